Source: an optimization exercise on an open RTL-to-GDS flow (aim: small area, a short achievable clock period and few clock cycles). Production flows keep margins and buffers that such runs may drop.
The RTL was checked by simulation tests, not by an equivalence proof against the original design.
Runs are listed by start time; runs that overlapped did not see each other's results, and the first one shown may already differ from the original design.
Some runs may be left out. An edit can pass the tests and still lose a function that they never use.

$ cat flow/design.v
module gcg_sine_rom (
    input  wire [7:0] phase,
    output reg  [7:0] value
);
    always @* begin
        case (phase)
            8'd0: value = 8'd128;
            8'd1: value = 8'd131;
            8'd2: value = 8'd134;
            8'd3: value = 8'd137;
            8'd4: value = 8'd140;
            8'd5: value = 8'd143;
            8'd6: value = 8'd146;
            8'd7: value = 8'd149;
            8'd8: value = 8'd152;
            8'd9: value = 8'd155;
            8'd10: value = 8'd158;
            8'd11: value = 8'd162;
            8'd12: value = 8'd165;
            8'd13: value = 8'd167;
            8'd14: value = 8'd170;
            8'd15: value = 8'd173;
            8'd16: value = 8'd176;
            8'd17: value = 8'd179;
            8'd18: value = 8'd182;
            8'd19: value = 8'd185;
            8'd20: value = 8'd188;
            8'd21: value = 8'd190;
            8'd22: value = 8'd193;
            8'd23: value = 8'd196;
            8'd24: value = 8'd198;
            8'd25: value = 8'd201;
            8'd26: value = 8'd203;
            8'd27: value = 8'd206;
            8'd28: value = 8'd208;
            8'd29: value = 8'd211;
            8'd30: value = 8'd213;
            8'd31: value = 8'd215;
            8'd32: value = 8'd218;
            8'd33: value = 8'd220;
            8'd34: value = 8'd222;
            8'd35: value = 8'd224;
            8'd36: value = 8'd226;
            8'd37: value = 8'd228;
            8'd38: value = 8'd230;
            8'd39: value = 8'd232;
            8'd40: value = 8'd234;
            8'd41: value = 8'd235;
            8'd42: value = 8'd237;
            8'd43: value = 8'd238;
            8'd44: value = 8'd240;
            8'd45: value = 8'd241;
            8'd46: value = 8'd243;
            8'd47: value = 8'd244;
            8'd48: value = 8'd245;
            8'd49: value = 8'd246;
            8'd50: value = 8'd248;
            8'd51: value = 8'd249;
            8'd52: value = 8'd250;
            8'd53: value = 8'd250;
            8'd54: value = 8'd251;
            8'd55: value = 8'd252;
            8'd56: value = 8'd253;
            8'd57: value = 8'd253;
            8'd58: value = 8'd254;
            8'd59: value = 8'd254;
            8'd60: value = 8'd254;
            8'd61: value = 8'd255;
            8'd62: value = 8'd255;
            8'd63: value = 8'd255;
            8'd64: value = 8'd255;
            8'd65: value = 8'd255;
            8'd66: value = 8'd255;
            8'd67: value = 8'd255;
            8'd68: value = 8'd254;
            8'd69: value = 8'd254;
            8'd70: value = 8'd254;
            8'd71: value = 8'd253;
            8'd72: value = 8'd253;
            8'd73: value = 8'd252;
            8'd74: value = 8'd251;
            8'd75: value = 8'd250;
            8'd76: value = 8'd250;
            8'd77: value = 8'd249;
            8'd78: value = 8'd248;
            8'd79: value = 8'd246;
            8'd80: value = 8'd245;
            8'd81: value = 8'd244;
            8'd82: value = 8'd243;
            8'd83: value = 8'd241;
            8'd84: value = 8'd240;
            8'd85: value = 8'd238;
            8'd86: value = 8'd237;
            8'd87: value = 8'd235;
            8'd88: value = 8'd234;
            8'd89: value = 8'd232;
            8'd90: value = 8'd230;
            8'd91: value = 8'd228;
            8'd92: value = 8'd226;
            8'd93: value = 8'd224;
            8'd94: value = 8'd222;
            8'd95: value = 8'd220;
            8'd96: value = 8'd218;
            8'd97: value = 8'd215;
            8'd98: value = 8'd213;
            8'd99: value = 8'd211;
            8'd100: value = 8'd208;
            8'd101: value = 8'd206;
            8'd102: value = 8'd203;
            8'd103: value = 8'd201;
            8'd104: value = 8'd198;
            8'd105: value = 8'd196;
            8'd106: value = 8'd193;
            8'd107: value = 8'd190;
            8'd108: value = 8'd188;
            8'd109: value = 8'd185;
            8'd110: value = 8'd182;
            8'd111: value = 8'd179;
            8'd112: value = 8'd176;
            8'd113: value = 8'd173;
            8'd114: value = 8'd170;
            8'd115: value = 8'd167;
            8'd116: value = 8'd165;
            8'd117: value = 8'd162;
            8'd118: value = 8'd158;
            8'd119: value = 8'd155;
            8'd120: value = 8'd152;
            8'd121: value = 8'd149;
            8'd122: value = 8'd146;
            8'd123: value = 8'd143;
            8'd124: value = 8'd140;
            8'd125: value = 8'd137;
            8'd126: value = 8'd134;
            8'd127: value = 8'd131;
            8'd128: value = 8'd128;
            8'd129: value = 8'd124;
            8'd130: value = 8'd121;
            8'd131: value = 8'd118;
            8'd132: value = 8'd115;
            8'd133: value = 8'd112;
            8'd134: value = 8'd109;
            8'd135: value = 8'd106;
            8'd136: value = 8'd103;
            8'd137: value = 8'd100;
            8'd138: value = 8'd97;
            8'd139: value = 8'd93;
            8'd140: value = 8'd90;
            8'd141: value = 8'd88;
            8'd142: value = 8'd85;
            8'd143: value = 8'd82;
            8'd144: value = 8'd79;
            8'd145: value = 8'd76;
            8'd146: value = 8'd73;
            8'd147: value = 8'd70;
            8'd148: value = 8'd67;
            8'd149: value = 8'd65;
            8'd150: value = 8'd62;
            8'd151: value = 8'd59;
            8'd152: value = 8'd57;
            8'd153: value = 8'd54;
            8'd154: value = 8'd52;
            8'd155: value = 8'd49;
            8'd156: value = 8'd47;
            8'd157: value = 8'd44;
            8'd158: value = 8'd42;
            8'd159: value = 8'd40;
            8'd160: value = 8'd37;
            8'd161: value = 8'd35;
            8'd162: value = 8'd33;
            8'd163: value = 8'd31;
            8'd164: value = 8'd29;
            8'd165: value = 8'd27;
            8'd166: value = 8'd25;
            8'd167: value = 8'd23;
            8'd168: value = 8'd21;
            8'd169: value = 8'd20;
            8'd170: value = 8'd18;
            8'd171: value = 8'd17;
            8'd172: value = 8'd15;
            8'd173: value = 8'd14;
            8'd174: value = 8'd12;
            8'd175: value = 8'd11;
            8'd176: value = 8'd10;
            8'd177: value = 8'd9;
            8'd178: value = 8'd7;
            8'd179: value = 8'd6;
            8'd180: value = 8'd5;
            8'd181: value = 8'd5;
            8'd182: value = 8'd4;
            8'd183: value = 8'd3;
            8'd184: value = 8'd2;
            8'd185: value = 8'd2;
            8'd186: value = 8'd1;
            8'd187: value = 8'd1;
            8'd188: value = 8'd1;
            8'd189: value = 8'd0;
            8'd190: value = 8'd0;
            8'd191: value = 8'd0;
            8'd192: value = 8'd0;
            8'd193: value = 8'd0;
            8'd194: value = 8'd0;
            8'd195: value = 8'd0;
            8'd196: value = 8'd1;
            8'd197: value = 8'd1;
            8'd198: value = 8'd1;
            8'd199: value = 8'd2;
            8'd200: value = 8'd2;
            8'd201: value = 8'd3;
            8'd202: value = 8'd4;
            8'd203: value = 8'd5;
            8'd204: value = 8'd5;
            8'd205: value = 8'd6;
            8'd206: value = 8'd7;
            8'd207: value = 8'd9;
            8'd208: value = 8'd10;
            8'd209: value = 8'd11;
            8'd210: value = 8'd12;
            8'd211: value = 8'd14;
            8'd212: value = 8'd15;
            8'd213: value = 8'd17;
            8'd214: value = 8'd18;
            8'd215: value = 8'd20;
            8'd216: value = 8'd21;
            8'd217: value = 8'd23;
            8'd218: value = 8'd25;
            8'd219: value = 8'd27;
            8'd220: value = 8'd29;
            8'd221: value = 8'd31;
            8'd222: value = 8'd33;
            8'd223: value = 8'd35;
            8'd224: value = 8'd37;
            8'd225: value = 8'd40;
            8'd226: value = 8'd42;
            8'd227: value = 8'd44;
            8'd228: value = 8'd47;
            8'd229: value = 8'd49;
            8'd230: value = 8'd52;
            8'd231: value = 8'd54;
            8'd232: value = 8'd57;
            8'd233: value = 8'd59;
            8'd234: value = 8'd62;
            8'd235: value = 8'd65;
            8'd236: value = 8'd67;
            8'd237: value = 8'd70;
            8'd238: value = 8'd73;
            8'd239: value = 8'd76;
            8'd240: value = 8'd79;
            8'd241: value = 8'd82;
            8'd242: value = 8'd85;
            8'd243: value = 8'd88;
            8'd244: value = 8'd90;
            8'd245: value = 8'd93;
            8'd246: value = 8'd97;
            8'd247: value = 8'd100;
            8'd248: value = 8'd103;
            8'd249: value = 8'd106;
            8'd250: value = 8'd109;
            8'd251: value = 8'd112;
            8'd252: value = 8'd115;
            8'd253: value = 8'd118;
            8'd254: value = 8'd121;
            8'd255: value = 8'd124;
            default: value = 8'd0;
        endcase
    end
endmodule
module gcg_freq_rom (
    input  wire [6:0] note,
    output reg  [7:0] tuning_word
);
    always @* begin
        case (note)
            7'd0: tuning_word = 8'd0;
            7'd1: tuning_word = 8'd0;
            7'd2: tuning_word = 8'd0;
            7'd3: tuning_word = 8'd0;
            7'd4: tuning_word = 8'd0;
            7'd5: tuning_word = 8'd0;
            7'd6: tuning_word = 8'd0;
            7'd7: tuning_word = 8'd0;
            7'd8: tuning_word = 8'd0;
            7'd9: tuning_word = 8'd0;
            7'd10: tuning_word = 8'd0;
            7'd11: tuning_word = 8'd0;
            7'd12: tuning_word = 8'd0;
            7'd13: tuning_word = 8'd0;
            7'd14: tuning_word = 8'd0;
            7'd15: tuning_word = 8'd0;
            7'd16: tuning_word = 8'd0;
            7'd17: tuning_word = 8'd0;
            7'd18: tuning_word = 8'd0;
            7'd19: tuning_word = 8'd0;
            7'd20: tuning_word = 8'd0;
            7'd21: tuning_word = 8'd0;
            7'd22: tuning_word = 8'd0;
            7'd23: tuning_word = 8'd0;
            7'd24: tuning_word = 8'd1;
            7'd25: tuning_word = 8'd1;
            7'd26: tuning_word = 8'd1;
            7'd27: tuning_word = 8'd1;
            7'd28: tuning_word = 8'd1;
            7'd29: tuning_word = 8'd1;
            7'd30: tuning_word = 8'd1;
            7'd31: tuning_word = 8'd1;
            7'd32: tuning_word = 8'd1;
            7'd33: tuning_word = 8'd1;
            7'd34: tuning_word = 8'd1;
            7'd35: tuning_word = 8'd1;
            7'd36: tuning_word = 8'd1;
            7'd37: tuning_word = 8'd1;
            7'd38: tuning_word = 8'd1;
            7'd39: tuning_word = 8'd1;
            7'd40: tuning_word = 8'd1;
            7'd41: tuning_word = 8'd1;
            7'd42: tuning_word = 8'd1;
            7'd43: tuning_word = 8'd2;
            7'd44: tuning_word = 8'd2;
            7'd45: tuning_word = 8'd2;
            7'd46: tuning_word = 8'd2;
            7'd47: tuning_word = 8'd2;
            7'd48: tuning_word = 8'd2;
            7'd49: tuning_word = 8'd2;
            7'd50: tuning_word = 8'd2;
            7'd51: tuning_word = 8'd2;
            7'd52: tuning_word = 8'd3;
            7'd53: tuning_word = 8'd3;
            7'd54: tuning_word = 8'd3;
            7'd55: tuning_word = 8'd3;
            7'd56: tuning_word = 8'd3;
            7'd57: tuning_word = 8'd4;
            7'd58: tuning_word = 8'd4;
            7'd59: tuning_word = 8'd4;
            7'd60: tuning_word = 8'd4;
            7'd61: tuning_word = 8'd4;
            7'd62: tuning_word = 8'd5;
            7'd63: tuning_word = 8'd5;
            7'd64: tuning_word = 8'd5;
            7'd65: tuning_word = 8'd6;
            7'd66: tuning_word = 8'd6;
            7'd67: tuning_word = 8'd6;
            7'd68: tuning_word = 8'd7;
            7'd69: tuning_word = 8'd7;
            7'd70: tuning_word = 8'd7;
            7'd71: tuning_word = 8'd8;
            7'd72: tuning_word = 8'd8;
            7'd73: tuning_word = 8'd9;
            7'd74: tuning_word = 8'd9;
            7'd75: tuning_word = 8'd10;
            7'd76: tuning_word = 8'd11;
            7'd77: tuning_word = 8'd11;
            7'd78: tuning_word = 8'd12;
            7'd79: tuning_word = 8'd13;
            7'd80: tuning_word = 8'd13;
            7'd81: tuning_word = 8'd14;
            7'd82: tuning_word = 8'd15;
            7'd83: tuning_word = 8'd16;
            7'd84: tuning_word = 8'd17;
            7'd85: tuning_word = 8'd18;
            7'd86: tuning_word = 8'd19;
            7'd87: tuning_word = 8'd20;
            7'd88: tuning_word = 8'd21;
            7'd89: tuning_word = 8'd22;
            7'd90: tuning_word = 8'd24;
            7'd91: tuning_word = 8'd25;
            7'd92: tuning_word = 8'd27;
            7'd93: tuning_word = 8'd28;
            7'd94: tuning_word = 8'd30;
            7'd95: tuning_word = 8'd32;
            7'd96: tuning_word = 8'd33;
            7'd97: tuning_word = 8'd35;
            7'd98: tuning_word = 8'd38;
            7'd99: tuning_word = 8'd40;
            7'd100: tuning_word = 8'd42;
            7'd101: tuning_word = 8'd45;
            7'd102: tuning_word = 8'd47;
            7'd103: tuning_word = 8'd50;
            7'd104: tuning_word = 8'd53;
            7'd105: tuning_word = 8'd56;
            7'd106: tuning_word = 8'd60;
            7'd107: tuning_word = 8'd63;
            7'd108: tuning_word = 8'd67;
            7'd109: tuning_word = 8'd71;
            7'd110: tuning_word = 8'd75;
            7'd111: tuning_word = 8'd80;
            7'd112: tuning_word = 8'd84;
            7'd113: tuning_word = 8'd89;
            7'd114: tuning_word = 8'd95;
            7'd115: tuning_word = 8'd100;
            7'd116: tuning_word = 8'd106;
            7'd117: tuning_word = 8'd113;
            7'd118: tuning_word = 8'd119;
            7'd119: tuning_word = 8'd126;
            7'd120: tuning_word = 8'd134;
            7'd121: tuning_word = 8'd142;
            7'd122: tuning_word = 8'd150;
            7'd123: tuning_word = 8'd159;
            7'd124: tuning_word = 8'd169;
            7'd125: tuning_word = 8'd179;
            7'd126: tuning_word = 8'd189;
            7'd127: tuning_word = 8'd201;
            default: tuning_word = 8'd0;
        endcase
    end
endmodule
module gcg_synth (
    input  wire        clk,
    input  wire        rst,           
    input  wire        sample_tick,   
    output wire        ready,
    input  wire [16:0] stream_len,    
    output wire        mem_req,
    output wire [15:0] mem_addr,
    input  wire        mem_ack,
    input  wire [7:0]  mem_rdata,
    output reg         sample_valid,
    output reg  [7:0]  sample_out,
    output reg         stream_end,
    output wire        halted
);
    localparam N           = 6;
    localparam P           = 16;
    localparam SAMPLE_RATE = 16000;
    localparam [31:0] TEMPO_DEFAULT_COMPARE = SAMPLE_RATE / (1000 / 1) - 1;   
    localparam [31:0] NOISE_SEED            = 32'h2545F491;
    localparam [3:0] C_NOP       = 4'd0,  C_TEMPO    = 4'd1,  C_WAVE     = 4'd2,
                     C_VOLUME    = 4'd3,  C_GVOLUME  = 4'd4,  C_NOTEON   = 4'd5,
                     C_NOTEOFF   = 4'd6,  C_EOS      = 4'd7,  C_SWRESET  = 4'd8,
                     C_SYNC      = 4'd9,  C_RESETOSC = 4'd10, C_SETADSR  = 4'd11,
                     C_JUMP      = 4'd12, C_DUTY     = 4'd13, C_DIRECT   = 4'd14,
                     C_ADSRVALS  = 4'd15;
    localparam [1:0] E_ATTACK = 2'd0, E_DECAY = 2'd1, E_SUSTAIN = 2'd2, E_RELEASE = 2'd3;
    localparam [4:0] S_IDLE    = 5'd0,
                     S_TEMPO   = 5'd1,
                     S_FETCH   = 5'd2,
                     S_EXEC    = 5'd3,
                     S_NEXT    = 5'd4,
                     S_MS0     = 5'd5,
                     S_MS1     = 5'd6,
                     S_MS2     = 5'd7,
                     S_MSDONE  = 5'd8,
                     S_EC0     = 5'd9,
                     S_EC1     = 5'd10,
                     S_V_OSC   = 5'd11,
                     S_V_MIX1  = 5'd12,
                     S_V_MIX2  = 5'd13,
                     S_REMAP   = 5'd14,
                     S_REMAP_W = 5'd15;
    reg [7:0]  v_wave   [0:N-1];
    reg [7:0]  v_duty   [0:N-1];
    reg [7:0]  v_tw     [0:N-1];
    reg [7:0]  v_phase  [0:N-1];
    reg [7:0]  v_vol    [0:N-1];
    reg [4:0]  v_type   [0:N-1];
    reg [1:0]  v_state  [0:N-1];
    reg        v_ended  [0:N-1];
    reg [7:0]  v_value  [0:N-1];
    reg [31:0] v_cmp    [0:N-1];
    reg [31:0] v_cnt    [0:N-1];
    reg [15:0] pre_a [1:P];
    reg [15:0] pre_d [1:P];
    reg [7:0]  pre_s [1:P];
    reg [15:0] pre_r [1:P];
    reg [7:0]  gvol;
    reg [31:0] tempo_cmp;
    reg [31:0] tempo_cnt;
    reg [15:0] cursor;
    reg        halted_r;
    reg [31:0] noise;
    reg [4:0]  state;
    reg [3:0]  burst_left;      
    reg [23:0] pending;         
    reg        top_direct;      
    reg [7:0]  op;
    reg [7:0]  opb [0:6];       
    reg [2:0]  byte_idx;
    reg [15:0] ms_in;
    reg [15:0] ms_res;
    reg [1:0]  ms_step;         
    reg [15:0] ms_ta, ms_td;
    reg [2:0]  ec_voice;
    reg        ec_from_synth;
    reg [15:0] ec_t;
    reg [7:0]  ec_steps;
    reg [2:0]  vc;
    reg [7:0]  o_reg, e_reg, a_reg;
    reg signed [12:0] acc;
    reg [25:0] div_q;
    reg [16:0] div_r;
    reg [15:0] div_d;
    reg [4:0]  div_cnt;
    integer i;
    function [7:0] scale;
        input [7:0] v;
        input [7:0] s;
        reg [15:0] p;
        begin
            p = v * s;
            if (v == 8'd0 || s == 8'd0) scale = 8'd0;
            else                        scale = p[15:8] + 8'd1;
        end
    endfunction
    function [3:0] cmd_len;
        input [3:0] c;
        begin
            case (c)
                C_NOP, C_NOTEOFF, C_EOS, C_SWRESET, C_RESETOSC: cmd_len = 4'd1;
                C_TEMPO, C_JUMP:                                cmd_len = 4'd3;
                C_ADSRVALS:                                     cmd_len = 4'd8;
                default:                                        cmd_len = 4'd2;
            endcase
        end
    endfunction
    function [7:0] triangle;
        input [7:0] p;
        begin
            if (p < 8'd64)       triangle = 8'd127 - {p[6:0], 1'b0};
            else if (p < 8'd192) triangle = {p[6:0], 1'b0} - 8'd128;
            else                 triangle = 8'd255 - {p[6:0] - 7'd64, 1'b0};
        end
    endfunction
    wire [3:0]  cmd    = op[7:4];
    wire [3:0]  ch     = op[3:0];
    wire        ch_ok  = (ch < N);
    wire [2:0]  chv    = ch[2:0];
    wire [15:0] w0     = {opb[0], opb[1]};
    wire [7:0]  b0     = opb[0];
    wire [4:0]  ch_type = v_type[chv];
    wire [15:0] ch_pa   = (ch_type == 5'd0) ? 16'd0   : pre_a[ch_type];
    wire [7:0]  ch_ps   = (ch_type == 5'd0) ? 8'd255  : pre_s[ch_type];
    wire [15:0] ch_pr   = (ch_type == 5'd0) ? 16'd0   : pre_r[ch_type];
    wire [4:0]  sa_k    = b0[4:0];
    wire        sa_ok   = (b0 <= P);
    wire [15:0] sa_pa   = (sa_k == 5'd0) ? 16'd0 : pre_a[sa_k];
    wire [7:0]  note_tw;
    gcg_freq_rom u_freq (.note(b0[6:0]), .tuning_word(note_tw));
    wire [7:0]  cur_phase = v_phase[vc];
    wire [7:0]  cur_duty  = v_duty[vc];
    wire [4:0]  cur_type  = v_type[vc];
    wire [7:0]  cur_value = v_value[vc];
    wire [15:0] cur_pd    = (cur_type == 5'd0) ? 16'd0  : pre_d[cur_type];
    wire [7:0]  cur_ps    = (cur_type == 5'd0) ? 8'd255 : pre_s[cur_type];
    wire [7:0]  sine_val;
    gcg_sine_rom u_sine (.phase(cur_phase), .value(sine_val));
    wire [31:0] noise_a = noise   ^ (noise   << 13);
    wire [31:0] noise_b = noise_a ^ (noise_a >> 17);
    wire [31:0] noise_n = noise_b ^ (noise_b << 5);
    reg [7:0] osc;
    always @* begin
        case (v_wave[vc])
            8'd0:    osc = 8'd127;
            8'd1:    osc = sine_val;
            8'd2:    osc = triangle(cur_phase);
            8'd3:    osc = (cur_phase <= cur_duty) ? 8'd255 : 8'd0;
            8'd4:    osc = cur_phase + 8'd127;
            8'd5:    osc = noise_n[7:0];
            8'd6:    osc = cur_duty;
            default: osc = 8'd127;
        endcase
    end
    wire [31:0] env_sum  = v_cnt[vc] + 32'd1024;
    wire        env_fire = (env_sum >= v_cmp[vc]);
    wire [12:0] acc_sum   = acc + 13'sd762;
    wire [10:0] acc_bias  = acc_sum[10:0];
    wire [18:0] remap_num = {acc_bias, 8'd0} - {8'd0, acc_bias};
    wire [31:0] tempo_next = tempo_cnt + 32'd1;
    wire [16:0] div_shift = {div_r[15:0], div_q[25]};
    assign ready    = (state == S_IDLE);
    assign halted   = halted_r;
    assign mem_req  = (state == S_FETCH);
    assign mem_addr = cursor;
    always @(posedge clk) begin
        sample_valid <= 1'b0;
        stream_end   <= 1'b0;
        if (div_cnt != 5'd0) begin
            if (div_shift >= {1'b0, div_d}) begin
                div_r <= div_shift - {1'b0, div_d};
                div_q <= {div_q[24:0], 1'b1};
            end else begin
                div_r <= div_shift;
                div_q <= {div_q[24:0], 1'b0};
            end
            div_cnt <= div_cnt - 5'd1;
        end
        if (rst) begin
            state      <= S_IDLE;
            gvol       <= 8'd0;
            tempo_cmp  <= TEMPO_DEFAULT_COMPARE;
            tempo_cnt  <= 32'd0;
            cursor     <= 16'd0;
            halted_r   <= 1'b0;
            noise      <= NOISE_SEED;
            div_cnt    <= 5'd0;
            sample_out <= 8'd0;
            for (i = 0; i < N; i = i + 1) begin
                v_wave[i]  <= 8'd0;
                v_duty[i]  <= 8'd127;
                v_tw[i]    <= 8'd0;
                v_phase[i] <= 8'd0;
                v_vol[i]   <= 8'd0;
                v_type[i]  <= 5'd0;
                v_state[i] <= E_ATTACK;
                v_ended[i] <= 1'b1;
                v_value[i] <= 8'd0;
                v_cmp[i]   <= 32'd0;
                v_cnt[i]   <= 32'd0;
            end
            for (i = 1; i <= P; i = i + 1) begin
                pre_a[i] <= 16'd0;
                pre_d[i] <= 16'd0;
                pre_s[i] <= 8'd0;
                pre_r[i] <= 16'd0;
            end
        end else begin
            case (state)
                S_IDLE: begin
                    if (sample_tick && !halted_r)
                        state <= S_TEMPO;
                end
                S_TEMPO: begin
                    if (tempo_next >= tempo_cmp) begin
                        tempo_cnt  <= 32'd0;
                        if ({1'b0, cursor} >= stream_len)
                            cursor <= 16'd0;
                        burst_left <= N;
                        pending    <= 24'd0;
                        top_direct <= 1'b0;
                        byte_idx   <= 3'd0;
                        state      <= S_FETCH;
                    end else begin
                        tempo_cnt <= tempo_next;
                        vc        <= 3'd0;
                        acc       <= 13'sd0;
                        state     <= S_V_OSC;
                    end
                end
                S_FETCH: begin
                    if (mem_ack) begin
                        cursor <= cursor + 16'd1;
                        if (byte_idx == 3'd0) begin
                            op <= mem_rdata;
                            if (cmd_len(mem_rdata[7:4]) == 4'd1)
                                state <= S_EXEC;
                            else
                                byte_idx <= 3'd1;
                        end else begin
                            opb[byte_idx - 3'd1] <= mem_rdata;
                            if ({1'b0, byte_idx} == cmd_len(cmd) - 4'd1) begin
                                byte_idx <= 3'd0;
                                state    <= S_EXEC;
                            end else begin
                                byte_idx <= byte_idx + 3'd1;
                            end
                        end
                    end
                end
                S_EXEC: begin
                    if (pending != 24'd0) begin
                        if (cmd == C_DIRECT) pending <= pending - 24'd1 + {16'd0, b0};
                        else                 pending <= pending - 24'd1;
                    end else begin
                        burst_left <= burst_left - 4'd1;
                        if (cmd == C_DIRECT) begin
                            top_direct <= 1'b1;
                            pending    <= {16'd0, b0};
                        end
                    end
                    state <= S_NEXT;
                    case (cmd)
                        C_TEMPO: begin
                            ms_in   <= w0;
                            ms_step <= 2'd0;
                            state   <= S_MS0;
                        end
                        C_WAVE:    if (ch_ok) v_wave[chv] <= b0;
                        C_VOLUME:  if (ch_ok) v_vol[chv]  <= b0;
                        C_GVOLUME: gvol <= b0;
                        C_NOTEON: if (ch_ok) begin
                            v_tw[chv]    <= note_tw;
                            v_value[chv] <= 8'd0;
                            v_cnt[chv]   <= 32'd0;
                            v_state[chv] <= E_ATTACK;
                            v_ended[chv] <= 1'b0;
                            ec_voice      <= chv;
                            ec_from_synth <= 1'b0;
                            ec_t          <= ch_pa;
                            ec_steps      <= 8'd255;
                            state         <= S_EC0;
                        end
                        C_NOTEOFF: if (ch_ok) begin
                            if (ch_type == 5'd0) begin
                                v_tw[chv] <= 8'd0;
                            end else if (!v_ended[chv]) begin
                                v_value[chv] <= ch_ps;
                                v_cnt[chv]   <= 32'd0;
                                v_state[chv] <= E_RELEASE;
                                ec_voice      <= chv;
                                ec_from_synth <= 1'b0;
                                ec_t          <= ch_pr;
                                ec_steps      <= ch_ps;
                                state         <= S_EC0;
                            end
                        end
                        C_EOS: begin
                            halted_r   <= 1'b1;
                            stream_end <= 1'b1;
                        end
                        C_SWRESET: begin
                            gvol <= 8'd0;
                            for (i = 0; i < N; i = i + 1) begin
                                v_wave[i]  <= 8'd0;
                                v_duty[i]  <= 8'd127;
                                v_tw[i]    <= 8'd0;
                                v_phase[i] <= 8'd0;
                                v_vol[i]   <= 8'd0;
                                v_type[i]  <= 5'd0;
                                v_state[i] <= E_ATTACK;
                                v_ended[i] <= 1'b1;
                                v_value[i] <= 8'd0;
                                v_cmp[i]   <= 32'd0;
                                v_cnt[i]   <= 32'd0;
                            end
                        end
                        C_SYNC:     if (ch_ok && b0[3:0] < N) v_phase[chv] <= v_phase[b0[2:0]];
                        C_RESETOSC: if (ch_ok) v_phase[chv] <= 8'd0;
                        C_SETADSR: if (ch_ok && sa_ok) begin
                            v_type[chv]  <= sa_k;
                            v_value[chv] <= 8'd0;
                            v_cnt[chv]   <= 32'd0;
                            v_state[chv] <= E_ATTACK;
                            v_ended[chv] <= 1'b1;
                            ec_voice      <= chv;
                            ec_from_synth <= 1'b0;
                            ec_t          <= sa_pa;
                            ec_steps      <= 8'd255;
                            state         <= S_EC0;
                        end
                        C_JUMP:  cursor <= w0;
                        C_DUTY:  if (ch_ok) v_duty[chv] <= b0;
                        C_ADSRVALS: if (ch_ok && ch_type != 5'd0) begin
                            ms_in   <= {opb[0], opb[1]};
                            ms_step <= 2'd1;
                            state   <= S_MS0;
                        end
                        default: ;   
                    endcase
                end
                S_NEXT: begin
                    if (halted_r) begin
                        state <= S_IDLE;
                    end else if (pending != 24'd0 ||
                                 (!top_direct && burst_left != 4'd0)) begin
                        byte_idx <= 3'd0;
                        state    <= S_FETCH;
                    end else begin
                        vc    <= 3'd0;
                        acc   <= 13'sd0;
                        state <= S_V_OSC;
                    end
                end
                S_MS0: begin
                    if (ms_in == 16'd0) begin
                        ms_res <= 16'd0;
                        state  <= S_MSDONE;
                    end else if (ms_in > 16'd1000) begin
                        ms_res <= SAMPLE_RATE - 1;
                        state  <= S_MSDONE;
                    end else begin
                        div_q   <= 26'd1000;
                        div_r   <= 17'd0;
                        div_d   <= ms_in;
                        div_cnt <= 5'd26;
                        state   <= S_MS1;
                    end
                end
                S_MS1: begin
                    if (div_cnt == 5'd0) begin
                        div_q   <= SAMPLE_RATE;
                        div_r   <= 17'd0;
                        div_d   <= div_q[15:0];
                        div_cnt <= 5'd26;
                        state   <= S_MS2;
                    end
                end
                S_MS2: begin
                    if (div_cnt == 5'd0) begin
                        ms_res <= div_q[15:0] - 16'd1;
                        state  <= S_MSDONE;
                    end
                end
                S_MSDONE: begin
                    case (ms_step)
                        2'd0: begin
                            tempo_cmp <= {16'd0, ms_res};
                            tempo_cnt <= 32'd0;
                            state     <= S_NEXT;
                        end
                        2'd1: begin
                            ms_ta   <= ms_res;
                            ms_in   <= {opb[2], opb[3]};
                            ms_step <= 2'd2;
                            state   <= S_MS0;
                        end
                        2'd2: begin
                            ms_td   <= ms_res;
                            ms_in   <= {opb[5], opb[6]};
                            ms_step <= 2'd3;
                            state   <= S_MS0;
                        end
                        default: begin
                            pre_a[ch_type] <= ms_ta;
                            pre_d[ch_type] <= ms_td;
                            pre_s[ch_type] <= opb[4];
                            pre_r[ch_type] <= ms_res;
                            state          <= S_NEXT;
                        end
                    endcase
                end
                S_EC0: begin
                    if (ec_steps == 8'd0) begin
                        v_cmp[ec_voice] <= 32'd0;
                        state <= ec_from_synth ? S_V_MIX1 : S_NEXT;
                    end else begin
                        div_q   <= {ec_t, 10'd0} + {18'd0, ec_steps} - 26'd1;
                        div_r   <= 17'd0;
                        div_d   <= {8'd0, ec_steps};
                        div_cnt <= 5'd26;
                        state   <= S_EC1;
                    end
                end
                S_EC1: begin
                    if (div_cnt == 5'd0) begin
                        v_cmp[ec_voice] <= {6'd0, div_q};
                        state <= ec_from_synth ? S_V_MIX1 : S_NEXT;
                    end
                end
                S_V_OSC: begin
                    o_reg       <= osc;
                    v_phase[vc] <= cur_phase + v_tw[vc];
                    if (v_wave[vc] == 8'd5)
                        noise <= noise_n;
                    state <= S_V_MIX1;
                    if (cur_type == 5'd0) begin
                        e_reg <= 8'd255;
                    end else if (v_ended[vc]) begin
                        e_reg <= 8'd0;
                    end else if (!env_fire) begin
                        v_cnt[vc] <= env_sum;
                        e_reg     <= cur_value;
                    end else begin
                        v_cnt[vc] <= 32'd0;
                        case (v_state[vc])
                            E_ATTACK: begin
                                if (cur_value >= 8'd254) begin
                                    v_value[vc]   <= 8'd255;
                                    v_state[vc]   <= E_DECAY;
                                    v_ended[vc]   <= 1'b0;
                                    e_reg         <= 8'd255;
                                    ec_voice      <= vc;
                                    ec_from_synth <= 1'b1;
                                    ec_t          <= cur_pd;
                                    ec_steps      <= 8'd255 - cur_ps;
                                    state         <= S_EC0;
                                end else begin
                                    v_value[vc] <= cur_value + 8'd1;
                                    e_reg       <= cur_value + 8'd1;
                                end
                            end
                            E_DECAY: begin
                                if ({1'b0, cur_value} <= {1'b0, cur_ps} + 9'd1) begin
                                    v_value[vc] <= cur_ps;
                                    v_state[vc] <= E_SUSTAIN;
                                    v_cmp[vc]   <= 32'h8000_0000;
                                    v_ended[vc] <= 1'b0;
                                    e_reg       <= cur_ps;
                                end else begin
                                    v_value[vc] <= cur_value - 8'd1;
                                    e_reg       <= cur_value - 8'd1;
                                end
                            end
                            E_SUSTAIN: begin
                                e_reg <= cur_value;
                            end
                            default: begin   
                                if (cur_value <= 8'd1) begin
                                    v_value[vc] <= 8'd0;
                                    v_ended[vc] <= 1'b1;
                                    e_reg       <= 8'd0;
                                end else begin
                                    v_value[vc] <= cur_value - 8'd1;
                                    e_reg       <= cur_value - 8'd1;
                                end
                            end
                        endcase
                    end
                end
                S_V_MIX1: begin
                    a_reg <= scale(o_reg, e_reg);
                    state <= S_V_MIX2;
                end
                S_V_MIX2: begin
                    acc <= acc + $signed({5'd0, scale(a_reg, v_vol[vc])}) - 13'sd127;
                    if (vc == N - 1) begin
                        state <= S_REMAP;
                    end else begin
                        vc    <= vc + 3'd1;
                        state <= S_V_OSC;
                    end
                end
                S_REMAP: begin
                    div_q   <= {7'd0, remap_num};
                    div_r   <= 17'd0;
                    div_d   <= 16'd1524;
                    div_cnt <= 5'd26;
                    state   <= S_REMAP_W;
                end
                S_REMAP_W: begin
                    if (div_cnt == 5'd0) begin
                        sample_out   <= scale((div_q > 26'd255) ? 8'd255 : div_q[7:0], gvol);
                        sample_valid <= 1'b1;
                        state        <= S_IDLE;
                    end
                end
                default: state <= S_IDLE;
            endcase
        end
    end
endmodule
$ cat flow/run.sh
#!/bin/bash
# synth_recipe.tcl (not shown) runs the flow's synth.tcl, then flattens the netlist and writes it again
# the make line also repeats each setting of config.mk as NAME=value (left out here)
make -C /OpenROAD-flow-scripts/flow DESIGN_CONFIG=/design/flow/config.mk WORK_HOME=/design/flow/orfs CLKGATE_MAP_FILE= SYNTH_SCRIPT=/design/flow/synth_recipe.tcl finish
$ cat flow/config.mk
export PLATFORM = sky130hd
export DESIGN_NAME = gcg_synth
export DESIGN_NICKNAME = gcg_synth
export VERILOG_FILES = /design/flow/design.v
export SDC_FILE = /design/flow/constraint.sdc
export NUM_CORES = 4
export LEC_CHECK = 0
export CAP_MARGIN = 20
export CORE_MARGIN = 2
export CORE_UTILIZATION = 25
export SLEW_MARGIN = 20
$ cat flow/constraint.sdc
create_clock -name core_clock -period 10.0 [get_ports {clk}]
set_input_delay 2.0000 -clock core_clock [delete_from_list [all_inputs] [get_ports {clk}]]
set_output_delay 2.0000 -clock core_clock [all_outputs]
set_load 0.01 [all_outputs]
==> run summary, run 1 <==
* Status: timing/DRC/antenna clean
* DRC at 0
* Largest regs: pre_a x512, pre_d x512, pre_r x512
* Initial antenna violation count at 46
* Xor/xnor cell area share of the yosys netlist at 1.69%
* Arrival time worst endpoint at 9520 ps
* Clock sinks at 3131
* Via Count at 114k
* Setup TNS at 0 ps
* Total CTS buffers at 331
* Unique masters post-synth at 115
* Starting density of the core at 25.1%
* Worst hold-check path type: flop to flop
* Minimum clock period at 8840 ps
* # IOs at 58
* Yosys reg bits at 3131
* Fraction of layout cells with a size suffix above 1 at 11.0%
* Multiplexer share of the synthesized area at 8.45%
* Post-synth top area share at 55.7%
* Routed wire per std cell at 24.3 um
* FMAX at 0.113 GHz
* Root Buffer: clkbuf_16
* CP Launch Type: flop
* Adder-cell share of the synthesized area at 3.58%
* Post-synth EDFFs at 2950
* Syn_area_per_cell at 11.8 um2
* Vias in the first global route at 109k
* Core area at 633000 um2
* Simple-Gate Fraction of Synth Area at 16.9%
* Post-synthesis compound-gate area fraction at 7.94%
* # rows at 292
* Slew Limit Fails at 0
* # Post-CTS Setup Buffers at 0
* Dominant cell type by area after synthesis: edfxtp_1
* Gpl congestion at 0.891
* Drt total wl at 535000 um
* Hold Fails Final Rpt at 0
* Vias per cell at 5.16
* CP max FO at 34
* Final Core Density at 28.6%
* Max Root-Sink Buffers at 4
* Combinational family with the most area after synthesis: simple AND/OR/NAND/NOR gates
* DIE AREA at 643000 um2
* Mapped Cells at 13.5k
* Worst rel slew slack at 16.9%
* CTS tree: done
* Worst Setup End Kind: flop
* Clock Latency Late Sink at 1000 ps
* # resized after CTS at 0
* Synthesis-to-finish area growth at 13.7%
* Setup CP Type: flop to flop
* Largest net degree at the start of global routing at 149
* Main flop type after synthesis: edfxtp_1
* Min Hold Slack at 457 ps
* Final setup viols at 0
* 1st-iter DRT viols at 16.0k
* Req. time, crit path at 10690 ps
* Gr ovfl total at 0
* Post-Syn Area at 159000 um2
* Ys async rst share at 0%
* Top cells by area, synth: edfxtp_1, mux4_2, nand2_1
* Synth warn at 3
* Number of I/O port buffers at 57
* Die Height at 802 um
* RSZ-0062 raised after global routing: no
* Tot GR Track Use at 15.9%
* Maxcap violations at 0
* Register area share after synthesis at 58.0%
* Crit share post-route at 88.4%
* First-pass GRT wire length at 768000 um
* CTS H-tree lvls at 5
* Detailed Place HPWL at 320000 um
* Die W at 802 um
* Worst reg-to-reg setup slack at 1160 ps
* Hold_buf cts at 0
* Clock-pin slew on the worst setup and hold paths at 60 ps
* Remaining antenna violation count at 0
* First-pass detailed-route iteration total at 6
* Worst-margin pin slew at 1240 ps
* Clock skew at 87.4 ps
* Layout Nets at 13.8k
layout by cell type (no fill, tap or decap), drive strengths merged, types with 281 or more instances in the layout:
master / n
nand3: 548
buf: 333
inv: 414
o21ai: 296
clkbuf: 399
mux4: 422
mux2i: 351
ha: 281
nor2: 1010
edfxtp: 2950
nand2: 2050
a21oi: 447
and2: 1152
metrics by stage:
step | cell area, um2 | worst slack (ps) | instances
detailed placement | 170000 | 1190 | 21383
floorplan | 159000 | 667 | 13595
finish | 181000 | 1160 | 22022
global route | 181000 | 546 | 22001
CTS | 181000 | 1160 | 21984
global placement | 170000 | 1170 | 21380
synth_stat cells, types with 181 or more instances:
library cell	instances
edfxtp_1	2950
a31oi_1	186
mux4_2	422
mux2i_1	348
nand2_1	2047
nor2_1	1003
a21oi_1	439
o21ai_0	288
xnor2_1	198
nor3_1	264
inv_1	387
dfxtp_1	181
and2_1	1150
ha_1	281
clkbuf_1	737
nand3_1	546
a211oi_1	192
final timing paths:
kind,from,end,cells after the start
hold reg to reg,tempo_cmp[11],tempo_cmp[11],2
hold / removal,tempo_cmp[11],tempo_cmp[11],2
setup / recovery,flop,acc[10],26
setup reg to reg,flop,acc[10],26
final cells by class:
class | instances | area [um2]
Timing Repair Buffer | 385 | 3450
Clock buffer | 399 | 8720
Inverter | 399 | 1510
Tap cell | 8379 | 10500
Sequential cell | 3131 | 92200
Multi-Input combinational cell | 9094 | 62400
Fill cell | 64236 | 452000
Antenna cell | 33 | 82.6
Clock inverter | 202 | 2000
cell families (layout without fill, tap and decap cells):
family                     count (synthesis)  count (layout)
buffers and inverters                   1370            1385
DFF                                     3131            3131
muxes                                    809             809
other                                      1             107
xor gates and xnor gates                 303             303
and+or+nand+nor                         5632            5632
adders and majority gates                390             390
AOI/OAI and AO/OA                       1886            1886
critical path: stages (launching register included):
cell	delay, ps
dfxtp_4	780
mux4_2	580
mux2i_1	640
nand2b_1	220
fa_1	440
fa_1	490
inv_1	50
fa_1	490
fa_1	410
ha_1	200
a2111oi_0	590
a211oi_1	240
o41ai_1	630
xnor2_1	330
o211ai_1	160
a221oi_1	360
xor2_1	180
nor2_1	60
ha_1	300
ha_1	320
a21oi_1	210
o21bai_1	90
a21oi_1	250
o21bai_1	110
a21oi_1	180
xnor2_1	150
nor2_1	60
per-layer routing:
layer  global-route usage (%)  up-vias  part of all wire (%)
met5                        0        -                 0.017
met4                     7.33       12                   5.1
met3                     3.04     1242                    11
met2                     25.1     6576                    45
met1                     21.0    56745                    39
li1                         -    49084                     -
Testbench counts, summed over its fixed seeds: cycles 715,450.
Power of run 1 is not shown: the default activity estimate is doubtful for this run.
==> inputs of run 2 (changes only) <==
==> flow/design.v (replaced) <==
module gcg_sine_rom (
    input  wire [7:0] phase,
    output reg  [7:0] value
);
    always @* begin
        case (phase)
            8'd0: value = 8'd128;
            8'd1: value = 8'd131;
            8'd2: value = 8'd134;
            8'd3: value = 8'd137;
            8'd4: value = 8'd140;
            8'd5: value = 8'd143;
            8'd6: value = 8'd146;
            8'd7: value = 8'd149;
            8'd8: value = 8'd152;
            8'd9: value = 8'd155;
            8'd10: value = 8'd158;
            8'd11: value = 8'd162;
            8'd12: value = 8'd165;
            8'd13: value = 8'd167;
            8'd14: value = 8'd170;
            8'd15: value = 8'd173;
            8'd16: value = 8'd176;
            8'd17: value = 8'd179;
            8'd18: value = 8'd182;
            8'd19: value = 8'd185;
            8'd20: value = 8'd188;
            8'd21: value = 8'd190;
            8'd22: value = 8'd193;
            8'd23: value = 8'd196;
            8'd24: value = 8'd198;
            8'd25: value = 8'd201;
            8'd26: value = 8'd203;
            8'd27: value = 8'd206;
            8'd28: value = 8'd208;
            8'd29: value = 8'd211;
            8'd30: value = 8'd213;
            8'd31: value = 8'd215;
            8'd32: value = 8'd218;
            8'd33: value = 8'd220;
            8'd34: value = 8'd222;
            8'd35: value = 8'd224;
            8'd36: value = 8'd226;
            8'd37: value = 8'd228;
            8'd38: value = 8'd230;
            8'd39: value = 8'd232;
            8'd40: value = 8'd234;
            8'd41: value = 8'd235;
            8'd42: value = 8'd237;
            8'd43: value = 8'd238;
            8'd44: value = 8'd240;
            8'd45: value = 8'd241;
            8'd46: value = 8'd243;
            8'd47: value = 8'd244;
            8'd48: value = 8'd245;
            8'd49: value = 8'd246;
            8'd50: value = 8'd248;
            8'd51: value = 8'd249;
            8'd52: value = 8'd250;
            8'd53: value = 8'd250;
            8'd54: value = 8'd251;
            8'd55: value = 8'd252;
            8'd56: value = 8'd253;
            8'd57: value = 8'd253;
            8'd58: value = 8'd254;
            8'd59: value = 8'd254;
            8'd60: value = 8'd254;
            8'd61: value = 8'd255;
            8'd62: value = 8'd255;
            8'd63: value = 8'd255;
            8'd64: value = 8'd255;
            8'd65: value = 8'd255;
            8'd66: value = 8'd255;
            8'd67: value = 8'd255;
            8'd68: value = 8'd254;
            8'd69: value = 8'd254;
            8'd70: value = 8'd254;
            8'd71: value = 8'd253;
            8'd72: value = 8'd253;
            8'd73: value = 8'd252;
            8'd74: value = 8'd251;
            8'd75: value = 8'd250;
            8'd76: value = 8'd250;
            8'd77: value = 8'd249;
            8'd78: value = 8'd248;
            8'd79: value = 8'd246;
            8'd80: value = 8'd245;
            8'd81: value = 8'd244;
            8'd82: value = 8'd243;
            8'd83: value = 8'd241;
            8'd84: value = 8'd240;
            8'd85: value = 8'd238;
            8'd86: value = 8'd237;
            8'd87: value = 8'd235;
            8'd88: value = 8'd234;
            8'd89: value = 8'd232;
            8'd90: value = 8'd230;
            8'd91: value = 8'd228;
            8'd92: value = 8'd226;
            8'd93: value = 8'd224;
            8'd94: value = 8'd222;
            8'd95: value = 8'd220;
            8'd96: value = 8'd218;
            8'd97: value = 8'd215;
            8'd98: value = 8'd213;
            8'd99: value = 8'd211;
            8'd100: value = 8'd208;
            8'd101: value = 8'd206;
            8'd102: value = 8'd203;
            8'd103: value = 8'd201;
            8'd104: value = 8'd198;
            8'd105: value = 8'd196;
            8'd106: value = 8'd193;
            8'd107: value = 8'd190;
            8'd108: value = 8'd188;
            8'd109: value = 8'd185;
            8'd110: value = 8'd182;
            8'd111: value = 8'd179;
            8'd112: value = 8'd176;
            8'd113: value = 8'd173;
            8'd114: value = 8'd170;
            8'd115: value = 8'd167;
            8'd116: value = 8'd165;
            8'd117: value = 8'd162;
            8'd118: value = 8'd158;
            8'd119: value = 8'd155;
            8'd120: value = 8'd152;
            8'd121: value = 8'd149;
            8'd122: value = 8'd146;
            8'd123: value = 8'd143;
            8'd124: value = 8'd140;
            8'd125: value = 8'd137;
            8'd126: value = 8'd134;
            8'd127: value = 8'd131;
            8'd128: value = 8'd128;
            8'd129: value = 8'd124;
            8'd130: value = 8'd121;
            8'd131: value = 8'd118;
            8'd132: value = 8'd115;
            8'd133: value = 8'd112;
            8'd134: value = 8'd109;
            8'd135: value = 8'd106;
            8'd136: value = 8'd103;
            8'd137: value = 8'd100;
            8'd138: value = 8'd97;
            8'd139: value = 8'd93;
            8'd140: value = 8'd90;
            8'd141: value = 8'd88;
            8'd142: value = 8'd85;
            8'd143: value = 8'd82;
            8'd144: value = 8'd79;
            8'd145: value = 8'd76;
            8'd146: value = 8'd73;
            8'd147: value = 8'd70;
            8'd148: value = 8'd67;
            8'd149: value = 8'd65;
            8'd150: value = 8'd62;
            8'd151: value = 8'd59;
            8'd152: value = 8'd57;
            8'd153: value = 8'd54;
            8'd154: value = 8'd52;
            8'd155: value = 8'd49;
            8'd156: value = 8'd47;
            8'd157: value = 8'd44;
            8'd158: value = 8'd42;
            8'd159: value = 8'd40;
            8'd160: value = 8'd37;
            8'd161: value = 8'd35;
            8'd162: value = 8'd33;
            8'd163: value = 8'd31;
            8'd164: value = 8'd29;
            8'd165: value = 8'd27;
            8'd166: value = 8'd25;
            8'd167: value = 8'd23;
            8'd168: value = 8'd21;
            8'd169: value = 8'd20;
            8'd170: value = 8'd18;
            8'd171: value = 8'd17;
            8'd172: value = 8'd15;
            8'd173: value = 8'd14;
            8'd174: value = 8'd12;
            8'd175: value = 8'd11;
            8'd176: value = 8'd10;
            8'd177: value = 8'd9;
            8'd178: value = 8'd7;
            8'd179: value = 8'd6;
            8'd180: value = 8'd5;
            8'd181: value = 8'd5;
            8'd182: value = 8'd4;
            8'd183: value = 8'd3;
            8'd184: value = 8'd2;
            8'd185: value = 8'd2;
            8'd186: value = 8'd1;
            8'd187: value = 8'd1;
            8'd188: value = 8'd1;
            8'd189: value = 8'd0;
            8'd190: value = 8'd0;
            8'd191: value = 8'd0;
            8'd192: value = 8'd0;
            8'd193: value = 8'd0;
            8'd194: value = 8'd0;
            8'd195: value = 8'd0;
            8'd196: value = 8'd1;
            8'd197: value = 8'd1;
            8'd198: value = 8'd1;
            8'd199: value = 8'd2;
            8'd200: value = 8'd2;
            8'd201: value = 8'd3;
            8'd202: value = 8'd4;
            8'd203: value = 8'd5;
            8'd204: value = 8'd5;
            8'd205: value = 8'd6;
            8'd206: value = 8'd7;
            8'd207: value = 8'd9;
            8'd208: value = 8'd10;
            8'd209: value = 8'd11;
            8'd210: value = 8'd12;
            8'd211: value = 8'd14;
            8'd212: value = 8'd15;
            8'd213: value = 8'd17;
            8'd214: value = 8'd18;
            8'd215: value = 8'd20;
            8'd216: value = 8'd21;
            8'd217: value = 8'd23;
            8'd218: value = 8'd25;
            8'd219: value = 8'd27;
            8'd220: value = 8'd29;
            8'd221: value = 8'd31;
            8'd222: value = 8'd33;
            8'd223: value = 8'd35;
            8'd224: value = 8'd37;
            8'd225: value = 8'd40;
            8'd226: value = 8'd42;
            8'd227: value = 8'd44;
            8'd228: value = 8'd47;
            8'd229: value = 8'd49;
            8'd230: value = 8'd52;
            8'd231: value = 8'd54;
            8'd232: value = 8'd57;
            8'd233: value = 8'd59;
            8'd234: value = 8'd62;
            8'd235: value = 8'd65;
            8'd236: value = 8'd67;
            8'd237: value = 8'd70;
            8'd238: value = 8'd73;
            8'd239: value = 8'd76;
            8'd240: value = 8'd79;
            8'd241: value = 8'd82;
            8'd242: value = 8'd85;
            8'd243: value = 8'd88;
            8'd244: value = 8'd90;
            8'd245: value = 8'd93;
            8'd246: value = 8'd97;
            8'd247: value = 8'd100;
            8'd248: value = 8'd103;
            8'd249: value = 8'd106;
            8'd250: value = 8'd109;
            8'd251: value = 8'd112;
            8'd252: value = 8'd115;
            8'd253: value = 8'd118;
            8'd254: value = 8'd121;
            8'd255: value = 8'd124;
            default: value = 8'd0;
        endcase
    end
endmodule
module gcg_freq_rom (
    input  wire [6:0] note,
    output reg  [7:0] tuning_word
);
    always @* begin
        case (note)
            7'd0: tuning_word = 8'd0;
            7'd1: tuning_word = 8'd0;
            7'd2: tuning_word = 8'd0;
            7'd3: tuning_word = 8'd0;
            7'd4: tuning_word = 8'd0;
            7'd5: tuning_word = 8'd0;
            7'd6: tuning_word = 8'd0;
            7'd7: tuning_word = 8'd0;
            7'd8: tuning_word = 8'd0;
            7'd9: tuning_word = 8'd0;
            7'd10: tuning_word = 8'd0;
            7'd11: tuning_word = 8'd0;
            7'd12: tuning_word = 8'd0;
            7'd13: tuning_word = 8'd0;
            7'd14: tuning_word = 8'd0;
            7'd15: tuning_word = 8'd0;
            7'd16: tuning_word = 8'd0;
            7'd17: tuning_word = 8'd0;
            7'd18: tuning_word = 8'd0;
            7'd19: tuning_word = 8'd0;
            7'd20: tuning_word = 8'd0;
            7'd21: tuning_word = 8'd0;
            7'd22: tuning_word = 8'd0;
            7'd23: tuning_word = 8'd0;
            7'd24: tuning_word = 8'd1;
            7'd25: tuning_word = 8'd1;
            7'd26: tuning_word = 8'd1;
            7'd27: tuning_word = 8'd1;
            7'd28: tuning_word = 8'd1;
            7'd29: tuning_word = 8'd1;
            7'd30: tuning_word = 8'd1;
            7'd31: tuning_word = 8'd1;
            7'd32: tuning_word = 8'd1;
            7'd33: tuning_word = 8'd1;
            7'd34: tuning_word = 8'd1;
            7'd35: tuning_word = 8'd1;
            7'd36: tuning_word = 8'd1;
            7'd37: tuning_word = 8'd1;
            7'd38: tuning_word = 8'd1;
            7'd39: tuning_word = 8'd1;
            7'd40: tuning_word = 8'd1;
            7'd41: tuning_word = 8'd1;
            7'd42: tuning_word = 8'd1;
            7'd43: tuning_word = 8'd2;
            7'd44: tuning_word = 8'd2;
            7'd45: tuning_word = 8'd2;
            7'd46: tuning_word = 8'd2;
            7'd47: tuning_word = 8'd2;
            7'd48: tuning_word = 8'd2;
            7'd49: tuning_word = 8'd2;
            7'd50: tuning_word = 8'd2;
            7'd51: tuning_word = 8'd2;
            7'd52: tuning_word = 8'd3;
            7'd53: tuning_word = 8'd3;
            7'd54: tuning_word = 8'd3;
            7'd55: tuning_word = 8'd3;
            7'd56: tuning_word = 8'd3;
            7'd57: tuning_word = 8'd4;
            7'd58: tuning_word = 8'd4;
            7'd59: tuning_word = 8'd4;
            7'd60: tuning_word = 8'd4;
            7'd61: tuning_word = 8'd4;
            7'd62: tuning_word = 8'd5;
            7'd63: tuning_word = 8'd5;
            7'd64: tuning_word = 8'd5;
            7'd65: tuning_word = 8'd6;
            7'd66: tuning_word = 8'd6;
            7'd67: tuning_word = 8'd6;
            7'd68: tuning_word = 8'd7;
            7'd69: tuning_word = 8'd7;
            7'd70: tuning_word = 8'd7;
            7'd71: tuning_word = 8'd8;
            7'd72: tuning_word = 8'd8;
            7'd73: tuning_word = 8'd9;
            7'd74: tuning_word = 8'd9;
            7'd75: tuning_word = 8'd10;
            7'd76: tuning_word = 8'd11;
            7'd77: tuning_word = 8'd11;
            7'd78: tuning_word = 8'd12;
            7'd79: tuning_word = 8'd13;
            7'd80: tuning_word = 8'd13;
            7'd81: tuning_word = 8'd14;
            7'd82: tuning_word = 8'd15;
            7'd83: tuning_word = 8'd16;
            7'd84: tuning_word = 8'd17;
            7'd85: tuning_word = 8'd18;
            7'd86: tuning_word = 8'd19;
            7'd87: tuning_word = 8'd20;
            7'd88: tuning_word = 8'd21;
            7'd89: tuning_word = 8'd22;
            7'd90: tuning_word = 8'd24;
            7'd91: tuning_word = 8'd25;
            7'd92: tuning_word = 8'd27;
            7'd93: tuning_word = 8'd28;
            7'd94: tuning_word = 8'd30;
            7'd95: tuning_word = 8'd32;
            7'd96: tuning_word = 8'd33;
            7'd97: tuning_word = 8'd35;
            7'd98: tuning_word = 8'd38;
            7'd99: tuning_word = 8'd40;
            7'd100: tuning_word = 8'd42;
            7'd101: tuning_word = 8'd45;
            7'd102: tuning_word = 8'd47;
            7'd103: tuning_word = 8'd50;
            7'd104: tuning_word = 8'd53;
            7'd105: tuning_word = 8'd56;
            7'd106: tuning_word = 8'd60;
            7'd107: tuning_word = 8'd63;
            7'd108: tuning_word = 8'd67;
            7'd109: tuning_word = 8'd71;
            7'd110: tuning_word = 8'd75;
            7'd111: tuning_word = 8'd80;
            7'd112: tuning_word = 8'd84;
            7'd113: tuning_word = 8'd89;
            7'd114: tuning_word = 8'd95;
            7'd115: tuning_word = 8'd100;
            7'd116: tuning_word = 8'd106;
            7'd117: tuning_word = 8'd113;
            7'd118: tuning_word = 8'd119;
            7'd119: tuning_word = 8'd126;
            7'd120: tuning_word = 8'd134;
            7'd121: tuning_word = 8'd142;
            7'd122: tuning_word = 8'd150;
            7'd123: tuning_word = 8'd159;
            7'd124: tuning_word = 8'd169;
            7'd125: tuning_word = 8'd179;
            7'd126: tuning_word = 8'd189;
            7'd127: tuning_word = 8'd201;
            default: tuning_word = 8'd0;
        endcase
    end
endmodule
module gcg_ms_enc (
    input  wire [15:0] ms,
    output reg  [5:0]  idx
);
    always @* begin
        if (ms[15:9] != 7'd0) idx = 6'd62;
        else if (ms[8:0] >= 9'd501) idx = 6'd62;
        else if (ms[8:0] >= 9'd334) idx = 6'd61;
        else if (ms[8:0] >= 9'd251) idx = 6'd60;
        else if (ms[8:0] >= 9'd201) idx = 6'd59;
        else if (ms[8:0] >= 9'd167) idx = 6'd58;
        else if (ms[8:0] >= 9'd143) idx = 6'd57;
        else if (ms[8:0] >= 9'd126) idx = 6'd56;
        else if (ms[8:0] >= 9'd112) idx = 6'd55;
        else if (ms[8:0] >= 9'd101) idx = 6'd54;
        else if (ms[8:0] >= 9'd91) idx = 6'd53;
        else if (ms[8:0] >= 9'd84) idx = 6'd52;
        else if (ms[8:0] >= 9'd77) idx = 6'd51;
        else if (ms[8:0] >= 9'd72) idx = 6'd50;
        else if (ms[8:0] >= 9'd67) idx = 6'd49;
        else if (ms[8:0] >= 9'd63) idx = 6'd48;
        else if (ms[8:0] >= 9'd59) idx = 6'd47;
        else if (ms[8:0] >= 9'd56) idx = 6'd46;
        else if (ms[8:0] >= 9'd53) idx = 6'd45;
        else if (ms[8:0] >= 9'd51) idx = 6'd44;
        else if (ms[8:0] >= 9'd48) idx = 6'd43;
        else if (ms[8:0] >= 9'd46) idx = 6'd42;
        else if (ms[8:0] >= 9'd44) idx = 6'd41;
        else if (ms[8:0] >= 9'd42) idx = 6'd40;
        else if (ms[8:0] >= 9'd41) idx = 6'd39;
        else if (ms[8:0] >= 9'd39) idx = 6'd38;
        else if (ms[8:0] >= 9'd38) idx = 6'd37;
        else if (ms[8:0] >= 9'd36) idx = 6'd36;
        else idx = ms[5:0];
    end
endmodule
module gcg_ms_dec (
    input  wire [5:0]  idx,
    output reg  [13:0] ticks
);
    always @* begin
        case (idx)
            6'd0: ticks = 14'd0;
            6'd1: ticks = 14'd15;
            6'd2: ticks = 14'd31;
            6'd3: ticks = 14'd47;
            6'd4: ticks = 14'd63;
            6'd5: ticks = 14'd79;
            6'd6: ticks = 14'd95;
            6'd7: ticks = 14'd111;
            6'd8: ticks = 14'd127;
            6'd9: ticks = 14'd143;
            6'd10: ticks = 14'd159;
            6'd11: ticks = 14'd176;
            6'd12: ticks = 14'd191;
            6'd13: ticks = 14'd209;
            6'd14: ticks = 14'd224;
            6'd15: ticks = 14'd241;
            6'd16: ticks = 14'd257;
            6'd17: ticks = 14'd274;
            6'd18: ticks = 14'd289;
            6'd19: ticks = 14'd306;
            6'd20: ticks = 14'd319;
            6'd21: ticks = 14'd339;
            6'd22: ticks = 14'd354;
            6'd23: ticks = 14'd371;
            6'd24: ticks = 14'd389;
            6'd25: ticks = 14'd399;
            6'd26: ticks = 14'd420;
            6'd27: ticks = 14'd431;
            6'd28: ticks = 14'd456;
            6'd29: ticks = 14'd469;
            6'd30: ticks = 14'd483;
            6'd31: ticks = 14'd499;
            6'd32: ticks = 14'd515;
            6'd33: ticks = 14'd532;
            6'd34: ticks = 14'd550;
            6'd35: ticks = 14'd570;
            6'd36: ticks = 14'd591;
            6'd37: ticks = 14'd614;
            6'd38: ticks = 14'd639;
            6'd39: ticks = 14'd665;
            6'd40: ticks = 14'd694;
            6'd41: ticks = 14'd726;
            6'd42: ticks = 14'd760;
            6'd43: ticks = 14'd799;
            6'd44: ticks = 14'd841;
            6'd45: ticks = 14'd887;
            6'd46: ticks = 14'd940;
            6'd47: ticks = 14'd999;
            6'd48: ticks = 14'd1065;
            6'd49: ticks = 14'd1141;
            6'd50: ticks = 14'd1229;
            6'd51: ticks = 14'd1332;
            6'd52: ticks = 14'd1453;
            6'd53: ticks = 14'd1599;
            6'd54: ticks = 14'd1776;
            6'd55: ticks = 14'd1999;
            6'd56: ticks = 14'd2284;
            6'd57: ticks = 14'd2665;
            6'd58: ticks = 14'd3199;
            6'd59: ticks = 14'd3999;
            6'd60: ticks = 14'd5332;
            6'd61: ticks = 14'd7999;
            6'd62: ticks = 14'd15999;
            default: ticks = 14'd0;
        endcase
    end
endmodule
module gcg_synth (
    input  wire        clk,
    input  wire        rst,           
    input  wire        sample_tick,   
    output wire        ready,
    input  wire [16:0] stream_len,    
    output wire        mem_req,
    output wire [15:0] mem_addr,
    input  wire        mem_ack,
    input  wire [7:0]  mem_rdata,
    output reg         sample_valid,
    output reg  [7:0]  sample_out,
    output reg         stream_end,
    output wire        halted
);
    localparam N = 6;
    localparam P = 16;
    localparam [3:0] C_NOP       = 4'd0,  C_TEMPO    = 4'd1,  C_WAVE     = 4'd2,
                     C_VOLUME    = 4'd3,  C_GVOLUME  = 4'd4,  C_NOTEON   = 4'd5,
                     C_NOTEOFF   = 4'd6,  C_EOS      = 4'd7,  C_SWRESET  = 4'd8,
                     C_SYNC      = 4'd9,  C_RESETOSC = 4'd10, C_SETADSR  = 4'd11,
                     C_JUMP      = 4'd12, C_DUTY     = 4'd13, C_DIRECT   = 4'd14,
                     C_ADSRVALS  = 4'd15;
    localparam [1:0] E_ATTACK = 2'd0, E_DECAY = 2'd1, E_SUSTAIN = 2'd2, E_RELEASE = 2'd3;
    reg [2:0]  v_wave   [0:N-1];    
    reg [7:0]  v_duty   [0:N-1];
    reg [7:0]  v_tw     [0:N-1];
    reg [7:0]  v_phase  [0:N-1];
    reg [7:0]  v_vol    [0:N-1];
    reg [4:0]  v_type   [0:N-1];
    reg [1:0]  v_state  [0:N-1];
    reg        v_ended  [0:N-1];    
    reg [7:0]  v_value  [0:N-1];
    reg [13:0] v_t      [0:N-1];    
    reg [7:0]  v_s      [0:N-1];    
    reg [13:0] v_acc    [0:N-1];    
    reg [13:0] v_cd     [0:N-1];    
    reg [7:0]  v_cs     [0:N-1];    
    reg [5:0]  pre_a [1:P];         
    reg [5:0]  pre_d [1:P];
    reg [7:0]  pre_s [1:P];
    reg [5:0]  pre_r [1:P];
    reg [7:0]  gvol;
    reg [13:0] tempo_cmp;
    reg [13:0] tempo_cnt;
    reg [15:0] cursor;
    reg        at_end;              
    reg        halted_r;            
    reg        halted_o;
    reg [31:0] noise;
    integer i;
    function [7:0] scale;
        input [7:0] v;
        input [7:0] s;
        reg [15:0] p;
        begin
            p = v * s;
            if (v == 8'd0 || s == 8'd0) scale = 8'd0;
            else                        scale = p[15:8] + 8'd1;
        end
    endfunction
    function [2:0] cmd_last;         
        input [3:0] c;
        begin
            case (c)
                C_NOP, C_NOTEOFF, C_EOS, C_SWRESET, C_RESETOSC: cmd_last = 3'd0;
                C_TEMPO, C_JUMP:                                cmd_last = 3'd2;
                C_ADSRVALS:                                     cmd_last = 3'd7;
                default:                                        cmd_last = 3'd1;
            endcase
        end
    endfunction
    function [7:0] triangle;
        input [7:0] p;
        begin
            if (p < 8'd64)       triangle = 8'd127 - {p[6:0], 1'b0};
            else if (p < 8'd192) triangle = {p[6:0], 1'b0} - 8'd128;
            else                 triangle = 8'd255 - {p[6:0] - 7'd64, 1'b0};
        end
    endfunction
    function [31:0] xorshift;
        input [31:0] x;
        reg [31:0] a, b;
        begin
            a = x ^ (x << 13);
            b = a ^ (a >> 17);
            xorshift = b ^ (b << 5);
        end
    endfunction
    reg        ready_r;
    reg        tick_r;              
    wire       fire_next = ({1'b0, tempo_cnt} + 15'd1 >= {1'b0, tempo_cmp});
    wire       accept    = ready_r && sample_tick && !halted_r;
    assign ready    = ready_r;
    assign halted   = halted_o;
    reg        b_fetch;             
    reg        b_exec;              
    reg        ex_step;             
    reg [2:0]  byte_idx;
    reg [7:0]  op;
    reg [55:0] sh;                  
    reg [2:0]  burst_left;
    reg [23:0] pending;
    reg        top_direct;
    reg [5:0]  enc_a, enc_d;
    assign mem_req  = b_fetch;
    assign mem_addr = cursor;
    wire [3:0]  cmd   = op[7:4];
    wire [3:0]  ch    = op[3:0];
    wire        ch_ok = (ch < N);
    wire [2:0]  chv   = ch[2:0];
    wire [7:0]  b0    = sh[7:0];
    wire [15:0] w0    = sh[15:0];
    wire [5:0] enc_w;
    gcg_ms_enc u_enc (.ms(sh[15:0]), .idx(enc_w));
    wire [4:0] ch_type = v_type[chv];
    wire [4:0] pr_k    = (cmd == C_SETADSR) ? b0[4:0] : ch_type;
    wire       pr_z    = (pr_k == 5'd0) || (pr_k > P);
    wire [5:0] pr_a    = pr_z ? 6'd0 : pre_a[pr_k];
    wire [5:0] pr_d    = pr_z ? 6'd0 : pre_d[pr_k];
    wire [7:0] pr_s    = pr_z ? 8'd0 : pre_s[pr_k];
    wire [5:0] pr_r    = pr_z ? 6'd0 : pre_r[pr_k];
    reg  [5:0] dec_in;
    always @* begin
        case (cmd)
            C_NOTEON:  dec_in = pr_a;
            C_NOTEOFF: dec_in = pr_r;
            C_SETADSR: dec_in = pr_d;
            default:   dec_in = enc_d;
        endcase
    end
    wire [13:0] dec_t;
    gcg_ms_dec u_dec (.idx(dec_in), .ticks(dec_t));
    wire [7:0] note_tw;
    gcg_freq_rom u_freq (.note(b0[6:0]), .tuning_word(note_tw));
    reg [23:0] pending_n;
    reg [2:0]  burst_left_n;
    reg        top_direct_n;
    always @* begin
        pending_n    = pending;
        burst_left_n = burst_left;
        top_direct_n = top_direct;
        if (pending != 24'd0) begin
            if (cmd == C_DIRECT) pending_n = pending - 24'd1 + {16'd0, b0};
            else                 pending_n = pending - 24'd1;
        end else begin
            burst_left_n = burst_left - 3'd1;
            if (cmd == C_DIRECT) begin
                top_direct_n = 1'b1;
                pending_n    = {16'd0, b0};
            end
        end
    end
    wire more = (pending_n != 24'd0) || (!top_direct_n && burst_left_n != 3'd0);
    wire exec_done = b_exec && !(cmd == C_TEMPO && !ex_step);
    wire [7:0]  sine_val [0:N-1];
    reg  [31:0] nz       [0:N];
    reg  [7:0]  osc      [0:N-1];
    genvar g;
    generate
        for (g = 0; g < N; g = g + 1) begin : g_sine
            gcg_sine_rom u_sine (.phase(v_phase[g]), .value(sine_val[g]));
        end
    endgenerate
    always @* begin
        nz[0] = noise;
        for (i = 0; i < N; i = i + 1) begin
            nz[i+1] = (v_wave[i] == 3'd5) ? xorshift(nz[i]) : nz[i];
            case (v_wave[i])
                3'd1:    osc[i] = sine_val[i];
                3'd2:    osc[i] = triangle(v_phase[i]);
                3'd3:    osc[i] = (v_phase[i] <= v_duty[i]) ? 8'd255 : 8'd0;
                3'd4:    osc[i] = v_phase[i] + 8'd127;
                3'd5:    osc[i] = nz[i+1][7:0];
                3'd6:    osc[i] = v_duty[i];
                default: osc[i] = 8'd127;
            endcase
        end
    end
    reg        p1_v, p1_e, p2_v, p2_e, p3_v, p3_e, p4_v, p4_e, p5_v, p5_e;
    reg [7:0]  p1_o [0:N-1];
    reg [7:0]  p2_a [0:N-1];
    reg [7:0]  p3_b [0:N-1];
    reg [7:0]  p3_g, p4_g, p5_g;
    reg [10:0] p4_sum;
    reg [7:0]  p5_m;
    wire [10:0] b_sum = p3_b[0] + p3_b[1] + p3_b[2] + p3_b[3] + p3_b[4] + p3_b[5];
    wire [26:0] m_prod = p4_sum * 16'd43863;    
    wire [8:0]  m_full = m_prod[26:18];
    always @(posedge clk) begin
        for (i = 0; i < N; i = i + 1) begin
            p2_a[i] <= scale(p1_o[i], (v_type[i] == 5'd0) ? 8'd255 : v_value[i]);
            p3_b[i] <= scale(p2_a[i], v_vol[i]);
        end
        p3_g   <= gvol;
        p4_sum <= b_sum;
        p4_g   <= p3_g;
        p5_m   <= m_full[8] ? 8'd255 : m_full[7:0];
        p5_g   <= p4_g;
        sample_out <= scale(p5_m, p5_g);
        if (rst) begin
            p1_v <= 1'b0; p1_e <= 1'b0;
            p2_v <= 1'b0; p2_e <= 1'b0;
            p3_v <= 1'b0; p3_e <= 1'b0;
            p4_v <= 1'b0; p4_e <= 1'b0;
            p5_v <= 1'b0; p5_e <= 1'b0;
            sample_valid <= 1'b0;
            stream_end   <= 1'b0;
            halted_o     <= 1'b0;
        end else begin
            p1_v <= tick_r;
            p1_e <= exec_done && cmd == C_EOS;
            p2_v <= p1_v; p2_e <= p1_e;
            p3_v <= p2_v; p3_e <= p2_e;
            p4_v <= p3_v; p4_e <= p3_e;
            p5_v <= p4_v; p5_e <= p4_e;
            sample_valid <= p5_v;
            stream_end   <= p5_e;
            if (p5_e) halted_o <= 1'b1;
        end
    end
    reg [13:0] e_sum;
    reg        e_fire;
    always @(posedge clk) begin
        at_end <= ({1'b0, rst ? 16'd0 : (b_exec && cmd == C_JUMP) ? w0 : cursor} >= stream_len);
        if (b_fetch && byte_idx == 3'd3) enc_a <= enc_w;
        if ((b_fetch && byte_idx == 3'd5) || (b_exec && !ex_step)) enc_d <= enc_w;
        if (tick_r) begin
            noise <= nz[N];
            for (i = 0; i < N; i = i + 1) begin
                p1_o[i]    <= osc[i];
                v_phase[i] <= v_phase[i] + v_tw[i];
            end
        end
        if (rst) begin
            ready_r    <= 1'b1;
            tick_r     <= 1'b0;
            b_fetch    <= 1'b0;
            b_exec     <= 1'b0;
            ex_step    <= 1'b0;
            byte_idx   <= 3'd0;
            gvol       <= 8'd0;
            tempo_cmp  <= 14'd15;
            tempo_cnt  <= 14'd0;
            cursor     <= 16'd0;
            halted_r   <= 1'b0;
            noise      <= 32'h2545F491;
            for (i = 0; i < N; i = i + 1) begin
                v_wave[i]  <= 3'd0;
                v_duty[i]  <= 8'd127;
                v_tw[i]    <= 8'd0;
                v_phase[i] <= 8'd0;
                v_vol[i]   <= 8'd0;
                v_type[i]  <= 5'd0;
                v_state[i] <= E_ATTACK;
                v_ended[i] <= 1'b1;
                v_value[i] <= 8'd0;
                v_t[i]     <= 14'd0;
                v_s[i]     <= 8'd255;
                v_acc[i]   <= 14'd0;
                v_cd[i]    <= 14'd0;
                v_cs[i]    <= 8'd0;
            end
            for (i = 1; i <= P; i = i + 1) begin
                pre_a[i] <= 6'd0;
                pre_d[i] <= 6'd0;
                pre_s[i] <= 8'd0;
                pre_r[i] <= 6'd0;
            end
        end else begin
            tick_r <= 1'b0;
            if (accept) begin
                if (fire_next) begin
                    tempo_cnt  <= 14'd0;
                    ready_r    <= 1'b0;
                    if (at_end) cursor <= 16'd0;
                    burst_left <= N;
                    pending    <= 24'd0;
                    top_direct <= 1'b0;
                    byte_idx   <= 3'd0;
                    b_fetch    <= 1'b1;
                end else begin
                    tempo_cnt <= tempo_cnt + 14'd1;
                    tick_r    <= 1'b1;
                end
            end
            if (tick_r) begin
                for (i = 0; i < N; i = i + 1) begin
                    e_sum  = v_acc[i] + {6'd0, v_s[i]};
                    e_fire = (e_sum >= v_t[i]);
                    if (v_type[i] != 5'd0 && !v_ended[i] && v_state[i] != E_SUSTAIN) begin
                        if (!e_fire) begin
                            v_acc[i] <= e_sum;
                        end else begin
                            v_acc[i] <= 14'd0;
                            case (v_state[i])
                                E_ATTACK: begin
                                    if (v_value[i] >= 8'd254) begin
                                        v_value[i] <= 8'd255;
                                        v_state[i] <= E_DECAY;
                                        v_s[i]     <= 8'd255 - v_cs[i];
                                        v_t[i]     <= (v_cs[i] == 8'd255) ? 14'd0 : v_cd[i];
                                    end else begin
                                        v_value[i] <= v_value[i] + 8'd1;
                                    end
                                end
                                E_DECAY: begin
                                    if ({1'b0, v_value[i]} <= {1'b0, v_cs[i]} + 9'd1) begin
                                        v_value[i] <= v_cs[i];
                                        v_state[i] <= E_SUSTAIN;
                                    end else begin
                                        v_value[i] <= v_value[i] - 8'd1;
                                    end
                                end
                                default: begin   
                                    if (v_value[i] <= 8'd1) begin
                                        v_value[i] <= 8'd0;
                                        v_ended[i] <= 1'b1;
                                    end else begin
                                        v_value[i] <= v_value[i] - 8'd1;
                                    end
                                end
                            endcase
                        end
                    end
                end
            end
            if (b_fetch && mem_ack) begin
                cursor <= cursor + 16'd1;
                if (byte_idx == 3'd0) begin
                    op <= mem_rdata;
                    if (cmd_last(mem_rdata[7:4]) == 3'd0) begin
                        b_fetch <= 1'b0;
                        b_exec  <= 1'b1;
                    end else begin
                        byte_idx <= 3'd1;
                    end
                end else begin
                    sh <= {sh[47:0], mem_rdata};
                    if (byte_idx == cmd_last(cmd)) begin
                        byte_idx <= 3'd0;
                        b_fetch  <= 1'b0;
                        b_exec   <= 1'b1;
                    end else begin
                        byte_idx <= byte_idx + 3'd1;
                    end
                end
            end
            if (b_exec) begin
                if (!exec_done) begin
                    ex_step <= 1'b1;
                end else begin
                    ex_step    <= 1'b0;
                    b_exec     <= 1'b0;
                    pending    <= pending_n;
                    burst_left <= burst_left_n;
                    top_direct <= top_direct_n;
                    if (cmd == C_EOS) begin
                        ready_r <= 1'b1;
                    end else if (more) begin
                        b_fetch <= 1'b1;
                    end else begin
                        tick_r  <= 1'b1;
                        ready_r <= 1'b1;
                    end
                end
                case (cmd)
                    C_TEMPO: if (ex_step) begin
                        tempo_cmp <= dec_t;
                        tempo_cnt <= 14'd0;
                    end
                    C_WAVE:    if (ch_ok) v_wave[chv] <= (b0 < 8'd7) ? b0[2:0] : 3'd0;
                    C_VOLUME:  if (ch_ok) v_vol[chv]  <= b0;
                    C_GVOLUME: gvol <= b0;
                    C_NOTEON: if (ch_ok) begin
                        v_tw[chv]    <= note_tw;
                        v_value[chv] <= 8'd0;
                        v_acc[chv]   <= 14'd0;
                        v_state[chv] <= E_ATTACK;
                        v_ended[chv] <= 1'b0;
                        v_s[chv]     <= 8'd255;
                        v_t[chv]     <= dec_t;
                    end
                    C_NOTEOFF: if (ch_ok) begin
                        if (ch_type == 5'd0) begin
                            v_tw[chv] <= 8'd0;
                        end else if (!v_ended[chv]) begin
                            v_value[chv] <= v_cs[chv];
                            v_acc[chv]   <= 14'd0;
                            v_state[chv] <= E_RELEASE;
                            v_s[chv]     <= v_cs[chv];
                            v_t[chv]     <= (v_cs[chv] == 8'd0) ? 14'd0 : dec_t;
                        end
                    end
                    C_EOS: halted_r <= 1'b1;
                    C_SWRESET: begin
                        gvol <= 8'd0;
                        for (i = 0; i < N; i = i + 1) begin
                            v_wave[i]  <= 3'd0;
                            v_duty[i]  <= 8'd127;
                            v_tw[i]    <= 8'd0;
                            v_phase[i] <= 8'd0;
                            v_vol[i]   <= 8'd0;
                            v_type[i]  <= 5'd0;
                            v_state[i] <= E_ATTACK;
                            v_ended[i] <= 1'b1;
                            v_value[i] <= 8'd0;
                            v_acc[i]   <= 14'd0;
                        end
                    end
                    C_SYNC:     if (ch_ok && b0[3:0] < N) v_phase[chv] <= v_phase[b0[2:0]];
                    C_RESETOSC: if (ch_ok) v_phase[chv] <= 8'd0;
                    C_SETADSR: if (ch_ok && b0 <= P) begin
                        v_type[chv]  <= b0[4:0];
                        v_value[chv] <= 8'd0;
                        v_acc[chv]   <= 14'd0;
                        v_state[chv] <= E_ATTACK;
                        v_ended[chv] <= 1'b1;
                        v_cd[chv]    <= dec_t;
                        v_cs[chv]    <= pr_s;
                    end
                    C_JUMP:  cursor <= w0;
                    C_DUTY:  if (ch_ok) v_duty[chv] <= b0;
                    C_ADSRVALS: if (ch_ok && ch_type != 5'd0) begin
                        pre_a[ch_type] <= enc_a;
                        pre_d[ch_type] <= enc_d;
                        pre_s[ch_type] <= sh[23:16];
                        pre_r[ch_type] <= enc_w;
                        for (i = 0; i < N; i = i + 1) begin
                            if (v_type[i] == ch_type) begin
                                v_cd[i] <= dec_t;
                                v_cs[i] <= sh[23:16];
                            end
                        end
                    end
                    default: ;   
                endcase
            end
        end
    end
endmodule
==> run 2 against run 1 <==
Against the previous run:
- still clean
- count of clock-buffer cells in the layout shrank 163
- synthesized cell count is 5.3% higher
- sequential cell count down 1576
- cell count is 4.3% lower
- via count down 7.7%
- highest routed layer unchanged
==> run summary, run 2 <==
* Max reg flops at 143
* RR Endpoint: noise[10]
* # Post-CTS Setup Buffers at 0 (unchanged)
* Initial antenna violation count at 28 (-39%)
* Vias per cell at 4.98 (-3.6%)
* Register area share after synthesis at 32.7% (-25 points)
* Total CTS buffers at 180 (-46%)
* Crit share post-route at 79.9% (-8.4 points)
* RSZ-0062 raised after global routing: no
* Routed wire per std cell at 19.5 um (-20%)
* Status: timing/DRC/antenna clean
* Starting density of the core at 25.1% (about the same)
* Fin cells at 21.1k (-4.3%)
* Cell count after placement at 20.7k (-3.0%)
* Fraction of layout cells with a size suffix above 1 at 6.37% (-4.6 points)
* # IOs at 58 (unchanged)
* Post-synth top area share at 27.2% (-28 points)
* Unique masters post-synth at 115 (unchanged)
* Tot GR Track Use at 14.9% (-0.92 points)
* Die W at 730 um (-8.9%)
* Clock-pin slew on the worst setup and hold paths at 60 ps (about the same)
* Most frequent cells in the layout: nand2_1, nor2_1, edfxtp_1
* Gpl congestion at 0.945 (+6.1%)
* # fillers at 55.2k (-14%)
* Via Count at 105k (-7.7%)
* Dominant cell type by area after synthesis: edfxtp_1
* Yosys reg bits at 1555 (-50%)
* Mapped Cells at 14.2k (+5.3%)
* # rows at 266 (-8.9%)
* Root Buffer: clkbuf_16
* DIE AREA at 533000 um2 (-17%)
* Worst Setup End Kind: flop
* Reg2reg start: v_wave[0][2]
* Req. time, crit path at 10750 ps (+60 ps)
* First-pass detailed-route iteration total at 7 (+1)
* First-pass GRT wire length at 626000 um (-19%)
* 1st-iter DRT viols at 10.3k (-35%)
* Worst hold-check path type: flop to flop
* Top cells by area, synth: edfxtp_1, ha_1, fa_1
* Hold Fails Final Rpt at 0 (unchanged)
* Count leader, synth: nand2_1
* Hold_buf cts at 0 (unchanged)
* Main flop type after synthesis: edfxtp_1
* Synth warn at 15 (+12)
* Layout Nets at 15.6k (+13%)
* Hold Path End: p4_g[4]
* Top reg by flops: pre_s
* Worst reg-to-reg setup slack at 2010 ps (+840 ps)
* Synthesis-to-finish area growth at 10.9%
* # resized after CTS at 0 (unchanged)
* Arrival time worst endpoint at 8740 ps (-780 ps)
* Maxcap violations at 0 (unchanged)
* Pre-CTS WS at 2160 ps (+964 ps)
* DRC at 0 (unchanged)
* Core area at 525000 um2 (-17%)
* Largest net degree at the start of global routing at 70 (-53%)
* FMAX at 0.125 GHz (+11%)
* Die Height at 730 um (-8.9%)
* Clock Latency Late Sink at 930 ps (-70 ps)
* R2R depth at 21 (-19%)
* Setup TNS at 0 ps (unchanged)
* Gr ovfl total at 0 (unchanged)
* Slew Limit Fails at 0 (unchanged)
* Worst Min Path Start: p3_g[4]
* Detailed Place HPWL at 301000 um (-5.9%)
* Commonest cells post-synth: nand2_1, nor2_1, edfxtp_1, inv_1, ha_1
* Drt total wl at 411000 um (-23%)
* Post-synth EDFFs at 1194 (-60%)
* Largest regs: pre_s x143, pre_d x108, pre_r x108
* Clock sinks at 1555 (-50%)
* Commonest non-fill, non-tap cell in the layout: nand2_1
* Max Root-Sink Buffers at 4 (unchanged)
* Number of I/O port buffers at 57 (unchanged)
* Setup CP Type: flop to flop
* Final setup viols at 0 (unchanged)
* Worst rel slew slack at 17.8% (+0.81 points)
* CTS H-tree lvls at 4 (-1)
* Ys async rst share at 0% (unchanged)
* Minimum clock period at 7990 ps (-841 ps)
* Syn_area_per_cell at 9.25 um2 (-21%)
* CP max FO at 28 (-18%)
* CP Launch Type: flop
* Post-Syn Area at 132000 um2 (-17%)
* Post-route worst setup slack at 2010 ps (+841 ps)
* Vias in the first global route at 102k (-6.3%)
* Worst-margin pin slew at 1230 ps (-13.5 ps)
* Remaining antenna violation count at 0 (unchanged)
* Clock skew at 148 ps (+60.4 ps)
* CTS tree: done
* Hold path cells at 0 (-2)
[run 2: cell types whose count changed after synthesis, moves of 527 or more]
cell      before   now
and2_1      1150   623
edfxtp_1    2950  1194
ha_1         281  1031
inv_1        387  1080
nand2_1     2047  1472
o21ai_0      288   887
[run 2: routing by layer]
metal	vias up	global-route usage (%)	share of wire, %
met4	12	4.96	3.6
met1	51164	20.0	43
met5	-	0.426	0.089
met2	4013	24.2	45
met3	751	2.69	8.3
li1	48942	-	-
[run 2: cell type report]
type	count	area [um2]	area share, %
inverter	1100	4130	2.83
timing repair buffer	287	2320	1.59
clock buffer	236	4930	3.37
sequential	1555	43100	29.5
clock inverter	88	967	0.662
antenna	14	35.0	0.0240
multi-input combinational	10825	81900	56.1
tap	6968	8720	5.97
[run 2: how the worst max path moves through the flow]
stage	start	end	cells past startpoint
global placement	v_wave[0][2]	noise[16]	20
finish	v_wave[0][2]	noise[10]	21
floorplan	op[7]	v_t[1][1]	27
CTS	v_wave[0][2]	p1_o[5][7]	20
detailed placement	v_wave[0][2]	p1_o[5][7]	20
global route	v_wave[0][2]	p1_o[5][7]	20
[run 2: metrics by stage]
step / hold WS [ps] / util [%] / instance area, um2
2_1_floorplan: 310 / - / 132000
3_3_place_gp: 314 / 26.7 / 140000
3_5_place_dp: 312 / 26.7 / 140000
4_1_cts: 327 / 27.8 / 146000
5_1_grt: 328 / 27.8 / 146000
6_report: 326 / 27.8 / 146000
[run 2: critical path, stage by stage (launching register included)]
cell and delay [ps]:
edfxtp_1 810, nand3b_1 740, buf_4 470, o21ai_1 170, xor2_1 390, xor2_1 110
o21ai_1 430, xnor3_1 600, xor2_1 390, mux2_2 380, o2111ai_1 200, xor3_1 360
mux2i_4 260, xnor2_1 220, xnor2_1 450, xor2_1 360, nor2_1 90, xnor2_1 440
xnor3_1 360, xnor2_1 240, nor3_1 80, o311ai_1 310
[run 2: cells by family (layout without fill, tap and decap cells)]
logic type / Yosys count / after routing / synth area share, %
simple gates: 5037 / 5037 / 18.4
flops: 1555 / 1555 / 32.7
mux: 280 / 280 / 3.30
buf+inv: 1934 / 1711 / 5.61
xor+xnor: 1034 / 1034 / 8.26
fa+ha+maj: 1594 / 1594 / 18.3
compound gates: 2810 / 2810 / 13.4
other cells: 1 / 84 / 0.00285
Testbench counts for the RTL of run 2, summed over its fixed seeds: cycles 17,591.
Power of run 2 is not shown: the default activity estimate is doubtful for this run.
==> inputs of run 3 (changes only) <==
==> flow/design.v (replaced) <==
module gcg_sine_rom (
    input  wire [7:0] phase,
    output wire [7:0] value
);
    wire [6:0] q   = phase[6:0];
    wire [6:0] idx = q[6] ? (7'd0 - q) : q;      
    reg  [6:0] lo;                                
    always @* begin
        case (idx)
            7'd0: lo = 7'd0;
            7'd1: lo = 7'd3;
            7'd2: lo = 7'd6;
            7'd3: lo = 7'd9;
            7'd4: lo = 7'd12;
            7'd5: lo = 7'd15;
            7'd6: lo = 7'd18;
            7'd7: lo = 7'd21;
            7'd8: lo = 7'd24;
            7'd9: lo = 7'd27;
            7'd10: lo = 7'd30;
            7'd11: lo = 7'd34;
            7'd12: lo = 7'd37;
            7'd13: lo = 7'd39;
            7'd14: lo = 7'd42;
            7'd15: lo = 7'd45;
            7'd16: lo = 7'd48;
            7'd17: lo = 7'd51;
            7'd18: lo = 7'd54;
            7'd19: lo = 7'd57;
            7'd20: lo = 7'd60;
            7'd21: lo = 7'd62;
            7'd22: lo = 7'd65;
            7'd23: lo = 7'd68;
            7'd24: lo = 7'd70;
            7'd25: lo = 7'd73;
            7'd26: lo = 7'd75;
            7'd27: lo = 7'd78;
            7'd28: lo = 7'd80;
            7'd29: lo = 7'd83;
            7'd30: lo = 7'd85;
            7'd31: lo = 7'd87;
            7'd32: lo = 7'd90;
            7'd33: lo = 7'd92;
            7'd34: lo = 7'd94;
            7'd35: lo = 7'd96;
            7'd36: lo = 7'd98;
            7'd37: lo = 7'd100;
            7'd38: lo = 7'd102;
            7'd39: lo = 7'd104;
            7'd40: lo = 7'd106;
            7'd41: lo = 7'd107;
            7'd42: lo = 7'd109;
            7'd43: lo = 7'd110;
            7'd44: lo = 7'd112;
            7'd45: lo = 7'd113;
            7'd46: lo = 7'd115;
            7'd47: lo = 7'd116;
            7'd48: lo = 7'd117;
            7'd49: lo = 7'd118;
            7'd50: lo = 7'd120;
            7'd51: lo = 7'd121;
            7'd52: lo = 7'd122;
            7'd53: lo = 7'd122;
            7'd54: lo = 7'd123;
            7'd55: lo = 7'd124;
            7'd56: lo = 7'd125;
            7'd57: lo = 7'd125;
            7'd58: lo = 7'd126;
            7'd59: lo = 7'd126;
            7'd60: lo = 7'd126;
            7'd61: lo = 7'd127;
            7'd62: lo = 7'd127;
            7'd63: lo = 7'd127;
            7'd64: lo = 7'd127;
            default: lo = 7'd0;
        endcase
    end
    wire [7:0] quarter = {1'b1, lo};
    assign value = !phase[7] ? quarter : (q == 7'd0) ? 8'd128 : 8'd255 - quarter;
endmodule
module gcg_freq_rom (
    input  wire [6:0] note,
    output reg  [7:0] tuning_word
);
    always @* begin
        case (note)
            7'd0: tuning_word = 8'd0;
            7'd1: tuning_word = 8'd0;
            7'd2: tuning_word = 8'd0;
            7'd3: tuning_word = 8'd0;
            7'd4: tuning_word = 8'd0;
            7'd5: tuning_word = 8'd0;
            7'd6: tuning_word = 8'd0;
            7'd7: tuning_word = 8'd0;
            7'd8: tuning_word = 8'd0;
            7'd9: tuning_word = 8'd0;
            7'd10: tuning_word = 8'd0;
            7'd11: tuning_word = 8'd0;
            7'd12: tuning_word = 8'd0;
            7'd13: tuning_word = 8'd0;
            7'd14: tuning_word = 8'd0;
            7'd15: tuning_word = 8'd0;
            7'd16: tuning_word = 8'd0;
            7'd17: tuning_word = 8'd0;
            7'd18: tuning_word = 8'd0;
            7'd19: tuning_word = 8'd0;
            7'd20: tuning_word = 8'd0;
            7'd21: tuning_word = 8'd0;
            7'd22: tuning_word = 8'd0;
            7'd23: tuning_word = 8'd0;
            7'd24: tuning_word = 8'd1;
            7'd25: tuning_word = 8'd1;
            7'd26: tuning_word = 8'd1;
            7'd27: tuning_word = 8'd1;
            7'd28: tuning_word = 8'd1;
            7'd29: tuning_word = 8'd1;
            7'd30: tuning_word = 8'd1;
            7'd31: tuning_word = 8'd1;
            7'd32: tuning_word = 8'd1;
            7'd33: tuning_word = 8'd1;
            7'd34: tuning_word = 8'd1;
            7'd35: tuning_word = 8'd1;
            7'd36: tuning_word = 8'd1;
            7'd37: tuning_word = 8'd1;
            7'd38: tuning_word = 8'd1;
            7'd39: tuning_word = 8'd1;
            7'd40: tuning_word = 8'd1;
            7'd41: tuning_word = 8'd1;
            7'd42: tuning_word = 8'd1;
            7'd43: tuning_word = 8'd2;
            7'd44: tuning_word = 8'd2;
            7'd45: tuning_word = 8'd2;
            7'd46: tuning_word = 8'd2;
            7'd47: tuning_word = 8'd2;
            7'd48: tuning_word = 8'd2;
            7'd49: tuning_word = 8'd2;
            7'd50: tuning_word = 8'd2;
            7'd51: tuning_word = 8'd2;
            7'd52: tuning_word = 8'd3;
            7'd53: tuning_word = 8'd3;
            7'd54: tuning_word = 8'd3;
            7'd55: tuning_word = 8'd3;
            7'd56: tuning_word = 8'd3;
            7'd57: tuning_word = 8'd4;
            7'd58: tuning_word = 8'd4;
            7'd59: tuning_word = 8'd4;
            7'd60: tuning_word = 8'd4;
            7'd61: tuning_word = 8'd4;
            7'd62: tuning_word = 8'd5;
            7'd63: tuning_word = 8'd5;
            7'd64: tuning_word = 8'd5;
            7'd65: tuning_word = 8'd6;
            7'd66: tuning_word = 8'd6;
            7'd67: tuning_word = 8'd6;
            7'd68: tuning_word = 8'd7;
            7'd69: tuning_word = 8'd7;
            7'd70: tuning_word = 8'd7;
            7'd71: tuning_word = 8'd8;
            7'd72: tuning_word = 8'd8;
            7'd73: tuning_word = 8'd9;
            7'd74: tuning_word = 8'd9;
            7'd75: tuning_word = 8'd10;
            7'd76: tuning_word = 8'd11;
            7'd77: tuning_word = 8'd11;
            7'd78: tuning_word = 8'd12;
            7'd79: tuning_word = 8'd13;
            7'd80: tuning_word = 8'd13;
            7'd81: tuning_word = 8'd14;
            7'd82: tuning_word = 8'd15;
            7'd83: tuning_word = 8'd16;
            7'd84: tuning_word = 8'd17;
            7'd85: tuning_word = 8'd18;
            7'd86: tuning_word = 8'd19;
            7'd87: tuning_word = 8'd20;
            7'd88: tuning_word = 8'd21;
            7'd89: tuning_word = 8'd22;
            7'd90: tuning_word = 8'd24;
            7'd91: tuning_word = 8'd25;
            7'd92: tuning_word = 8'd27;
            7'd93: tuning_word = 8'd28;
            7'd94: tuning_word = 8'd30;
            7'd95: tuning_word = 8'd32;
            7'd96: tuning_word = 8'd33;
            7'd97: tuning_word = 8'd35;
            7'd98: tuning_word = 8'd38;
            7'd99: tuning_word = 8'd40;
            7'd100: tuning_word = 8'd42;
            7'd101: tuning_word = 8'd45;
            7'd102: tuning_word = 8'd47;
            7'd103: tuning_word = 8'd50;
            7'd104: tuning_word = 8'd53;
            7'd105: tuning_word = 8'd56;
            7'd106: tuning_word = 8'd60;
            7'd107: tuning_word = 8'd63;
            7'd108: tuning_word = 8'd67;
            7'd109: tuning_word = 8'd71;
            7'd110: tuning_word = 8'd75;
            7'd111: tuning_word = 8'd80;
            7'd112: tuning_word = 8'd84;
            7'd113: tuning_word = 8'd89;
            7'd114: tuning_word = 8'd95;
            7'd115: tuning_word = 8'd100;
            7'd116: tuning_word = 8'd106;
            7'd117: tuning_word = 8'd113;
            7'd118: tuning_word = 8'd119;
            7'd119: tuning_word = 8'd126;
            7'd120: tuning_word = 8'd134;
            7'd121: tuning_word = 8'd142;
            7'd122: tuning_word = 8'd150;
            7'd123: tuning_word = 8'd159;
            7'd124: tuning_word = 8'd169;
            7'd125: tuning_word = 8'd179;
            7'd126: tuning_word = 8'd189;
            7'd127: tuning_word = 8'd201;
            default: tuning_word = 8'd0;
        endcase
    end
endmodule
module gcg_ms_enc (
    input  wire [15:0] ms,
    output reg  [5:0]  idx
);
    always @* begin
        if (ms[15:9] != 7'd0) idx = 6'd62;
        else if (ms[8:0] >= 9'd501) idx = 6'd62;
        else if (ms[8:0] >= 9'd334) idx = 6'd61;
        else if (ms[8:0] >= 9'd251) idx = 6'd60;
        else if (ms[8:0] >= 9'd201) idx = 6'd59;
        else if (ms[8:0] >= 9'd167) idx = 6'd58;
        else if (ms[8:0] >= 9'd143) idx = 6'd57;
        else if (ms[8:0] >= 9'd126) idx = 6'd56;
        else if (ms[8:0] >= 9'd112) idx = 6'd55;
        else if (ms[8:0] >= 9'd101) idx = 6'd54;
        else if (ms[8:0] >= 9'd91) idx = 6'd53;
        else if (ms[8:0] >= 9'd84) idx = 6'd52;
        else if (ms[8:0] >= 9'd77) idx = 6'd51;
        else if (ms[8:0] >= 9'd72) idx = 6'd50;
        else if (ms[8:0] >= 9'd67) idx = 6'd49;
        else if (ms[8:0] >= 9'd63) idx = 6'd48;
        else if (ms[8:0] >= 9'd59) idx = 6'd47;
        else if (ms[8:0] >= 9'd56) idx = 6'd46;
        else if (ms[8:0] >= 9'd53) idx = 6'd45;
        else if (ms[8:0] >= 9'd51) idx = 6'd44;
        else if (ms[8:0] >= 9'd48) idx = 6'd43;
        else if (ms[8:0] >= 9'd46) idx = 6'd42;
        else if (ms[8:0] >= 9'd44) idx = 6'd41;
        else if (ms[8:0] >= 9'd42) idx = 6'd40;
        else if (ms[8:0] >= 9'd41) idx = 6'd39;
        else if (ms[8:0] >= 9'd39) idx = 6'd38;
        else if (ms[8:0] >= 9'd38) idx = 6'd37;
        else if (ms[8:0] >= 9'd36) idx = 6'd36;
        else idx = ms[5:0];
    end
endmodule
module gcg_ms_dec (
    input  wire [5:0]  idx,
    output reg  [13:0] ticks     
);
    always @* begin
        case (idx)
            6'd0: ticks = 14'd0;
            6'd1: ticks = 14'd14;
            6'd2: ticks = 14'd30;
            6'd3: ticks = 14'd46;
            6'd4: ticks = 14'd62;
            6'd5: ticks = 14'd78;
            6'd6: ticks = 14'd94;
            6'd7: ticks = 14'd110;
            6'd8: ticks = 14'd126;
            6'd9: ticks = 14'd142;
            6'd10: ticks = 14'd158;
            6'd11: ticks = 14'd175;
            6'd12: ticks = 14'd190;
            6'd13: ticks = 14'd208;
            6'd14: ticks = 14'd223;
            6'd15: ticks = 14'd240;
            6'd16: ticks = 14'd256;
            6'd17: ticks = 14'd273;
            6'd18: ticks = 14'd288;
            6'd19: ticks = 14'd305;
            6'd20: ticks = 14'd318;
            6'd21: ticks = 14'd338;
            6'd22: ticks = 14'd353;
            6'd23: ticks = 14'd370;
            6'd24: ticks = 14'd388;
            6'd25: ticks = 14'd398;
            6'd26: ticks = 14'd419;
            6'd27: ticks = 14'd430;
            6'd28: ticks = 14'd455;
            6'd29: ticks = 14'd468;
            6'd30: ticks = 14'd482;
            6'd31: ticks = 14'd498;
            6'd32: ticks = 14'd514;
            6'd33: ticks = 14'd531;
            6'd34: ticks = 14'd549;
            6'd35: ticks = 14'd569;
            6'd36: ticks = 14'd590;
            6'd37: ticks = 14'd613;
            6'd38: ticks = 14'd638;
            6'd39: ticks = 14'd664;
            6'd40: ticks = 14'd693;
            6'd41: ticks = 14'd725;
            6'd42: ticks = 14'd759;
            6'd43: ticks = 14'd798;
            6'd44: ticks = 14'd840;
            6'd45: ticks = 14'd886;
            6'd46: ticks = 14'd939;
            6'd47: ticks = 14'd998;
            6'd48: ticks = 14'd1064;
            6'd49: ticks = 14'd1140;
            6'd50: ticks = 14'd1228;
            6'd51: ticks = 14'd1331;
            6'd52: ticks = 14'd1452;
            6'd53: ticks = 14'd1598;
            6'd54: ticks = 14'd1775;
            6'd55: ticks = 14'd1998;
            6'd56: ticks = 14'd2283;
            6'd57: ticks = 14'd2664;
            6'd58: ticks = 14'd3198;
            6'd59: ticks = 14'd3998;
            6'd60: ticks = 14'd5331;
            6'd61: ticks = 14'd7998;
            6'd62: ticks = 14'd15998;
            default: ticks = 14'd0;
        endcase
    end
endmodule
module gcg_synth (
    input  wire        clk,
    input  wire        rst,           
    input  wire        sample_tick,   
    output wire        ready,
    input  wire [16:0] stream_len,    
    output wire        mem_req,
    output wire [15:0] mem_addr,
    input  wire        mem_ack,
    input  wire [7:0]  mem_rdata,
    output reg         sample_valid,
    output reg  [7:0]  sample_out,
    output reg         stream_end,
    output wire        halted
);
    localparam N = 6;
    localparam P = 16;
    localparam [3:0] C_NOP       = 4'd0,  C_TEMPO    = 4'd1,  C_WAVE     = 4'd2,
                     C_VOLUME    = 4'd3,  C_GVOLUME  = 4'd4,  C_NOTEON   = 4'd5,
                     C_NOTEOFF   = 4'd6,  C_EOS      = 4'd7,  C_SWRESET  = 4'd8,
                     C_SYNC      = 4'd9,  C_RESETOSC = 4'd10, C_SETADSR  = 4'd11,
                     C_JUMP      = 4'd12, C_DUTY     = 4'd13, C_DIRECT   = 4'd14,
                     C_ADSRVALS  = 4'd15;
    localparam [1:0] E_ATTACK = 2'd0, E_DECAY = 2'd1, E_SUSTAIN = 2'd2, E_RELEASE = 2'd3;
    reg [2:0]  v_wave   [0:N-1];    
    reg [7:0]  v_duty   [0:N-1];
    reg [7:0]  v_tw     [0:N-1];
    reg [7:0]  v_phase  [0:N-1];
    reg [7:0]  v_vol    [0:N-1];
    reg [4:0]  v_type   [0:N-1];
    reg [1:0]  v_state  [0:N-1];
    reg        v_ended  [0:N-1];    
    reg [7:0]  v_value  [0:N-1];
    reg [13:0] v_t      [0:N-1];    
    reg [7:0]  v_s      [0:N-1];    
    reg [13:0] v_q      [0:N-1];    
    reg [13:0] v_cd     [0:N-1];    
    reg [7:0]  v_cs     [0:N-1];    
    reg [5:0]  pre_a [1:P];         
    reg [5:0]  pre_d [1:P];
    reg [7:0]  pre_s [1:P];
    reg [5:0]  pre_r [1:P];
    reg        pre_v [1:P];         
    reg [7:0]  gvol;
    reg [13:0] tempo_cmp;
    reg [13:0] tempo_cnt;
    reg [15:0] cursor;
    reg        at_end;              
    reg        halted_r;            
    reg        halted_o;
    reg [31:0] noise;
    integer i, j, k;
    function [7:0] scale;
        input [7:0] v;
        input [7:0] s;
        reg [15:0] p;
        integer b;
        begin
            p = 16'd256;
            for (b = 0; b < 8; b = b + 1)
                p = p + ((s[b] ? {8'd0, v} : 16'd0) << b);
            if (v == 8'd0 || s == 8'd0) scale = 8'd0;
            else                        scale = p[15:8];
        end
    endfunction
    function [2:0] cmd_last;         
        input [3:0] c;
        begin
            case (c)
                C_NOP, C_NOTEOFF, C_EOS, C_SWRESET, C_RESETOSC: cmd_last = 3'd0;
                C_TEMPO, C_JUMP:                                cmd_last = 3'd2;
                C_ADSRVALS:                                     cmd_last = 3'd7;
                default:                                        cmd_last = 3'd1;
            endcase
        end
    endfunction
    function [7:0] triangle;
        input [7:0] p;
        begin
            if (p < 8'd64)       triangle = 8'd127 - {p[6:0], 1'b0};
            else if (p < 8'd192) triangle = {p[6:0], 1'b0} - 8'd128;
            else                 triangle = 8'd255 - {p[6:0] - 7'd64, 1'b0};
        end
    endfunction
    function [31:0] xorshift;
        input [31:0] x;
        reg [31:0] a, b;
        begin
            a = x ^ (x << 13);
            b = a ^ (a >> 17);
            xorshift = b ^ (b << 5);
        end
    endfunction
    reg        ready_r;
    reg        tick_r;              
    wire       fire_next = (tempo_cnt == tempo_cmp);    
    wire       accept    = ready_r && !b_dead && sample_tick && !halted_r;
    assign ready    = ready_r && !b_dead;
    assign halted   = halted_o;
    reg        b_fetch;             
    reg        b_exec;              
    reg        ex_step;             
    reg        b_dead;              
    reg [2:0]  byte_idx;
    reg [7:0]  op;
    reg [55:0] sh;                  
    reg [2:0]  burst_left;
    reg [23:0] pending;
    reg        top_direct;
    reg [5:0]  enc_a, enc_d;
    assign mem_req  = b_fetch;
    assign mem_addr = cursor;
    wire [3:0]  cmd   = op[7:4];
    wire [3:0]  ch    = op[3:0];
    wire        ch_ok = (ch < N);
    wire [2:0]  chv   = ch[2:0];
    wire [7:0]  b0    = sh[7:0];
    wire [15:0] w0    = sh[15:0];
    wire [5:0] enc_w;
    gcg_ms_enc u_enc (.ms(sh[15:0]), .idx(enc_w));
    reg  [4:0] ch_type;
    reg  [7:0] sync_ph;
    reg  [5:0] pr_a, pr_d, pr_r;
    reg  [7:0] pr_s;
    wire [4:0] pr_k = (cmd == C_SETADSR) ? b0[4:0] : ch_type;
    always @* begin
        ch_type = 5'd0;
        sync_ph = 8'd0;
        for (j = 0; j < N; j = j + 1) begin
            if (chv == j)     ch_type = v_type[j];
            if (b0[2:0] == j) sync_ph = v_phase[j];
        end
        pr_a = 6'd0; pr_d = 6'd0; pr_s = 8'd0; pr_r = 6'd0;
        for (j = 1; j <= P; j = j + 1) begin
            if (pr_k == j && pre_v[j]) begin
                pr_a = pre_a[j]; pr_d = pre_d[j]; pr_s = pre_s[j]; pr_r = pre_r[j];
            end
        end
    end
    reg  [5:0] dec_in;
    reg  [7:0] ch_cs;
    always @* begin
        ch_cs = 8'd0;
        for (j = 0; j < N; j = j + 1)
            if (chv == j) ch_cs = v_cs[j];
    end
    always @* begin
        case (cmd)
            C_NOTEON:   dec_in = pr_a;
            C_NOTEOFF:  dec_in = (ch_cs == 8'd0) ? 6'd0 : pr_r;
            C_SETADSR:  dec_in = (pr_s == 8'd255) ? 6'd0 : pr_d;
            C_ADSRVALS: dec_in = (sh[23:16] == 8'd255) ? 6'd0 : enc_d;
            default:    dec_in = enc_d;
        endcase
    end
    wire [7:0] ex_s = (cmd == C_NOTEON) ? 8'd255 : (ch_cs == 8'd0) ? 8'd1 : ch_cs;
    wire [13:0] dec_t;
    gcg_ms_dec u_dec (.idx(dec_in), .ticks(dec_t));
    wire [7:0] note_tw;
    gcg_freq_rom u_freq (.note(b0[6:0]), .tuning_word(note_tw));
    reg [23:0] pending_n;
    reg [2:0]  burst_left_n;
    reg        top_direct_n;
    always @* begin
        pending_n    = pending;
        burst_left_n = burst_left;
        top_direct_n = top_direct;
        if (pending != 24'd0) begin
            if (cmd == C_DIRECT) pending_n = pending - 24'd1 + {16'd0, b0};
            else                 pending_n = pending - 24'd1;
        end else begin
            burst_left_n = burst_left - 3'd1;
            if (cmd == C_DIRECT) begin
                top_direct_n = 1'b1;
                pending_n    = {16'd0, b0};
            end
        end
    end
    wire more = (pending_n != 24'd0) || (!top_direct_n && burst_left_n != 3'd0);
    wire exec_done = b_exec && !(cmd == C_TEMPO && !ex_step);
    wire b_stop    = exec_done && (cmd == C_EOS || !more);    
    wire [7:0]  sine_val [0:N-1];
    reg  [7:0]  osc      [0:N-1];
    genvar g;
    generate
        for (g = 0; g < N; g = g + 1) begin : g_sine
            gcg_sine_rom u_sine (.phase(v_phase[g]), .value(sine_val[g]));
        end
    endgenerate
    always @* begin
        for (k = 0; k < N; k = k + 1) begin
            case (v_wave[k])
                3'd1:    osc[k] = sine_val[k];
                3'd2:    osc[k] = triangle(v_phase[k]);
                3'd3:    osc[k] = (v_phase[k] <= v_duty[k]) ? 8'd255 : 8'd0;
                3'd4:    osc[k] = v_phase[k] + 8'd127;
                3'd6:    osc[k] = v_duty[k];
                default: osc[k] = 8'd127;
            endcase
        end
    end
    reg  [2:0]  n_pos [0:N-1];
    reg  [2:0]  n_cnt;
    reg  [1:0]  np;                  
    always @* begin
        n_cnt = 3'd0;
        for (k = 0; k < N; k = k + 1) begin
            n_pos[k] = n_cnt;
            if (v_wave[k] == 3'd5) n_cnt = n_cnt + 3'd1;
        end
    end
    wire [2:0]  n_cm1      = n_cnt - 3'd1;
    wire [1:0]  n_last     = (n_cnt == 3'd0) ? 2'd0 : n_cm1[2:1];    
    wire        final_pass = (np == n_last);
    wire [2:0]  n_rem      = n_cnt - {np, 1'b0};
    wire [31:0] ns1 = xorshift(noise);
    wire [31:0] ns2 = xorshift(ns1);
    reg        p1_v, p1_e, p2_v, p2_e, p3_v, p3_e, p4_v, p4_e, p5_v, p5_e;
    reg [7:0]  p1_o [0:N-1];
    reg [7:0]  p2_a [0:N-1];
    reg [7:0]  p3_b [0:N-1];
    reg [7:0]  p3_g, p4_g, p5_g;
    reg [10:0] p4_sum;
    reg [7:0]  p5_m;
    wire [10:0] b_sum = p3_b[0] + p3_b[1] + p3_b[2] + p3_b[3] + p3_b[4] + p3_b[5];
    wire [27:0] m_x    = {17'd0, p4_sum};
    wire [27:0] m_prod = (m_x << 16) - (m_x << 14) - (m_x << 12) - (m_x << 10)
                       - (m_x << 7) - (m_x << 5) - (m_x << 3) - m_x;
    wire [8:0]  m_full = m_prod[26:18];
    always @(posedge clk) begin
        for (i = 0; i < N; i = i + 1) begin
            p2_a[i] <= scale(p1_o[i], (v_type[i] == 5'd0) ? 8'd255 : v_value[i]);
            p3_b[i] <= scale(p2_a[i], v_vol[i]);
        end
        p3_g   <= gvol;
        p4_sum <= b_sum;
        p4_g   <= p3_g;
        p5_m   <= m_full[8] ? 8'd255 : m_full[7:0];
        p5_g   <= p4_g;
        sample_out <= scale(p5_m, p5_g);
        if (rst) begin
            p1_v <= 1'b0; p1_e <= 1'b0;
            p2_v <= 1'b0; p2_e <= 1'b0;
            p3_v <= 1'b0; p3_e <= 1'b0;
            p4_v <= 1'b0; p4_e <= 1'b0;
            p5_v <= 1'b0; p5_e <= 1'b0;
            sample_valid <= 1'b0;
            stream_end   <= 1'b0;
            halted_o     <= 1'b0;
        end else begin
            p1_v <= tick_r && final_pass;
            p1_e <= exec_done && cmd == C_EOS;
            p2_v <= p1_v; p2_e <= p1_e;
            p3_v <= p2_v; p3_e <= p2_e;
            p4_v <= p3_v; p4_e <= p3_e;
            p5_v <= p4_v; p5_e <= p4_e;
            sample_valid <= p5_v;
            stream_end   <= p5_e;
            if (p5_e) halted_o <= 1'b1;
        end
    end
    reg [14:0] e_dif;
    always @(posedge clk) begin
        at_end <= ({1'b0, rst ? 16'd0 : cursor} >= stream_len);
        if (b_fetch && byte_idx == 3'd3) enc_a <= enc_w;
        if ((b_fetch && byte_idx == 3'd5) || (b_exec && !ex_step)) enc_d <= enc_w;
        if (tick_r) begin
            noise <= (n_rem >= 3'd2) ? ns2 : (n_rem == 3'd1) ? ns1 : noise;
            for (i = 0; i < N; i = i + 1) begin
                if (v_wave[i] == 3'd5) begin
                    if (n_pos[i][2:1] == np) p1_o[i] <= n_pos[i][0] ? ns2[7:0] : ns1[7:0];
                end else if (final_pass) begin
                    p1_o[i] <= osc[i];
                end
                if (final_pass) v_phase[i] <= v_phase[i] + v_tw[i];
            end
        end
        if (rst) begin
            ready_r    <= 1'b1;
            tick_r     <= 1'b0;
            np         <= 2'd0;
            b_fetch    <= 1'b0;
            b_exec     <= 1'b0;
            b_dead     <= 1'b0;
            ex_step    <= 1'b0;
            byte_idx   <= 3'd0;
            gvol       <= 8'd0;
            tempo_cmp  <= 14'd14;
            tempo_cnt  <= 14'd0;
            cursor     <= 16'd0;
            halted_r   <= 1'b0;
            noise      <= 32'h2545F491;
            for (i = 0; i < N; i = i + 1) begin
                v_wave[i]  <= 3'd0;
                v_duty[i]  <= 8'd127;
                v_tw[i]    <= 8'd0;
                v_phase[i] <= 8'd0;
                v_vol[i]   <= 8'd0;
                v_type[i]  <= 5'd0;
                v_ended[i] <= 1'b1;
            end
            for (i = 1; i <= P; i = i + 1)
                pre_v[i] <= 1'b0;
        end else begin
            if (tick_r) begin
                if (final_pass) begin
                    tick_r  <= 1'b0;
                    np      <= 2'd0;
                    ready_r <= 1'b1;
                end else begin
                    np <= np + 2'd1;
                    if (np + 2'd1 == n_last) ready_r <= 1'b1;
                end
            end
            if (accept) begin
                if (fire_next) begin
                    tempo_cnt  <= 14'd0;
                    ready_r    <= 1'b0;
                    if (at_end) cursor <= 16'd0;
                    burst_left <= N;
                    pending    <= 24'd0;
                    top_direct <= 1'b0;
                    byte_idx   <= 3'd0;
                    b_fetch    <= 1'b1;
                end else begin
                    tempo_cnt <= tempo_cnt + 14'd1;
                    tick_r    <= 1'b1;
                    ready_r   <= (n_last == 2'd0);
                end
            end
            if (tick_r && final_pass) begin
                for (i = 0; i < N; i = i + 1) begin
                    e_dif = {1'b0, v_q[i]} - {7'd0, v_s[i]};
                    if (v_type[i] != 5'd0 && !v_ended[i] && v_state[i] != E_SUSTAIN) begin
                        if (!e_dif[14]) begin
                            v_q[i] <= e_dif[13:0];
                        end else begin
                            v_q[i] <= v_t[i];
                            case (v_state[i])
                                E_ATTACK: begin
                                    if (v_value[i] >= 8'd254) begin
                                        v_value[i] <= 8'd255;
                                        v_state[i] <= E_DECAY;
                                        v_s[i]     <= ~v_cs[i] | {7'd0, v_cs[i] == 8'd255};
                                        v_t[i]     <= v_cd[i];
                                        v_q[i]     <= v_cd[i];
                                    end else begin
                                        v_value[i] <= v_value[i] + 8'd1;
                                    end
                                end
                                E_DECAY: begin
                                    if ({1'b0, v_value[i]} <= {1'b0, v_cs[i]} + 9'd1) begin
                                        v_value[i] <= v_cs[i];
                                        v_state[i] <= E_SUSTAIN;
                                    end else begin
                                        v_value[i] <= v_value[i] - 8'd1;
                                    end
                                end
                                default: begin   
                                    if (v_value[i] <= 8'd1) begin
                                        v_value[i] <= 8'd0;
                                        v_ended[i] <= 1'b1;
                                    end else begin
                                        v_value[i] <= v_value[i] - 8'd1;
                                    end
                                end
                            endcase
                        end
                    end
                end
            end
            if (exec_done) b_exec <= 1'b0;
            if (b_fetch && mem_ack) begin
                if (b_dead || b_stop) begin
                    b_fetch <= 1'b0;
                    b_dead  <= 1'b0;
                end else begin
                    cursor <= cursor + 16'd1;
                    if (byte_idx == 3'd0) begin
                        op <= mem_rdata;
                        if (cmd_last(mem_rdata[7:4]) == 3'd0)
                            b_exec <= 1'b1;
                        else
                            byte_idx <= 3'd1;
                    end else begin
                        sh <= {sh[47:0], mem_rdata};
                        if (byte_idx == cmd_last(cmd)) begin
                            byte_idx <= 3'd0;
                            b_exec   <= 1'b1;
                            if (cmd == C_TEMPO) b_fetch <= 1'b0;    
                            if (cmd == C_JUMP)  cursor  <= {sh[7:0], mem_rdata};
                        end else begin
                            byte_idx <= byte_idx + 3'd1;
                        end
                    end
                end
            end else if (b_fetch && b_stop) begin
                b_dead <= 1'b1;
            end
            if (b_exec) begin
                if (!exec_done) begin
                    ex_step <= 1'b1;
                end else begin
                    ex_step    <= 1'b0;
                    pending    <= pending_n;
                    burst_left <= burst_left_n;
                    top_direct <= top_direct_n;
                    if (cmd == C_EOS) begin
                        ready_r <= 1'b1;
                    end else if (more) begin
                        if (cmd == C_TEMPO) b_fetch <= 1'b1;
                    end else begin
                        tick_r  <= 1'b1;
                        ready_r <= (n_last == 2'd0) && cmd != C_WAVE;
                    end
                end
                case (cmd)
                    C_TEMPO: if (ex_step) begin
                        tempo_cmp <= dec_t;
                        tempo_cnt <= 14'd0;
                    end
                    C_GVOLUME: gvol <= b0;
                    C_EOS:     halted_r <= 1'b1;
                    C_SWRESET: gvol <= 8'd0;
                    C_ADSRVALS: if (ch_ok && ch_type != 5'd0) begin
                        for (i = 1; i <= P; i = i + 1) begin
                            if (ch_type == i) begin
                                pre_a[i] <= enc_a;
                                pre_d[i] <= enc_d;
                                pre_s[i] <= sh[23:16];
                                pre_r[i] <= enc_w;
                                pre_v[i] <= 1'b1;
                            end
                        end
                    end
                    default: ;   
                endcase
                for (i = 0; i < N; i = i + 1) begin
                    if (ch_ok && chv == i) begin
                        case (cmd)
                            C_WAVE:   v_wave[i] <= (b0 < 8'd7) ? b0[2:0] : 3'd0;
                            C_VOLUME: v_vol[i]  <= b0;
                            C_DUTY:   v_duty[i] <= b0;
                            C_NOTEON: begin
                                v_tw[i]    <= note_tw;
                                v_value[i] <= 8'd0;
                                v_q[i]     <= dec_t;
                                v_state[i] <= E_ATTACK;
                                v_ended[i] <= 1'b0;
                                v_s[i]     <= ex_s;
                                v_t[i]     <= dec_t;
                            end
                            C_NOTEOFF: begin
                                if (v_type[i] == 5'd0) begin
                                    v_tw[i] <= 8'd0;
                                end else if (!v_ended[i]) begin
                                    v_value[i] <= v_cs[i];
                                    v_q[i]     <= dec_t;
                                    v_state[i] <= E_RELEASE;
                                    v_s[i]     <= ex_s;
                                    v_t[i]     <= dec_t;
                                end
                            end
                            C_SYNC:     if (b0[3:0] < N) v_phase[i] <= sync_ph;
                            C_RESETOSC: v_phase[i] <= 8'd0;
                            C_SETADSR: if (b0 <= P) begin
                                v_type[i]  <= b0[4:0];
                                v_value[i] <= 8'd0;
                                v_state[i] <= E_ATTACK;
                                v_ended[i] <= 1'b1;
                                v_cd[i]    <= dec_t;
                                v_cs[i]    <= pr_s;
                            end
                            default: ;
                        endcase
                    end
                    if (cmd == C_SWRESET) begin
                        v_wave[i]  <= 3'd0;
                        v_duty[i]  <= 8'd127;
                        v_tw[i]    <= 8'd0;
                        v_phase[i] <= 8'd0;
                        v_vol[i]   <= 8'd0;
                        v_type[i]  <= 5'd0;
                        v_ended[i] <= 1'b1;
                    end
                    if (cmd == C_ADSRVALS && ch_ok && ch_type != 5'd0 && v_type[i] == ch_type) begin
                        v_cd[i] <= dec_t;
                        v_cs[i] <= sh[23:16];
                    end
                end
            end
        end
    end
endmodule
==> run 3 against run 2 <==
Against the previous run:
- still clean on timing, DRC and antenna
- global-route usage increased by 1.5 points
- setup slack lost 900 ps
- critical path depth up 4
- routed wire length is 4.4% lower
- register-to-register slack lost 900 ps
- sequential cell count fell by 81
- area after synthesis down 13%
- worst hold slack lost 3.3 ps
- count of clock-buffer cells in the layout shrank 29
- non-clock buffer count rose by 16
- clock skew fell by 5.0 ps
- largest cell class unchanged
==> run summary, run 3 <==
* First-pass GRT wire length at 590000 um (-5.8%)
* Initial antenna violation count at 23 (-18%)
* Starting density of the core at 25.1% (-0.042 points)
* Largest net degree at the start of global routing at 167 (+140%)
* # rows at 248 (-6.8%)
* FMAX at 0.112 GHz (-10%)
* Register area share after synthesis at 34.2% (+1.5 points)
* Post-synth EDFFs at 944 (-21%)
* Core area at 455000 um2 (-13%)
* Hold_buf cts at 0 (unchanged)
* # Post-CTS Setup Buffers at 0 (unchanged)
* Req. time, crit path at 10680 ps (-70 ps)
* Crit share post-route at 88.9% (+9.0 points)
* First-pass detailed-route iteration total at 6 (-1)
* Synthesis-to-finish area growth at 11.4%
* Main flop type after synthesis: edfxtp_1
* Final setup viols at 0 (unchanged)
* Worst rel slew slack at 19.1% (+1.3 points)
* Hold path cells at 0 (unchanged)
* Hold Fails Final Rpt at 0 (unchanged)
* Minimum clock period at 8890 ps (+900 ps)
* Min Hold Slack at 322 ps (-3.26 ps)
* Clock Latency Late Sink at 960 ps (+30 ps)
* # IOs at 58 (unchanged)
* # resized after CTS at 0 (unchanged)
* Commonest cells post-synth: nand2_1, nor2_1, inv_1, edfxtp_1
* Setup TNS at 0 ps (unchanged)
* Number of I/O port buffers at 57 (unchanged)
* Vias in the first global route at 91.2k (-10%)
* Layout Nets at 13.5k (-13%)
* CP Launch Type: flop
* Via Count at 96.0k (-8.4%)
* Worst hold-check path type: flop to flop
* CTS tree: done
* Die W at 679 um (-6.9%)
* Top cells by area, synth: edfxtp_1, fa_1, dfxtp_1
* Ys async rst share at 0% (unchanged)
* Most frequent cells in the layout: nand2_1, nor2_1, inv_1
* Maxcap violations at 0 (unchanged)
* Dominant cell type by area after synthesis: edfxtp_1
* Clock skew at 143 ps (-4.96 ps)
* Mapped Cells at 12.5k (-12%)
* Setup CP Type: flop to flop
* CP max FO at 23 (-18%)
* Detailed Place HPWL at 287000 um (-4.7%)
* DRC at 0 (unchanged)
* CTS H-tree lvls at 4 (unchanged)
* Max Root-Sink Buffers at 4 (unchanged)
* 1st-iter DRT viols at 11.3k (+9.1%)
* Worst Min Path Start: p3_g[7]
* Vias per cell at 5.24 (+5.3%)
* Worst-margin pin slew at 1210 ps (-15.7 ps)
* Clock-pin slew on the worst setup and hold paths at 70 ps (about the same)
* Max reg flops at 128 (-10%)
* Fraction of layout cells with a size suffix above 1 at 6.50% (+0.13 points)
* Routed wire per std cell at 21.5 um (+9.9%)
* Remaining antenna violation count at 0 (unchanged)
* Root Buffer: clkbuf_16
* R2R depth at 25 (+19%)
* Top reg by flops: pre_s
* Gpl congestion at 0.948 (+0.29%)
* Die Height at 679 um (-6.9%)
* Crit-path slowest cell: nor2_1
* Yosys reg bits at 1474 (-5.2%)
* Arrival time worst endpoint at 9570 ps (+830 ps)
* Reg2reg start: v_wave[0][2]
* Drt total wl at 393000 um (-4.4%)
* Clock sinks at 1474 (-5.2%)
* DIE AREA at 462000 um2 (-13%)
* Post-Syn Area at 114000 um2 (-13%)
* Commonest non-fill, non-tap cell in the layout: nand2_1
* Total CTS buffers at 169 (-6.1%)
* RSZ-0062 raised after global routing: no
* Gr ovfl total at 0 (unchanged)
* Synth warn at 53 (+38)
* Worst Setup End Kind: flop
* Tot GR Track Use at 16.4% (+1.5 points)
* Slew Limit Fails at 0 (unchanged)
* Setup crit start: v_wave[0][2]
* Unique masters post-synth at 118 (+2.6%)
* Post-synth top area share at 24.9% (-2.4 points)
* Count leader, synth: nand2_1
* Slowest stage delay, CP at 1070 ps (+260 ps)
* Syn_area_per_cell at 9.12 um2 (-1.4%)
* Status: timing/DRC/antenna clean
[run 3: cell count changes after synthesis, moves of 169 or more]
cell	before	now
and2_1	623	265
ha_1	1031	740
edfxtp_1	1194	944
o21ai_0	887	671
xnor2_1	609	411
nor2_1	1250	1057
mux2i_1	107	281
dfxtp_1	361	530
[run 3: final timing paths]
kind	to	slack (ps)
max	v_t[3][6]	1110
min	p4_g[7]	320
max reg2reg	v_t[3][6]	1110
min reg2reg	p4_g[7]	320
[run 3: metrics by stage]
stage	utilization [%]	instances	cell area, um2	worst slack, ps
after floorplan	-	12503	114000	1670
after global placement	26.6	18002	121000	1300
after detailed placement	26.7	18005	121000	1300
after CTS	27.9	18314	127000	1210
after global routing	27.9	18318	127000	466
final	27.9	18322	127000	1110
[run 3: cell type report]
| cell class | count | area, um2 |
|---|---|---|
| fill | 47763 | 328000 |
| multi-input combinational | 9272 | 68800 |
| sequential | 1474 | 39000 |
| tap | 6000 | 7510 |
| clock buffer | 207 | 4540 |
| inverter | 959 | 3610 |
| timing repair buffer | 303 | 2490 |
| clock inverter | 102 | 1120 |
| antenna | 5 | 12.5 |
[run 3: critical path: cells and delay by family (launching register included)]
kind                       cells  cell delay [ps]
adders and majority gates      4             1460
buffers and inverters          1              340
DFF                            1              760
AOI/OAI and AO/OA              5             1190
xor gates and xnor gates       3             1190
and+or+nand+nor               12             3690
[run 3: per-layer routing]
metal	vias to the layer above	routed length (um)	track usage (%)
met4	10	16900	6.26
met3	793	37900	3.30
met1	47059	169000	22.8
met2	4481	169000	25.1
met5	-	77	0
li1	43686	-	-
[run 3: cells by family after synthesis]
| logic type | count (synthesis) | synth area share [%] |
|---|---|---|
| adders and majority gates | 1308 | 18.1 |
| muxes | 398 | 3.86 |
| xor gates and xnor gates | 637 | 4.93 |
| DFF | 1474 | 34.2 |
| and+or+nand+nor | 3906 | 16.0 |
| buffers and inverters | 1757 | 5.93 |
| AOI/OAI and AO/OA | 3023 | 17.1 |
Testbench counts for the RTL of run 3, summed over its fixed seeds: cycles 16,846.
Power of run 3 is not shown: the default activity estimate is doubtful for this run.
==> inputs of run 4 (changes only) <==
--- a/flow/design.v
+++ b/flow/design.v
@@ -364,4 +364,6 @@
     reg [13:0] v_cd     [0:N-1];    
     reg [7:0]  v_cs     [0:N-1];    
+    reg        v_cz     [0:N-1];    
+    reg        v_byp    [0:N-1];    
     reg [5:0]  pre_a [1:P];         
     reg [5:0]  pre_d [1:P];
@@ -427,5 +429,4 @@
     reg        b_fetch;             
     reg        b_exec;              
-    reg        ex_step;             
     reg        b_dead;              
     reg [2:0]  byte_idx;
@@ -447,41 +448,52 @@
     gcg_ms_enc u_enc (.ms(sh[15:0]), .idx(enc_w));
     reg  [4:0] ch_type;
+    reg        ch_ended;
     reg  [7:0] sync_ph;
-    reg  [5:0] pr_a, pr_d, pr_r;
-    reg  [7:0] pr_s;
-    wire [4:0] pr_k = (cmd == C_SETADSR) ? b0[4:0] : ch_type;
     always @* begin
-        ch_type = 5'd0;
-        sync_ph = 8'd0;
+        ch_type  = 5'd0;
+        ch_ended = 1'b1;
+        sync_ph  = 8'd0;
         for (j = 0; j < N; j = j + 1) begin
-            if (chv == j)     ch_type = v_type[j];
-            if (b0[2:0] == j) sync_ph = v_phase[j];
+            if (chv == j)     ch_type  = v_type[j];
+            if (chv == j)     ch_ended = v_ended[j];
+            if (b0[2:0] == j) sync_ph  = v_phase[j];
         end
+    end
+    reg        x2_on, x2_off, x2_sa, x2_av, x2_tp;    
+    reg [N-1:0] x2_mask;            
+    reg [P:1]  x2_sel;              
+    reg [5:0]  x2_enc;              
+    reg [7:0]  x2_s;                
+    reg        fin_d;               
+    reg  [5:0] pr_a, pr_d, pr_r;
+    reg  [7:0] pr_s;
+    reg  [7:0] x2_cs;
+    reg        x2_cz;
+    always @* begin
         pr_a = 6'd0; pr_d = 6'd0; pr_s = 8'd0; pr_r = 6'd0;
         for (j = 1; j <= P; j = j + 1) begin
-            if (pr_k == j && pre_v[j]) begin
-                pr_a = pre_a[j]; pr_d = pre_d[j]; pr_s = pre_s[j]; pr_r = pre_r[j];
+            if (x2_sel[j]) begin
+                pr_a = pr_a | pre_a[j]; pr_d = pr_d | pre_d[j];
+                pr_s = pr_s | pre_s[j]; pr_r = pr_r | pre_r[j];
             end
         end
-    end
-    reg  [5:0] dec_in;
-    reg  [7:0] ch_cs;
-    always @* begin
-        ch_cs = 8'd0;
+        x2_cs = 8'd0;
+        x2_cz = 1'b0;
         for (j = 0; j < N; j = j + 1)
-            if (chv == j) ch_cs = v_cs[j];
+            if (x2_mask[j]) begin
+                x2_cs = x2_cs | v_cs[j];
+                x2_cz = x2_cz | v_cz[j];
+            end
     end
+    reg  [5:0] dec_in;
     always @* begin
-        case (cmd)
-            C_NOTEON:   dec_in = pr_a;
-            C_NOTEOFF:  dec_in = (ch_cs == 8'd0) ? 6'd0 : pr_r;
-            C_SETADSR:  dec_in = (pr_s == 8'd255) ? 6'd0 : pr_d;
-            C_ADSRVALS: dec_in = (sh[23:16] == 8'd255) ? 6'd0 : enc_d;
-            default:    dec_in = enc_d;
-        endcase
+        if (x2_on)       dec_in = pr_a;
+        else if (x2_off) dec_in = x2_cz ? 6'd0 : pr_r;
+        else if (x2_sa)  dec_in = pr_d;
+        else             dec_in = x2_enc;
     end
-    wire [7:0] ex_s = (cmd == C_NOTEON) ? 8'd255 : (ch_cs == 8'd0) ? 8'd1 : ch_cs;
     wire [13:0] dec_t;
     gcg_ms_dec u_dec (.idx(dec_in), .ticks(dec_t));
+    wire        x2_any = x2_on || x2_off || x2_sa || x2_av || x2_tp;
     wire [7:0] note_tw;
     gcg_freq_rom u_freq (.note(b0[6:0]), .tuning_word(note_tw));
@@ -504,7 +516,19 @@
         end
     end
-    wire more = (pending_n != 24'd0) || (!top_direct_n && burst_left_n != 3'd0);
-    wire exec_done = b_exec && !(cmd == C_TEMPO && !ex_step);
+    wire [23:0] one_m_pend = 24'd1 - pending;
+    reg         pend_nz;
+    always @* begin
+        if (pending != 24'd0) begin
+            if (cmd == C_DIRECT) pend_nz = !(one_m_pend[23:8] == 16'd0 && one_m_pend[7:0] == b0);
+            else                 pend_nz = (pending != 24'd1);
+        end else begin
+            pend_nz = (cmd == C_DIRECT) && (b0 != 8'd0);
+        end
+    end
+    wire more = pend_nz || (!top_direct_n && burst_left_n != 3'd0);
+    wire exec_done = b_exec;
     wire b_stop    = exec_done && (cmd == C_EOS || !more);    
+    wire x1_to_x2  = (cmd == C_NOTEON || cmd == C_NOTEOFF || cmd == C_SETADSR ||
+                      cmd == C_ADSRVALS || cmd == C_TEMPO);
     wire [7:0]  sine_val [0:N-1];
     reg  [7:0]  osc      [0:N-1];
@@ -527,16 +551,111 @@
         end
     end
+    reg  [N-1:0] nz_r;               
+    reg  [N-1:0] nzn;
     reg  [2:0]  n_pos [0:N-1];
     reg  [2:0]  n_cnt;
+    reg  [1:0]  n_last;              
+    reg  [2:0]  nn_pos [0:N-1];
+    reg  [2:0]  nn_cnt;
     reg  [1:0]  np;                  
+    function [2:0] popc6;            
+        input [5:0] x;
+        integer b;
+        begin
+            case (x)
+                6'd0: popc6 = 3'd0;
+                6'd1: popc6 = 3'd1;
+                6'd2: popc6 = 3'd1;
+                6'd3: popc6 = 3'd2;
+                6'd4: popc6 = 3'd1;
+                6'd5: popc6 = 3'd2;
+                6'd6: popc6 = 3'd2;
+                6'd7: popc6 = 3'd3;
+                6'd8: popc6 = 3'd1;
+                6'd9: popc6 = 3'd2;
+                6'd10: popc6 = 3'd2;
+                6'd11: popc6 = 3'd3;
+                6'd12: popc6 = 3'd2;
+                6'd13: popc6 = 3'd3;
+                6'd14: popc6 = 3'd3;
+                6'd15: popc6 = 3'd4;
+                6'd16: popc6 = 3'd1;
+                6'd17: popc6 = 3'd2;
+                6'd18: popc6 = 3'd2;
+                6'd19: popc6 = 3'd3;
+                6'd20: popc6 = 3'd2;
+                6'd21: popc6 = 3'd3;
+                6'd22: popc6 = 3'd3;
+                6'd23: popc6 = 3'd4;
+                6'd24: popc6 = 3'd2;
+                6'd25: popc6 = 3'd3;
+                6'd26: popc6 = 3'd3;
+                6'd27: popc6 = 3'd4;
+                6'd28: popc6 = 3'd3;
+                6'd29: popc6 = 3'd4;
+                6'd30: popc6 = 3'd4;
+                6'd31: popc6 = 3'd5;
+                6'd32: popc6 = 3'd1;
+                6'd33: popc6 = 3'd2;
+                6'd34: popc6 = 3'd2;
+                6'd35: popc6 = 3'd3;
+                6'd36: popc6 = 3'd2;
+                6'd37: popc6 = 3'd3;
+                6'd38: popc6 = 3'd3;
+                6'd39: popc6 = 3'd4;
+                6'd40: popc6 = 3'd2;
+                6'd41: popc6 = 3'd3;
+                6'd42: popc6 = 3'd3;
+                6'd43: popc6 = 3'd4;
+                6'd44: popc6 = 3'd3;
+                6'd45: popc6 = 3'd4;
+                6'd46: popc6 = 3'd4;
+                6'd47: popc6 = 3'd5;
+                6'd48: popc6 = 3'd2;
+                6'd49: popc6 = 3'd3;
+                6'd50: popc6 = 3'd3;
+                6'd51: popc6 = 3'd4;
+                6'd52: popc6 = 3'd3;
+                6'd53: popc6 = 3'd4;
+                6'd54: popc6 = 3'd4;
+                6'd55: popc6 = 3'd5;
+                6'd56: popc6 = 3'd3;
+                6'd57: popc6 = 3'd4;
+                6'd58: popc6 = 3'd4;
+                6'd59: popc6 = 3'd5;
+                6'd60: popc6 = 3'd4;
+                6'd61: popc6 = 3'd5;
+                6'd62: popc6 = 3'd5;
+                6'd63: popc6 = 3'd6;
+                default: popc6 = 3'd0;
+            endcase
+        end
+    endfunction
     always @* begin
-        n_cnt = 3'd0;
-        for (k = 0; k < N; k = k + 1) begin
-            n_pos[k] = n_cnt;
-            if (v_wave[k] == 3'd5) n_cnt = n_cnt + 3'd1;
+        nzn = nz_r;
+        if (b_exec && cmd == C_SWRESET)
+            nzn = {N{1'b0}};
+        else if (b_exec && cmd == C_WAVE && ch_ok)
+            for (k = 0; k < N; k = k + 1)
+                if (chv == k) nzn[k] = (b0 == 8'd5);
+        for (k = 0; k < N; k = k + 1)
+            nn_pos[k] = popc6(nzn & ((6'd1 << k) - 6'd1));
+        nn_cnt = popc6(nzn);
+    end
+    always @(posedge clk) begin
+        if (rst) begin
+            nz_r   <= {N{1'b0}};
+            n_cnt  <= 3'd0;
+            n_last <= 2'd0;
+            for (k = 0; k < N; k = k + 1)
+                n_pos[k] <= 3'd0;
+        end else begin
+            nz_r   <= nzn;
+            n_cnt  <= nn_cnt;
+            n_last <= (nn_cnt >= 3'd5) ? 2'd2 : (nn_cnt >= 3'd3) ? 2'd1 : 2'd0;
+            for (k = 0; k < N; k = k + 1)
+                n_pos[k] <= nn_pos[k];
         end
     end
-    wire [2:0]  n_cm1      = n_cnt - 3'd1;
-    wire [1:0]  n_last     = (n_cnt == 3'd0) ? 2'd0 : n_cm1[2:1];    
     wire        final_pass = (np == n_last);
     wire [2:0]  n_rem      = n_cnt - {np, 1'b0};
@@ -557,5 +676,5 @@
     always @(posedge clk) begin
         for (i = 0; i < N; i = i + 1) begin
-            p2_a[i] <= scale(p1_o[i], (v_type[i] == 5'd0) ? 8'd255 : v_value[i]);
+            p2_a[i] <= v_byp[i] ? p1_o[i] : scale(p1_o[i], v_value[i]);
             p3_b[i] <= scale(p2_a[i], v_vol[i]);
         end
@@ -591,9 +710,9 @@
         at_end <= ({1'b0, rst ? 16'd0 : cursor} >= stream_len);
         if (b_fetch && byte_idx == 3'd3) enc_a <= enc_w;
-        if ((b_fetch && byte_idx == 3'd5) || (b_exec && !ex_step)) enc_d <= enc_w;
+        if (b_fetch && byte_idx == 3'd5) enc_d <= enc_w;
         if (tick_r) begin
             noise <= (n_rem >= 3'd2) ? ns2 : (n_rem == 3'd1) ? ns1 : noise;
             for (i = 0; i < N; i = i + 1) begin
-                if (v_wave[i] == 3'd5) begin
+                if (nz_r[i]) begin
                     if (n_pos[i][2:1] == np) p1_o[i] <= n_pos[i][0] ? ns2[7:0] : ns1[7:0];
                 end else if (final_pass) begin
@@ -610,5 +729,10 @@
             b_exec     <= 1'b0;
             b_dead     <= 1'b0;
-            ex_step    <= 1'b0;
+            fin_d      <= 1'b0;
+            x2_on      <= 1'b0;
+            x2_off     <= 1'b0;
+            x2_sa      <= 1'b0;
+            x2_av      <= 1'b0;
+            x2_tp      <= 1'b0;
             byte_idx   <= 3'd0;
             gvol       <= 8'd0;
@@ -625,4 +749,5 @@
                 v_vol[i]   <= 8'd0;
                 v_type[i]  <= 5'd0;
+                v_byp[i]   <= 1'b1;
                 v_ended[i] <= 1'b1;
             end
@@ -715,5 +840,4 @@
                             byte_idx <= 3'd0;
                             b_exec   <= 1'b1;
-                            if (cmd == C_TEMPO) b_fetch <= 1'b0;    
                             if (cmd == C_JUMP)  cursor  <= {sh[7:0], mem_rdata};
                         end else begin
@@ -725,34 +849,48 @@
                 b_dead <= 1'b1;
             end
+            x2_on  <= 1'b0;
+            x2_off <= 1'b0;
+            x2_sa  <= 1'b0;
+            x2_av  <= 1'b0;
+            x2_tp  <= 1'b0;
+            fin_d  <= 1'b0;
+            if (fin_d) begin
+                tick_r  <= 1'b1;
+                ready_r <= (n_last == 2'd0);
+            end
             if (b_exec) begin
-                if (!exec_done) begin
-                    ex_step <= 1'b1;
-                end else begin
-                    ex_step    <= 1'b0;
-                    pending    <= pending_n;
-                    burst_left <= burst_left_n;
-                    top_direct <= top_direct_n;
-                    if (cmd == C_EOS) begin
-                        ready_r <= 1'b1;
-                    end else if (more) begin
-                        if (cmd == C_TEMPO) b_fetch <= 1'b1;
+                pending    <= pending_n;
+                burst_left <= burst_left_n;
+                top_direct <= top_direct_n;
+                if (cmd == C_EOS) begin
+                    ready_r <= 1'b1;
+                end else if (!more) begin
+                    if (x1_to_x2) begin
+                        fin_d <= 1'b1;
                     end else begin
                         tick_r  <= 1'b1;
-                        ready_r <= (n_last == 2'd0) && cmd != C_WAVE;
+                        ready_r <= (n_last == 2'd0) && cmd != C_WAVE && cmd != C_SWRESET;
                     end
                 end
+                for (i = 0; i < N; i = i + 1)
+                    x2_mask[i] <= (cmd == C_ADSRVALS) ? (v_type[i] == ch_type) : (chv == i);
+                for (i = 1; i <= P; i = i + 1)
+                    x2_sel[i] <= pre_v[i] && (((cmd == C_SETADSR) ? b0[4:0] : ch_type) == i);
+                x2_enc <= (cmd == C_TEMPO) ? enc_w : (sh[23:16] == 8'd255) ? 6'd0 : enc_d;
+                x2_s   <= sh[23:16];
                 case (cmd)
-                    C_TEMPO: if (ex_step) begin
-                        tempo_cmp <= dec_t;
-                        tempo_cnt <= 14'd0;
-                    end
+                    C_TEMPO:   x2_tp <= 1'b1;
+                    C_NOTEON:  x2_on <= ch_ok;
+                    C_NOTEOFF: x2_off <= ch_ok && ch_type != 5'd0 && !ch_ended;
+                    C_SETADSR: x2_sa <= ch_ok && b0 <= P;
                     C_GVOLUME: gvol <= b0;
                     C_EOS:     halted_r <= 1'b1;
                     C_SWRESET: gvol <= 8'd0;
                     C_ADSRVALS: if (ch_ok && ch_type != 5'd0) begin
+                        x2_av <= 1'b1;
                         for (i = 1; i <= P; i = i + 1) begin
                             if (ch_type == i) begin
                                 pre_a[i] <= enc_a;
-                                pre_d[i] <= enc_d;
+                                pre_d[i] <= (sh[23:16] == 8'd255) ? 6'd0 : enc_d;
                                 pre_s[i] <= sh[23:16];
                                 pre_r[i] <= enc_w;
@@ -772,20 +910,13 @@
                                 v_tw[i]    <= note_tw;
                                 v_value[i] <= 8'd0;
-                                v_q[i]     <= dec_t;
                                 v_state[i] <= E_ATTACK;
                                 v_ended[i] <= 1'b0;
-                                v_s[i]     <= ex_s;
-                                v_t[i]     <= dec_t;
+                                v_s[i]     <= 8'd255;
                             end
                             C_NOTEOFF: begin
-                                if (v_type[i] == 5'd0) begin
+                                if (v_type[i] == 5'd0)
                                     v_tw[i] <= 8'd0;
-                                end else if (!v_ended[i]) begin
-                                    v_value[i] <= v_cs[i];
-                                    v_q[i]     <= dec_t;
+                                else if (!v_ended[i])
                                     v_state[i] <= E_RELEASE;
-                                    v_s[i]     <= ex_s;
-                                    v_t[i]     <= dec_t;
-                                end
                             end
                             C_SYNC:     if (b0[3:0] < N) v_phase[i] <= sync_ph;
@@ -793,9 +924,8 @@
                             C_SETADSR: if (b0 <= P) begin
                                 v_type[i]  <= b0[4:0];
+                                v_byp[i]   <= (b0[4:0] == 5'd0);
                                 v_value[i] <= 8'd0;
                                 v_state[i] <= E_ATTACK;
                                 v_ended[i] <= 1'b1;
-                                v_cd[i]    <= dec_t;
-                                v_cs[i]    <= pr_s;
                             end
                             default: ;
@@ -809,9 +939,32 @@
                         v_vol[i]   <= 8'd0;
                         v_type[i]  <= 5'd0;
+                        v_byp[i]   <= 1'b1;
                         v_ended[i] <= 1'b1;
                     end
-                    if (cmd == C_ADSRVALS && ch_ok && ch_type != 5'd0 && v_type[i] == ch_type) begin
+                end
+            end
+            if (x2_tp) begin
+                tempo_cmp <= dec_t;
+                tempo_cnt <= 14'd0;
+            end
+            for (i = 0; i < N; i = i + 1) begin
+                if (x2_mask[i]) begin
+                    if (x2_on || x2_off) begin
+                        v_t[i] <= dec_t;
+                        v_q[i] <= dec_t;
+                    end
+                    if (x2_off) begin
+                        v_value[i] <= x2_cs;
+                        v_s[i]     <= x2_cs | {7'd0, x2_cz};
+                    end
+                    if (x2_sa) begin
+                        v_cd[i] <= dec_t;
+                        v_cs[i] <= pr_s;
+                        v_cz[i] <= (pr_s == 8'd0);
+                    end
+                    if (x2_av) begin
                         v_cd[i] <= dec_t;
-                        v_cs[i] <= sh[23:16];
+                        v_cs[i] <= x2_s;
+                        v_cz[i] <= (x2_s == 8'd0);
                     end
                 end
--- a/flow/config.mk
+++ b/flow/config.mk
@@ -9,3 +9,4 @@
 export CORE_MARGIN = 2
 export CORE_UTILIZATION = 25
+export SETUP_SLACK_MARGIN = 5
 export SLEW_MARGIN = 20
==> run 4 against run 3 <==
Against the previous run:
- still clean on timing, DRC and antenna
- clock skew increased by 26 ps
- sequential share of layout area up 1.4 points
- via count is 6.3% lower
- routed wire length fell by 11%
- sequential cell count is 74 higher
- non-clock buffer count is 188 higher
- largest cell class unchanged
==> run summary, run 4 <==
* # IOs at 58 (unchanged)
* First-pass GRT wire length at 527000 um (-11%)
* Main flop type after synthesis: edfxtp_1
* Gpl congestion at 0.934 (-1.5%)
* Max reg flops at 128 (unchanged)
* Total CTS buffers at 171 (+1.2%)
* Layout Nets at 13.3k (-1.9%)
* Dominant cell type by area after synthesis: edfxtp_1
* Final setup viols at 0 (unchanged)
* Post-synth top area share at 26.4% (+1.5 points)
* DRC at 0 (unchanged)
* FMAX at 0.200 GHz (+78%)
* Initial antenna violation count at 18 (-22%)
* Req. time, crit path at 10710 ps (+30 ps)
* Maxcap violations at 0 (unchanged)
* Fraction of layout cells with a size suffix above 1 at 9.07% (+2.6 points)
* CTS H-tree lvls at 4 (unchanged)
* Clock Latency Late Sink at 950 ps (about the same)
* Clock sinks at 1548 (+5.0%)
* First-pass detailed-route iteration total at 7 (+1)
* Remaining antenna violation count at 0 (unchanged)
* Clock-pin slew on the worst setup and hold paths at 70 ps (about the same)
* Core area at 448000 um2 (-1.6%)
* Status: timing/DRC/antenna clean
* Die Height at 674 um (-0.77%)
* Starting density of the core at 25.1% (about the same)
* Grt met1 use at 20.5% (-2.3 points)
* Count leader, synth: nand2_1
* Most frequent cells in the layout: nand2_1, nor2_1, edfxtp_1
* Routed wire per std cell at 19.4 um (-9.7%)
* Top cells by area, synth: edfxtp_1, fa_1, dfxtp_1
* Commonest cells post-synth: nand2_1, nor2_1, edfxtp_1, inv_1, ha_1
* Worst rel slew slack at 17.6% (-1.5 points)
* Worst Setup End Kind: flop
* Met3 Use GR at 2.56% (-0.74 points)
* # rows at 246 (-0.81%)
* Drt total wl at 349000 um (-11%)
* Vias in the first global route at 85.7k (-6.0%)
* GR peak layer: met2
* Tot GR Track Use at 14.8% (-1.7 points)
* Clock skew at 169 ps (+26.1 ps)
* Number of I/O port buffers at 57 (unchanged)
* Cell count after placement at 17.4k (-3.2%)
* Vias per cell at 5.00 (-4.7%)
* Detailed Place HPWL at 243000 um (-15%)
* Crit share post-route at 50.0% (-39 points)
* Unique masters post-synth at 91 (-23%)
* Synthesis-to-finish area growth at 13.7%
* RSZ-0062 raised after global routing: yes
* Minimum clock period at 5000 ps (-3890 ps)
* CTS tree: done
* Die W at 674 um (-0.77%)
* Worst-margin pin slew at 1230 ps (+17.5 ps)
* Largest net degree at the start of global routing at 166 (-0.60%)
* Hold Fails Final Rpt at 0 (unchanged)
* Setup crit start: pending[10]
* Syn_area_per_cell at 9.37 um2 (+2.7%)
* DIE AREA at 455000 um2 (-1.5%)
* Root Buffer: clkbuf_16
* CP Launch Type: flop
* Commonest non-fill, non-tap cell in the layout: nand2_1
* Synth warn at 59 (+11%)
* M2 GR Usage at 23.3% (-1.8 points)
* Register area share after synthesis at 36.4% (+2.2 points)
* Worst Min Path Start: p4_g[2]
* Setup TNS at 0 ps (unchanged)
* Ys async rst share at 0% (unchanged)
* Mapped Cells at 12.0k (-4.1%)
* 1st-iter DRT viols at 8690 (-23%)
* Post-Syn Area at 112000 um2 (-1.5%)
* Gr ovfl total at 0 (unchanged)
* Max Root-Sink Buffers at 4 (unchanged)
* CP max FO at 8 (-65%)
* Yosys reg bits at 1548 (+5.0%)
* Via Count at 90.0k (-6.3%)
* Slew Limit Fails at 0 (unchanged)
* Fin cells at 18.0k (-1.7%)
* Arrival time worst endpoint at 5710 ps (-3860 ps)
* Post-synth EDFFs at 986 (+4.4%)
* Top reg by flops: pre_s
* Setup CP Type: flop to flop
* Worst hold-check path type: flop to flop
* Reg2reg start: pending[10]
[run 4: cell types whose count changed after synthesis, sizes merged, moves of 42 or more]
cell    previous run  this run
o22ai            152        73
mux2              93        45
mux2i            281       332
and2             267       324
nand3            283       193
buf              133        70
o21ai            732       555
a22o              22       110
a21oi            744       692
edfxtp           944       986
nor2b            186       105
a31oi            176        88
a211oi           167        90
a22oi            113       216
[run 4: final timing paths]
kind,cells past startpoint,end,slack (ps)
worst max-delay path,16,note_tw[1],5000
worst min-delay path,0,p5_g[2],310
worst max register to register,16,note_tw[1],5000
worst min register to register,0,p5_g[2],310
[run 4: cells by family (layout without fill, tap and decap cells)]
group | after synthesis | after routing | synth area share [%]
and+or+nand+nor | 3772 | 3776 | 15.4
AOI/OAI and AO/OA | 2571 | 2571 | 14.8
buffers and inverters | 1697 | 1758 | 5.69
DFF | 1548 | 1548 | 36.4
adders and majority gates | 1315 | 1315 | 18.4
xor gates and xnor gates | 678 | 678 | 5.29
muxes | 405 | 405 | 3.98
other | 0 | 9 | 0
[run 4: area by class of cell]
type                       instances  area [um2]
inverter                         959        3620
clock buffer                     202        4540
sequential                      1548       41000
multi-input combinational       8745       66000
fill                           47059      320000
tap                             5952        7450
timing repair buffer             491        3950
antenna                            9        22.5
clock inverter                   105        1150
timing repair inverter             1        5.00
[run 4: through the flow]
stage	area, um2	worst slack [ps]	hold slack (ps)	utilization [%]
5_1_grt	128000	4830	329	28.5
2_1_floorplan	112000	4600	310	-
6_report	128000	5000	312	28.5
3_3_place_gp	119000	3710	313	26.6
4_1_cts	126000	4730	313	28.2
3_5_place_dp	119000	3650	312	26.6
[run 4: repair_timing]
action                     4_1_cts  5_1_grt
hold endpoints to repair         0        0
hold buffers                     0        0
setup buffers                  157       92
gates cloned                     2        3
setup endpoints to repair      252      294
resized for setup               31      170
pin swaps                        9       64
[run 4: routing by layer]
layer / wire length (um) / up-vias
li1: - / 41730
met1: 153000 / 44250
met2: 155000 / 3412
met3: 29600 / 596
met4: 11300 / 6
met5: 46 / -
[run 4: critical path: stages, from the launching register on]
cell,delay (ps)
edfxtp_1,500
or4_4,580
or4_4,530
or4_4,510
a2111oi_2,290
and4b_1,300
a31oi_4,170
nand2_8,160
clkinvlp_4,120
a21oi_4,260
buf_4,160
inv_2,50
ha_2,230
nand2b_4,160
a32oi_1,190
o22ai_1,120
or4b_1,530
Testbench counts for the RTL of run 4, summed over its fixed seeds: cycles 16,887.
Power of run 4 is not shown: the default activity estimate is doubtful for this run.
==> inputs of run 5 (changes only) <==
--- a/flow/design.v
+++ b/flow/design.v
@@ -380,4 +380,6 @@
     reg [31:0] noise;
     integer i, j, k;
+    reg        rst_r;
+    always @(posedge clk) rst_r <= rst;
     function [7:0] scale;
         input [7:0] v;
@@ -434,5 +436,5 @@
     reg [55:0] sh;                  
     reg [2:0]  burst_left;
-    reg [23:0] pending;
+    reg [23:0] pk;                  
     reg        top_direct;
     reg [5:0]  enc_a, enc_d;
@@ -489,5 +491,5 @@
     always @* begin
         if (x2_on)       dec_in = pr_a;
-        else if (x2_off) dec_in = x2_cz ? 6'd0 : pr_r;
+        else if (x2_off) dec_in = pr_r;
         else if (x2_sa)  dec_in = pr_d;
         else             dec_in = x2_enc;
@@ -497,34 +499,26 @@
     wire        x2_any = x2_on || x2_off || x2_sa || x2_av || x2_tp;
     wire [7:0] note_tw;
-    gcg_freq_rom u_freq (.note(b0[6:0]), .tuning_word(note_tw));
-    reg [23:0] pending_n;
-    reg [2:0]  burst_left_n;
-    reg        top_direct_n;
+    wire [6:0] note_idx = b0[6:0] & {7{cmd == C_NOTEON}};
+    gcg_freq_rom u_freq (.note(note_idx), .tuning_word(note_tw));
+    wire        pend_z = (pk == 24'd1);
+    wire        pend_1 = (pk == 24'd0);
+    reg         pend_nz;             
     always @* begin
-        pending_n    = pending;
-        burst_left_n = burst_left;
-        top_direct_n = top_direct;
-        if (pending != 24'd0) begin
-            if (cmd == C_DIRECT) pending_n = pending - 24'd1 + {16'd0, b0};
-            else                 pending_n = pending - 24'd1;
-        end else begin
-            burst_left_n = burst_left - 3'd1;
-            if (cmd == C_DIRECT) begin
-                top_direct_n = 1'b1;
-                pending_n    = {16'd0, b0};
-            end
-        end
-    end
-    wire [23:0] one_m_pend = 24'd1 - pending;
-    reg         pend_nz;
-    always @* begin
-        if (pending != 24'd0) begin
-            if (cmd == C_DIRECT) pend_nz = !(one_m_pend[23:8] == 16'd0 && one_m_pend[7:0] == b0);
-            else                 pend_nz = (pending != 24'd1);
+        if (!pend_z) begin
+            if (cmd == C_DIRECT) pend_nz = !(pk[23:8] == 16'd0 && pk[7:0] == b0);
+            else                 pend_nz = !pend_1;
         end else begin
             pend_nz = (cmd == C_DIRECT) && (b0 != 8'd0);
         end
     end
-    wire more = pend_nz || (!top_direct_n && burst_left_n != 3'd0);
+    wire [2:0] burst_left_n = pend_z ? burst_left - 3'd1 : burst_left;
+    wire       top_direct_n = top_direct || (pend_z && cmd == C_DIRECT);
+    wire       more = pend_nz || (!top_direct_n && burst_left_n != 3'd0);
+    wire [8:0]  d_sub = (cmd == C_DIRECT) ? {1'b0, b0} : 9'd0;
+    wire [9:0]  pk_lo = {2'b00, pk[7:0]} + 10'd1 - {1'b0, d_sub};    
+    wire [15:0] pk_up = pk_lo[9] ? pk[23:8] - 16'd1 : pk_lo[8] ? pk[23:8] + 16'd1 : pk[23:8];
+    wire [7:0]  one_m_b = 8'd1 - d_sub[7:0];
+    wire [23:0] pk_n = pend_z ? {(d_sub > 9'd1) ? 16'hFFFF : 16'h0000, one_m_b}
+                              : {pk_up, pk_lo[7:0]};
     wire exec_done = b_exec;
     wire b_stop    = exec_done && (cmd == C_EOS || !more);    
@@ -708,5 +702,5 @@
     reg [14:0] e_dif;
     always @(posedge clk) begin
-        at_end <= ({1'b0, rst ? 16'd0 : cursor} >= stream_len);
+        at_end <= ({1'b0, rst_r ? 16'd0 : cursor} >= stream_len);
         if (b_fetch && byte_idx == 3'd3) enc_a <= enc_w;
         if (b_fetch && byte_idx == 3'd5) enc_d <= enc_w;
@@ -722,37 +716,4 @@
             end
         end
-        if (rst) begin
-            ready_r    <= 1'b1;
-            tick_r     <= 1'b0;
-            np         <= 2'd0;
-            b_fetch    <= 1'b0;
-            b_exec     <= 1'b0;
-            b_dead     <= 1'b0;
-            fin_d      <= 1'b0;
-            x2_on      <= 1'b0;
-            x2_off     <= 1'b0;
-            x2_sa      <= 1'b0;
-            x2_av      <= 1'b0;
-            x2_tp      <= 1'b0;
-            byte_idx   <= 3'd0;
-            gvol       <= 8'd0;
-            tempo_cmp  <= 14'd14;
-            tempo_cnt  <= 14'd0;
-            cursor     <= 16'd0;
-            halted_r   <= 1'b0;
-            noise      <= 32'h2545F491;
-            for (i = 0; i < N; i = i + 1) begin
-                v_wave[i]  <= 3'd0;
-                v_duty[i]  <= 8'd127;
-                v_tw[i]    <= 8'd0;
-                v_phase[i] <= 8'd0;
-                v_vol[i]   <= 8'd0;
-                v_type[i]  <= 5'd0;
-                v_byp[i]   <= 1'b1;
-                v_ended[i] <= 1'b1;
-            end
-            for (i = 1; i <= P; i = i + 1)
-                pre_v[i] <= 1'b0;
-        end else begin
             if (tick_r) begin
                 if (final_pass) begin
@@ -771,5 +732,5 @@
                     if (at_end) cursor <= 16'd0;
                     burst_left <= N;
-                    pending    <= 24'd0;
+                    pk         <= 24'd1;
                     top_direct <= 1'b0;
                     byte_idx   <= 3'd0;
@@ -860,5 +821,5 @@
             end
             if (b_exec) begin
-                pending    <= pending_n;
+                pk         <= pk_n;
                 burst_left <= burst_left_n;
                 top_direct <= top_direct_n;
@@ -951,6 +912,6 @@
                 if (x2_mask[i]) begin
                     if (x2_on || x2_off) begin
-                        v_t[i] <= dec_t;
-                        v_q[i] <= dec_t;
+                        v_t[i] <= (x2_off && x2_cz) ? 14'd0 : dec_t;
+                        v_q[i] <= (x2_off && x2_cz) ? 14'd0 : dec_t;
                     end
                     if (x2_off) begin
@@ -970,4 +931,38 @@
                 end
             end
+        if (rst) begin
+            ready_r    <= 1'b1;
+            tick_r     <= 1'b0;
+            np         <= 2'd0;
+            b_fetch    <= 1'b0;
+            b_exec     <= 1'b0;
+            b_dead     <= 1'b0;
+            fin_d      <= 1'b0;
+            x2_on      <= 1'b0;
+            x2_off     <= 1'b0;
+            x2_sa      <= 1'b0;
+            x2_av      <= 1'b0;
+            x2_tp      <= 1'b0;
+            byte_idx   <= 3'd0;
+            tempo_cmp  <= 14'd14;
+            tempo_cnt  <= 14'd0;
+            halted_r   <= 1'b0;
+        end
+        if (rst_r) begin
+            gvol       <= 8'd0;
+            cursor     <= 16'd0;
+            noise      <= 32'h2545F491;
+            for (i = 0; i < N; i = i + 1) begin
+                v_wave[i]  <= 3'd0;
+                v_duty[i]  <= 8'd127;
+                v_tw[i]    <= 8'd0;
+                v_phase[i] <= 8'd0;
+                v_vol[i]   <= 8'd0;
+                v_type[i]  <= 5'd0;
+                v_byp[i]   <= 1'b1;
+                v_ended[i] <= 1'b1;
+            end
+            for (i = 1; i <= P; i = i + 1)
+                pre_v[i] <= 1'b0;
         end
     end
--- a/flow/config.mk
+++ b/flow/config.mk
@@ -8,5 +8,5 @@
 export CAP_MARGIN = 20
 export CORE_MARGIN = 2
-export CORE_UTILIZATION = 25
+export CORE_UTILIZATION = 45
 export SETUP_SLACK_MARGIN = 5
 export SLEW_MARGIN = 20
==> run 5 against run 4 <==
Against the previous run:
- still clean
- sequential share of layout area fell by 0.88 points
- area after synthesis fell by 1.1%
- die area fell by 45%
- critical path depth fell by 1
- via count rose by 2.6%
- routed wire length rose by 3.4%
- cell count fell by 15%
- non-clock buffer count fell by 142
- largest cell class unchanged
==> run summary, run 5 <==
* Reg2reg start: p1_o[0][2]
* DRC at 0 (unchanged)
* Arrival time worst endpoint at 5570 ps (-140 ps)
* Max reg flops at 128 (unchanged)
* RSZ-0062 raised after global routing: yes
* Total CTS buffers at 175 (+2.3%)
* Hold path cells at 0 (unchanged)
* First-pass GRT wire length at 548000 um (+4.0%)
* Max Root-Sink Buffers at 3 (-1)
* Worst-margin pin slew at 1270 ps (+35.6 ps)
* Synth warn at 59 (unchanged)
* Main flop type after synthesis: dfxtp_1
* Dominant cell type by area after synthesis: edfxtp_1
* Die Height at 501 um (-26%)
* Worst hold-check path type: flop to flop
* Post-synth top area share at 19.2% (-7.2 points)
* Minimum clock period at 4860 ps (-141 ps)
* Starting density of the core at 45.2% (+20 points)
* Routed wire per std cell at 23.6 um (+22%)
* # fillers at 22.6k (-52%)
* # rows at 182 (-26%)
* Fraction of layout cells with a size suffix above 1 at 7.71% (-1.4 points)
* RR Endpoint: p2_a[0][7]
* Syn_area_per_cell at 9.14 um2 (-2.4%)
* Post-synth EDFFs at 710 (-28%)
* Clock skew at 116 ps (-53.1 ps)
* CP Launch Type: flop
* DIE AREA at 251000 um2 (-45%)
* First-pass detailed-route iteration total at 7 (unchanged)
* R2R depth at 15 (-1)
* Multiplexer share of the synthesized area at 3.22% (-0.77 points)
* CTS tree: done
* Initial antenna violation count at 27 (+9)
* Xor/xnor cell area share of the yosys netlist at 5.18% (-0.10 points)
* Commonest cells post-synth: nand2_1, nor2_1, inv_1, dfxtp_1, ha_1
* Detailed Place HPWL at 256000 um (+5.4%)
* Tot GR Track Use at 28.2% (+13 points)
* FMAX at 0.206 GHz (+2.9%)
* Combinational family with the most area after synthesis: adder cells
* Largest net degree at the start of global routing at 92 (-45%)
* Post-route worst setup slack at 5140 ps (+141 ps)
* Drt total wl at 361000 um (+3.4%)
* Gpl congestion at 0.973 (+4.2%)
* Synthesis-to-finish area growth at 9.78%
* Die W at 501 um (-26%)
* Simple-Gate Fraction of Synth Area at 16.8% (+1.4 points)
* Ys async rst share at 0% (unchanged)
* # IOs at 58 (unchanged)
* CTS H-tree lvls at 4 (unchanged)
* Register area share after synthesis at 34.2% (-2.2 points)
* Worst reg-to-reg setup slack at 5140 ps (+140 ps)
* Post-Syn Area at 111000 um2 (-1.1%)
* Clock sinks at 1541 (-0.45%)
* Layout Nets at 13.3k (+0.22%)
* Hold Fails Final Rpt at 0 (unchanged)
* Final setup viols at 0 (unchanged)
* Setup TNS at 0 ps (unchanged)
* Worst rel slew slack at 14.8% (-2.8 points)
* Slew Limit Fails at 0 (unchanged)
* Worst Setup End Kind: flop
* Req. time, crit path at 10710 ps (about the same)
* Clock Latency Late Sink at 920 ps (-30 ps)
* Min Hold Slack at 326 ps (+14.0 ps)
* Commonest non-fill, non-tap cell in the layout: nand2_1
* Status: timing/DRC/antenna clean
* Pre-CTS WS at 3890 ps (+236 ps)
* CP max FO at 10 (+2)
* Count leader, synth: nand2_1
* Top reg by flops: pre_s
* Clock-pin slew on the worst setup and hold paths at 60 ps (about the same)
* Gr ovfl total at 0 (unchanged)
* Hold Path End: p5_g[6]
* Setup CP Type: flop to flop
* Vias per cell at 6.03 (+21%)
* Unique masters post-synth at 108 (+19%)
* Worst Min Path Start: p4_g[6]
* Core area at 246000 um2 (-45%)
* 1st-iter DRT viols at 9033 (+3.9%)
* Remaining antenna violation count at 0 (unchanged)
* Yosys reg bits at 1541 (-0.45%)
* Maxcap violations at 0 (unchanged)
* Number of I/O port buffers at 57 (unchanged)
* Root Buffer: clkbuf_16
* Most frequent cells in the layout: nand2_1, nor2_1, inv_1
* Crit share post-route at 48.6% (-1.4 points)
* Via Count at 92.3k (+2.6%)
* Vias in the first global route at 90.4k (+5.5%)
* Top cells by area, synth: edfxtp_1, dfxtp_1, fa_1
* Adder-cell share of the synthesized area at 18.9% (+0.42 points)
* Mapped Cells at 12.2k (+1.4%)
* Post-synthesis compound-gate area fraction at 16.1% (+1.3 points)
## run 5: cell count changes after synthesis, moves of 60 or more
cell      change
dfxtp_1     +269
buf_2        +60
edfxtp_1    -276
nor3_1       +72
mux2i_1      -94
a211o_1      +82
o21ai_0      -62
## run 5: logic make-up (layout without fill, tap and decap cells)
kind of cell	count (synthesis)	in the layout
buffers and inverters	1650	1574
adders and majority gates	1333	1333
AOI/OAI and AO/OA	2674	2675
and+or+nand+nor	3996	3996
muxes	316	316
xor gates and xnor gates	640	640
DFF	1541	1541
other	0	8
## run 5: metrics by stage
step / utilization (%) / std cells / instance area (um2)
after floorplan: - / 12150 / 111000
after global placement: 46.7 / 14895 / 115000
after detailed placement: 46.7 / 14896 / 115000
after CTS: 49.3 / 15235 / 121000
after global routing: 49.6 / 15297 / 122000
final: 49.6 / 15303 / 122000
## run 5: worst max-delay path: stages (launching register included)
cell	delay, ps
edfxtp_1	600
and2_1	280
fa_1	520
fa_1	450
fa_1	510
ha_1	320
ha_1	280
nand4b_1	110
o41ai_2	390
a21oi_1	210
o21ai_1	250
nand2_1	120
o211a_1	260
o21bai_1	160
xnor2_1	80
a22o_1	190
## run 5: final cells by class
cell class	instances	area, um2	share of cell area [%]
inverter	900	3380	2.77
antenna	8	20.0	0.0164
clock buffer	226	4730	3.88
multi-input combinational	8960	67600	55.4
clock inverter	99	1400	1.15
timing repair buffer	349	2790	2.29
tap	3220	4030	3.30
sequential	1541	38000	31.2
## run 5: timing repair
item | 4_1_cts | 5_1_grt
endpoints found under the hold margin | 0 | 0
cloned | 0 | 1
endpoints found under the setup margin | 64 | 113
hold buffers | 0 | 0
gates resized for setup | 48 | 72
pin swaps | 2 | 14
setup buffers | 14 | 53
## run 5: how the worst max path moves through the flow
stage,from,cells past startpoint,to,slack [ps]
2_1_floorplan,sh[1],27,pk[23],4980
3_3_place_gp,op[6],24,pk[23],3950
3_5_place_dp,op[6],24,pk[23],3890
4_1_cts,op[4],24,pk[23],4910
5_1_grt,op[4],24,pk[23],4880
6_report,p1_o[0][2],15,p2_a[0][7],5140
## run 5: routing by layer
metal  wire [um]  vias up  track usage, %
met2      166000     3853            45.6
li1            -    42224               -
met4       14000       12            10.4
met1      150000    45494            37.1
met3       30600      747            5.68
met5          95        -               0
Testbench counts for the RTL of run 5, summed over its fixed seeds: cycles 16,887.
Power of run 5 is not shown: the default activity estimate is doubtful for this run.
==> inputs of run 6 (changes only) <==
--- a/flow/design.v
+++ b/flow/design.v
@@ -326,4 +326,646 @@
     end
 endmodule
+module gcg_scale (
+    input  wire [7:0] v,
+    input  wire [7:0] s,
+    output wire [7:0] o
+);
+    wire sc_1 = (v[0] & s[0]);
+    wire sc_2 = (v[1] & s[0]);
+    wire sc_3 = (v[0] & s[1]);
+    wire sc_4 = (v[2] & s[0]);
+    wire sc_5 = (v[1] & s[1]);
+    wire sc_6 = (v[0] & s[2]);
+    wire sc_7 = (v[3] & s[0]);
+    wire sc_8 = (v[2] & s[1]);
+    wire sc_9 = (v[1] & s[2]);
+    wire sc_10 = (v[0] & s[3]);
+    wire sc_11 = (v[4] & s[0]);
+    wire sc_12 = (v[3] & s[1]);
+    wire sc_13 = (v[2] & s[2]);
+    wire sc_14 = (v[1] & s[3]);
+    wire sc_15 = (v[0] & s[4]);
+    wire sc_16 = (v[5] & s[0]);
+    wire sc_17 = (v[4] & s[1]);
+    wire sc_18 = (v[3] & s[2]);
+    wire sc_19 = (v[2] & s[3]);
+    wire sc_20 = (v[1] & s[4]);
+    wire sc_21 = (v[0] & s[5]);
+    wire sc_22 = (v[6] & s[0]);
+    wire sc_23 = (v[5] & s[1]);
+    wire sc_24 = (v[4] & s[2]);
+    wire sc_25 = (v[3] & s[3]);
+    wire sc_26 = (v[2] & s[4]);
+    wire sc_27 = (v[1] & s[5]);
+    wire sc_28 = (v[0] & s[6]);
+    wire sc_29 = (v[7] & s[0]);
+    wire sc_30 = (v[6] & s[1]);
+    wire sc_31 = (v[5] & s[2]);
+    wire sc_32 = (v[4] & s[3]);
+    wire sc_33 = (v[3] & s[4]);
+    wire sc_34 = (v[2] & s[5]);
+    wire sc_35 = (v[1] & s[6]);
+    wire sc_36 = (v[0] & s[7]);
+    wire sc_37 = (v[7] & s[1]);
+    wire sc_38 = (v[6] & s[2]);
+    wire sc_39 = (v[5] & s[3]);
+    wire sc_40 = (v[4] & s[4]);
+    wire sc_41 = (v[3] & s[5]);
+    wire sc_42 = (v[2] & s[6]);
+    wire sc_43 = (v[1] & s[7]);
+    wire sc_44 = (v[7] & s[2]);
+    wire sc_45 = (v[6] & s[3]);
+    wire sc_46 = (v[5] & s[4]);
+    wire sc_47 = (v[4] & s[5]);
+    wire sc_48 = (v[3] & s[6]);
+    wire sc_49 = (v[2] & s[7]);
+    wire sc_50 = (v[7] & s[3]);
+    wire sc_51 = (v[6] & s[4]);
+    wire sc_52 = (v[5] & s[5]);
+    wire sc_53 = (v[4] & s[6]);
+    wire sc_54 = (v[3] & s[7]);
+    wire sc_55 = (v[7] & s[4]);
+    wire sc_56 = (v[6] & s[5]);
+    wire sc_57 = (v[5] & s[6]);
+    wire sc_58 = (v[4] & s[7]);
+    wire sc_59 = (v[7] & s[5]);
+    wire sc_60 = (v[6] & s[6]);
+    wire sc_61 = (v[5] & s[7]);
+    wire sc_62 = (v[7] & s[6]);
+    wire sc_63 = (v[6] & s[7]);
+    wire sc_64 = (v[7] & s[7]);
+    wire sc_65 = sc_22 ^ sc_23;
+    wire sc_66 = sc_22 & sc_23;
+    wire sc_67 = sc_29 ^ sc_30 ^ sc_31;
+    wire sc_68 = (sc_29 & sc_30) | (sc_29 & sc_31) | (sc_30 & sc_31);
+    wire sc_69 = sc_32 ^ sc_33;
+    wire sc_70 = sc_32 & sc_33;
+    wire sc_71 = sc_37 ^ sc_38 ^ sc_39;
+    wire sc_72 = (sc_37 & sc_38) | (sc_37 & sc_39) | (sc_38 & sc_39);
+    wire sc_73 = sc_40 ^ sc_41 ^ sc_42;
+    wire sc_74 = (sc_40 & sc_41) | (sc_40 & sc_42) | (sc_41 & sc_42);
+    wire sc_75 = sc_44 ^ sc_45 ^ sc_46;
+    wire sc_76 = (sc_44 & sc_45) | (sc_44 & sc_46) | (sc_45 & sc_46);
+    wire sc_77 = sc_11 ^ sc_12;
+    wire sc_78 = sc_11 & sc_12;
+    wire sc_79 = sc_16 ^ sc_17 ^ sc_18;
+    wire sc_80 = (sc_16 & sc_17) | (sc_16 & sc_18) | (sc_17 & sc_18);
+    wire sc_81 = sc_19 ^ sc_20;
+    wire sc_82 = sc_19 & sc_20;
+    wire sc_83 = sc_24 ^ sc_25 ^ sc_26;
+    wire sc_84 = (sc_24 & sc_25) | (sc_24 & sc_26) | (sc_25 & sc_26);
+    wire sc_85 = sc_27 ^ sc_28 ^ sc_65;
+    wire sc_86 = (sc_27 & sc_28) | (sc_27 & sc_65) | (sc_28 & sc_65);
+    wire sc_87 = sc_34 ^ sc_35 ^ sc_36;
+    wire sc_88 = (sc_34 & sc_35) | (sc_34 & sc_36) | (sc_35 & sc_36);
+    wire sc_89 = sc_67 ^ sc_69 ^ sc_66;
+    wire sc_90 = (sc_67 & sc_69) | (sc_67 & sc_66) | (sc_69 & sc_66);
+    wire sc_91 = ~(sc_43 ^ sc_71);
+    wire sc_92 = sc_43 | sc_71;
+    wire sc_93 = sc_73 ^ sc_68 ^ sc_70;
+    wire sc_94 = (sc_73 & sc_68) | (sc_73 & sc_70) | (sc_68 & sc_70);
+    wire sc_95 = sc_47 ^ sc_48 ^ sc_49;
+    wire sc_96 = (sc_47 & sc_48) | (sc_47 & sc_49) | (sc_48 & sc_49);
+    wire sc_97 = sc_75 ^ sc_72 ^ sc_74;
+    wire sc_98 = (sc_75 & sc_72) | (sc_75 & sc_74) | (sc_72 & sc_74);
+    wire sc_99 = sc_50 ^ sc_51 ^ sc_52;
+    wire sc_100 = (sc_50 & sc_51) | (sc_50 & sc_52) | (sc_51 & sc_52);
+    wire sc_101 = sc_53 ^ sc_54 ^ sc_76;
+    wire sc_102 = (sc_53 & sc_54) | (sc_53 & sc_76) | (sc_54 & sc_76);
+    wire sc_103 = sc_55 ^ sc_56 ^ sc_57;
+    wire sc_104 = (sc_55 & sc_56) | (sc_55 & sc_57) | (sc_56 & sc_57);
+    wire sc_105 = sc_7 ^ sc_8;
+    wire sc_106 = sc_7 & sc_8;
+    wire sc_107 = sc_13 ^ sc_14 ^ sc_15;
+    wire sc_108 = (sc_13 & sc_14) | (sc_13 & sc_15) | (sc_14 & sc_15);
+    wire sc_109 = sc_21 ^ sc_79 ^ sc_81;
+    wire sc_110 = (sc_21 & sc_79) | (sc_21 & sc_81) | (sc_79 & sc_81);
+    wire sc_111 = sc_83 ^ sc_85 ^ sc_80;
+    wire sc_112 = (sc_83 & sc_85) | (sc_83 & sc_80) | (sc_85 & sc_80);
+    wire sc_113 = sc_87 ^ sc_89 ^ sc_84;
+    wire sc_114 = (sc_87 & sc_89) | (sc_87 & sc_84) | (sc_89 & sc_84);
+    wire sc_115 = sc_91 ^ sc_93 ^ sc_88;
+    wire sc_116 = (sc_91 & sc_93) | (sc_91 & sc_88) | (sc_93 & sc_88);
+    wire sc_117 = sc_95 ^ sc_97 ^ sc_92;
+    wire sc_118 = (sc_95 & sc_97) | (sc_95 & sc_92) | (sc_97 & sc_92);
+    wire sc_119 = sc_99 ^ sc_101 ^ sc_96;
+    wire sc_120 = (sc_99 & sc_101) | (sc_99 & sc_96) | (sc_101 & sc_96);
+    wire sc_121 = sc_58 ^ sc_103 ^ sc_100;
+    wire sc_122 = (sc_58 & sc_103) | (sc_58 & sc_100) | (sc_103 & sc_100);
+    wire sc_123 = sc_59 ^ sc_60 ^ sc_61;
+    wire sc_124 = (sc_59 & sc_60) | (sc_59 & sc_61) | (sc_60 & sc_61);
+    wire sc_125 = sc_4 ^ sc_5;
+    wire sc_126 = sc_4 & sc_5;
+    wire sc_127 = sc_9 ^ sc_10 ^ sc_105;
+    wire sc_128 = (sc_9 & sc_10) | (sc_9 & sc_105) | (sc_10 & sc_105);
+    wire sc_129 = sc_77 ^ sc_107 ^ sc_106;
+    wire sc_130 = (sc_77 & sc_107) | (sc_77 & sc_106) | (sc_107 & sc_106);
+    wire sc_131 = sc_78 ^ sc_109 ^ sc_108;
+    wire sc_132 = (sc_78 & sc_109) | (sc_78 & sc_108) | (sc_109 & sc_108);
+    wire sc_133 = sc_82 ^ sc_111 ^ sc_110;
+    wire sc_134 = (sc_82 & sc_111) | (sc_82 & sc_110) | (sc_111 & sc_110);
+    wire sc_135 = sc_86 ^ sc_113 ^ sc_112;
+    wire sc_136 = (sc_86 & sc_113) | (sc_86 & sc_112) | (sc_113 & sc_112);
+    wire sc_137 = sc_90 ^ sc_115 ^ sc_114;
+    wire sc_138 = (sc_90 & sc_115) | (sc_90 & sc_114) | (sc_115 & sc_114);
+    wire sc_139 = sc_94 ^ sc_117 ^ sc_116;
+    wire sc_140 = (sc_94 & sc_117) | (sc_94 & sc_116) | (sc_117 & sc_116);
+    wire sc_141 = sc_98 ^ sc_119 ^ sc_118;
+    wire sc_142 = (sc_98 & sc_119) | (sc_98 & sc_118) | (sc_119 & sc_118);
+    wire sc_143 = sc_102 ^ sc_121 ^ sc_120;
+    wire sc_144 = (sc_102 & sc_121) | (sc_102 & sc_120) | (sc_121 & sc_120);
+    wire sc_145 = sc_104 ^ sc_123 ^ sc_122;
+    wire sc_146 = (sc_104 & sc_123) | (sc_104 & sc_122) | (sc_123 & sc_122);
+    wire sc_147 = sc_62 ^ sc_63 ^ sc_124;
+    wire sc_148 = (sc_62 & sc_63) | (sc_62 & sc_124) | (sc_63 & sc_124);
+    wire sc_149 = sc_2 & sc_3;
+    wire sc_150 = sc_2 ^ sc_3;
+    wire sc_151 = sc_6 & sc_125;
+    wire sc_152 = sc_6 ^ sc_125;
+    wire sc_153 = sc_127 & sc_126;
+    wire sc_154 = sc_127 ^ sc_126;
+    wire sc_155 = sc_129 & sc_128;
+    wire sc_156 = sc_129 ^ sc_128;
+    wire sc_157 = sc_131 & sc_130;
+    wire sc_158 = sc_131 ^ sc_130;
+    wire sc_159 = sc_133 & sc_132;
+    wire sc_160 = sc_133 ^ sc_132;
+    wire sc_161 = sc_135 & sc_134;
+    wire sc_162 = sc_135 ^ sc_134;
+    wire sc_163 = sc_137 & sc_136;
+    wire sc_164 = sc_137 ^ sc_136;
+    wire sc_165 = sc_139 & sc_138;
+    wire sc_166 = sc_139 ^ sc_138;
+    wire sc_167 = sc_141 & sc_140;
+    wire sc_168 = sc_141 ^ sc_140;
+    wire sc_169 = sc_143 & sc_142;
+    wire sc_170 = sc_143 ^ sc_142;
+    wire sc_171 = sc_145 & sc_144;
+    wire sc_172 = sc_145 ^ sc_144;
+    wire sc_173 = sc_147 & sc_146;
+    wire sc_174 = sc_147 ^ sc_146;
+    wire sc_175 = sc_64 & sc_148;
+    wire sc_176 = sc_64 ^ sc_148;
+    wire sc_177 = sc_149 | (sc_150 & 1'b0);
+    wire sc_178 = sc_150 & sc_1;
+    wire sc_179 = sc_153 | (sc_154 & sc_151);
+    wire sc_180 = sc_154 & sc_152;
+    wire sc_181 = sc_157 | (sc_158 & sc_155);
+    wire sc_182 = sc_158 & sc_156;
+    wire sc_183 = sc_161 | (sc_162 & sc_159);
+    wire sc_184 = sc_162 & sc_160;
+    wire sc_185 = sc_165 | (sc_166 & sc_163);
+    wire sc_186 = sc_166 & sc_164;
+    wire sc_187 = sc_169 | (sc_170 & sc_167);
+    wire sc_188 = sc_170 & sc_168;
+    wire sc_189 = sc_173 | (sc_174 & sc_171);
+    wire sc_190 = sc_174 & sc_172;
+    wire sc_191 = sc_151 | (sc_152 & sc_177);
+    wire sc_192 = sc_152 & sc_178;
+    wire sc_193 = sc_179 | (sc_180 & sc_177);
+    wire sc_194 = sc_180 & sc_178;
+    wire sc_195 = sc_159 | (sc_160 & sc_181);
+    wire sc_196 = sc_160 & sc_182;
+    wire sc_197 = sc_183 | (sc_184 & sc_181);
+    wire sc_198 = sc_184 & sc_182;
+    wire sc_199 = sc_167 | (sc_168 & sc_185);
+    wire sc_200 = sc_168 & sc_186;
+    wire sc_201 = sc_187 | (sc_188 & sc_185);
+    wire sc_202 = sc_188 & sc_186;
+    wire sc_203 = sc_175 | (sc_176 & sc_189);
+    wire sc_204 = sc_176 & sc_190;
+    wire sc_205 = sc_155 | (sc_156 & sc_193);
+    wire sc_206 = sc_156 & sc_194;
+    wire sc_207 = sc_181 | (sc_182 & sc_193);
+    wire sc_208 = sc_182 & sc_194;
+    wire sc_209 = sc_195 | (sc_196 & sc_193);
+    wire sc_210 = sc_196 & sc_194;
+    wire sc_211 = sc_197 | (sc_198 & sc_193);
+    wire sc_212 = sc_198 & sc_194;
+    wire sc_213 = sc_171 | (sc_172 & sc_201);
+    wire sc_214 = sc_172 & sc_202;
+    wire sc_215 = sc_189 | (sc_190 & sc_201);
+    wire sc_216 = sc_190 & sc_202;
+    wire sc_217 = sc_203 | (sc_204 & sc_201);
+    wire sc_218 = sc_204 & sc_202;
+    wire sc_219 = sc_163 | (sc_164 & sc_211);
+    wire sc_220 = sc_164 & sc_212;
+    wire sc_221 = sc_185 | (sc_186 & sc_211);
+    wire sc_222 = sc_186 & sc_212;
+    wire sc_223 = sc_199 | (sc_200 & sc_211);
+    wire sc_224 = sc_200 & sc_212;
+    wire sc_225 = sc_201 | (sc_202 & sc_211);
+    wire sc_226 = sc_202 & sc_212;
+    wire sc_227 = sc_213 | (sc_214 & sc_211);
+    wire sc_228 = sc_214 & sc_212;
+    wire sc_229 = sc_215 | (sc_216 & sc_211);
+    wire sc_230 = sc_216 & sc_212;
+    wire sc_231 = sc_217 | (sc_218 & sc_211);
+    wire sc_232 = sc_218 & sc_212;
+    wire sc_233 = sc_164 ^ sc_211;
+    wire sc_234 = sc_166 ^ sc_219;
+    wire sc_235 = sc_168 ^ sc_221;
+    wire sc_236 = sc_170 ^ sc_223;
+    wire sc_237 = sc_172 ^ sc_225;
+    wire sc_238 = sc_174 ^ sc_227;
+    wire sc_239 = sc_176 ^ sc_229;
+    wire sc_240 = 1'b0 ^ sc_231;
+    wire [7:0] hi = {sc_240, sc_239, sc_238, sc_237, sc_236, sc_235, sc_234, sc_233};
+    assign o = (v == 8'd0 || s == 8'd0) ? 8'd0 : hi;
+endmodule
+module gcg_remap (
+    input  wire [10:0] S,
+    output wire [7:0]  m
+);
+    wire rm_1 = ~S[0];
+    wire rm_2 = ~S[1];
+    wire rm_3 = ~S[2];
+    wire rm_4 = ~S[0];
+    wire rm_5 = ~S[3];
+    wire rm_6 = ~S[1];
+    wire rm_7 = ~S[4];
+    wire rm_8 = ~S[0];
+    wire rm_9 = ~S[2];
+    wire rm_10 = ~S[5];
+    wire rm_11 = ~S[1];
+    wire rm_12 = ~S[3];
+    wire rm_13 = ~S[6];
+    wire rm_14 = ~S[0];
+    wire rm_15 = ~S[2];
+    wire rm_16 = ~S[4];
+    wire rm_17 = ~S[7];
+    wire rm_18 = ~S[1];
+    wire rm_19 = ~S[3];
+    wire rm_20 = ~S[5];
+    wire rm_21 = ~S[8];
+    wire rm_22 = ~S[2];
+    wire rm_23 = ~S[4];
+    wire rm_24 = ~S[6];
+    wire rm_25 = ~S[9];
+    wire rm_26 = ~S[0];
+    wire rm_27 = ~S[3];
+    wire rm_28 = ~S[5];
+    wire rm_29 = ~S[7];
+    wire rm_30 = ~S[10];
+    wire rm_31 = ~S[1];
+    wire rm_32 = ~S[4];
+    wire rm_33 = ~S[6];
+    wire rm_34 = ~S[8];
+    wire rm_35 = ~S[0];
+    wire rm_36 = ~S[2];
+    wire rm_37 = ~S[5];
+    wire rm_38 = ~S[7];
+    wire rm_39 = ~S[9];
+    wire rm_40 = ~S[1];
+    wire rm_41 = ~S[3];
+    wire rm_42 = ~S[6];
+    wire rm_43 = ~S[8];
+    wire rm_44 = ~S[10];
+    wire rm_45 = ~S[0];
+    wire rm_46 = ~S[2];
+    wire rm_47 = ~S[4];
+    wire rm_48 = ~S[7];
+    wire rm_49 = ~S[9];
+    wire rm_50 = ~S[1];
+    wire rm_51 = ~S[3];
+    wire rm_52 = ~S[5];
+    wire rm_53 = ~S[8];
+    wire rm_54 = ~S[10];
+    wire rm_55 = S[0];
+    wire rm_56 = ~S[2];
+    wire rm_57 = ~S[4];
+    wire rm_58 = ~S[6];
+    wire rm_59 = ~S[9];
+    wire rm_60 = S[1];
+    wire rm_61 = ~S[3];
+    wire rm_62 = ~S[5];
+    wire rm_63 = ~S[7];
+    wire rm_64 = ~S[10];
+    wire rm_65 = S[2];
+    wire rm_66 = ~S[4];
+    wire rm_67 = ~S[6];
+    wire rm_68 = ~S[8];
+    wire rm_69 = S[3];
+    wire rm_70 = ~S[5];
+    wire rm_71 = ~S[7];
+    wire rm_72 = ~S[9];
+    wire rm_73 = S[4];
+    wire rm_74 = ~S[6];
+    wire rm_75 = ~S[8];
+    wire rm_76 = ~S[10];
+    wire rm_77 = S[5];
+    wire rm_78 = ~S[7];
+    wire rm_79 = ~S[9];
+    wire rm_80 = S[6];
+    wire rm_81 = ~S[8];
+    wire rm_82 = ~S[10];
+    wire rm_83 = S[7];
+    wire rm_84 = ~S[9];
+    wire rm_85 = S[8];
+    wire rm_86 = ~S[10];
+    wire rm_87 = S[9];
+    wire rm_88 = S[10];
+    wire rm_89 = rm_14 ^ rm_15;
+    wire rm_90 = rm_14 & rm_15;
+    wire rm_91 = rm_18 ^ rm_19;
+    wire rm_92 = rm_18 & rm_19;
+    wire rm_93 = rm_22 ^ rm_23;
+    wire rm_94 = rm_22 & rm_23;
+    wire rm_95 = rm_26 ^ rm_27 ^ rm_28;
+    wire rm_96 = (rm_26 & rm_27) | (rm_26 & rm_28) | (rm_27 & rm_28);
+    wire rm_97 = rm_29 ^ rm_30;
+    wire rm_98 = rm_29 & rm_30;
+    wire rm_99 = rm_31 ^ rm_32 ^ rm_33;
+    wire rm_100 = (rm_31 & rm_32) | (rm_31 & rm_33) | (rm_32 & rm_33);
+    wire rm_101 = ~rm_34;
+    wire rm_102 = rm_35 ^ rm_36 ^ rm_37;
+    wire rm_103 = (rm_35 & rm_36) | (rm_35 & rm_37) | (rm_36 & rm_37);
+    wire rm_104 = rm_38 ^ rm_39;
+    wire rm_105 = rm_38 & rm_39;
+    wire rm_106 = rm_40 ^ rm_41 ^ rm_42;
+    wire rm_107 = (rm_40 & rm_41) | (rm_40 & rm_42) | (rm_41 & rm_42);
+    wire rm_108 = rm_43 ^ rm_44;
+    wire rm_109 = rm_43 & rm_44;
+    wire rm_110 = rm_45 ^ rm_46 ^ rm_47;
+    wire rm_111 = (rm_45 & rm_46) | (rm_45 & rm_47) | (rm_46 & rm_47);
+    wire rm_112 = rm_48 ^ rm_49;
+    wire rm_113 = rm_48 & rm_49;
+    wire rm_114 = rm_50 ^ rm_51 ^ rm_52;
+    wire rm_115 = (rm_50 & rm_51) | (rm_50 & rm_52) | (rm_51 & rm_52);
+    wire rm_116 = rm_53 ^ rm_54;
+    wire rm_117 = rm_53 & rm_54;
+    wire rm_118 = rm_55 ^ rm_56 ^ rm_57;
+    wire rm_119 = (rm_55 & rm_56) | (rm_55 & rm_57) | (rm_56 & rm_57);
+    wire rm_120 = ~(rm_58 ^ rm_59);
+    wire rm_121 = rm_58 | rm_59;
+    wire rm_122 = rm_60 ^ rm_61 ^ rm_62;
+    wire rm_123 = (rm_60 & rm_61) | (rm_60 & rm_62) | (rm_61 & rm_62);
+    wire rm_124 = ~(rm_63 ^ rm_64);
+    wire rm_125 = rm_63 | rm_64;
+    wire rm_126 = rm_65 ^ rm_66 ^ rm_67;
+    wire rm_127 = (rm_65 & rm_66) | (rm_65 & rm_67) | (rm_66 & rm_67);
+    wire rm_128 = rm_69 ^ rm_70 ^ rm_71;
+    wire rm_129 = (rm_69 & rm_70) | (rm_69 & rm_71) | (rm_70 & rm_71);
+    wire rm_130 = rm_73 ^ rm_74 ^ rm_75;
+    wire rm_131 = (rm_73 & rm_74) | (rm_73 & rm_75) | (rm_74 & rm_75);
+    wire rm_132 = rm_8 ^ rm_9;
+    wire rm_133 = rm_8 & rm_9;
+    wire rm_134 = rm_11 ^ rm_12;
+    wire rm_135 = rm_11 & rm_12;
+    wire rm_136 = ~(rm_16 ^ rm_17);
+    wire rm_137 = rm_16 | rm_17;
+    wire rm_138 = rm_20 ^ rm_21 ^ rm_91;
+    wire rm_139 = (rm_20 & rm_21) | (rm_20 & rm_91) | (rm_21 & rm_91);
+    wire rm_140 = rm_24 ^ rm_25 ^ rm_93;
+    wire rm_141 = (rm_24 & rm_25) | (rm_24 & rm_93) | (rm_25 & rm_93);
+    wire rm_142 = ~(rm_95 ^ rm_97);
+    wire rm_143 = rm_95 | rm_97;
+    wire rm_144 = rm_99 ^ rm_101 ^ rm_96;
+    wire rm_145 = (rm_99 & rm_101) | (rm_99 & rm_96) | (rm_101 & rm_96);
+    wire rm_146 = rm_102 ^ rm_104 ^ rm_100;
+    wire rm_147 = (rm_102 & rm_104) | (rm_102 & rm_100) | (rm_104 & rm_100);
+    wire rm_148 = rm_106 ^ rm_108 ^ rm_103;
+    wire rm_149 = (rm_106 & rm_108) | (rm_106 & rm_103) | (rm_108 & rm_103);
+    wire rm_150 = rm_110 ^ rm_112 ^ rm_107;
+    wire rm_151 = (rm_110 & rm_112) | (rm_110 & rm_107) | (rm_112 & rm_107);
+    wire rm_152 = rm_114 ^ rm_116 ^ rm_111;
+    wire rm_153 = (rm_114 & rm_116) | (rm_114 & rm_111) | (rm_116 & rm_111);
+    wire rm_154 = rm_118 ^ rm_120 ^ rm_115;
+    wire rm_155 = (rm_118 & rm_120) | (rm_118 & rm_115) | (rm_120 & rm_115);
+    wire rm_156 = rm_122 ^ rm_124 ^ rm_119;
+    wire rm_157 = (rm_122 & rm_124) | (rm_122 & rm_119) | (rm_124 & rm_119);
+    wire rm_158 = rm_68 ^ rm_126 ^ rm_123;
+    wire rm_159 = (rm_68 & rm_126) | (rm_68 & rm_123) | (rm_126 & rm_123);
+    wire rm_160 = ~(rm_72 ^ rm_128);
+    wire rm_161 = rm_72 | rm_128;
+    wire rm_162 = ~(rm_76 ^ rm_130);
+    wire rm_163 = rm_76 | rm_130;
+    wire rm_164 = rm_77 ^ rm_78 ^ rm_79;
+    wire rm_165 = (rm_77 & rm_78) | (rm_77 & rm_79) | (rm_78 & rm_79);
+    wire rm_166 = rm_80 ^ rm_81 ^ rm_82;
+    wire rm_167 = (rm_80 & rm_81) | (rm_80 & rm_82) | (rm_81 & rm_82);
+    wire rm_168 = rm_4 ^ rm_5;
+    wire rm_169 = rm_4 & rm_5;
+    wire rm_170 = rm_6 ^ rm_7;
+    wire rm_171 = rm_6 & rm_7;
+    wire rm_172 = ~(rm_10 ^ rm_132);
+    wire rm_173 = rm_10 | rm_132;
+    wire rm_174 = rm_13 ^ rm_134 ^ rm_133;
+    wire rm_175 = (rm_13 & rm_134) | (rm_13 & rm_133) | (rm_134 & rm_133);
+    wire rm_176 = rm_89 ^ rm_136 ^ rm_135;
+    wire rm_177 = (rm_89 & rm_136) | (rm_89 & rm_135) | (rm_136 & rm_135);
+    wire rm_178 = rm_90 ^ rm_138 ^ rm_137;
+    wire rm_179 = (rm_90 & rm_138) | (rm_90 & rm_137) | (rm_138 & rm_137);
+    wire rm_180 = rm_92 ^ rm_140 ^ rm_139;
+    wire rm_181 = (rm_92 & rm_140) | (rm_92 & rm_139) | (rm_140 & rm_139);
+    wire rm_182 = rm_94 ^ rm_142 ^ rm_141;
+    wire rm_183 = (rm_94 & rm_142) | (rm_94 & rm_141) | (rm_142 & rm_141);
+    wire rm_184 = rm_98 ^ rm_144 ^ rm_143;
+    wire rm_185 = (rm_98 & rm_144) | (rm_98 & rm_143) | (rm_144 & rm_143);
+    wire rm_186 = rm_34 ^ rm_146 ^ rm_145;
+    wire rm_187 = (rm_34 & rm_146) | (rm_34 & rm_145) | (rm_146 & rm_145);
+    wire rm_188 = rm_105 ^ rm_148 ^ rm_147;
+    wire rm_189 = (rm_105 & rm_148) | (rm_105 & rm_147) | (rm_148 & rm_147);
+    wire rm_190 = rm_109 ^ rm_150 ^ rm_149;
+    wire rm_191 = (rm_109 & rm_150) | (rm_109 & rm_149) | (rm_150 & rm_149);
+    wire rm_192 = rm_113 ^ rm_152 ^ rm_151;
+    wire rm_193 = (rm_113 & rm_152) | (rm_113 & rm_151) | (rm_152 & rm_151);
+    wire rm_194 = rm_117 ^ rm_154 ^ rm_153;
+    wire rm_195 = (rm_117 & rm_154) | (rm_117 & rm_153) | (rm_154 & rm_153);
+    wire rm_196 = rm_121 ^ rm_156 ^ rm_155;
+    wire rm_197 = (rm_121 & rm_156) | (rm_121 & rm_155) | (rm_156 & rm_155);
+    wire rm_198 = rm_125 ^ rm_158 ^ rm_157;
+    wire rm_199 = (rm_125 & rm_158) | (rm_125 & rm_157) | (rm_158 & rm_157);
+    wire rm_200 = rm_127 ^ rm_160 ^ rm_159;
+    wire rm_201 = (rm_127 & rm_160) | (rm_127 & rm_159) | (rm_160 & rm_159);
+    wire rm_202 = rm_129 ^ rm_162 ^ rm_161;
+    wire rm_203 = (rm_129 & rm_162) | (rm_129 & rm_161) | (rm_162 & rm_161);
+    wire rm_204 = rm_131 ^ rm_164 ^ rm_163;
+    wire rm_205 = (rm_131 & rm_164) | (rm_131 & rm_163) | (rm_164 & rm_163);
+    wire rm_206 = ~(rm_166 ^ rm_165);
+    wire rm_207 = rm_166 | rm_165;
+    wire rm_208 = rm_83 ^ rm_84 ^ rm_167;
+    wire rm_209 = (rm_83 & rm_84) | (rm_83 & rm_167) | (rm_84 & rm_167);
+    wire rm_210 = ~(rm_85 ^ rm_86);
+    wire rm_211 = rm_85 | rm_86;
+    wire rm_212 = ~rm_1;
+    wire rm_213 = ~rm_168;
+    wire rm_214 = rm_170 & rm_169;
+    wire rm_215 = rm_170 ^ rm_169;
+    wire rm_216 = rm_172 & rm_171;
+    wire rm_217 = rm_172 ^ rm_171;
+    wire rm_218 = rm_174 & rm_173;
+    wire rm_219 = rm_174 ^ rm_173;
+    wire rm_220 = rm_176 & rm_175;
+    wire rm_221 = rm_176 ^ rm_175;
+    wire rm_222 = rm_178 & rm_177;
+    wire rm_223 = rm_178 ^ rm_177;
+    wire rm_224 = rm_180 & rm_179;
+    wire rm_225 = rm_180 ^ rm_179;
+    wire rm_226 = rm_182 & rm_181;
+    wire rm_227 = rm_182 ^ rm_181;
+    wire rm_228 = rm_184 & rm_183;
+    wire rm_229 = rm_184 ^ rm_183;
+    wire rm_230 = rm_186 & rm_185;
+    wire rm_231 = rm_186 ^ rm_185;
+    wire rm_232 = rm_188 & rm_187;
+    wire rm_233 = rm_188 ^ rm_187;
+    wire rm_234 = rm_190 & rm_189;
+    wire rm_235 = rm_190 ^ rm_189;
+    wire rm_236 = rm_192 & rm_191;
+    wire rm_237 = rm_192 ^ rm_191;
+    wire rm_238 = rm_194 & rm_193;
+    wire rm_239 = rm_194 ^ rm_193;
+    wire rm_240 = rm_196 & rm_195;
+    wire rm_241 = rm_196 ^ rm_195;
+    wire rm_242 = rm_198 & rm_197;
+    wire rm_243 = rm_198 ^ rm_197;
+    wire rm_244 = rm_200 & rm_199;
+    wire rm_245 = rm_200 ^ rm_199;
+    wire rm_246 = rm_202 & rm_201;
+    wire rm_247 = rm_202 ^ rm_201;
+    wire rm_248 = rm_204 & rm_203;
+    wire rm_249 = rm_204 ^ rm_203;
+    wire rm_250 = rm_206 & rm_205;
+    wire rm_251 = rm_206 ^ rm_205;
+    wire rm_252 = rm_208 & rm_207;
+    wire rm_253 = rm_208 ^ rm_207;
+    wire rm_254 = rm_210 & rm_209;
+    wire rm_255 = rm_210 ^ rm_209;
+    wire rm_256 = rm_87 & rm_211;
+    wire rm_257 = rm_87 ^ rm_211;
+    wire rm_258 = ~rm_88;
+    wire rm_259 = rm_2 & rm_1;
+    wire rm_260 = rm_2 & rm_212;
+    wire rm_261 = rm_168 | (rm_213 & 1'b0);
+    wire rm_262 = rm_213 & rm_3;
+    wire rm_263 = rm_216 | (rm_217 & rm_214);
+    wire rm_264 = rm_217 & rm_215;
+    wire rm_265 = rm_220 | (rm_221 & rm_218);
+    wire rm_266 = rm_221 & rm_219;
+    wire rm_267 = rm_224 | (rm_225 & rm_222);
+    wire rm_268 = rm_225 & rm_223;
+    wire rm_269 = rm_228 | (rm_229 & rm_226);
+    wire rm_270 = rm_229 & rm_227;
+    wire rm_271 = rm_232 | (rm_233 & rm_230);
+    wire rm_272 = rm_233 & rm_231;
+    wire rm_273 = rm_236 | (rm_237 & rm_234);
+    wire rm_274 = rm_237 & rm_235;
+    wire rm_275 = rm_240 | (rm_241 & rm_238);
+    wire rm_276 = rm_241 & rm_239;
+    wire rm_277 = rm_244 | (rm_245 & rm_242);
+    wire rm_278 = rm_245 & rm_243;
+    wire rm_279 = rm_248 | (rm_249 & rm_246);
+    wire rm_280 = rm_249 & rm_247;
+    wire rm_281 = rm_252 | (rm_253 & rm_250);
+    wire rm_282 = rm_253 & rm_251;
+    wire rm_283 = rm_256 | (rm_257 & rm_254);
+    wire rm_284 = rm_257 & rm_255;
+    wire rm_285 = rm_3 & rm_259;
+    wire rm_286 = rm_3 & rm_260;
+    wire rm_287 = rm_261 | (rm_262 & rm_259);
+    wire rm_288 = rm_262 & rm_260;
+    wire rm_289 = rm_218 | (rm_219 & rm_263);
+    wire rm_290 = rm_219 & rm_264;
+    wire rm_291 = rm_265 | (rm_266 & rm_263);
+    wire rm_292 = rm_266 & rm_264;
+    wire rm_293 = rm_226 | (rm_227 & rm_267);
+    wire rm_294 = rm_227 & rm_268;
+    wire rm_295 = rm_269 | (rm_270 & rm_267);
+    wire rm_296 = rm_270 & rm_268;
+    wire rm_297 = rm_234 | (rm_235 & rm_271);
+    wire rm_298 = rm_235 & rm_272;
+    wire rm_299 = rm_273 | (rm_274 & rm_271);
+    wire rm_300 = rm_274 & rm_272;
+    wire rm_301 = rm_242 | (rm_243 & rm_275);
+    wire rm_302 = rm_243 & rm_276;
+    wire rm_303 = rm_277 | (rm_278 & rm_275);
+    wire rm_304 = rm_278 & rm_276;
+    wire rm_305 = rm_250 | (rm_251 & rm_279);
+    wire rm_306 = rm_251 & rm_280;
+    wire rm_307 = rm_281 | (rm_282 & rm_279);
+    wire rm_308 = rm_282 & rm_280;
+    wire rm_309 = rm_88 | (rm_258 & rm_283);
+    wire rm_310 = rm_258 & rm_284;
+    wire rm_311 = rm_214 | (rm_215 & rm_287);
+    wire rm_312 = rm_215 & rm_288;
+    wire rm_313 = rm_263 | (rm_264 & rm_287);
+    wire rm_314 = rm_264 & rm_288;
+    wire rm_315 = rm_289 | (rm_290 & rm_287);
+    wire rm_316 = rm_290 & rm_288;
+    wire rm_317 = rm_291 | (rm_292 & rm_287);
+    wire rm_318 = rm_292 & rm_288;
+    wire rm_319 = rm_230 | (rm_231 & rm_295);
+    wire rm_320 = rm_231 & rm_296;
+    wire rm_321 = rm_271 | (rm_272 & rm_295);
+    wire rm_322 = rm_272 & rm_296;
+    wire rm_323 = rm_297 | (rm_298 & rm_295);
+    wire rm_324 = rm_298 & rm_296;
+    wire rm_325 = rm_299 | (rm_300 & rm_295);
+    wire rm_326 = rm_300 & rm_296;
+    wire rm_327 = rm_246 | (rm_247 & rm_303);
+    wire rm_328 = rm_247 & rm_304;
+    wire rm_329 = rm_279 | (rm_280 & rm_303);
+    wire rm_330 = rm_280 & rm_304;
+    wire rm_331 = rm_305 | (rm_306 & rm_303);
+    wire rm_332 = rm_306 & rm_304;
+    wire rm_333 = rm_307 | (rm_308 & rm_303);
+    wire rm_334 = rm_308 & rm_304;
+    wire rm_335 = rm_222 | (rm_223 & rm_317);
+    wire rm_336 = rm_223 & rm_318;
+    wire rm_337 = rm_267 | (rm_268 & rm_317);
+    wire rm_338 = rm_268 & rm_318;
+    wire rm_339 = rm_293 | (rm_294 & rm_317);
+    wire rm_340 = rm_294 & rm_318;
+    wire rm_341 = rm_295 | (rm_296 & rm_317);
+    wire rm_342 = rm_296 & rm_318;
+    wire rm_343 = rm_319 | (rm_320 & rm_317);
+    wire rm_344 = rm_320 & rm_318;
+    wire rm_345 = rm_321 | (rm_322 & rm_317);
+    wire rm_346 = rm_322 & rm_318;
+    wire rm_347 = rm_323 | (rm_324 & rm_317);
+    wire rm_348 = rm_324 & rm_318;
+    wire rm_349 = rm_325 | (rm_326 & rm_317);
+    wire rm_350 = rm_326 & rm_318;
+    wire rm_351 = rm_254 | (rm_255 & rm_333);
+    wire rm_352 = rm_255 & rm_334;
+    wire rm_353 = rm_283 | (rm_284 & rm_333);
+    wire rm_354 = rm_284 & rm_334;
+    wire rm_355 = rm_309 | (rm_310 & rm_333);
+    wire rm_356 = rm_310 & rm_334;
+    wire rm_357 = rm_238 | (rm_239 & rm_349);
+    wire rm_358 = rm_239 & rm_350;
+    wire rm_359 = rm_275 | (rm_276 & rm_349);
+    wire rm_360 = rm_276 & rm_350;
+    wire rm_361 = rm_301 | (rm_302 & rm_349);
+    wire rm_362 = rm_302 & rm_350;
+    wire rm_363 = rm_303 | (rm_304 & rm_349);
+    wire rm_364 = rm_304 & rm_350;
+    wire rm_365 = rm_327 | (rm_328 & rm_349);
+    wire rm_366 = rm_328 & rm_350;
+    wire rm_367 = rm_329 | (rm_330 & rm_349);
+    wire rm_368 = rm_330 & rm_350;
+    wire rm_369 = rm_331 | (rm_332 & rm_349);
+    wire rm_370 = rm_332 & rm_350;
+    wire rm_371 = rm_333 | (rm_334 & rm_349);
+    wire rm_372 = rm_334 & rm_350;
+    wire rm_373 = rm_351 | (rm_352 & rm_349);
+    wire rm_374 = rm_352 & rm_350;
+    wire rm_375 = rm_353 | (rm_354 & rm_349);
+    wire rm_376 = rm_354 & rm_350;
+    wire rm_377 = rm_355 | (rm_356 & rm_349);
+    wire rm_378 = rm_356 & rm_350;
+    wire rm_379 = rm_243 ^ rm_359;
+    wire rm_380 = rm_245 ^ rm_361;
+    wire rm_381 = rm_247 ^ rm_363;
+    wire rm_382 = rm_249 ^ rm_365;
+    wire rm_383 = rm_251 ^ rm_367;
+    wire rm_384 = rm_253 ^ rm_369;
+    wire rm_385 = rm_255 ^ rm_371;
+    wire rm_386 = rm_257 ^ rm_373;
+    wire rm_387 = rm_258 ^ rm_375;
+    wire [8:0] q = {rm_387, rm_386, rm_385, rm_384, rm_383, rm_382, rm_381, rm_380, rm_379};
+    assign m = q[8] ? 8'd255 : q[7:0];
+endmodule
 module gcg_synth (
     input  wire        clk,
@@ -382,17 +1024,4 @@
     reg        rst_r;
     always @(posedge clk) rst_r <= rst;
-    function [7:0] scale;
-        input [7:0] v;
-        input [7:0] s;
-        reg [15:0] p;
-        integer b;
-        begin
-            p = 16'd256;
-            for (b = 0; b < 8; b = b + 1)
-                p = p + ((s[b] ? {8'd0, v} : 16'd0) << b);
-            if (v == 8'd0 || s == 8'd0) scale = 8'd0;
-            else                        scale = p[15:8];
-        end
-    endfunction
     function [2:0] cmd_last;         
         input [3:0] c;
@@ -434,5 +1063,5 @@
     reg [2:0]  byte_idx;
     reg [7:0]  op;
-    reg [55:0] sh;                  
+    reg [23:0] sh;                  
     reg [2:0]  burst_left;
     reg [23:0] pk;                  
@@ -664,19 +1293,26 @@
     reg [7:0]  p5_m;
     wire [10:0] b_sum = p3_b[0] + p3_b[1] + p3_b[2] + p3_b[3] + p3_b[4] + p3_b[5];
-    wire [27:0] m_x    = {17'd0, p4_sum};
-    wire [27:0] m_prod = (m_x << 16) - (m_x << 14) - (m_x << 12) - (m_x << 10)
-                       - (m_x << 7) - (m_x << 5) - (m_x << 3) - m_x;
-    wire [8:0]  m_full = m_prod[26:18];
+    wire [7:0]  sc_a [0:N-1];
+    wire [7:0]  sc_b [0:N-1];
+    wire [7:0]  m_out, s_out;
+    generate
+        for (g = 0; g < N; g = g + 1) begin : g_mix
+            gcg_scale u_sa (.v(p1_o[g]), .s(v_value[g]), .o(sc_a[g]));
+            gcg_scale u_sb (.v(p2_a[g]), .s(v_vol[g]),   .o(sc_b[g]));
+        end
+    endgenerate
+    gcg_remap u_remap (.S(p4_sum), .m(m_out));
+    gcg_scale u_so (.v(p5_m), .s(p5_g), .o(s_out));
     always @(posedge clk) begin
         for (i = 0; i < N; i = i + 1) begin
-            p2_a[i] <= v_byp[i] ? p1_o[i] : scale(p1_o[i], v_value[i]);
-            p3_b[i] <= scale(p2_a[i], v_vol[i]);
+            p2_a[i] <= v_byp[i] ? p1_o[i] : sc_a[i];
+            p3_b[i] <= sc_b[i];
         end
         p3_g   <= gvol;
         p4_sum <= b_sum;
         p4_g   <= p3_g;
-        p5_m   <= m_full[8] ? 8'd255 : m_full[7:0];
+        p5_m   <= m_out;
         p5_g   <= p4_g;
-        sample_out <= scale(p5_m, p5_g);
+        sample_out <= s_out;
         if (rst) begin
             p1_v <= 1'b0; p1_e <= 1'b0;
@@ -797,5 +1433,5 @@
                             byte_idx <= 3'd1;
                     end else begin
-                        sh <= {sh[47:0], mem_rdata};
+                        sh <= {sh[15:0], mem_rdata};
                         if (byte_idx == cmd_last(cmd)) begin
                             byte_idx <= 3'd0;
==> run 6 against run 5 <==
Against the previous run:
- still clean on timing, DRC and antenna
- fmax fell by 2.5%
- critical endpoint is now pk[23]
- count of clock-buffer cells in the layout fell by 14
- clock skew rose by 24 ps
- synthesized cell count fell by 0.95%
- first-iteration DRC count fell by 2.4%
- core utilization rose by 0.30 points
==> run summary, run 6 <==
* Tot GR Track Use at 28.1% (-0.075 points)
* Core area at 243000 um2 (-0.92%)
* Min Hold Slack at 325 ps (-1.03 ps)
* DIE AREA at 249000 um2 (-0.63%)
* # rows at 181 (-0.55%)
* Top reg by flops: pre_s
* Clock skew at 140 ps (+24.0 ps)
* CTS tree: done
* Clock Latency Late Sink at 940 ps (+20 ps)
* Worst Setup End Kind: flop
* Clock sinks at 1541 (unchanged)
* Register area share after synthesis at 34.4% (+0.22 points)
* Arrival time worst endpoint at 5740 ps (+170 ps)
* Setup CP Type: flop to flop
* Worst rel slew slack at 16.3% (+1.5 points)
* # IOs at 58 (unchanged)
* Combinational family with the most area after synthesis: simple AND/OR/NAND/NOR gates
* Clock-pin slew on the worst setup and hold paths at 60 ps (about the same)
* Syn_area_per_cell at 9.17 um2 (+0.32%)
* Crit share post-route at 49.8% (+1.2 points)
* Maxcap violations at 0 (unchanged)
* CP Launch Type: flop
* Synth warn at 59 (unchanged)
* Register area at 38000 um2 (about the same)
* Starting density of the core at 45.3% (+0.13 points)
* M2 GR Usage at 45.9% (+0.25 points)
* Max Root-Sink Buffers at 3 (unchanged)
* Dominant cell type by area after synthesis: edfxtp_1
* Total CTS buffers at 171 (-2.3%)
* First-pass GRT wire length at 545000 um (-0.59%)
* Yosys reg bits at 1541 (unchanged)
* Detailed Place HPWL at 257000 um (+0.59%)
* Largest net degree at the start of global routing at 80 (-13%)
* Unique masters post-synth at 114 (+5.6%)
* Minimum clock period at 4980 ps (+125 ps)
* Post-Syn Area at 110000 um2 (-0.63%)
* Status: timing/DRC/antenna clean
* Die Height at 499 um (-0.32%)
* 1st-iter DRT viols at 8816 (-2.4%)
* Area of the multi-input gates at 66900 um2 (-0.90%)
* FMAX at 0.201 GHz (-2.5%)
* First-pass detailed-route iteration total at 9 (+2)
* Vias in the first global route at 89.7k (-0.73%)
* RSZ-0062 raised after global routing: yes
* Multiplexer share of the synthesized area at 3.02% (-0.20 points)
* Routed wire per std cell at 23.6 um (+0.15%)
* Gpl congestion at 0.954 (-2.0%)
* Most frequent cells in the layout: nor2_1, inv_1, nand2_1
* Mapped Cells at 12.0k (-0.95%)
* Die W at 499 um (-0.32%)
* Grt met1 use at 37.4% (+0.30 points)
* Number of I/O port buffers at 57 (unchanged)
* # fillers at 22.4k (-0.84%)
* Post-synth EDFFs at 710 (unchanged)
* Req. time, crit path at 10760 ps (+50 ps)
* Drt total wl at 361000 um (-0.12%)
* Slew Limit Fails at 0 (unchanged)
* Pre-CTS WS at 3890 ps (+0.290 ps)
* Adder-cell share of the synthesized area at 17.6% (-1.2 points)
* Fraction of layout cells with a size suffix above 1 at 7.32% (-0.39 points)
* Layout Nets at 13.2k (-0.99%)
* Worst-margin pin slew at 1250 ps (-17.2 ps)
* GR peak layer: met2
* Worst reg-to-reg setup slack at 5020 ps (-120 ps)
* Main flop type after synthesis: dfxtp_1
* DRC at 0 (unchanged)
* Post-synth top area share at 19.3% (+0.12 points)
* Via Count at 92.1k (-0.23%)
* Final setup viols at 0 (unchanged)
* Post-route worst setup slack at 5020 ps (-125 ps)
* Xor/xnor cell area share of the yosys netlist at 4.95% (-0.23 points)
* Simple-Gate Fraction of Synth Area at 17.7% (+0.96 points)
* Final Core Density at 49.9% (+0.30 points)
* Top cells by area, synth: edfxtp_1, dfxtp_1, fa_1
* Remaining antenna violation count at 0 (unchanged)
* CP max FO at 7 (-3)
* Gr ovfl total at 0 (unchanged)
* Initial antenna violation count at 12 (-56%)
* Hold Fails Final Rpt at 0 (unchanged)
* Post-synthesis compound-gate area fraction at 16.7% (+0.55 points)
* Synthesis-to-finish area growth at 10.1%
* Root Buffer: clkbuf_16
* Commonest cells post-synth: nor2_1, inv_1, nand2_1, dfxtp_1, and2_1
* Commonest non-fill, non-tap cell in the layout: nor2_1
* Count leader, synth: nor2_1
* CTS H-tree lvls at 4 (unchanged)
* Met3 Use GR at 4.51% (-1.2 points)
* Ys async rst share at 0% (unchanged)
* Setup TNS at 0 ps (unchanged)
* Max reg flops at 128 (unchanged)
* Worst hold-check path type: flop to flop
* Vias per cell at 6.04 (about the same)
-- run 6: changes by cell type in the layout (fill, tap and decap cells not counted), moves of 17 or more --
cell / before / now
a21oi_1: 645 / 683
a41oi_1: 2 / 19
and2_1: 315 / 757
clkbuf_1: 37 / 20
ha_1: 758 / 655
inv_1: 889 / 961
nand2_1: 1357 / 898
nand3_1: 229 / 253
nor3_1: 242 / 261
o21ai_0: 475 / 530
o22ai_1: 68 / 102
or4_1: 32 / 14
xnor2_1: 416 / 333
xor2_1: 207 / 258
-- run 6: layout make-up --
| cell class | count | area share, % |
|---|---|---|
| multi-input combinational | 8882 | 55.1 |
| sequential | 1541 | 31.3 |
| clock buffer | 212 | 3.84 |
| tap | 3202 | 3.30 |
| inverter | 977 | 3.03 |
| timing repair buffer | 333 | 2.22 |
| clock inverter | 108 | 1.26 |
| antenna | 6 | 0.0124 |
-- run 6: worst max-delay path, cell delays in order (launching register included) --
cell and delay (ps):
edfxtp_1 390, and4b_4 400, nand2_4 70, inv_4 60
ha_4 190, inv_2 60, ha_4 120, inv_2 40
fa_2 380, inv_2 60, a21oi_2 50, o21bai_1 180
a21o_1 190, a21oi_4 70, o31ai_4 290, clkinv_4 190
ha_4 230, or3_1 380, o21ai_2 90, o31ai_2 100
o41ai_2 390, nor2_1 100, a211oi_2 210, o21ai_1 110
or4_1 410, nand3_1 90
-- run 6: routing by layer --
layer | wire [um] | vias up
met4 | 14300 | 8
met3 | 27800 | 736
met5 | 57 | -
met1 | 152000 | 45680
met2 | 166000 | 3676
li1 | - | 42014
-- run 6: worst paths after layout --
path / from / to / depth (start not counted)
setup / recovery: op[4] / pk[23] / 25
hold / removal: p3_g[4] / p4_g[4] / 0
setup reg to reg: op[4] / pk[23] / 25
hold reg to reg: p3_g[4] / p4_g[4] / 0
-- run 6: cells by family (layout without fill, tap and decap cells) --
| group | Yosys count | count (layout) |
|---|---|---|
| simple gates | 3981 | 3981 |
| compound gates | 2770 | 2770 |
| buf+inv | 1611 | 1630 |
| flops | 1541 | 1541 |
| fa+ha+maj | 1224 | 1224 |
| xor+xnor | 608 | 608 |
| mux | 299 | 299 |
| other cells | 0 | 6 |
-- run 6: repair_timing --
action | CTS | global route
resized for setup | 12 | 68
endpoints found under the setup margin | 71 | 156
cloned | 0 | 0
pin swaps | 3 | 26
hold buffers | 0 | 0
setup buffers | 10 | 47
-- run 6: per-stage QoR --
step           instance area [um2]  instances
5_1_grt                     122000      15256
6_report                    122000      15261
3_3_place_gp                115000      14873
3_5_place_dp                115000      14877
4_1_cts                     121000      15207
2_1_floorplan               111000      12034
Testbench counts for the RTL of run 6, summed over its fixed seeds: cycles 16,887.
Power of run 6 is not shown: the default activity estimate is doubtful for this run.
==> inputs of run 7 (changes only) <==
--- a/flow/design.v
+++ b/flow/design.v
@@ -1007,5 +1007,4 @@
     reg [7:0]  v_cs     [0:N-1];    
     reg        v_cz     [0:N-1];    
-    reg        v_byp    [0:N-1];    
     reg [5:0]  pre_a [1:P];         
     reg [5:0]  pre_d [1:P];
@@ -1096,5 +1095,8 @@
     reg [5:0]  x2_enc;              
     reg [7:0]  x2_s;                
-    reg        fin_d;               
+    reg        fin_d, fin_d2;       
+    reg        x3_t, x3_z, x3_cd, x3_tp;
+    reg [N-1:0] x3_mask;
+    reg [5:0]  x3_idx;
     reg  [5:0] pr_a, pr_d, pr_r;
     reg  [7:0] pr_s;
@@ -1125,5 +1127,5 @@
     end
     wire [13:0] dec_t;
-    gcg_ms_dec u_dec (.idx(dec_in), .ticks(dec_t));
+    gcg_ms_dec u_dec (.idx(x3_idx), .ticks(dec_t));
     wire        x2_any = x2_on || x2_off || x2_sa || x2_av || x2_tp;
     wire [7:0] note_tw;
@@ -1146,5 +1148,14 @@
     wire [8:0]  d_sub = (cmd == C_DIRECT) ? {1'b0, b0} : 9'd0;
     wire [9:0]  pk_lo = {2'b00, pk[7:0]} + 10'd1 - {1'b0, d_sub};    
-    wire [15:0] pk_up = pk_lo[9] ? pk[23:8] - 16'd1 : pk_lo[8] ? pk[23:8] + 16'd1 : pk[23:8];
+    reg  [15:0] pk_inc, pk_dec;      
+    always @* begin
+        pk_inc[0] = 1'b1;
+        pk_dec[0] = 1'b1;
+        for (j = 1; j < 16; j = j + 1) begin
+            pk_inc[j] = pk_inc[j-1] &  pk[8 + j - 1];
+            pk_dec[j] = pk_dec[j-1] & ~pk[8 + j - 1];
+        end
+    end
+    wire [15:0] pk_up = pk_lo[9] ? pk[23:8] ^ pk_dec : pk_lo[8] ? pk[23:8] ^ pk_inc : pk[23:8];
     wire [7:0]  one_m_b = 8'd1 - d_sub[7:0];
     wire [23:0] pk_n = pend_z ? {(d_sub > 9'd1) ? 16'hFFFF : 16'h0000, one_m_b}
@@ -1306,5 +1317,5 @@
     always @(posedge clk) begin
         for (i = 0; i < N; i = i + 1) begin
-            p2_a[i] <= v_byp[i] ? p1_o[i] : sc_a[i];
+            p2_a[i] <= sc_a[i];
             p3_b[i] <= sc_b[i];
         end
@@ -1452,5 +1463,6 @@
             x2_tp  <= 1'b0;
             fin_d  <= 1'b0;
-            if (fin_d) begin
+            fin_d2 <= fin_d;
+            if (fin_d2) begin
                 tick_r  <= 1'b1;
                 ready_r <= (n_last == 2'd0);
@@ -1465,4 +1477,6 @@
                     if (x1_to_x2) begin
                         fin_d <= 1'b1;
+                    end else if (x2_any) begin
+                        fin_d2 <= 1'b1;
                     end else begin
                         tick_r  <= 1'b1;
@@ -1506,5 +1520,5 @@
                             C_NOTEON: begin
                                 v_tw[i]    <= note_tw;
-                                v_value[i] <= 8'd0;
+                                v_value[i] <= (v_type[i] == 5'd0) ? 8'd255 : 8'd0;
                                 v_state[i] <= E_ATTACK;
                                 v_ended[i] <= 1'b0;
@@ -1521,6 +1535,5 @@
                             C_SETADSR: if (b0 <= P) begin
                                 v_type[i]  <= b0[4:0];
-                                v_byp[i]   <= (b0[4:0] == 5'd0);
-                                v_value[i] <= 8'd0;
+                                v_value[i] <= (b0[4:0] == 5'd0) ? 8'd255 : 8'd0;
                                 v_state[i] <= E_ATTACK;
                                 v_ended[i] <= 1'b1;
@@ -1536,30 +1549,39 @@
                         v_vol[i]   <= 8'd0;
                         v_type[i]  <= 5'd0;
-                        v_byp[i]   <= 1'b1;
+                        v_value[i] <= 8'd255;
                         v_ended[i] <= 1'b1;
                     end
                 end
             end
-            if (x2_tp) begin
+            x3_t    <= x2_on || x2_off;
+            x3_z    <= x2_off && x2_cz;
+            x3_cd   <= x2_sa || x2_av;
+            x3_tp   <= x2_tp;
+            x3_mask <= x2_mask;
+            x3_idx  <= dec_in;
+            if (x3_tp) begin
                 tempo_cmp <= dec_t;
                 tempo_cnt <= 14'd0;
             end
             for (i = 0; i < N; i = i + 1) begin
-                if (x2_mask[i]) begin
-                    if (x2_on || x2_off) begin
-                        v_t[i] <= (x2_off && x2_cz) ? 14'd0 : dec_t;
-                        v_q[i] <= (x2_off && x2_cz) ? 14'd0 : dec_t;
+                if (x3_mask[i]) begin
+                    if (x3_t) begin
+                        v_t[i] <= x3_z ? 14'd0 : dec_t;
+                        v_q[i] <= x3_z ? 14'd0 : dec_t;
                     end
-                    if (x2_off) begin
+                    if (x3_cd) v_cd[i] <= dec_t;
+                end
+            end
+            for (i = 0; i < N; i = i + 1) begin
+                if (x2_mask[i]) begin
+                    if (x2_off && !(b_exec && cmd == C_SWRESET)) begin
                         v_value[i] <= x2_cs;
                         v_s[i]     <= x2_cs | {7'd0, x2_cz};
                     end
                     if (x2_sa) begin
-                        v_cd[i] <= dec_t;
                         v_cs[i] <= pr_s;
                         v_cz[i] <= (pr_s == 8'd0);
                     end
                     if (x2_av) begin
-                        v_cd[i] <= dec_t;
                         v_cs[i] <= x2_s;
                         v_cz[i] <= (x2_s == 8'd0);
@@ -1575,4 +1597,8 @@
             b_dead     <= 1'b0;
             fin_d      <= 1'b0;
+            fin_d2     <= 1'b0;
+            x3_t       <= 1'b0;
+            x3_cd      <= 1'b0;
+            x3_tp      <= 1'b0;
             x2_on      <= 1'b0;
             x2_off     <= 1'b0;
@@ -1596,5 +1622,5 @@
                 v_vol[i]   <= 8'd0;
                 v_type[i]  <= 5'd0;
-                v_byp[i]   <= 1'b1;
+                v_value[i] <= 8'd255;
                 v_ended[i] <= 1'b1;
             end
==> run 7 against run 6 <==
Against the previous run:
- synthesized cell count shrank 1.0%
- setup slack gained 85 ps
- critical path depth shrank 14
- still clean
==> run summary, run 7 <==
* Status: timing/DRC/antenna clean
* Commonest cells post-synth: nor2_1, inv_1, nand2_1, dfxtp_1, and2_1
* First-pass GRT wire length at 549000 um (+0.76%)
* Syn_area_per_cell at 9.19 um2 (+0.20%)
* Worst-margin pin slew at 1320 ps (+75.2 ps)
* Register area share after synthesis at 35.0% (+0.62 points)
* Detailed Place HPWL at 265000 um (+2.8%)
* Hold Fails Final Rpt at 0 (unchanged)
* Maxcap violations at 0 (unchanged)
* Max Root-Sink Buffers at 3 (unchanged)
* Setup crit start: v_phase[4][0]
* Starting density of the core at 45.1% (-0.19 points)
* Grt met1 use at 37.9% (+0.42 points)
* Reg2reg start: v_phase[4][0]
* Remaining antenna violation count at 0 (unchanged)
* Clock-pin slew on the worst setup and hold paths at 60 ps (about the same)
* Count leader, synth: nor2_1
* RSZ-0062 raised after global routing: no
* M2 GR Usage at 46.1% (+0.28 points)
* Vias in the first global route at 88.1k (-1.9%)
* Commonest non-fill, non-tap cell in the layout: nor2_1
* Yosys reg bits at 1560 (+1.2%)
* Arrival time worst endpoint at 5340 ps (-400 ps)
* Root Buffer: clkbuf_16
* Crit share post-route at 49.0% (-0.85 points)
* # rows at 181 (unchanged)
* Clock skew at 116 ps (-23.8 ps)
* 1st-iter DRT viols at 8584 (-2.6%)
* CP Launch Type: flop
* CTS tree: done
* Number of I/O port buffers at 57 (unchanged)
* Cell area after placement at 114000 um2 (-0.72%)
* # IOs at 58 (unchanged)
* Most frequent cells in the layout: nor2_1, inv_1, nand2_1
* Die W at 497 um (-0.40%)
* Clock Latency Late Sink at 930 ps (about the same)
* Vias per cell at 5.96 (-1.3%)
* CTS H-tree lvls at 4 (unchanged)
* Total CTS buffers at 179 (+4.7%)
* Layout Nets at 13.1k (-0.77%)
* Ys async rst share at 0% (unchanged)
* Largest net degree at the start of global routing at 77 (-3.8%)
* Initial antenna violation count at 30 (+18)
* Drt total wl at 367000 um (+1.7%)
* R2R depth at 11 (-56%)
* Core area at 243000 um2 (-0.37%)
* Synthesis-to-finish area growth at 10.3%
* Routed wire per std cell at 24.1 um (+2.2%)
* Register area at 38400 um2 (+1.1%)
* Fraction of layout cells with a size suffix above 1 at 7.38% (+0.061 points)
* Synth warn at 57 (-3.4%)
* Req. time, crit path at 10450 ps (-310 ps)
* Met3 Use GR at 5.64% (+1.1 points)
* Die Height at 497 um (-0.40%)
* Area of the multi-input gates at 65700 um2 (-1.9%)
* Setup CP Type: flop to flop
* Setup TNS at 0 ps (unchanged)
* RR Endpoint: p1_o[4][1]
* Slew Limit Fails at 0 (unchanged)
* First-pass detailed-route iteration total at 6 (-3)
* Unique masters post-synth at 100 (-12%)
* Tot GR Track Use at 28.8% (+0.72 points)
* Via Count at 90.5k (-1.8%)
* Dominant cell type by area after synthesis: edfxtp_1
* DRC at 0 (unchanged)
* Clock sinks at 1560 (+1.2%)
* Top reg by flops: pre_s
* Max reg flops at 128 (unchanged)
* Post-synth top area share at 19.5% (+0.16 points)
* Worst reg-to-reg setup slack at 5100 ps (+90 ps)
* Top cells by area, synth: edfxtp_1, dfxtp_1, fa_1
* Worst Setup End Kind: flop
* Finished Cell Area at 121000 um2 (-0.66%)
* Main flop type after synthesis: dfxtp_1
* Worst rel slew slack at 11.3% (-5.0 points)
* Final setup viols at 0 (unchanged)
* Worst hold-check path type: flop to flop
* FMAX at 0.204 GHz (+1.7%)
* # fillers at 22.5k (+0.31%)
* Post-synth EDFFs at 710 (unchanged)
* GR peak layer: met2
* Gr ovfl total at 0 (unchanged)
* DIE AREA at 247000 um2 (-0.79%)
* Gpl congestion at 0.976 (+2.3%)
* Mapped Cells at 11.9k (-1.0%)
* CP max FO at 14 (+7)
* Post-Syn Area at 109000 um2 (-0.80%)
* Minimum clock period at 4900 ps (-85.5 ps)
* CP endpoint: p1_o[4][1]
[run 7: cell types whose count changed after synthesis, moves of 32 or more]
cell | before | now
clkbuf_1 | 492 | 552
o22ai_1 | 102 | 53
nand3_1 | 254 | 218
buf_2 | 80 | 16
a31oi_1 | 109 | 144
a211o_1 | 76 | 22
a22o_1 | 94 | 58
o21a_1 | 70 | 102
mux2i_1 | 238 | 335
[run 7: what timing repair did]
| action | in CTS | in global routing |
|---|---|---|
| setup endpoints to repair | 22 | 60 |
| hold buffers | 0 | 0 |
| setup buffers | 5 | 48 |
| pin swaps | 0 | 6 |
| resized for setup | 15 | 77 |
[run 7: worst min-delay path by stage]
stage / from / to / slack [ps] / cells after the start
2_1_floorplan: p3_g[0] / p4_g[0] / 310 / 0
3_3_place_gp: p3_g[4] / p4_g[4] / 310 / 0
3_5_place_dp: p3_g[6] / p4_g[6] / 310 / 0
4_1_cts: p3_g[6] / p4_g[6] / 330 / 0
5_1_grt: p4_g[4] / p5_g[4] / 330 / 0
6_report: p4_g[5] / p5_g[5] / 330 / 0
[run 7: area by class of cell]
cell class                 count  area share [%]
timing repair buffer         340            2.25
multi-input combinational   8775            54.4
inverter                     968            3.01
clock inverter               112            1.21
antenna                        5          0.0104
tap                         3202            3.32
clock buffer                 225            3.99
sequential                  1560            31.8
[run 7: routing by layer]
layer  up-vias  part of all wire, %
met2      3651                   45
met4        30                  4.9
met5         -                0.057
met3       773                  8.2
met1     44546                   42
li1      41456                    -
[run 7: cell families (layout without fill, tap and decap cells)]
logic type	count (synthesis)	after routing	share of synthesized area, %
adder cells (fa/ha/maj)	1206	1206	17.6
AND/OR/NAND/NOR	3937	3937	17.5
other	0	5	0
multiplexers	412	412	4.04
AO/OA/AOI/OAI	2620	2620	15.5
XOR/XNOR	600	600	4.87
buffers and inverters	1579	1645	5.45
flip-flops	1560	1560	35.0
[run 7: metrics by stage]
stage	std cells	hold WS (ps)	worst slack, ps	utilization [%]
2_1_floorplan	11914	310	5130	-
3_3_place_gp	14782	313	4840	46.9
3_5_place_dp	14786	312	4740	46.9
4_1_cts	15128	326	5010	49.5
5_1_grt	15183	330	4970	49.8
6_report	15187	326	5100	49.8
[run 7: worst max-delay path: stages (launching register included)]
cell and delay (ps):
dfxtp_1 470, inv_1 320, ha_1 280, or3b_2 480, nand2_1 140, xor2_1 730
nor2_1 150, a221oi_1 340, a211oi_1 110, a311oi_1 360, mux2i_1 130, a31oi_1 990
Testbench counts for the RTL of run 7, summed over its fixed seeds: cycles 16,976.
Power of run 7 is not shown: the default activity estimate is doubtful for this run.
==> inputs of run 8 (changes only) <==
--- a/flow/design.v
+++ b/flow/design.v
@@ -1060,4 +1060,7 @@
     reg        b_exec;              
     reg        b_dead;              
+    reg        b_rst0;              
+    reg        pf, pf_wrap, cmd_rdy;
+    reg        x1_late;
     reg [2:0]  byte_idx;
     reg [7:0]  op;
@@ -1163,4 +1166,10 @@
     wire exec_done = b_exec;
     wire b_stop    = exec_done && (cmd == C_EOS || !more);    
+    wire start_now = accept && fire_next;                     
+    wire pf_drop   = start_now && pf && pf_wrap;              
+    wire to_rdy    = (pf && !start_now) || (b_stop && cmd != C_EOS);
+    wire f_drop    = b_dead || (b_stop && cmd == C_EOS) || pf_drop;
+    wire late_reg  = (cmd == C_VOLUME || cmd == C_GVOLUME || cmd == C_SWRESET);
+    wire late_in   = (mem_rdata[7:4] == C_SWRESET);
     wire x1_to_x2  = (cmd == C_NOTEON || cmd == C_NOTEOFF || cmd == C_SETADSR ||
                       cmd == C_ADSRVALS || cmd == C_TEMPO);
@@ -1377,10 +1386,29 @@
                     tempo_cnt  <= 14'd0;
                     ready_r    <= 1'b0;
-                    if (at_end) cursor <= 16'd0;
                     burst_left <= N;
                     pk         <= 24'd1;
                     top_direct <= 1'b0;
-                    byte_idx   <= 3'd0;
-                    b_fetch    <= 1'b1;
+                    if (!pf) begin
+                        if (at_end) cursor <= 16'd0;
+                        byte_idx <= 3'd0;
+                        b_fetch  <= 1'b1;
+                    end else begin
+                        pf      <= 1'b0;
+                        cmd_rdy <= 1'b0;
+                        if (pf_wrap) begin
+                            if (!b_fetch) begin
+                                cursor   <= 16'd0;
+                                byte_idx <= 3'd0;
+                                b_fetch  <= 1'b1;
+                            end
+                        end else if (cmd_rdy) begin
+                            if (late_reg) begin
+                                x1_late <= 1'b1;
+                            end else begin
+                                b_exec  <= 1'b1;
+                                b_fetch <= 1'b1;
+                            end
+                        end
+                    end
                 end else begin
                     tempo_cnt <= tempo_cnt + 14'd1;
@@ -1432,20 +1460,41 @@
             if (exec_done) b_exec <= 1'b0;
             if (b_fetch && mem_ack) begin
-                if (b_dead || b_stop) begin
-                    b_fetch <= 1'b0;
+                if (f_drop) begin
+                    if (b_rst0 || pf_drop) begin
+                        cursor   <= 16'd0;
+                        byte_idx <= 3'd0;
+                    end else begin
+                        b_fetch  <= 1'b0;
+                    end
                     b_dead  <= 1'b0;
+                    b_rst0  <= 1'b0;
                 end else begin
                     cursor <= cursor + 16'd1;
                     if (byte_idx == 3'd0) begin
                         op <= mem_rdata;
-                        if (cmd_last(mem_rdata[7:4]) == 3'd0)
-                            b_exec <= 1'b1;
-                        else
+                        if (cmd_last(mem_rdata[7:4]) != 3'd0) begin
                             byte_idx <= 3'd1;
+                        end else if (to_rdy) begin
+                            cmd_rdy <= 1'b1;
+                            b_fetch <= 1'b0;
+                        end else if (start_now && late_in) begin
+                            x1_late <= 1'b1;
+                            b_fetch <= 1'b0;
+                        end else begin
+                            b_exec  <= 1'b1;
+                        end
                     end else begin
                         sh <= {sh[15:0], mem_rdata};
                         if (byte_idx == cmd_last(cmd)) begin
                             byte_idx <= 3'd0;
-                            b_exec   <= 1'b1;
+                            if (to_rdy) begin
+                                cmd_rdy <= 1'b1;
+                                b_fetch <= 1'b0;
+                            end else if (start_now && late_reg) begin
+                                x1_late <= 1'b1;
+                                b_fetch <= 1'b0;
+                            end else begin
+                                b_exec  <= 1'b1;
+                            end
                             if (cmd == C_JUMP)  cursor  <= {sh[7:0], mem_rdata};
                         end else begin
@@ -1454,6 +1503,12 @@
                     end
                 end
-            end else if (b_fetch && b_stop) begin
+            end else if (b_fetch && ((b_stop && cmd == C_EOS) || pf_drop)) begin
                 b_dead <= 1'b1;
+                b_rst0 <= pf_drop;
+            end
+            if (x1_late) begin
+                x1_late <= 1'b0;
+                b_exec  <= 1'b1;
+                b_fetch <= 1'b1;
             end
             x2_on  <= 1'b0;
@@ -1475,4 +1530,6 @@
                     ready_r <= 1'b1;
                 end else if (!more) begin
+                    pf      <= 1'b1;
+                    pf_wrap <= ({1'b0, cursor} >= stream_len);
                     if (x1_to_x2) begin
                         fin_d <= 1'b1;
@@ -1596,4 +1653,8 @@
             b_exec     <= 1'b0;
             b_dead     <= 1'b0;
+            b_rst0     <= 1'b0;
+            pf         <= 1'b0;
+            cmd_rdy    <= 1'b0;
+            x1_late    <= 1'b0;
             fin_d      <= 1'b0;
             fin_d2     <= 1'b0;
==> run 8 against run 7 <==
Against the previous run:
- sequential share of layout area down 0.40 points
- via count is 1.6% higher
- non-clock buffer count decreased by 69
- still clean on timing, DRC and antenna
==> run summary, run 8 <==
* Total CTS buffers at 180 (+0.56%)
* Number of I/O port buffers at 57 (unchanged)
* Mapped Cells at 12.1k (+2.0%)
* Worst hold-check path type: flop to flop
* Maxcap violations at 0 (unchanged)
* Fraction of layout cells with a size suffix above 1 at 6.59% (-0.79 points)
* Adder-cell share of the synthesized area at 17.4% (-0.16 points)
* CTS H-tree lvls at 4 (unchanged)
* Commonest non-fill, non-tap cell in the layout: nor2_1
* Worst reg-to-reg setup slack at 5100 ps (about the same)
* CTS tree: done
* Synth warn at 57 (unchanged)
* Hold Path End: p5_g[2]
* Arrival time worst endpoint at 5420 ps (+80 ps)
* Count leader, synth: nor2_1
* # IOs at 58 (unchanged)
* Worst Setup End Kind: flop
* Worst Min Path Start: p4_g[2]
* RR Endpoint: p1_o[4][1]
* Slew Limit Fails at 0 (unchanged)
* Vias in the first global route at 89.8k (+2.0%)
* Main flop type after synthesis: dfxtp_1
* Post-synth top area share at 19.1% (-0.37 points)
* Top cells by area, synth: edfxtp_1, dfxtp_1, fa_1
* Core area at 246000 um2 (+1.6%)
* Drt total wl at 368000 um (+0.32%)
* Clock Latency Late Sink at 920 ps (about the same)
* First-pass GRT wire length at 557000 um (+1.4%)
* Setup CP Type: flop to flop
* 1st-iter DRT viols at 9633 (+12%)
* Post-Syn Area at 112000 um2 (+2.1%)
* Dominant cell type by area after synthesis: edfxtp_1
* Crit share post-route at 49.0% (about the same)
* Hold path cells at 0 (unchanged)
* Top reg by flops: pre_s
* Area of the multi-input gates at 67500 um2 (+2.9%)
* Clock-pin slew on the worst setup and hold paths at 60 ps (about the same)
* Minimum clock period at 4900 ps (-0.120 ps)
* Ys async rst share at 0% (unchanged)
* Clock sinks at 1565 (+0.32%)
* Syn_area_per_cell at 9.20 um2 (+0.12%)
* Xor/xnor cell area share of the yosys netlist at 4.89% (+0.016 points)
* First-pass detailed-route iteration total at 7 (+1)
* Reg2reg start: v_phase[4][0]
* Worst rel slew slack at 17.1% (+5.8 points)
* Register area at 38500 um2 (+0.11%)
* DRC at 0 (unchanged)
* Gr ovfl total at 0 (unchanged)
* Multiplexer share of the synthesized area at 4.21% (+0.17 points)
* Layout Nets at 13.2k (+1.3%)
* Detailed Place HPWL at 263000 um (-0.55%)
* Hold_buf cts at 0 (unchanged)
* Post-synth EDFFs at 711 (+0.14%)
* Initial antenna violation count at 19 (-37%)
* CP Launch Type: flop
* Req. time, crit path at 10520 ps (+70 ps)
* Gpl congestion at 0.970 (-0.59%)
* CP max FO at 12 (-2)
* Most frequent cells in the layout: nor2_1, inv_1, nand2_1
* Combinational family with the most area after synthesis: simple AND/OR/NAND/NOR gates
* Worst-margin pin slew at 1230 ps (-94.3 ps)
* Register area share after synthesis at 34.4% (-0.61 points)
* Routed wire per std cell at 23.8 um (-1.4%)
* Commonest cells post-synth: nor2_1, inv_1, nand2_1, dfxtp_1, and2_1
* Max reg flops at 128 (unchanged)
* Post-synthesis compound-gate area fraction at 15.6% (+0.086 points)
* Unique masters post-synth at 115 (+15%)
* Status: timing/DRC/antenna clean
* # rows at 182 (+0.55%)
* RSZ-0062 raised after global routing: no
* Die Height at 502 um (+1.0%)
* Synthesis-to-finish area growth at 9.53%
* Yosys reg bits at 1565 (+0.32%)
* Root Buffer: clkbuf_16
* Vias per cell at 5.95 (-0.13%)
* Via Count at 91.9k (+1.6%)
* # fillers at 23.1k (+2.6%)
* Largest net degree at the start of global routing at 70 (-9.1%)
* Remaining antenna violation count at 0 (unchanged)
* Clock skew at 145 ps (+29.3 ps)
* Setup TNS at 0 ps (unchanged)
* Final setup viols at 0 (unchanged)
* DIE AREA at 252000 um2 (+2.1%)
* R2R depth at 16 (+5)
* Starting density of the core at 45.4% (+0.22 points)
* Simple-Gate Fraction of Synth Area at 17.9% (+0.40 points)
* FMAX at 0.204 GHz (about the same)
* Hold Fails Final Rpt at 0 (unchanged)
* Die W at 502 um (+1.0%)
* Tot GR Track Use at 28.6% (-0.24 points)
* Max Root-Sink Buffers at 3 (unchanged)
[run 8: kinds of logic (layout without fill, tap and decap cells)]
group                    after synthesis  count (layout)
AND/OR/NAND/NOR                     4039            4039
AO/OA/AOI/OAI                       2648            2648
buffers and inverters               1633            1623
flip-flops                          1565            1565
adder cells (fa/ha/maj)             1224            1224
XOR/XNOR                             603             603
multiplexers                         435             435
other                                  0               7
[run 8: area by class of cell]
class | count | area share [%]
well taps | 3312 | 3.39
clock inverters | 94 | 1.01
clock buffers | 243 | 4.08
inverters | 1015 | 3.11
diodes | 7 | 0.0143
multi-input cells | 8949 | 55.2
repair buffers | 271 | 1.79
flip-flops and latches | 1565 | 31.4
[run 8: worst max path at each step]
stage                  startpoint          to  slack, ps  depth (start not counted)
CTS                         op[5]      pk[23]       5060                         18
global placement            op[4]      pk[10]       4660                         18
global route            p4_sum[0]     p5_m[2]       4960                         15
detailed placement          op[4]      pk[14]       4800                         17
finish              v_phase[4][0]  p1_o[4][1]       5100                         16
floorplan                   sh[1]      pk[23]       5290                         20
[run 8: metrics by stage]
stage / hold slack [ps] / instance area, um2 / utilization, % / worst slack (ps) / std cells
finish: 325 / 122000 / 49.7 / 5100 / 15456
global route: 331 / 122000 / 49.7 / 4960 / 15450
CTS: 325 / 122000 / 49.6 / 5060 / 15434
detailed placement: 312 / 116000 / 47.0 / 4800 / 15095
global placement: 311 / 116000 / 47.0 / 4660 / 15095
floorplan: 310 / 112000 / - / 5290 / 12147
[run 8: critical path, stage by stage, from the launching register on]
cell	delay, ps
dfxtp_1	320
buf_4	210
inv_1	180
ha_1	350
nand2_1	80
o21ai_1	400
inv_1	250
ha_1	290
nor2_1	230
o21ai_0	140
a221oi_1	320
or3_1	160
o311ai_0	200
a31oi_1	360
mux2i_1	140
a21oi_1	660
a21oi_1	240
[run 8: metal layers]
metal / up-vias / share of wire, % / track usage (%) / wire length, um
met5: - / 0.0084 / 0 / 31
met4: 4 / 3.7 / 10.1 / 13800
met3: 711 / 7.5 / 4.65 / 27600
met2: 3602 / 46 / 46.6 / 169000
met1: 45386 / 43 / 38.3 / 157000
li1: 42238 / - / - / -
[run 8: timing repair]
action,in CTS,in global routing
pin swaps,0,3
endpoints found under the setup margin,31,38
setup buffers,2,14
resized for setup,3,11
Testbench counts for the RTL of run 8, summed over its fixed seeds: cycles 16,707.
Power of run 8 is not shown: the default activity estimate is doubtful for this run.
==> inputs of run 9 (changes only) <==
==> flow/flow/run.sh (new file) <==
#!/bin/bash
set -euo pipefail
bash standard.sh SETUP_SLACK_MARGIN=6 finish > standard_make.log 2>&1
==> flow/standard.sh (new file) <==
#!/bin/bash
# synth_recipe.tcl (not shown) runs the flow's synth.tcl, then flattens the netlist and writes it again
# the make line also repeats each setting of config.mk as NAME=value (left out here)
make -C /OpenROAD-flow-scripts/flow DESIGN_CONFIG=/design/flow/config.mk WORK_HOME=/design/flow/orfs CLKGATE_MAP_FILE= SYNTH_SCRIPT=/design/flow/synth_recipe.tcl "${@:-finish}"
removed: flow/run.sh
==> run 9 against run 8 <==
Against the previous run:
- cell area up 4.0%
- critical path depth down 1
- count of clock-buffer cells in the layout down 3
- critical endpoint is now p5_m[2]
==> run summary, run 9 <==
* Min Hold Slack at 325 ps (+0.0360 ps)
* Initial antenna violation count at 21 (+2)
* Commonest cells post-synth: nor2_1, inv_1, nand2_1, dfxtp_1, and2_1
* Commonest non-fill, non-tap cell in the layout: nor2_1
* Tot GR Track Use at 28.8% (+0.21 points)
* Req. time, crit path at 10710 ps (+190 ps)
* DIE AREA at 252000 um2 (unchanged)
* Vias per cell at 5.94 (-0.10%)
* Detailed Place HPWL at 262000 um (-0.61%)
* Root Buffer: clkbuf_16
* Post-Syn Area at 112000 um2 (unchanged)
* Setup TNS at 0 ps (unchanged)
* Top reg by flops: pre_s
* Syn_area_per_cell at 9.20 um2 (unchanged)
* Slew Limit Fails at 0 (unchanged)
* Status: timing/DRC/antenna clean
* Starting density of the core at 45.4% (unchanged)
* Unique masters post-synth at 115 (unchanged)
* Top cells by area, synth: edfxtp_1, dfxtp_1, fa_1
* Via Count at 93.3k (+1.5%)
* Worst reg-to-reg setup slack at 5640 ps (+530 ps)
* CTS tree: done
* Clock skew at 161 ps (+15.4 ps)
* Drt total wl at 373000 um (+1.3%)
* Core area at 246000 um2 (unchanged)
* Worst hold-check path type: flop to flop
* Vias in the first global route at 91.6k (+1.9%)
* Post-synth top area share at 19.1% (unchanged)
* Worst-margin pin slew at 1210 ps (-15.5 ps)
* Gr ovfl total at 0 (unchanged)
* Crit share post-route at 43.6% (-5.3 points)
* Minimum clock period at 4360 ps (-533 ps)
* Yosys reg bits at 1565 (unchanged)
* Max reg flops at 128 (unchanged)
* # IOs at 58 (unchanged)
* Total CTS buffers at 177 (-1.7%)
* DRC at 0 (unchanged)
* Hold_buf cts at 0 (unchanged)
* CP max FO at 6 (-6)
* Main flop type after synthesis: dfxtp_1
* Max Root-Sink Buffers at 3 (unchanged)
* Setup CP Type: flop to flop
* CTS H-tree lvls at 4 (unchanged)
* Largest net degree at the start of global routing at 74 (+5.7%)
* Remaining antenna violation count at 0 (unchanged)
* RSZ-0062 raised after global routing: yes
* Arrival time worst endpoint at 5070 ps (-350 ps)
* Clock Latency Late Sink at 950 ps (+30 ps)
* Dominant cell type by area after synthesis: edfxtp_1
* Area of the multi-input gates at 70000 um2 (+3.6%)
* Clock sinks at 1565 (unchanged)
* Register area at 38900 um2 (+1.0%)
* Worst rel slew slack at 18.4% (+1.3 points)
* Synthesis-to-finish area growth at 13.9%
* # fillers at 22.5k (-2.4%)
* Synth warn at 57 (unchanged)
* Worst Setup End Kind: flop
* First-pass GRT wire length at 562000 um (+0.83%)
* Count leader, synth: nor2_1
* Maxcap violations at 0 (unchanged)
* Die Height at 502 um (unchanged)
* FMAX at 0.229 GHz (+12%)
* Hold Fails Final Rpt at 0 (unchanged)
* Register area share after synthesis at 34.4% (unchanged)
* Mapped Cells at 12.1k (unchanged)
* Final setup viols at 0 (unchanged)
* Die W at 502 um (unchanged)
* Post-synth EDFFs at 711 (unchanged)
* First-pass detailed-route iteration total at 6 (-1)
* CP Launch Type: flop
* Number of I/O port buffers at 57 (unchanged)
* Ys async rst share at 0% (unchanged)
* Most frequent cells in the layout: nor2_1, inv_1, nand2_1
* Routed wire per std cell at 23.7 um (-0.34%)
* Layout Nets at 13.5k (+1.9%)
* # rows at 182 (unchanged)
* 1st-iter DRT viols at 8961 (-7.0%)
* Fraction of layout cells with a size suffix above 1 at 13.2% (+6.7 points)
* Gpl congestion at 0.957 (-1.3%)
* Clock-pin slew on the worst setup and hold paths at 60 ps (about the same)
## run 9: cell types whose count changed in the layout (fill, tap and decap cells not counted), moves of 68 or more
cell     before  now
and2_4        0   73
buf_4       212  417
dfxtp_4       3   87
and2_1      775  701
dfxtp_2       4   72
dfxtp_1     847  695
## run 9: cell type report
type	count	area share [%]
Clock buffer	240	3.91
Antenna cell	5	0.00983
Clock inverter	94	0.970
Sequential cell	1565	30.5
Timing Repair Buffer	520	3.35
Inverter	1015	3.01
Tap cell	3312	3.26
Multi-Input combinational cell	8951	55.0
## run 9: cell families (layout without fill, tap and decap cells)
family          Yosys count  in the layout  share of synthesized area (%)
other cells               0              5                              0
compound gates         2648           2648                           15.6
flops                  1565           1565                           34.4
mux                     435            435                           4.21
fa+ha+maj              1224           1224                           17.4
xor+xnor                603            603                           4.89
buf+inv                1633           1869                           5.55
simple gates           4039           4041                           17.9
## run 9: timing repair
item	4_1_cts	5_1_grt
endpoints found under the setup margin	361	275
pin swaps	163	206
setup buffers	181	71
hold endpoints to repair	0	0
gates resized for setup	411	312
gates cloned	2	0
## run 9: final timing paths
kind / startpoint / end / cells after the start
max: p4_sum[6] / p5_m[2] / 15
min: p4_g[4] / p5_g[4] / 0
max reg2reg: p4_sum[6] / p5_m[2] / 15
min reg2reg: p4_g[4] / p5_g[4] / 0
## run 9: worst max-delay path, stage by stage, from the launching register on
cell        delay [ps]
dfxtp_4            400
clkinvlp_4         130
fa_1               490
inv_1               50
fa_1               520
fa_1               520
inv_1               40
ha_1               340
o211ai_1           140
nor2b_1             90
o41a_1             440
o211ai_1           320
a31oi_2            160
or4_4              450
nand3_4            100
o21ai_1             70
## run 9: layer usage
metal  share of wire [%]  GRT usage, %  up-vias
li1                    -             -    42796
met1                  42          38.2    46052
met2                  46          46.6     3703
met3                 7.6          4.67      746
met4                 4.4          11.9       10
met5               0.018             0        -
## run 9: per-stage QoR
step	instances	worst slack, ps	utilization, %	cell area [um2]
floorplan	12147	5810	-	113000
global placement	15108	5050	47.3	116000
detailed placement	15108	4950	47.3	116000
CTS	15625	5650	50.9	125000
global route	15699	5420	51.7	127000
finish	15702	5640	51.7	127000
Power of run 9 is not shown: the default activity estimate is doubtful for this run.
==> inputs of run 10 (changes only) <==
==> flow/flow/run.sh (replaced) <==
#!/bin/bash
set -euo pipefail
bash standard.sh SETUP_SLACK_MARGIN=7 finish > standard_make.log 2>&1
==> run 10 against run 9 <==
Against the previous run:
- still clean
- first-iteration DRC count rose by 18%
- cell count grew 4.9%
- synthesized cell count unchanged
- count of clock-buffer cells in the layout up 16
- core utilization rose by 6.0 points
- critical path depth up 1
- critical endpoint is now p5_m[0]
==> run summary, run 10 <==
* Clock skew at 112 ps (-49.1 ps)
* First-pass detailed-route iteration total at 7 (+1)
* Remaining antenna violation count at 0 (unchanged)
* RSZ-0062 raised after global routing: yes
* Ys async rst share at 0% (unchanged)
* DIE AREA at 252000 um2 (unchanged)
* Commonest non-fill, non-tap cell in the layout: nor2_1
* Crit share post-route at 43.3% (-0.40 points)
* # rows at 182 (unchanged)
* Initial antenna violation count at 21 (unchanged)
* Min Hold Slack at 325 ps (+0.536 ps)
* Top cells by area, synth: edfxtp_1, dfxtp_1, fa_1
* Cell area after placement at 117000 um2 (+0.72%)
* Gr ovfl total at 0 (unchanged)
* Detailed Place HPWL at 266000 um (+1.9%)
* Status: timing/DRC/antenna clean
* Syn_area_per_cell at 9.20 um2 (unchanged)
* Via Count at 99.3k (+6.4%)
* Starting density of the core at 45.4% (unchanged)
* Unique masters post-synth at 115 (unchanged)
* Core area at 246000 um2 (unchanged)
* Yosys reg bits at 1565 (unchanged)
* Finished Cell Area at 142000 um2 (+12%)
* Fin cells at 16.5k (+4.9%)
* Minimum clock period at 4330 ps (-39.7 ps)
* Max reg flops at 128 (unchanged)
* Layout Nets at 14.2k (+5.7%)
* Critical path buffers and inverters at 3 (unchanged)
* Cell count after placement at 15.1k (-0.12%)
* DRC at 0 (unchanged)
* Most frequent cells in the layout: nor2_1, inv_1, buf_4
* Top reg by flops: pre_s
* CP max FO at 6 (unchanged)
* Fraction of layout cells with a size suffix above 1 at 25.7% (+12 points)
* Clock Latency Late Sink at 900 ps (-50 ps)
* Slew Limit Fails at 0 (unchanged)
* Routed wire per std cell at 24.9 um (+5.1%)
* Setup CP Type: flop to flop
* Number of I/O port buffers at 57 (unchanged)
* Worst hold-check path type: flop to flop
* Commonest cells post-synth: nor2_1, inv_1, nand2_1, dfxtp_1, and2_1
* Maxcap violations at 0 (unchanged)
* Die W at 502 um (unchanged)
* Post-Syn Area at 112000 um2 (unchanged)
* Arrival time worst endpoint at 5040 ps (-30 ps)
* Die Height at 502 um (unchanged)
* Setup TNS at 0 ps (unchanged)
* FMAX at 0.231 GHz (+0.92%)
* Main flop type after synthesis: dfxtp_1
* CTS tree: done
* Worst-margin pin slew at 1340 ps (+125 ps)
* Crit-path slowest cell: fa_1
* Clock-pin slew on the worst setup and hold paths at 60 ps (about the same)
* Crit path max-delay family: adder cells
* Post-synth EDFFs at 711 (unchanged)
* CP most frequent cell: fa_1
* # IOs at 58 (unchanged)
* Vias in the first global route at 94.7k (+3.4%)
* Max Root-Sink Buffers at 3 (unchanged)
* # fillers at 20.8k (-7.6%)
* Final setup viols at 0 (unchanged)
* Vias per cell at 6.03 (+1.5%)
* Worst Setup End Kind: flop
* Req. time, crit path at 10720 ps (about the same)
* Clock sinks at 1565 (unchanged)
* Register area share after synthesis at 34.4% (unchanged)
* CP Cell Sequence: fa_1 > inv_2 > fa_1 > inv_1 > fa_1 > inv_2 > ha_4 > a211oi_2 > o211ai_1 > o211a_1 > o41a_1 > o211ai_1 > a31oi_2 > or4_4 > nand3_4 > nand2_1
* Largest net degree at the start of global routing at 76 (+2.7%)
* Worst rel slew slack at 10.4% (-8.0 points)
* Mapped Cells at 12.1k (unchanged)
* Count leader, synth: nor2_1
* Drt total wl at 411000 um (+10%)
* Root Buffer: clkbuf_16
* 1st-iter DRT viols at 10.6k (+18%)
* Gpl congestion at 0.987 (+3.1%)
* Synth warn at 57 (unchanged)
* CP Launch Type: flop
* Post-synth top area share at 19.1% (unchanged)
* Register area at 39000 um2 (+0.42%)
* Hold Fails Final Rpt at 0 (unchanged)
* Dominant cell type by area after synthesis: edfxtp_1
* First-pass GRT wire length at 590000 um (+5.1%)
* Tot GR Track Use at 30.5% (+1.7 points)
* CTS H-tree lvls at 4 (unchanged)
* Slowest stage delay, CP at 560 ps (+40 ps)
* Total CTS buffers at 177 (unchanged)
* Synthesis-to-finish area growth at 27.2%
* Area of the multi-input gates at 76700 um2 (+9.6%)
==> run 10: cell types whose count changed in the layout (fill, tap and decap cells not counted), sizes merged, moves of 4 or more <==
cell | before | now
and2 | 779 | 783
buf | 463 | 1206
bufbuf | 0 | 11
clkbuf | 241 | 279
clkdlybuf4s50 | 55 | 15
clkinv | 73 | 61
diode | 5 | 11
dlymetal6s2s | 0 | 5
inv | 1007 | 1003
==> run 10: path summary, 6_finish.rpt <==
| kind | startpoint | to | slack (ps) | cells after the start |
|---|---|---|---|---|
| setup reg to reg | p4_sum[3] | p5_m[0] | 5670 | 16 |
| setup / recovery | p4_sum[3] | p5_m[0] | 5670 | 16 |
| hold / removal | p4_g[3] | p5_g[3] | 330 | 0 |
| hold reg to reg | p4_g[3] | p5_g[3] | 330 | 0 |
==> run 10: final cells by class <==
| cell class | instances | share of cell area, % |
|---|---|---|
| inverters | 1015 | 2.80 |
| well taps | 3312 | 2.92 |
| clock buffers | 256 | 3.56 |
| multi-input cells | 8970 | 54.0 |
| repair buffers | 1263 | 8.51 |
| flip-flops and latches | 1565 | 27.5 |
| clock inverters | 78 | 0.770 |
| diodes | 11 | 0.0194 |
==> run 10: layer usage <==
| metal | global-route usage (%) | vias up | wire length [um] |
|---|---|---|---|
| met5 | 0 | - | 86 |
| met4 | 12.9 | 12 | 20900 |
| met3 | 6.09 | 1041 | 37600 |
| met2 | 48.9 | 4754 | 187000 |
| met1 | 40.0 | 49097 | 165000 |
| li1 | - | 44401 | - |
==> run 10: metrics by stage <==
stage | setup slack [ps] | utilization, %
after floorplan | 5810 | -
after global placement | 5230 | 47.6
after detailed placement | 5160 | 47.6
after CTS | 5660 | 54.4
after global routing | 5480 | 57.7
final | 5670 | 57.7
==> run 10: cells by family after synthesis <==
kind of cell | synth area share, %
XOR/XNOR | 4.89
flip-flops | 34.4
adder cells (fa/ha/maj) | 17.4
multiplexers | 4.21
buffers and inverters | 5.55
AND/OR/NAND/NOR | 17.9
AO/OA/AOI/OAI | 15.6
==> run 10: repair_timing <==
| item | CTS | global route |
|---|---|---|
| setup endpoints to repair | 1367 | 1064 |
| pin swaps | 525 | 555 |
| hold buffers | 0 | 0 |
| setup buffers | 587 | 388 |
| resized for setup | 1478 | 1020 |
| gates cloned | 27 | 31 |
Power of run 10 is not shown: the default activity estimate is doubtful for this run.
==> inputs of run 11 (changes only) <==
==> flow/flow/run.sh (replaced) <==
#!/bin/bash
set -euo pipefail
bash standard.sh SETUP_SLACK_MARGIN=6.5 finish > standard_make.log 2>&1
--- a/flow/config.mk
+++ b/flow/config.mk
@@ -8,5 +8,5 @@
 export CAP_MARGIN = 20
 export CORE_MARGIN = 2
-export CORE_UTILIZATION = 45
+export CORE_UTILIZATION = 55
 export SETUP_SLACK_MARGIN = 5
 export SLEW_MARGIN = 20
==> run 11 against run 10 <==
Against the previous run:
- core utilization up 6.9 points
- first-iteration DRC count is 14% lower
- worst hold slack got worse by 1.6 ps
- non-clock buffer count fell by 529
- clock skew fell by 41 ps
- sequential cell count did not move
- critical path type unchanged
- critical endpoint is now p5_m[2]
==> run summary, run 11 <==
* Status: timing/DRC/antenna clean
* Req. time, crit path at 10750 ps (+30 ps)
* Post-synth EDFFs at 711 (unchanged)
* Worst hold-check path type: flop to flop
* Gr ovfl total at 0 (unchanged)
* Routed wire per std cell at 25.4 um (+1.9%)
* CTS H-tree lvls at 4 (unchanged)
* # IOs at 58 (unchanged)
* Main flop type after synthesis: dfxtp_1
* Worst-margin pin slew at 1260 ps (-80.5 ps)
* Clock sinks at 1565 (unchanged)
* Clock Latency Late Sink at 890 ps (about the same)
* Setup TNS at 0 ps (unchanged)
* Core area at 202000 um2 (-18%)
* Cell count after placement at 14.5k (-4.1%)
* Remaining antenna violation count at 0 (unchanged)
* Largest net degree at the start of global routing at 62 (-18%)
* Top reg by flops: pre_s
* Unique masters post-synth at 115 (unchanged)
* Die W at 455 um (-9.5%)
* Syn_area_per_cell at 9.20 um2 (unchanged)
* 1st-iter DRT viols at 9069 (-14%)
* Worst Setup End Kind: flop
* Dominant cell type by area after synthesis: edfxtp_1
* Setup crit start: p4_sum[0]
* Maxcap violations at 0 (unchanged)
* Met2 WL post-DR at 174000 um (-7.0%)
* Tot GR Track Use at 36.4% (+6.0 points)
* Crit share post-route at 43.2% (about the same)
* First-pass detailed-route iteration total at 6 (-1)
* Starting density of the core at 55.3% (+9.9 points)
* Reg2reg start: p4_sum[0]
* CP Launch Type: flop
* Commonest cells post-synth: nor2_1, inv_1, nand2_1, dfxtp_1, and2_1
* Worst rel slew slack at 15.7% (+5.4 points)
* Met1 wire length at 151000 um (-8.1%)
* Vias per cell at 6.24 (+3.6%)
* Total CTS buffers at 176 (-0.56%)
* Number of I/O port buffers at 57 (unchanged)
* Setup CP Type: flop to flop
* Clock-pin slew on the worst setup and hold paths at 60 ps (about the same)
* Post-synth top area share at 19.1% (unchanged)
* Pre-CTS WS at 5180 ps (+19.5 ps)
* Mapped Cells at 12.1k (unchanged)
* Arrival time worst endpoint at 5080 ps (+40 ps)
* Post-route worst setup slack at 5680 ps (+1.72 ps)
* Register area share after synthesis at 34.4% (unchanged)
* Top cells by area, synth: edfxtp_1, dfxtp_1, fa_1
* DRC at 0 (unchanged)
* Synthesis-to-finish area growth at 16.8%
* CTS tree: done
* Minimum clock period at 4320 ps (-1.72 ps)
* Worst Min Path Start: p4_g[2]
* Initial antenna violation count at 21 (unchanged)
* Most frequent cells in the layout: nor2_1, inv_1, nand2_1
* First-pass GRT wire length at 572000 um (-3.0%)
* Detailed Place HPWL at 270000 um (+1.4%)
* Drt total wl at 388000 um (-5.5%)
* Via Count at 95.4k (-4.0%)
* Count leader, synth: nor2_1
* Root Buffer: clkbuf_16
* Slew Limit Fails at 0 (unchanged)
* DR top layer: met5
* Min Hold Slack at 324 ps (-1.61 ps)
* Max reg flops at 128 (unchanged)
* Met3 wire length at 37200 um (-1.0%)
* Die Height at 455 um (-9.5%)
* Clock skew at 70.4 ps (-41.2 ps)
* # rows at 165 (-9.3%)
* Post-Syn Area at 112000 um2 (unchanged)
* Vias in the first global route at 92.2k (-2.6%)
* Hold_buf cts at 0 (unchanged)
* Fraction of layout cells with a size suffix above 1 at 17.3% (-8.4 points)
* Final setup viols at 0 (unchanged)
* Yosys reg bits at 1565 (unchanged)
* RSZ-0062 raised after global routing: yes
* FMAX at 0.231 GHz (about the same)
* Gpl congestion at 1.01 (+2.4%)
* Layout Nets at 13.7k (-3.8%)
* CP max FO at 6 (unchanged)
* Hold Fails Final Rpt at 0 (unchanged)
* Commonest non-fill, non-tap cell in the layout: nor2_1
* Max Root-Sink Buffers at 3 (unchanged)
* Synth warn at 57 (unchanged)
* Ys async rst share at 0% (unchanged)
* Fin cells at 15.3k (-7.3%)
* DIE AREA at 207000 um2 (-18%)
run 11: cell counts after synthesis:
No cell type changed its count.
run 11: final cells by class:
cell class / instances / area (um2)
Fill cell: 16607 / 71600
Clock buffer: 218 / 4720
Multi-Input combinational cell: 8952 / 71800
Sequential cell: 1565 / 39000
Tap cell: 2672 / 3340
Inverter: 1015 / 3870
Timing Repair Buffer: 734 / 6470
Clock inverter: 110 / 1320
Antenna cell: 4 / 10.0
run 11: stage by stage:
step | cell area (um2) | util (%)
6_report | 131000 | 64.6
5_1_grt | 131000 | 64.6
4_1_cts | 127000 | 63.0
3_5_place_dp | 116000 | 57.5
3_3_place_gp | 116000 | 57.5
2_1_floorplan | 113000 | -
run 11: cell families (layout without fill, tap and decap cells):
family	Yosys count	count (layout)	synth area share (%)
adders and majority gates	1224	1224	17.4
AOI/OAI and AO/OA	2648	2648	15.6
muxes	435	435	4.21
buffers and inverters	1633	2077	5.55
other	0	4	0
and+or+nand+nor	4039	4041	17.9
xor gates and xnor gates	603	604	4.89
DFF	1565	1565	34.4
run 11: final timing paths:
kind         endpoint  slack, ps  depth (start not counted)
max reg2reg   p5_m[2]       5680                         15
min reg2reg   p5_g[2]        320                          0
max           p5_m[2]       5680                         15
min           p5_g[2]        320                          0
run 11: repair_timing:
action / 4_1_cts / 5_1_grt
cloned: 7 / 2
endpoints found under the setup margin: 1028 / 803
pin swaps: 305 / 218
gates resized for setup: 793 / 387
setup buffers: 292 / 169
endpoints found under the hold margin: 0 / 0
run 11: routing by layer:
layer  track usage (%)  vias to the layer above
li1                  -                    43225
met1              46.6                    46953
met2              57.4                     4165
met3              8.21                     1001
met4              19.7                       16
met5                 0                        -
run 11: worst max-delay path, stage by stage (launching register included):
cell and delay [ps]:
dfxtp_4 360, buf_4 140, fa_1 480, fa_1 440, inv_1 90, fa_1 430, ha_1 290, o21a_1 220
o211ai_1 220, nor2b_1 70, o41a_1 430, o211ai_1 270, a31oi_2 140, or4_4 440, nand3_4 100, o21ai_1 70
Power of run 11 is not shown: the default activity estimate is doubtful for this run.

re-timing with driven ports:
Ports are ideal in the flow. The routed layouts listed here were re-timed in OpenROAD.
Step 1, drivers: a clkbuf_16 drives clk and a buf_2 each remaining input, both assumed.
Step 2 moves the port delays by t, midway between the first and last clock arrival at a register: inputs arrive t later, outputs are due t later. That takes back most of the time a late clock gives input paths.
a / b / c = ideal ports / drivers / drivers and shift; a / b = the first two.
| run | t, ns | setup WS [ns] | worst data-port slew with drivers (ns) |
|---|---|---|---|
| run 1 | 1.056 | 1.165 / 1.165 / 1.165 | 0.44 |
| run 2 | 0.983 | 2.006 / 2.006 / 2.006 | 0.17 |
| run 3 | 0.992 | 1.107 / 1.107 / 1.107 | 0.05 |
| run 4 | 0.972 | 5.000 / 5.000 / 4.181 | 0.05 |
| run 5 | 0.954 | 5.141 / 5.141 / 4.696 | 0.04 |
| run 6 | 0.958 | 5.016 / 5.016 / 4.807 | 0.12 |
| run 7 | 0.966 | 5.102 / 5.102 / 4.859 | 0.06 |
| run 8 | 0.945 | 5.102 / 5.102 / 5.102 | 0.04 |
| run 9 | 0.971 | 5.635 / 5.635 / 5.221 | 0.05 |
| run 10 | 0.939 | 5.675 / 5.675 / 5.675 | 0.08 |
| run 11 | 0.958 | 5.677 / 5.677 / 5.668 | 0.04 |
After both steps setup and hold are still met in every run listed. The setup slack of run 4, which loses most, moves by 0.000 ns with the drivers and by -0.819 ns with both steps.
